This design comes from an exercise in tuning for small area, a short achievable clock period and few clock cycles per item on the open sky130 flow, not from production work.
At most, simulation tests tie the RTL to the original design; equivalence was not proved.
Runs are listed by start time; runs that overlapped did not see each other's results, and the first one shown may already differ from the original design.
Some runs may be left out. An edit can pass the tests and still lose a function that they never use.
Only the layout flow was run in run 3; the RTL was not checked for function there.
Power and IR drop assume default switching activity.

`design.v`:
```
module gf128_mul_serial (
    input  wire         clk,
    input  wire         rst,
    input  wire         start,
    input  wire [127:0] x,
    input  wire [127:0] y,
    output reg          done,
    output wire [127:0] p
);
  reg         run;
  reg [6:0]   cnt;
  reg [127:0] xr;
  reg [127:0] yr;
  reg [127:0] z;
  wire [127:0] z_shift = {z[126:0], 1'b0} ^ (z[127] ? 128'h87 : 128'h0);
  assign p = z;
  always @(posedge clk) begin
    if (rst) begin
      run  <= 1'b0;
      done <= 1'b0;
    end else begin
      done <= 1'b0;
      if (start) begin
        run <= 1'b1;
        cnt <= 7'd0;
        xr  <= x;
        yr  <= y;
        z   <= 128'h0;
      end else if (run) begin
        z   <= z_shift ^ (yr[127] ? xr : 128'h0);
        yr  <= {yr[126:0], 1'b0};
        cnt <= cnt + 7'd1;
        if (cnt == 7'd127) begin
          run  <= 1'b0;
          done <= 1'b1;
        end
      end
    end
  end
endmodule
module gf128_field (
    input  wire         clk,
    input  wire         rst,         
    input  wire         req_valid,
    output wire         req_ready,
    input  wire [1:0]   req_op,
    input  wire [127:0] req_a,
    input  wire [127:0] req_b,
    output reg          rsp_valid,
    output reg  [127:0] rsp_data
);
  localparam OP_MUL = 2'd0;
  localparam OP_POW = 2'd1;
  localparam OP_INV = 2'd2;
  localparam S_IDLE   = 3'd0;
  localparam S_CHECK  = 3'd1;   
  localparam S_WAIT_R = 3'd2;   
  localparam S_WAIT_S = 3'd3;   
  localparam S_WAIT_F = 3'd4;   
  reg [2:0]   step;
  reg [1:0]   op;
  reg [6:0]   iter;
  reg [63:0]  e;
  reg [127:0] r;
  reg [127:0] s;
  reg         mul_start;
  reg [127:0] mul_x;
  reg [127:0] mul_y;
  wire        mul_done;
  wire [127:0] mul_p;
  gf128_mul_serial u_mul (
    .clk(clk), .rst(rst), .start(mul_start), .x(mul_x), .y(mul_y),
    .done(mul_done), .p(mul_p)
  );
  assign req_ready = (step == S_IDLE);
  always @(posedge clk) begin
    if (rst) begin
      step      <= S_IDLE;
      mul_start <= 1'b0;
      rsp_valid <= 1'b0;
    end else begin
      mul_start <= 1'b0;
      rsp_valid <= 1'b0;
      case (step)
        S_IDLE: begin
          if (req_valid) begin
            op   <= req_op;
            iter <= 7'd0;
            e    <= req_b[63:0];
            s    <= req_a;
            if (req_op == OP_POW) begin
              r    <= 128'h1;
              step <= S_CHECK;
            end else if (req_op == OP_INV) begin
              r    <= req_a;
              step <= S_CHECK;
            end else begin
              mul_x     <= req_a;
              mul_y     <= req_b;
              mul_start <= 1'b1;
              step      <= S_WAIT_F;
            end
          end
        end
        S_CHECK: begin
          if (op == OP_POW) begin
            if (iter == 7'd64) begin
              rsp_valid <= 1'b1;
              rsp_data  <= r;
              step      <= S_IDLE;
            end else if (e[0]) begin
              mul_x     <= r;
              mul_y     <= s;
              mul_start <= 1'b1;
              step      <= S_WAIT_R;
            end else begin
              mul_x     <= s;
              mul_y     <= s;
              mul_start <= 1'b1;
              step      <= S_WAIT_S;
            end
          end else begin
            if (iter == 7'd126) begin
              mul_x     <= r;
              mul_y     <= r;
              mul_start <= 1'b1;
              step      <= S_WAIT_F;
            end else begin
              mul_x     <= s;
              mul_y     <= s;
              mul_start <= 1'b1;
              step      <= S_WAIT_S;
            end
          end
        end
        S_WAIT_R: begin
          if (mul_done) begin
            r <= mul_p;
            if (op == OP_POW) begin
              mul_x     <= s;
              mul_y     <= s;
              mul_start <= 1'b1;
              step      <= S_WAIT_S;
            end else begin
              iter <= iter + 7'd1;
              step <= S_CHECK;
            end
          end
        end
        S_WAIT_S: begin
          if (mul_done) begin
            s <= mul_p;
            if (op == OP_POW) begin
              e    <= {1'b0, e[63:1]};
              iter <= iter + 7'd1;
              step <= S_CHECK;
            end else begin
              mul_x     <= r;
              mul_y     <= mul_p;
              mul_start <= 1'b1;
              step      <= S_WAIT_R;
            end
          end
        end
        S_WAIT_F: begin
          if (mul_done) begin
            rsp_valid <= 1'b1;
            rsp_data  <= mul_p;
            step      <= S_IDLE;
          end
        end
        default: step <= S_IDLE;
      endcase
    end
  end
endmodule
```
`run.sh`:
```
#!/bin/bash
# synth_recipe.tcl (not shown) runs the flow's synth.tcl, then flattens the netlist and writes it again
# the make line also repeats each setting of config.mk as NAME=value (left out here)
make -C /OpenROAD-flow-scripts/flow DESIGN_CONFIG=/design/flow/config.mk WORK_HOME=/design/flow/orfs CLKGATE_MAP_FILE= SYNTH_SCRIPT=/design/flow/synth_recipe.tcl finish
```
`config.mk`:
```
export PLATFORM = sky130hd
export DESIGN_NAME = gf128_field
export DESIGN_NICKNAME = gf128_field
export VERILOG_FILES = /design/flow/design.v
export SDC_FILE = /design/flow/constraint.sdc
export NUM_CORES = 4
export LEC_CHECK = 0
export CAP_MARGIN = 20
export CORE_MARGIN = 2
export CORE_UTILIZATION = 40
export SLEW_MARGIN = 20
```
`constraint.sdc`:
```
create_clock -name core_clock -period 6.0 [get_ports {clk}]
set_input_delay 1.2000 -clock core_clock [delete_from_list [all_inputs] [get_ports {clk}]]
set_output_delay 1.2000 -clock core_clock [all_outputs]
set_load 0.01 [all_outputs]
```
==> results of run 1 <==
==> cell type report <==
cell class / count / area, um^2 / share of cell area, %
Sequential cell: 1111 / 33300 / 52.7
Antenna cell: 1 / 2.50 / 0.00396
Multi-Input combinational cell: 3198 / 18700 / 29.5
Clock inverter: 74 / 656 / 1.04
Tap cell: 1768 / 2210 / 3.50
Clock buffer: 151 / 3200 / 5.07
Timing Repair Buffer: 468 / 4880 / 7.72
Inverter: 68 / 280 / 0.443
==> cells by family (layout without fill, tap and decap cells) <==
family / count (synthesis) / in the layout / synth area share [%]
buffers and inverters: 469 / 761 / 3.69
flip-flops: 1111 / 1111 / 61.9
AO/OA/AOI/OAI: 726 / 726 / 9.80
other: 0 / 1 / 0
multiplexers: 259 / 259 / 5.42
adder cells (fa/ha/maj): 7 / 7 / 0.163
AND/OR/NAND/NOR: 2066 / 2066 / 16.7
XOR/XNOR: 140 / 140 / 2.28
==> layer usage <==
metal  global-route usage [%]  vias up  part of all wire, %
met5                        0        -                0.049
met4                     9.07       14                  3.2
met3                     5.58      348                   10
met2                     38.9     2447                   45
met1                     35.0    19800                   41
li1                         -    17900                    -
==> registers in the layout (all words and copies together), names as in the netlist <==
register / flops
mul_x: 128
mul_y: 128
r: 128
rsp_data: 128
s: 128
u_mul.xr: 128
u_mul.yr: 128
u_mul.z: 128
e: 64
iter: 7
u_mul.cnt: 7
step: 3
op: 2
mul_start: 1
rsp_valid: 1
u_mul.done: 1
u_mul.run: 1
==> through the flow <==
step / hold slack (ns) / instances / cell area (um^2) / setup TNS (ns)
after global placement: 0.400 / 6610 / 59300 / 0
after detailed placement: 0.405 / 6613 / 59300 / 0
final: 0.417 / 6839 / 63200 / 0
after global routing: 0.410 / 6838 / 63200 / 0
after floorplan: 0.400 / 4778 / 53900 / -795.48
after CTS: 0.409 / 6838 / 63200 / 0
==> power breakdown <==
part | internal [mW] | total, mW | switching, mW
clock network | 4.23 | 7.41 | 3.17
logic | 1.30 | 3.58 | 2.28
registers | 9.56 | 10.0 | 0.465
==> worst max-delay path by stage <==
stage                       to
finish               req_ready
detailed placement  mul_x[114]
global route         req_ready
CTS                  req_ready
global placement    mul_x[114]
floorplan             mul_x[0]
==> layout by cell type, fill, tap and decap left out, types with 28 or more instances in the layout <==
master / count
a221oi_1: 127
a2bb2oi_1: 126
a31oi_1: 193
a32oi_1: 60
buf_12: 28
buf_4: 48
clkbuf_16: 124
clkdlybuf4s50_1: 390
clkinv_1: 30
edfxtp_1: 1104
inv_1: 65
mux2_2: 255
nand2_1: 851
nand2b_1: 196
nand3_1: 512
nor2_1: 468
o21ai_0: 133
o31ai_1: 60
xor2_1: 129
==> out/metrics.cfg, run 1 <==
[status]
status=timing/DRC/antenna clean

[synth]
yosysTopAreaCell=edfxtp_1
synth_edf_count=1104
synthTopCellsByArea=edfxtp_1 62%, nand2_1 5.9%, mux2_2 5.3%
synthMostInstantiatedCell=edfxtp_1
yosysSeqAreaShare_pct=61.9
synth_ff_type=edfxtp_1
syn_inst=4778
async_flop_share_pct=0
ys_warn_count=2
ys_ff_latch=1111
syn_avg_cell_area_um2=11.2
syn_area_um2=53700
synth_cell_types=51
synth.top_cell.area_share_pct=61.7
syn_nets=5046
ys_top_cells_by_count=1104 x edfxtp_1, 852 x nand2_1, 512 x nand3_1, 471 x nor2_1, 255 x mux2_2

[setup_path]
worstSetupPathType=reg2out
r2r_start=step[2]
path_buf_inv=2
cp_max_fo=52
slowest_delay_ns=0.78
critPathArrivalTime_ns=3.00
reg2reg_to=mul_x[116]
required_ns=4.80
reg2reg_slack_ns=1.91
end_kind=primary output
rr_worst_depth=8
path_cells=nor3_1 > buf_4 > clkdlybuf4s50_1
slowest_stage=nor3_1
crit_start=step[0]
cp_top_family=buffers and inverters
cp.depth=3
critPathLaunchType=flop

[grt]
grt_pass1_wl_mm=260
track_usage_pct=25.2
grt_start_max_net_pins=181
antenna_found_initial=12
grt-ovfl-total=0
grt_pass1_vias=39100

[floorplan]
die_y_um=371
row_count=134
start_util_pct=40.3
die_w_um=371
die_area_um2=137000
core_area_um2=133000
num_io_pins=391

[cts]
cts_hold_buf=0
cts_sinks=1111
clk-insertion-delay-late_ns=0.76
postCtsSetupBuffers=0
cts_inserted_buffers=119
cts_resized=0
clk_pin_slew_worst_paths_ns=0.07
cts_max_level=3
clockBufferDepth=3
cts-root-buf=clkbuf_16
cts_tree=done

[route]
drc=0
vias=40500
wirelength_mm=178
dr.pass1.iters=7
wl_per_cell_um=26.0
first_iter_violations=5605
ant_nets=0
detail_route.vias_per_cell=5.92

[timing]
fin_crit_ns=4.20
timing.final.hold_violations=0
layout_setup_ws_ns=1.80
tightest_slew_ns=1.23
finClkSkew_ns=0.0460
final.period_utilization_pct=70.1
fmax_ghz=0.238
setup_viol_count_final=0
drv_slew=0
rsz0062_at_grt=no
relSlewSlack_pct=17.8

[pwr]
power_mw=21.0
p_leak_nw=20.7
vdd_drop_max_v=0.000268
power_density_nw_per_um2=332

[layout]
final_util_pct=47.4
area_growth_syn_to_layout_pct=17.6
drive_gt1_share_pct=10.6
layout.nets=5234
fillers=12000

[job]
max-cap-violations=0

[hold_path]
holdPathEnd=u_mul.xr[61]
hold_path.class=reg2reg
holdPathStages=0
hp-start=mul_x[61]

[place]
pre_cts_ws_ns=1.74
hpwl_mm=97.3
gp_congestion=0.797
port_buffers=390

Testbench counts, summed over its fixed seeds: cycles 1,381,361, items 360.
==> run 2: changes to the inputs <==
==> design.v (replaced) <==
module gf_ka64 (
    input  wire [63:0] a,
    input  wire [63:0] b,
    output wire [126:0] p
);
  wire [31:0] w0 = a[31:0];
  wire [31:0] w1 = a[63:32];
  wire [31:0] w2 = b[31:0];
  wire [31:0] w3 = b[63:32];
  wire [31:0] w4 = w0 ^ w1;
  wire [31:0] w5 = w2 ^ w3;
  wire [15:0] w6 = w0[15:0];
  wire [15:0] w7 = w0[31:16];
  wire [15:0] w8 = w2[15:0];
  wire [15:0] w9 = w2[31:16];
  wire [15:0] w10 = w6 ^ w7;
  wire [15:0] w11 = w8 ^ w9;
  wire [7:0] w12 = w6[7:0];
  wire [7:0] w13 = w6[15:8];
  wire [7:0] w14 = w8[7:0];
  wire [7:0] w15 = w8[15:8];
  wire [7:0] w16 = w12 ^ w13;
  wire [7:0] w17 = w14 ^ w15;
  wire [14:0] w18 = {(w12[7] & w14[7]), (w12[6] & w14[7]) ^ (w12[7] & w14[6]), (w12[5] & w14[7]) ^ (w12[6] & w14[6]) ^ (w12[7] & w14[5]), (w12[4] & w14[7]) ^ (w12[5] & w14[6]) ^ (w12[6] & w14[5]) ^ (w12[7] & w14[4]), (w12[3] & w14[7]) ^ (w12[4] & w14[6]) ^ (w12[5] & w14[5]) ^ (w12[6] & w14[4]) ^ (w12[7] & w14[3]), (w12[2] & w14[7]) ^ (w12[3] & w14[6]) ^ (w12[4] & w14[5]) ^ (w12[5] & w14[4]) ^ (w12[6] & w14[3]) ^ (w12[7] & w14[2]), (w12[1] & w14[7]) ^ (w12[2] & w14[6]) ^ (w12[3] & w14[5]) ^ (w12[4] & w14[4]) ^ (w12[5] & w14[3]) ^ (w12[6] & w14[2]) ^ (w12[7] & w14[1]), (w12[0] & w14[7]) ^ (w12[1] & w14[6]) ^ (w12[2] & w14[5]) ^ (w12[3] & w14[4]) ^ (w12[4] & w14[3]) ^ (w12[5] & w14[2]) ^ (w12[6] & w14[1]) ^ (w12[7] & w14[0]), (w12[0] & w14[6]) ^ (w12[1] & w14[5]) ^ (w12[2] & w14[4]) ^ (w12[3] & w14[3]) ^ (w12[4] & w14[2]) ^ (w12[5] & w14[1]) ^ (w12[6] & w14[0]), (w12[0] & w14[5]) ^ (w12[1] & w14[4]) ^ (w12[2] & w14[3]) ^ (w12[3] & w14[2]) ^ (w12[4] & w14[1]) ^ (w12[5] & w14[0]), (w12[0] & w14[4]) ^ (w12[1] & w14[3]) ^ (w12[2] & w14[2]) ^ (w12[3] & w14[1]) ^ (w12[4] & w14[0]), (w12[0] & w14[3]) ^ (w12[1] & w14[2]) ^ (w12[2] & w14[1]) ^ (w12[3] & w14[0]), (w12[0] & w14[2]) ^ (w12[1] & w14[1]) ^ (w12[2] & w14[0]), (w12[0] & w14[1]) ^ (w12[1] & w14[0]), (w12[0] & w14[0])};
  wire [14:0] w19 = {(w13[7] & w15[7]), (w13[6] & w15[7]) ^ (w13[7] & w15[6]), (w13[5] & w15[7]) ^ (w13[6] & w15[6]) ^ (w13[7] & w15[5]), (w13[4] & w15[7]) ^ (w13[5] & w15[6]) ^ (w13[6] & w15[5]) ^ (w13[7] & w15[4]), (w13[3] & w15[7]) ^ (w13[4] & w15[6]) ^ (w13[5] & w15[5]) ^ (w13[6] & w15[4]) ^ (w13[7] & w15[3]), (w13[2] & w15[7]) ^ (w13[3] & w15[6]) ^ (w13[4] & w15[5]) ^ (w13[5] & w15[4]) ^ (w13[6] & w15[3]) ^ (w13[7] & w15[2]), (w13[1] & w15[7]) ^ (w13[2] & w15[6]) ^ (w13[3] & w15[5]) ^ (w13[4] & w15[4]) ^ (w13[5] & w15[3]) ^ (w13[6] & w15[2]) ^ (w13[7] & w15[1]), (w13[0] & w15[7]) ^ (w13[1] & w15[6]) ^ (w13[2] & w15[5]) ^ (w13[3] & w15[4]) ^ (w13[4] & w15[3]) ^ (w13[5] & w15[2]) ^ (w13[6] & w15[1]) ^ (w13[7] & w15[0]), (w13[0] & w15[6]) ^ (w13[1] & w15[5]) ^ (w13[2] & w15[4]) ^ (w13[3] & w15[3]) ^ (w13[4] & w15[2]) ^ (w13[5] & w15[1]) ^ (w13[6] & w15[0]), (w13[0] & w15[5]) ^ (w13[1] & w15[4]) ^ (w13[2] & w15[3]) ^ (w13[3] & w15[2]) ^ (w13[4] & w15[1]) ^ (w13[5] & w15[0]), (w13[0] & w15[4]) ^ (w13[1] & w15[3]) ^ (w13[2] & w15[2]) ^ (w13[3] & w15[1]) ^ (w13[4] & w15[0]), (w13[0] & w15[3]) ^ (w13[1] & w15[2]) ^ (w13[2] & w15[1]) ^ (w13[3] & w15[0]), (w13[0] & w15[2]) ^ (w13[1] & w15[1]) ^ (w13[2] & w15[0]), (w13[0] & w15[1]) ^ (w13[1] & w15[0]), (w13[0] & w15[0])};
  wire [14:0] w20 = {(w16[7] & w17[7]), (w16[6] & w17[7]) ^ (w16[7] & w17[6]), (w16[5] & w17[7]) ^ (w16[6] & w17[6]) ^ (w16[7] & w17[5]), (w16[4] & w17[7]) ^ (w16[5] & w17[6]) ^ (w16[6] & w17[5]) ^ (w16[7] & w17[4]), (w16[3] & w17[7]) ^ (w16[4] & w17[6]) ^ (w16[5] & w17[5]) ^ (w16[6] & w17[4]) ^ (w16[7] & w17[3]), (w16[2] & w17[7]) ^ (w16[3] & w17[6]) ^ (w16[4] & w17[5]) ^ (w16[5] & w17[4]) ^ (w16[6] & w17[3]) ^ (w16[7] & w17[2]), (w16[1] & w17[7]) ^ (w16[2] & w17[6]) ^ (w16[3] & w17[5]) ^ (w16[4] & w17[4]) ^ (w16[5] & w17[3]) ^ (w16[6] & w17[2]) ^ (w16[7] & w17[1]), (w16[0] & w17[7]) ^ (w16[1] & w17[6]) ^ (w16[2] & w17[5]) ^ (w16[3] & w17[4]) ^ (w16[4] & w17[3]) ^ (w16[5] & w17[2]) ^ (w16[6] & w17[1]) ^ (w16[7] & w17[0]), (w16[0] & w17[6]) ^ (w16[1] & w17[5]) ^ (w16[2] & w17[4]) ^ (w16[3] & w17[3]) ^ (w16[4] & w17[2]) ^ (w16[5] & w17[1]) ^ (w16[6] & w17[0]), (w16[0] & w17[5]) ^ (w16[1] & w17[4]) ^ (w16[2] & w17[3]) ^ (w16[3] & w17[2]) ^ (w16[4] & w17[1]) ^ (w16[5] & w17[0]), (w16[0] & w17[4]) ^ (w16[1] & w17[3]) ^ (w16[2] & w17[2]) ^ (w16[3] & w17[1]) ^ (w16[4] & w17[0]), (w16[0] & w17[3]) ^ (w16[1] & w17[2]) ^ (w16[2] & w17[1]) ^ (w16[3] & w17[0]), (w16[0] & w17[2]) ^ (w16[1] & w17[1]) ^ (w16[2] & w17[0]), (w16[0] & w17[1]) ^ (w16[1] & w17[0]), (w16[0] & w17[0])};
  wire [14:0] w21 = w20 ^ w18 ^ w19;
  wire [30:0] w22 = ({w19, 1'b0, w18}) ^ ({ 8'b0, w21, 8'b0 });
  wire [7:0] w23 = w7[7:0];
  wire [7:0] w24 = w7[15:8];
  wire [7:0] w25 = w9[7:0];
  wire [7:0] w26 = w9[15:8];
  wire [7:0] w27 = w23 ^ w24;
  wire [7:0] w28 = w25 ^ w26;
  wire [14:0] w29 = {(w23[7] & w25[7]), (w23[6] & w25[7]) ^ (w23[7] & w25[6]), (w23[5] & w25[7]) ^ (w23[6] & w25[6]) ^ (w23[7] & w25[5]), (w23[4] & w25[7]) ^ (w23[5] & w25[6]) ^ (w23[6] & w25[5]) ^ (w23[7] & w25[4]), (w23[3] & w25[7]) ^ (w23[4] & w25[6]) ^ (w23[5] & w25[5]) ^ (w23[6] & w25[4]) ^ (w23[7] & w25[3]), (w23[2] & w25[7]) ^ (w23[3] & w25[6]) ^ (w23[4] & w25[5]) ^ (w23[5] & w25[4]) ^ (w23[6] & w25[3]) ^ (w23[7] & w25[2]), (w23[1] & w25[7]) ^ (w23[2] & w25[6]) ^ (w23[3] & w25[5]) ^ (w23[4] & w25[4]) ^ (w23[5] & w25[3]) ^ (w23[6] & w25[2]) ^ (w23[7] & w25[1]), (w23[0] & w25[7]) ^ (w23[1] & w25[6]) ^ (w23[2] & w25[5]) ^ (w23[3] & w25[4]) ^ (w23[4] & w25[3]) ^ (w23[5] & w25[2]) ^ (w23[6] & w25[1]) ^ (w23[7] & w25[0]), (w23[0] & w25[6]) ^ (w23[1] & w25[5]) ^ (w23[2] & w25[4]) ^ (w23[3] & w25[3]) ^ (w23[4] & w25[2]) ^ (w23[5] & w25[1]) ^ (w23[6] & w25[0]), (w23[0] & w25[5]) ^ (w23[1] & w25[4]) ^ (w23[2] & w25[3]) ^ (w23[3] & w25[2]) ^ (w23[4] & w25[1]) ^ (w23[5] & w25[0]), (w23[0] & w25[4]) ^ (w23[1] & w25[3]) ^ (w23[2] & w25[2]) ^ (w23[3] & w25[1]) ^ (w23[4] & w25[0]), (w23[0] & w25[3]) ^ (w23[1] & w25[2]) ^ (w23[2] & w25[1]) ^ (w23[3] & w25[0]), (w23[0] & w25[2]) ^ (w23[1] & w25[1]) ^ (w23[2] & w25[0]), (w23[0] & w25[1]) ^ (w23[1] & w25[0]), (w23[0] & w25[0])};
  wire [14:0] w30 = {(w24[7] & w26[7]), (w24[6] & w26[7]) ^ (w24[7] & w26[6]), (w24[5] & w26[7]) ^ (w24[6] & w26[6]) ^ (w24[7] & w26[5]), (w24[4] & w26[7]) ^ (w24[5] & w26[6]) ^ (w24[6] & w26[5]) ^ (w24[7] & w26[4]), (w24[3] & w26[7]) ^ (w24[4] & w26[6]) ^ (w24[5] & w26[5]) ^ (w24[6] & w26[4]) ^ (w24[7] & w26[3]), (w24[2] & w26[7]) ^ (w24[3] & w26[6]) ^ (w24[4] & w26[5]) ^ (w24[5] & w26[4]) ^ (w24[6] & w26[3]) ^ (w24[7] & w26[2]), (w24[1] & w26[7]) ^ (w24[2] & w26[6]) ^ (w24[3] & w26[5]) ^ (w24[4] & w26[4]) ^ (w24[5] & w26[3]) ^ (w24[6] & w26[2]) ^ (w24[7] & w26[1]), (w24[0] & w26[7]) ^ (w24[1] & w26[6]) ^ (w24[2] & w26[5]) ^ (w24[3] & w26[4]) ^ (w24[4] & w26[3]) ^ (w24[5] & w26[2]) ^ (w24[6] & w26[1]) ^ (w24[7] & w26[0]), (w24[0] & w26[6]) ^ (w24[1] & w26[5]) ^ (w24[2] & w26[4]) ^ (w24[3] & w26[3]) ^ (w24[4] & w26[2]) ^ (w24[5] & w26[1]) ^ (w24[6] & w26[0]), (w24[0] & w26[5]) ^ (w24[1] & w26[4]) ^ (w24[2] & w26[3]) ^ (w24[3] & w26[2]) ^ (w24[4] & w26[1]) ^ (w24[5] & w26[0]), (w24[0] & w26[4]) ^ (w24[1] & w26[3]) ^ (w24[2] & w26[2]) ^ (w24[3] & w26[1]) ^ (w24[4] & w26[0]), (w24[0] & w26[3]) ^ (w24[1] & w26[2]) ^ (w24[2] & w26[1]) ^ (w24[3] & w26[0]), (w24[0] & w26[2]) ^ (w24[1] & w26[1]) ^ (w24[2] & w26[0]), (w24[0] & w26[1]) ^ (w24[1] & w26[0]), (w24[0] & w26[0])};
  wire [14:0] w31 = {(w27[7] & w28[7]), (w27[6] & w28[7]) ^ (w27[7] & w28[6]), (w27[5] & w28[7]) ^ (w27[6] & w28[6]) ^ (w27[7] & w28[5]), (w27[4] & w28[7]) ^ (w27[5] & w28[6]) ^ (w27[6] & w28[5]) ^ (w27[7] & w28[4]), (w27[3] & w28[7]) ^ (w27[4] & w28[6]) ^ (w27[5] & w28[5]) ^ (w27[6] & w28[4]) ^ (w27[7] & w28[3]), (w27[2] & w28[7]) ^ (w27[3] & w28[6]) ^ (w27[4] & w28[5]) ^ (w27[5] & w28[4]) ^ (w27[6] & w28[3]) ^ (w27[7] & w28[2]), (w27[1] & w28[7]) ^ (w27[2] & w28[6]) ^ (w27[3] & w28[5]) ^ (w27[4] & w28[4]) ^ (w27[5] & w28[3]) ^ (w27[6] & w28[2]) ^ (w27[7] & w28[1]), (w27[0] & w28[7]) ^ (w27[1] & w28[6]) ^ (w27[2] & w28[5]) ^ (w27[3] & w28[4]) ^ (w27[4] & w28[3]) ^ (w27[5] & w28[2]) ^ (w27[6] & w28[1]) ^ (w27[7] & w28[0]), (w27[0] & w28[6]) ^ (w27[1] & w28[5]) ^ (w27[2] & w28[4]) ^ (w27[3] & w28[3]) ^ (w27[4] & w28[2]) ^ (w27[5] & w28[1]) ^ (w27[6] & w28[0]), (w27[0] & w28[5]) ^ (w27[1] & w28[4]) ^ (w27[2] & w28[3]) ^ (w27[3] & w28[2]) ^ (w27[4] & w28[1]) ^ (w27[5] & w28[0]), (w27[0] & w28[4]) ^ (w27[1] & w28[3]) ^ (w27[2] & w28[2]) ^ (w27[3] & w28[1]) ^ (w27[4] & w28[0]), (w27[0] & w28[3]) ^ (w27[1] & w28[2]) ^ (w27[2] & w28[1]) ^ (w27[3] & w28[0]), (w27[0] & w28[2]) ^ (w27[1] & w28[1]) ^ (w27[2] & w28[0]), (w27[0] & w28[1]) ^ (w27[1] & w28[0]), (w27[0] & w28[0])};
  wire [14:0] w32 = w31 ^ w29 ^ w30;
  wire [30:0] w33 = ({w30, 1'b0, w29}) ^ ({ 8'b0, w32, 8'b0 });
  wire [7:0] w34 = w10[7:0];
  wire [7:0] w35 = w10[15:8];
  wire [7:0] w36 = w11[7:0];
  wire [7:0] w37 = w11[15:8];
  wire [7:0] w38 = w34 ^ w35;
  wire [7:0] w39 = w36 ^ w37;
  wire [14:0] w40 = {(w34[7] & w36[7]), (w34[6] & w36[7]) ^ (w34[7] & w36[6]), (w34[5] & w36[7]) ^ (w34[6] & w36[6]) ^ (w34[7] & w36[5]), (w34[4] & w36[7]) ^ (w34[5] & w36[6]) ^ (w34[6] & w36[5]) ^ (w34[7] & w36[4]), (w34[3] & w36[7]) ^ (w34[4] & w36[6]) ^ (w34[5] & w36[5]) ^ (w34[6] & w36[4]) ^ (w34[7] & w36[3]), (w34[2] & w36[7]) ^ (w34[3] & w36[6]) ^ (w34[4] & w36[5]) ^ (w34[5] & w36[4]) ^ (w34[6] & w36[3]) ^ (w34[7] & w36[2]), (w34[1] & w36[7]) ^ (w34[2] & w36[6]) ^ (w34[3] & w36[5]) ^ (w34[4] & w36[4]) ^ (w34[5] & w36[3]) ^ (w34[6] & w36[2]) ^ (w34[7] & w36[1]), (w34[0] & w36[7]) ^ (w34[1] & w36[6]) ^ (w34[2] & w36[5]) ^ (w34[3] & w36[4]) ^ (w34[4] & w36[3]) ^ (w34[5] & w36[2]) ^ (w34[6] & w36[1]) ^ (w34[7] & w36[0]), (w34[0] & w36[6]) ^ (w34[1] & w36[5]) ^ (w34[2] & w36[4]) ^ (w34[3] & w36[3]) ^ (w34[4] & w36[2]) ^ (w34[5] & w36[1]) ^ (w34[6] & w36[0]), (w34[0] & w36[5]) ^ (w34[1] & w36[4]) ^ (w34[2] & w36[3]) ^ (w34[3] & w36[2]) ^ (w34[4] & w36[1]) ^ (w34[5] & w36[0]), (w34[0] & w36[4]) ^ (w34[1] & w36[3]) ^ (w34[2] & w36[2]) ^ (w34[3] & w36[1]) ^ (w34[4] & w36[0]), (w34[0] & w36[3]) ^ (w34[1] & w36[2]) ^ (w34[2] & w36[1]) ^ (w34[3] & w36[0]), (w34[0] & w36[2]) ^ (w34[1] & w36[1]) ^ (w34[2] & w36[0]), (w34[0] & w36[1]) ^ (w34[1] & w36[0]), (w34[0] & w36[0])};
  wire [14:0] w41 = {(w35[7] & w37[7]), (w35[6] & w37[7]) ^ (w35[7] & w37[6]), (w35[5] & w37[7]) ^ (w35[6] & w37[6]) ^ (w35[7] & w37[5]), (w35[4] & w37[7]) ^ (w35[5] & w37[6]) ^ (w35[6] & w37[5]) ^ (w35[7] & w37[4]), (w35[3] & w37[7]) ^ (w35[4] & w37[6]) ^ (w35[5] & w37[5]) ^ (w35[6] & w37[4]) ^ (w35[7] & w37[3]), (w35[2] & w37[7]) ^ (w35[3] & w37[6]) ^ (w35[4] & w37[5]) ^ (w35[5] & w37[4]) ^ (w35[6] & w37[3]) ^ (w35[7] & w37[2]), (w35[1] & w37[7]) ^ (w35[2] & w37[6]) ^ (w35[3] & w37[5]) ^ (w35[4] & w37[4]) ^ (w35[5] & w37[3]) ^ (w35[6] & w37[2]) ^ (w35[7] & w37[1]), (w35[0] & w37[7]) ^ (w35[1] & w37[6]) ^ (w35[2] & w37[5]) ^ (w35[3] & w37[4]) ^ (w35[4] & w37[3]) ^ (w35[5] & w37[2]) ^ (w35[6] & w37[1]) ^ (w35[7] & w37[0]), (w35[0] & w37[6]) ^ (w35[1] & w37[5]) ^ (w35[2] & w37[4]) ^ (w35[3] & w37[3]) ^ (w35[4] & w37[2]) ^ (w35[5] & w37[1]) ^ (w35[6] & w37[0]), (w35[0] & w37[5]) ^ (w35[1] & w37[4]) ^ (w35[2] & w37[3]) ^ (w35[3] & w37[2]) ^ (w35[4] & w37[1]) ^ (w35[5] & w37[0]), (w35[0] & w37[4]) ^ (w35[1] & w37[3]) ^ (w35[2] & w37[2]) ^ (w35[3] & w37[1]) ^ (w35[4] & w37[0]), (w35[0] & w37[3]) ^ (w35[1] & w37[2]) ^ (w35[2] & w37[1]) ^ (w35[3] & w37[0]), (w35[0] & w37[2]) ^ (w35[1] & w37[1]) ^ (w35[2] & w37[0]), (w35[0] & w37[1]) ^ (w35[1] & w37[0]), (w35[0] & w37[0])};
  wire [14:0] w42 = {(w38[7] & w39[7]), (w38[6] & w39[7]) ^ (w38[7] & w39[6]), (w38[5] & w39[7]) ^ (w38[6] & w39[6]) ^ (w38[7] & w39[5]), (w38[4] & w39[7]) ^ (w38[5] & w39[6]) ^ (w38[6] & w39[5]) ^ (w38[7] & w39[4]), (w38[3] & w39[7]) ^ (w38[4] & w39[6]) ^ (w38[5] & w39[5]) ^ (w38[6] & w39[4]) ^ (w38[7] & w39[3]), (w38[2] & w39[7]) ^ (w38[3] & w39[6]) ^ (w38[4] & w39[5]) ^ (w38[5] & w39[4]) ^ (w38[6] & w39[3]) ^ (w38[7] & w39[2]), (w38[1] & w39[7]) ^ (w38[2] & w39[6]) ^ (w38[3] & w39[5]) ^ (w38[4] & w39[4]) ^ (w38[5] & w39[3]) ^ (w38[6] & w39[2]) ^ (w38[7] & w39[1]), (w38[0] & w39[7]) ^ (w38[1] & w39[6]) ^ (w38[2] & w39[5]) ^ (w38[3] & w39[4]) ^ (w38[4] & w39[3]) ^ (w38[5] & w39[2]) ^ (w38[6] & w39[1]) ^ (w38[7] & w39[0]), (w38[0] & w39[6]) ^ (w38[1] & w39[5]) ^ (w38[2] & w39[4]) ^ (w38[3] & w39[3]) ^ (w38[4] & w39[2]) ^ (w38[5] & w39[1]) ^ (w38[6] & w39[0]), (w38[0] & w39[5]) ^ (w38[1] & w39[4]) ^ (w38[2] & w39[3]) ^ (w38[3] & w39[2]) ^ (w38[4] & w39[1]) ^ (w38[5] & w39[0]), (w38[0] & w39[4]) ^ (w38[1] & w39[3]) ^ (w38[2] & w39[2]) ^ (w38[3] & w39[1]) ^ (w38[4] & w39[0]), (w38[0] & w39[3]) ^ (w38[1] & w39[2]) ^ (w38[2] & w39[1]) ^ (w38[3] & w39[0]), (w38[0] & w39[2]) ^ (w38[1] & w39[1]) ^ (w38[2] & w39[0]), (w38[0] & w39[1]) ^ (w38[1] & w39[0]), (w38[0] & w39[0])};
  wire [14:0] w43 = w42 ^ w40 ^ w41;
  wire [30:0] w44 = ({w41, 1'b0, w40}) ^ ({ 8'b0, w43, 8'b0 });
  wire [30:0] w45 = w44 ^ w22 ^ w33;
  wire [62:0] w46 = ({w33, 1'b0, w22}) ^ ({ 16'b0, w45, 16'b0 });
  wire [15:0] w47 = w1[15:0];
  wire [15:0] w48 = w1[31:16];
  wire [15:0] w49 = w3[15:0];
  wire [15:0] w50 = w3[31:16];
  wire [15:0] w51 = w47 ^ w48;
  wire [15:0] w52 = w49 ^ w50;
  wire [7:0] w53 = w47[7:0];
  wire [7:0] w54 = w47[15:8];
  wire [7:0] w55 = w49[7:0];
  wire [7:0] w56 = w49[15:8];
  wire [7:0] w57 = w53 ^ w54;
  wire [7:0] w58 = w55 ^ w56;
  wire [14:0] w59 = {(w53[7] & w55[7]), (w53[6] & w55[7]) ^ (w53[7] & w55[6]), (w53[5] & w55[7]) ^ (w53[6] & w55[6]) ^ (w53[7] & w55[5]), (w53[4] & w55[7]) ^ (w53[5] & w55[6]) ^ (w53[6] & w55[5]) ^ (w53[7] & w55[4]), (w53[3] & w55[7]) ^ (w53[4] & w55[6]) ^ (w53[5] & w55[5]) ^ (w53[6] & w55[4]) ^ (w53[7] & w55[3]), (w53[2] & w55[7]) ^ (w53[3] & w55[6]) ^ (w53[4] & w55[5]) ^ (w53[5] & w55[4]) ^ (w53[6] & w55[3]) ^ (w53[7] & w55[2]), (w53[1] & w55[7]) ^ (w53[2] & w55[6]) ^ (w53[3] & w55[5]) ^ (w53[4] & w55[4]) ^ (w53[5] & w55[3]) ^ (w53[6] & w55[2]) ^ (w53[7] & w55[1]), (w53[0] & w55[7]) ^ (w53[1] & w55[6]) ^ (w53[2] & w55[5]) ^ (w53[3] & w55[4]) ^ (w53[4] & w55[3]) ^ (w53[5] & w55[2]) ^ (w53[6] & w55[1]) ^ (w53[7] & w55[0]), (w53[0] & w55[6]) ^ (w53[1] & w55[5]) ^ (w53[2] & w55[4]) ^ (w53[3] & w55[3]) ^ (w53[4] & w55[2]) ^ (w53[5] & w55[1]) ^ (w53[6] & w55[0]), (w53[0] & w55[5]) ^ (w53[1] & w55[4]) ^ (w53[2] & w55[3]) ^ (w53[3] & w55[2]) ^ (w53[4] & w55[1]) ^ (w53[5] & w55[0]), (w53[0] & w55[4]) ^ (w53[1] & w55[3]) ^ (w53[2] & w55[2]) ^ (w53[3] & w55[1]) ^ (w53[4] & w55[0]), (w53[0] & w55[3]) ^ (w53[1] & w55[2]) ^ (w53[2] & w55[1]) ^ (w53[3] & w55[0]), (w53[0] & w55[2]) ^ (w53[1] & w55[1]) ^ (w53[2] & w55[0]), (w53[0] & w55[1]) ^ (w53[1] & w55[0]), (w53[0] & w55[0])};
  wire [14:0] w60 = {(w54[7] & w56[7]), (w54[6] & w56[7]) ^ (w54[7] & w56[6]), (w54[5] & w56[7]) ^ (w54[6] & w56[6]) ^ (w54[7] & w56[5]), (w54[4] & w56[7]) ^ (w54[5] & w56[6]) ^ (w54[6] & w56[5]) ^ (w54[7] & w56[4]), (w54[3] & w56[7]) ^ (w54[4] & w56[6]) ^ (w54[5] & w56[5]) ^ (w54[6] & w56[4]) ^ (w54[7] & w56[3]), (w54[2] & w56[7]) ^ (w54[3] & w56[6]) ^ (w54[4] & w56[5]) ^ (w54[5] & w56[4]) ^ (w54[6] & w56[3]) ^ (w54[7] & w56[2]), (w54[1] & w56[7]) ^ (w54[2] & w56[6]) ^ (w54[3] & w56[5]) ^ (w54[4] & w56[4]) ^ (w54[5] & w56[3]) ^ (w54[6] & w56[2]) ^ (w54[7] & w56[1]), (w54[0] & w56[7]) ^ (w54[1] & w56[6]) ^ (w54[2] & w56[5]) ^ (w54[3] & w56[4]) ^ (w54[4] & w56[3]) ^ (w54[5] & w56[2]) ^ (w54[6] & w56[1]) ^ (w54[7] & w56[0]), (w54[0] & w56[6]) ^ (w54[1] & w56[5]) ^ (w54[2] & w56[4]) ^ (w54[3] & w56[3]) ^ (w54[4] & w56[2]) ^ (w54[5] & w56[1]) ^ (w54[6] & w56[0]), (w54[0] & w56[5]) ^ (w54[1] & w56[4]) ^ (w54[2] & w56[3]) ^ (w54[3] & w56[2]) ^ (w54[4] & w56[1]) ^ (w54[5] & w56[0]), (w54[0] & w56[4]) ^ (w54[1] & w56[3]) ^ (w54[2] & w56[2]) ^ (w54[3] & w56[1]) ^ (w54[4] & w56[0]), (w54[0] & w56[3]) ^ (w54[1] & w56[2]) ^ (w54[2] & w56[1]) ^ (w54[3] & w56[0]), (w54[0] & w56[2]) ^ (w54[1] & w56[1]) ^ (w54[2] & w56[0]), (w54[0] & w56[1]) ^ (w54[1] & w56[0]), (w54[0] & w56[0])};
  wire [14:0] w61 = {(w57[7] & w58[7]), (w57[6] & w58[7]) ^ (w57[7] & w58[6]), (w57[5] & w58[7]) ^ (w57[6] & w58[6]) ^ (w57[7] & w58[5]), (w57[4] & w58[7]) ^ (w57[5] & w58[6]) ^ (w57[6] & w58[5]) ^ (w57[7] & w58[4]), (w57[3] & w58[7]) ^ (w57[4] & w58[6]) ^ (w57[5] & w58[5]) ^ (w57[6] & w58[4]) ^ (w57[7] & w58[3]), (w57[2] & w58[7]) ^ (w57[3] & w58[6]) ^ (w57[4] & w58[5]) ^ (w57[5] & w58[4]) ^ (w57[6] & w58[3]) ^ (w57[7] & w58[2]), (w57[1] & w58[7]) ^ (w57[2] & w58[6]) ^ (w57[3] & w58[5]) ^ (w57[4] & w58[4]) ^ (w57[5] & w58[3]) ^ (w57[6] & w58[2]) ^ (w57[7] & w58[1]), (w57[0] & w58[7]) ^ (w57[1] & w58[6]) ^ (w57[2] & w58[5]) ^ (w57[3] & w58[4]) ^ (w57[4] & w58[3]) ^ (w57[5] & w58[2]) ^ (w57[6] & w58[1]) ^ (w57[7] & w58[0]), (w57[0] & w58[6]) ^ (w57[1] & w58[5]) ^ (w57[2] & w58[4]) ^ (w57[3] & w58[3]) ^ (w57[4] & w58[2]) ^ (w57[5] & w58[1]) ^ (w57[6] & w58[0]), (w57[0] & w58[5]) ^ (w57[1] & w58[4]) ^ (w57[2] & w58[3]) ^ (w57[3] & w58[2]) ^ (w57[4] & w58[1]) ^ (w57[5] & w58[0]), (w57[0] & w58[4]) ^ (w57[1] & w58[3]) ^ (w57[2] & w58[2]) ^ (w57[3] & w58[1]) ^ (w57[4] & w58[0]), (w57[0] & w58[3]) ^ (w57[1] & w58[2]) ^ (w57[2] & w58[1]) ^ (w57[3] & w58[0]), (w57[0] & w58[2]) ^ (w57[1] & w58[1]) ^ (w57[2] & w58[0]), (w57[0] & w58[1]) ^ (w57[1] & w58[0]), (w57[0] & w58[0])};
  wire [14:0] w62 = w61 ^ w59 ^ w60;
  wire [30:0] w63 = ({w60, 1'b0, w59}) ^ ({ 8'b0, w62, 8'b0 });
  wire [7:0] w64 = w48[7:0];
  wire [7:0] w65 = w48[15:8];
  wire [7:0] w66 = w50[7:0];
  wire [7:0] w67 = w50[15:8];
  wire [7:0] w68 = w64 ^ w65;
  wire [7:0] w69 = w66 ^ w67;
  wire [14:0] w70 = {(w64[7] & w66[7]), (w64[6] & w66[7]) ^ (w64[7] & w66[6]), (w64[5] & w66[7]) ^ (w64[6] & w66[6]) ^ (w64[7] & w66[5]), (w64[4] & w66[7]) ^ (w64[5] & w66[6]) ^ (w64[6] & w66[5]) ^ (w64[7] & w66[4]), (w64[3] & w66[7]) ^ (w64[4] & w66[6]) ^ (w64[5] & w66[5]) ^ (w64[6] & w66[4]) ^ (w64[7] & w66[3]), (w64[2] & w66[7]) ^ (w64[3] & w66[6]) ^ (w64[4] & w66[5]) ^ (w64[5] & w66[4]) ^ (w64[6] & w66[3]) ^ (w64[7] & w66[2]), (w64[1] & w66[7]) ^ (w64[2] & w66[6]) ^ (w64[3] & w66[5]) ^ (w64[4] & w66[4]) ^ (w64[5] & w66[3]) ^ (w64[6] & w66[2]) ^ (w64[7] & w66[1]), (w64[0] & w66[7]) ^ (w64[1] & w66[6]) ^ (w64[2] & w66[5]) ^ (w64[3] & w66[4]) ^ (w64[4] & w66[3]) ^ (w64[5] & w66[2]) ^ (w64[6] & w66[1]) ^ (w64[7] & w66[0]), (w64[0] & w66[6]) ^ (w64[1] & w66[5]) ^ (w64[2] & w66[4]) ^ (w64[3] & w66[3]) ^ (w64[4] & w66[2]) ^ (w64[5] & w66[1]) ^ (w64[6] & w66[0]), (w64[0] & w66[5]) ^ (w64[1] & w66[4]) ^ (w64[2] & w66[3]) ^ (w64[3] & w66[2]) ^ (w64[4] & w66[1]) ^ (w64[5] & w66[0]), (w64[0] & w66[4]) ^ (w64[1] & w66[3]) ^ (w64[2] & w66[2]) ^ (w64[3] & w66[1]) ^ (w64[4] & w66[0]), (w64[0] & w66[3]) ^ (w64[1] & w66[2]) ^ (w64[2] & w66[1]) ^ (w64[3] & w66[0]), (w64[0] & w66[2]) ^ (w64[1] & w66[1]) ^ (w64[2] & w66[0]), (w64[0] & w66[1]) ^ (w64[1] & w66[0]), (w64[0] & w66[0])};
  wire [14:0] w71 = {(w65[7] & w67[7]), (w65[6] & w67[7]) ^ (w65[7] & w67[6]), (w65[5] & w67[7]) ^ (w65[6] & w67[6]) ^ (w65[7] & w67[5]), (w65[4] & w67[7]) ^ (w65[5] & w67[6]) ^ (w65[6] & w67[5]) ^ (w65[7] & w67[4]), (w65[3] & w67[7]) ^ (w65[4] & w67[6]) ^ (w65[5] & w67[5]) ^ (w65[6] & w67[4]) ^ (w65[7] & w67[3]), (w65[2] & w67[7]) ^ (w65[3] & w67[6]) ^ (w65[4] & w67[5]) ^ (w65[5] & w67[4]) ^ (w65[6] & w67[3]) ^ (w65[7] & w67[2]), (w65[1] & w67[7]) ^ (w65[2] & w67[6]) ^ (w65[3] & w67[5]) ^ (w65[4] & w67[4]) ^ (w65[5] & w67[3]) ^ (w65[6] & w67[2]) ^ (w65[7] & w67[1]), (w65[0] & w67[7]) ^ (w65[1] & w67[6]) ^ (w65[2] & w67[5]) ^ (w65[3] & w67[4]) ^ (w65[4] & w67[3]) ^ (w65[5] & w67[2]) ^ (w65[6] & w67[1]) ^ (w65[7] & w67[0]), (w65[0] & w67[6]) ^ (w65[1] & w67[5]) ^ (w65[2] & w67[4]) ^ (w65[3] & w67[3]) ^ (w65[4] & w67[2]) ^ (w65[5] & w67[1]) ^ (w65[6] & w67[0]), (w65[0] & w67[5]) ^ (w65[1] & w67[4]) ^ (w65[2] & w67[3]) ^ (w65[3] & w67[2]) ^ (w65[4] & w67[1]) ^ (w65[5] & w67[0]), (w65[0] & w67[4]) ^ (w65[1] & w67[3]) ^ (w65[2] & w67[2]) ^ (w65[3] & w67[1]) ^ (w65[4] & w67[0]), (w65[0] & w67[3]) ^ (w65[1] & w67[2]) ^ (w65[2] & w67[1]) ^ (w65[3] & w67[0]), (w65[0] & w67[2]) ^ (w65[1] & w67[1]) ^ (w65[2] & w67[0]), (w65[0] & w67[1]) ^ (w65[1] & w67[0]), (w65[0] & w67[0])};
  wire [14:0] w72 = {(w68[7] & w69[7]), (w68[6] & w69[7]) ^ (w68[7] & w69[6]), (w68[5] & w69[7]) ^ (w68[6] & w69[6]) ^ (w68[7] & w69[5]), (w68[4] & w69[7]) ^ (w68[5] & w69[6]) ^ (w68[6] & w69[5]) ^ (w68[7] & w69[4]), (w68[3] & w69[7]) ^ (w68[4] & w69[6]) ^ (w68[5] & w69[5]) ^ (w68[6] & w69[4]) ^ (w68[7] & w69[3]), (w68[2] & w69[7]) ^ (w68[3] & w69[6]) ^ (w68[4] & w69[5]) ^ (w68[5] & w69[4]) ^ (w68[6] & w69[3]) ^ (w68[7] & w69[2]), (w68[1] & w69[7]) ^ (w68[2] & w69[6]) ^ (w68[3] & w69[5]) ^ (w68[4] & w69[4]) ^ (w68[5] & w69[3]) ^ (w68[6] & w69[2]) ^ (w68[7] & w69[1]), (w68[0] & w69[7]) ^ (w68[1] & w69[6]) ^ (w68[2] & w69[5]) ^ (w68[3] & w69[4]) ^ (w68[4] & w69[3]) ^ (w68[5] & w69[2]) ^ (w68[6] & w69[1]) ^ (w68[7] & w69[0]), (w68[0] & w69[6]) ^ (w68[1] & w69[5]) ^ (w68[2] & w69[4]) ^ (w68[3] & w69[3]) ^ (w68[4] & w69[2]) ^ (w68[5] & w69[1]) ^ (w68[6] & w69[0]), (w68[0] & w69[5]) ^ (w68[1] & w69[4]) ^ (w68[2] & w69[3]) ^ (w68[3] & w69[2]) ^ (w68[4] & w69[1]) ^ (w68[5] & w69[0]), (w68[0] & w69[4]) ^ (w68[1] & w69[3]) ^ (w68[2] & w69[2]) ^ (w68[3] & w69[1]) ^ (w68[4] & w69[0]), (w68[0] & w69[3]) ^ (w68[1] & w69[2]) ^ (w68[2] & w69[1]) ^ (w68[3] & w69[0]), (w68[0] & w69[2]) ^ (w68[1] & w69[1]) ^ (w68[2] & w69[0]), (w68[0] & w69[1]) ^ (w68[1] & w69[0]), (w68[0] & w69[0])};
  wire [14:0] w73 = w72 ^ w70 ^ w71;
  wire [30:0] w74 = ({w71, 1'b0, w70}) ^ ({ 8'b0, w73, 8'b0 });
  wire [7:0] w75 = w51[7:0];
  wire [7:0] w76 = w51[15:8];
  wire [7:0] w77 = w52[7:0];
  wire [7:0] w78 = w52[15:8];
  wire [7:0] w79 = w75 ^ w76;
  wire [7:0] w80 = w77 ^ w78;
  wire [14:0] w81 = {(w75[7] & w77[7]), (w75[6] & w77[7]) ^ (w75[7] & w77[6]), (w75[5] & w77[7]) ^ (w75[6] & w77[6]) ^ (w75[7] & w77[5]), (w75[4] & w77[7]) ^ (w75[5] & w77[6]) ^ (w75[6] & w77[5]) ^ (w75[7] & w77[4]), (w75[3] & w77[7]) ^ (w75[4] & w77[6]) ^ (w75[5] & w77[5]) ^ (w75[6] & w77[4]) ^ (w75[7] & w77[3]), (w75[2] & w77[7]) ^ (w75[3] & w77[6]) ^ (w75[4] & w77[5]) ^ (w75[5] & w77[4]) ^ (w75[6] & w77[3]) ^ (w75[7] & w77[2]), (w75[1] & w77[7]) ^ (w75[2] & w77[6]) ^ (w75[3] & w77[5]) ^ (w75[4] & w77[4]) ^ (w75[5] & w77[3]) ^ (w75[6] & w77[2]) ^ (w75[7] & w77[1]), (w75[0] & w77[7]) ^ (w75[1] & w77[6]) ^ (w75[2] & w77[5]) ^ (w75[3] & w77[4]) ^ (w75[4] & w77[3]) ^ (w75[5] & w77[2]) ^ (w75[6] & w77[1]) ^ (w75[7] & w77[0]), (w75[0] & w77[6]) ^ (w75[1] & w77[5]) ^ (w75[2] & w77[4]) ^ (w75[3] & w77[3]) ^ (w75[4] & w77[2]) ^ (w75[5] & w77[1]) ^ (w75[6] & w77[0]), (w75[0] & w77[5]) ^ (w75[1] & w77[4]) ^ (w75[2] & w77[3]) ^ (w75[3] & w77[2]) ^ (w75[4] & w77[1]) ^ (w75[5] & w77[0]), (w75[0] & w77[4]) ^ (w75[1] & w77[3]) ^ (w75[2] & w77[2]) ^ (w75[3] & w77[1]) ^ (w75[4] & w77[0]), (w75[0] & w77[3]) ^ (w75[1] & w77[2]) ^ (w75[2] & w77[1]) ^ (w75[3] & w77[0]), (w75[0] & w77[2]) ^ (w75[1] & w77[1]) ^ (w75[2] & w77[0]), (w75[0] & w77[1]) ^ (w75[1] & w77[0]), (w75[0] & w77[0])};
  wire [14:0] w82 = {(w76[7] & w78[7]), (w76[6] & w78[7]) ^ (w76[7] & w78[6]), (w76[5] & w78[7]) ^ (w76[6] & w78[6]) ^ (w76[7] & w78[5]), (w76[4] & w78[7]) ^ (w76[5] & w78[6]) ^ (w76[6] & w78[5]) ^ (w76[7] & w78[4]), (w76[3] & w78[7]) ^ (w76[4] & w78[6]) ^ (w76[5] & w78[5]) ^ (w76[6] & w78[4]) ^ (w76[7] & w78[3]), (w76[2] & w78[7]) ^ (w76[3] & w78[6]) ^ (w76[4] & w78[5]) ^ (w76[5] & w78[4]) ^ (w76[6] & w78[3]) ^ (w76[7] & w78[2]), (w76[1] & w78[7]) ^ (w76[2] & w78[6]) ^ (w76[3] & w78[5]) ^ (w76[4] & w78[4]) ^ (w76[5] & w78[3]) ^ (w76[6] & w78[2]) ^ (w76[7] & w78[1]), (w76[0] & w78[7]) ^ (w76[1] & w78[6]) ^ (w76[2] & w78[5]) ^ (w76[3] & w78[4]) ^ (w76[4] & w78[3]) ^ (w76[5] & w78[2]) ^ (w76[6] & w78[1]) ^ (w76[7] & w78[0]), (w76[0] & w78[6]) ^ (w76[1] & w78[5]) ^ (w76[2] & w78[4]) ^ (w76[3] & w78[3]) ^ (w76[4] & w78[2]) ^ (w76[5] & w78[1]) ^ (w76[6] & w78[0]), (w76[0] & w78[5]) ^ (w76[1] & w78[4]) ^ (w76[2] & w78[3]) ^ (w76[3] & w78[2]) ^ (w76[4] & w78[1]) ^ (w76[5] & w78[0]), (w76[0] & w78[4]) ^ (w76[1] & w78[3]) ^ (w76[2] & w78[2]) ^ (w76[3] & w78[1]) ^ (w76[4] & w78[0]), (w76[0] & w78[3]) ^ (w76[1] & w78[2]) ^ (w76[2] & w78[1]) ^ (w76[3] & w78[0]), (w76[0] & w78[2]) ^ (w76[1] & w78[1]) ^ (w76[2] & w78[0]), (w76[0] & w78[1]) ^ (w76[1] & w78[0]), (w76[0] & w78[0])};
  wire [14:0] w83 = {(w79[7] & w80[7]), (w79[6] & w80[7]) ^ (w79[7] & w80[6]), (w79[5] & w80[7]) ^ (w79[6] & w80[6]) ^ (w79[7] & w80[5]), (w79[4] & w80[7]) ^ (w79[5] & w80[6]) ^ (w79[6] & w80[5]) ^ (w79[7] & w80[4]), (w79[3] & w80[7]) ^ (w79[4] & w80[6]) ^ (w79[5] & w80[5]) ^ (w79[6] & w80[4]) ^ (w79[7] & w80[3]), (w79[2] & w80[7]) ^ (w79[3] & w80[6]) ^ (w79[4] & w80[5]) ^ (w79[5] & w80[4]) ^ (w79[6] & w80[3]) ^ (w79[7] & w80[2]), (w79[1] & w80[7]) ^ (w79[2] & w80[6]) ^ (w79[3] & w80[5]) ^ (w79[4] & w80[4]) ^ (w79[5] & w80[3]) ^ (w79[6] & w80[2]) ^ (w79[7] & w80[1]), (w79[0] & w80[7]) ^ (w79[1] & w80[6]) ^ (w79[2] & w80[5]) ^ (w79[3] & w80[4]) ^ (w79[4] & w80[3]) ^ (w79[5] & w80[2]) ^ (w79[6] & w80[1]) ^ (w79[7] & w80[0]), (w79[0] & w80[6]) ^ (w79[1] & w80[5]) ^ (w79[2] & w80[4]) ^ (w79[3] & w80[3]) ^ (w79[4] & w80[2]) ^ (w79[5] & w80[1]) ^ (w79[6] & w80[0]), (w79[0] & w80[5]) ^ (w79[1] & w80[4]) ^ (w79[2] & w80[3]) ^ (w79[3] & w80[2]) ^ (w79[4] & w80[1]) ^ (w79[5] & w80[0]), (w79[0] & w80[4]) ^ (w79[1] & w80[3]) ^ (w79[2] & w80[2]) ^ (w79[3] & w80[1]) ^ (w79[4] & w80[0]), (w79[0] & w80[3]) ^ (w79[1] & w80[2]) ^ (w79[2] & w80[1]) ^ (w79[3] & w80[0]), (w79[0] & w80[2]) ^ (w79[1] & w80[1]) ^ (w79[2] & w80[0]), (w79[0] & w80[1]) ^ (w79[1] & w80[0]), (w79[0] & w80[0])};
  wire [14:0] w84 = w83 ^ w81 ^ w82;
  wire [30:0] w85 = ({w82, 1'b0, w81}) ^ ({ 8'b0, w84, 8'b0 });
  wire [30:0] w86 = w85 ^ w63 ^ w74;
  wire [62:0] w87 = ({w74, 1'b0, w63}) ^ ({ 16'b0, w86, 16'b0 });
  wire [15:0] w88 = w4[15:0];
  wire [15:0] w89 = w4[31:16];
  wire [15:0] w90 = w5[15:0];
  wire [15:0] w91 = w5[31:16];
  wire [15:0] w92 = w88 ^ w89;
  wire [15:0] w93 = w90 ^ w91;
  wire [7:0] w94 = w88[7:0];
  wire [7:0] w95 = w88[15:8];
  wire [7:0] w96 = w90[7:0];
  wire [7:0] w97 = w90[15:8];
  wire [7:0] w98 = w94 ^ w95;
  wire [7:0] w99 = w96 ^ w97;
  wire [14:0] w100 = {(w94[7] & w96[7]), (w94[6] & w96[7]) ^ (w94[7] & w96[6]), (w94[5] & w96[7]) ^ (w94[6] & w96[6]) ^ (w94[7] & w96[5]), (w94[4] & w96[7]) ^ (w94[5] & w96[6]) ^ (w94[6] & w96[5]) ^ (w94[7] & w96[4]), (w94[3] & w96[7]) ^ (w94[4] & w96[6]) ^ (w94[5] & w96[5]) ^ (w94[6] & w96[4]) ^ (w94[7] & w96[3]), (w94[2] & w96[7]) ^ (w94[3] & w96[6]) ^ (w94[4] & w96[5]) ^ (w94[5] & w96[4]) ^ (w94[6] & w96[3]) ^ (w94[7] & w96[2]), (w94[1] & w96[7]) ^ (w94[2] & w96[6]) ^ (w94[3] & w96[5]) ^ (w94[4] & w96[4]) ^ (w94[5] & w96[3]) ^ (w94[6] & w96[2]) ^ (w94[7] & w96[1]), (w94[0] & w96[7]) ^ (w94[1] & w96[6]) ^ (w94[2] & w96[5]) ^ (w94[3] & w96[4]) ^ (w94[4] & w96[3]) ^ (w94[5] & w96[2]) ^ (w94[6] & w96[1]) ^ (w94[7] & w96[0]), (w94[0] & w96[6]) ^ (w94[1] & w96[5]) ^ (w94[2] & w96[4]) ^ (w94[3] & w96[3]) ^ (w94[4] & w96[2]) ^ (w94[5] & w96[1]) ^ (w94[6] & w96[0]), (w94[0] & w96[5]) ^ (w94[1] & w96[4]) ^ (w94[2] & w96[3]) ^ (w94[3] & w96[2]) ^ (w94[4] & w96[1]) ^ (w94[5] & w96[0]), (w94[0] & w96[4]) ^ (w94[1] & w96[3]) ^ (w94[2] & w96[2]) ^ (w94[3] & w96[1]) ^ (w94[4] & w96[0]), (w94[0] & w96[3]) ^ (w94[1] & w96[2]) ^ (w94[2] & w96[1]) ^ (w94[3] & w96[0]), (w94[0] & w96[2]) ^ (w94[1] & w96[1]) ^ (w94[2] & w96[0]), (w94[0] & w96[1]) ^ (w94[1] & w96[0]), (w94[0] & w96[0])};
  wire [14:0] w101 = {(w95[7] & w97[7]), (w95[6] & w97[7]) ^ (w95[7] & w97[6]), (w95[5] & w97[7]) ^ (w95[6] & w97[6]) ^ (w95[7] & w97[5]), (w95[4] & w97[7]) ^ (w95[5] & w97[6]) ^ (w95[6] & w97[5]) ^ (w95[7] & w97[4]), (w95[3] & w97[7]) ^ (w95[4] & w97[6]) ^ (w95[5] & w97[5]) ^ (w95[6] & w97[4]) ^ (w95[7] & w97[3]), (w95[2] & w97[7]) ^ (w95[3] & w97[6]) ^ (w95[4] & w97[5]) ^ (w95[5] & w97[4]) ^ (w95[6] & w97[3]) ^ (w95[7] & w97[2]), (w95[1] & w97[7]) ^ (w95[2] & w97[6]) ^ (w95[3] & w97[5]) ^ (w95[4] & w97[4]) ^ (w95[5] & w97[3]) ^ (w95[6] & w97[2]) ^ (w95[7] & w97[1]), (w95[0] & w97[7]) ^ (w95[1] & w97[6]) ^ (w95[2] & w97[5]) ^ (w95[3] & w97[4]) ^ (w95[4] & w97[3]) ^ (w95[5] & w97[2]) ^ (w95[6] & w97[1]) ^ (w95[7] & w97[0]), (w95[0] & w97[6]) ^ (w95[1] & w97[5]) ^ (w95[2] & w97[4]) ^ (w95[3] & w97[3]) ^ (w95[4] & w97[2]) ^ (w95[5] & w97[1]) ^ (w95[6] & w97[0]), (w95[0] & w97[5]) ^ (w95[1] & w97[4]) ^ (w95[2] & w97[3]) ^ (w95[3] & w97[2]) ^ (w95[4] & w97[1]) ^ (w95[5] & w97[0]), (w95[0] & w97[4]) ^ (w95[1] & w97[3]) ^ (w95[2] & w97[2]) ^ (w95[3] & w97[1]) ^ (w95[4] & w97[0]), (w95[0] & w97[3]) ^ (w95[1] & w97[2]) ^ (w95[2] & w97[1]) ^ (w95[3] & w97[0]), (w95[0] & w97[2]) ^ (w95[1] & w97[1]) ^ (w95[2] & w97[0]), (w95[0] & w97[1]) ^ (w95[1] & w97[0]), (w95[0] & w97[0])};
  wire [14:0] w102 = {(w98[7] & w99[7]), (w98[6] & w99[7]) ^ (w98[7] & w99[6]), (w98[5] & w99[7]) ^ (w98[6] & w99[6]) ^ (w98[7] & w99[5]), (w98[4] & w99[7]) ^ (w98[5] & w99[6]) ^ (w98[6] & w99[5]) ^ (w98[7] & w99[4]), (w98[3] & w99[7]) ^ (w98[4] & w99[6]) ^ (w98[5] & w99[5]) ^ (w98[6] & w99[4]) ^ (w98[7] & w99[3]), (w98[2] & w99[7]) ^ (w98[3] & w99[6]) ^ (w98[4] & w99[5]) ^ (w98[5] & w99[4]) ^ (w98[6] & w99[3]) ^ (w98[7] & w99[2]), (w98[1] & w99[7]) ^ (w98[2] & w99[6]) ^ (w98[3] & w99[5]) ^ (w98[4] & w99[4]) ^ (w98[5] & w99[3]) ^ (w98[6] & w99[2]) ^ (w98[7] & w99[1]), (w98[0] & w99[7]) ^ (w98[1] & w99[6]) ^ (w98[2] & w99[5]) ^ (w98[3] & w99[4]) ^ (w98[4] & w99[3]) ^ (w98[5] & w99[2]) ^ (w98[6] & w99[1]) ^ (w98[7] & w99[0]), (w98[0] & w99[6]) ^ (w98[1] & w99[5]) ^ (w98[2] & w99[4]) ^ (w98[3] & w99[3]) ^ (w98[4] & w99[2]) ^ (w98[5] & w99[1]) ^ (w98[6] & w99[0]), (w98[0] & w99[5]) ^ (w98[1] & w99[4]) ^ (w98[2] & w99[3]) ^ (w98[3] & w99[2]) ^ (w98[4] & w99[1]) ^ (w98[5] & w99[0]), (w98[0] & w99[4]) ^ (w98[1] & w99[3]) ^ (w98[2] & w99[2]) ^ (w98[3] & w99[1]) ^ (w98[4] & w99[0]), (w98[0] & w99[3]) ^ (w98[1] & w99[2]) ^ (w98[2] & w99[1]) ^ (w98[3] & w99[0]), (w98[0] & w99[2]) ^ (w98[1] & w99[1]) ^ (w98[2] & w99[0]), (w98[0] & w99[1]) ^ (w98[1] & w99[0]), (w98[0] & w99[0])};
  wire [14:0] w103 = w102 ^ w100 ^ w101;
  wire [30:0] w104 = ({w101, 1'b0, w100}) ^ ({ 8'b0, w103, 8'b0 });
  wire [7:0] w105 = w89[7:0];
  wire [7:0] w106 = w89[15:8];
  wire [7:0] w107 = w91[7:0];
  wire [7:0] w108 = w91[15:8];
  wire [7:0] w109 = w105 ^ w106;
  wire [7:0] w110 = w107 ^ w108;
  wire [14:0] w111 = {(w105[7] & w107[7]), (w105[6] & w107[7]) ^ (w105[7] & w107[6]), (w105[5] & w107[7]) ^ (w105[6] & w107[6]) ^ (w105[7] & w107[5]), (w105[4] & w107[7]) ^ (w105[5] & w107[6]) ^ (w105[6] & w107[5]) ^ (w105[7] & w107[4]), (w105[3] & w107[7]) ^ (w105[4] & w107[6]) ^ (w105[5] & w107[5]) ^ (w105[6] & w107[4]) ^ (w105[7] & w107[3]), (w105[2] & w107[7]) ^ (w105[3] & w107[6]) ^ (w105[4] & w107[5]) ^ (w105[5] & w107[4]) ^ (w105[6] & w107[3]) ^ (w105[7] & w107[2]), (w105[1] & w107[7]) ^ (w105[2] & w107[6]) ^ (w105[3] & w107[5]) ^ (w105[4] & w107[4]) ^ (w105[5] & w107[3]) ^ (w105[6] & w107[2]) ^ (w105[7] & w107[1]), (w105[0] & w107[7]) ^ (w105[1] & w107[6]) ^ (w105[2] & w107[5]) ^ (w105[3] & w107[4]) ^ (w105[4] & w107[3]) ^ (w105[5] & w107[2]) ^ (w105[6] & w107[1]) ^ (w105[7] & w107[0]), (w105[0] & w107[6]) ^ (w105[1] & w107[5]) ^ (w105[2] & w107[4]) ^ (w105[3] & w107[3]) ^ (w105[4] & w107[2]) ^ (w105[5] & w107[1]) ^ (w105[6] & w107[0]), (w105[0] & w107[5]) ^ (w105[1] & w107[4]) ^ (w105[2] & w107[3]) ^ (w105[3] & w107[2]) ^ (w105[4] & w107[1]) ^ (w105[5] & w107[0]), (w105[0] & w107[4]) ^ (w105[1] & w107[3]) ^ (w105[2] & w107[2]) ^ (w105[3] & w107[1]) ^ (w105[4] & w107[0]), (w105[0] & w107[3]) ^ (w105[1] & w107[2]) ^ (w105[2] & w107[1]) ^ (w105[3] & w107[0]), (w105[0] & w107[2]) ^ (w105[1] & w107[1]) ^ (w105[2] & w107[0]), (w105[0] & w107[1]) ^ (w105[1] & w107[0]), (w105[0] & w107[0])};
  wire [14:0] w112 = {(w106[7] & w108[7]), (w106[6] & w108[7]) ^ (w106[7] & w108[6]), (w106[5] & w108[7]) ^ (w106[6] & w108[6]) ^ (w106[7] & w108[5]), (w106[4] & w108[7]) ^ (w106[5] & w108[6]) ^ (w106[6] & w108[5]) ^ (w106[7] & w108[4]), (w106[3] & w108[7]) ^ (w106[4] & w108[6]) ^ (w106[5] & w108[5]) ^ (w106[6] & w108[4]) ^ (w106[7] & w108[3]), (w106[2] & w108[7]) ^ (w106[3] & w108[6]) ^ (w106[4] & w108[5]) ^ (w106[5] & w108[4]) ^ (w106[6] & w108[3]) ^ (w106[7] & w108[2]), (w106[1] & w108[7]) ^ (w106[2] & w108[6]) ^ (w106[3] & w108[5]) ^ (w106[4] & w108[4]) ^ (w106[5] & w108[3]) ^ (w106[6] & w108[2]) ^ (w106[7] & w108[1]), (w106[0] & w108[7]) ^ (w106[1] & w108[6]) ^ (w106[2] & w108[5]) ^ (w106[3] & w108[4]) ^ (w106[4] & w108[3]) ^ (w106[5] & w108[2]) ^ (w106[6] & w108[1]) ^ (w106[7] & w108[0]), (w106[0] & w108[6]) ^ (w106[1] & w108[5]) ^ (w106[2] & w108[4]) ^ (w106[3] & w108[3]) ^ (w106[4] & w108[2]) ^ (w106[5] & w108[1]) ^ (w106[6] & w108[0]), (w106[0] & w108[5]) ^ (w106[1] & w108[4]) ^ (w106[2] & w108[3]) ^ (w106[3] & w108[2]) ^ (w106[4] & w108[1]) ^ (w106[5] & w108[0]), (w106[0] & w108[4]) ^ (w106[1] & w108[3]) ^ (w106[2] & w108[2]) ^ (w106[3] & w108[1]) ^ (w106[4] & w108[0]), (w106[0] & w108[3]) ^ (w106[1] & w108[2]) ^ (w106[2] & w108[1]) ^ (w106[3] & w108[0]), (w106[0] & w108[2]) ^ (w106[1] & w108[1]) ^ (w106[2] & w108[0]), (w106[0] & w108[1]) ^ (w106[1] & w108[0]), (w106[0] & w108[0])};
  wire [14:0] w113 = {(w109[7] & w110[7]), (w109[6] & w110[7]) ^ (w109[7] & w110[6]), (w109[5] & w110[7]) ^ (w109[6] & w110[6]) ^ (w109[7] & w110[5]), (w109[4] & w110[7]) ^ (w109[5] & w110[6]) ^ (w109[6] & w110[5]) ^ (w109[7] & w110[4]), (w109[3] & w110[7]) ^ (w109[4] & w110[6]) ^ (w109[5] & w110[5]) ^ (w109[6] & w110[4]) ^ (w109[7] & w110[3]), (w109[2] & w110[7]) ^ (w109[3] & w110[6]) ^ (w109[4] & w110[5]) ^ (w109[5] & w110[4]) ^ (w109[6] & w110[3]) ^ (w109[7] & w110[2]), (w109[1] & w110[7]) ^ (w109[2] & w110[6]) ^ (w109[3] & w110[5]) ^ (w109[4] & w110[4]) ^ (w109[5] & w110[3]) ^ (w109[6] & w110[2]) ^ (w109[7] & w110[1]), (w109[0] & w110[7]) ^ (w109[1] & w110[6]) ^ (w109[2] & w110[5]) ^ (w109[3] & w110[4]) ^ (w109[4] & w110[3]) ^ (w109[5] & w110[2]) ^ (w109[6] & w110[1]) ^ (w109[7] & w110[0]), (w109[0] & w110[6]) ^ (w109[1] & w110[5]) ^ (w109[2] & w110[4]) ^ (w109[3] & w110[3]) ^ (w109[4] & w110[2]) ^ (w109[5] & w110[1]) ^ (w109[6] & w110[0]), (w109[0] & w110[5]) ^ (w109[1] & w110[4]) ^ (w109[2] & w110[3]) ^ (w109[3] & w110[2]) ^ (w109[4] & w110[1]) ^ (w109[5] & w110[0]), (w109[0] & w110[4]) ^ (w109[1] & w110[3]) ^ (w109[2] & w110[2]) ^ (w109[3] & w110[1]) ^ (w109[4] & w110[0]), (w109[0] & w110[3]) ^ (w109[1] & w110[2]) ^ (w109[2] & w110[1]) ^ (w109[3] & w110[0]), (w109[0] & w110[2]) ^ (w109[1] & w110[1]) ^ (w109[2] & w110[0]), (w109[0] & w110[1]) ^ (w109[1] & w110[0]), (w109[0] & w110[0])};
  wire [14:0] w114 = w113 ^ w111 ^ w112;
  wire [30:0] w115 = ({w112, 1'b0, w111}) ^ ({ 8'b0, w114, 8'b0 });
  wire [7:0] w116 = w92[7:0];
  wire [7:0] w117 = w92[15:8];
  wire [7:0] w118 = w93[7:0];
  wire [7:0] w119 = w93[15:8];
  wire [7:0] w120 = w116 ^ w117;
  wire [7:0] w121 = w118 ^ w119;
  wire [14:0] w122 = {(w116[7] & w118[7]), (w116[6] & w118[7]) ^ (w116[7] & w118[6]), (w116[5] & w118[7]) ^ (w116[6] & w118[6]) ^ (w116[7] & w118[5]), (w116[4] & w118[7]) ^ (w116[5] & w118[6]) ^ (w116[6] & w118[5]) ^ (w116[7] & w118[4]), (w116[3] & w118[7]) ^ (w116[4] & w118[6]) ^ (w116[5] & w118[5]) ^ (w116[6] & w118[4]) ^ (w116[7] & w118[3]), (w116[2] & w118[7]) ^ (w116[3] & w118[6]) ^ (w116[4] & w118[5]) ^ (w116[5] & w118[4]) ^ (w116[6] & w118[3]) ^ (w116[7] & w118[2]), (w116[1] & w118[7]) ^ (w116[2] & w118[6]) ^ (w116[3] & w118[5]) ^ (w116[4] & w118[4]) ^ (w116[5] & w118[3]) ^ (w116[6] & w118[2]) ^ (w116[7] & w118[1]), (w116[0] & w118[7]) ^ (w116[1] & w118[6]) ^ (w116[2] & w118[5]) ^ (w116[3] & w118[4]) ^ (w116[4] & w118[3]) ^ (w116[5] & w118[2]) ^ (w116[6] & w118[1]) ^ (w116[7] & w118[0]), (w116[0] & w118[6]) ^ (w116[1] & w118[5]) ^ (w116[2] & w118[4]) ^ (w116[3] & w118[3]) ^ (w116[4] & w118[2]) ^ (w116[5] & w118[1]) ^ (w116[6] & w118[0]), (w116[0] & w118[5]) ^ (w116[1] & w118[4]) ^ (w116[2] & w118[3]) ^ (w116[3] & w118[2]) ^ (w116[4] & w118[1]) ^ (w116[5] & w118[0]), (w116[0] & w118[4]) ^ (w116[1] & w118[3]) ^ (w116[2] & w118[2]) ^ (w116[3] & w118[1]) ^ (w116[4] & w118[0]), (w116[0] & w118[3]) ^ (w116[1] & w118[2]) ^ (w116[2] & w118[1]) ^ (w116[3] & w118[0]), (w116[0] & w118[2]) ^ (w116[1] & w118[1]) ^ (w116[2] & w118[0]), (w116[0] & w118[1]) ^ (w116[1] & w118[0]), (w116[0] & w118[0])};
  wire [14:0] w123 = {(w117[7] & w119[7]), (w117[6] & w119[7]) ^ (w117[7] & w119[6]), (w117[5] & w119[7]) ^ (w117[6] & w119[6]) ^ (w117[7] & w119[5]), (w117[4] & w119[7]) ^ (w117[5] & w119[6]) ^ (w117[6] & w119[5]) ^ (w117[7] & w119[4]), (w117[3] & w119[7]) ^ (w117[4] & w119[6]) ^ (w117[5] & w119[5]) ^ (w117[6] & w119[4]) ^ (w117[7] & w119[3]), (w117[2] & w119[7]) ^ (w117[3] & w119[6]) ^ (w117[4] & w119[5]) ^ (w117[5] & w119[4]) ^ (w117[6] & w119[3]) ^ (w117[7] & w119[2]), (w117[1] & w119[7]) ^ (w117[2] & w119[6]) ^ (w117[3] & w119[5]) ^ (w117[4] & w119[4]) ^ (w117[5] & w119[3]) ^ (w117[6] & w119[2]) ^ (w117[7] & w119[1]), (w117[0] & w119[7]) ^ (w117[1] & w119[6]) ^ (w117[2] & w119[5]) ^ (w117[3] & w119[4]) ^ (w117[4] & w119[3]) ^ (w117[5] & w119[2]) ^ (w117[6] & w119[1]) ^ (w117[7] & w119[0]), (w117[0] & w119[6]) ^ (w117[1] & w119[5]) ^ (w117[2] & w119[4]) ^ (w117[3] & w119[3]) ^ (w117[4] & w119[2]) ^ (w117[5] & w119[1]) ^ (w117[6] & w119[0]), (w117[0] & w119[5]) ^ (w117[1] & w119[4]) ^ (w117[2] & w119[3]) ^ (w117[3] & w119[2]) ^ (w117[4] & w119[1]) ^ (w117[5] & w119[0]), (w117[0] & w119[4]) ^ (w117[1] & w119[3]) ^ (w117[2] & w119[2]) ^ (w117[3] & w119[1]) ^ (w117[4] & w119[0]), (w117[0] & w119[3]) ^ (w117[1] & w119[2]) ^ (w117[2] & w119[1]) ^ (w117[3] & w119[0]), (w117[0] & w119[2]) ^ (w117[1] & w119[1]) ^ (w117[2] & w119[0]), (w117[0] & w119[1]) ^ (w117[1] & w119[0]), (w117[0] & w119[0])};
  wire [14:0] w124 = {(w120[7] & w121[7]), (w120[6] & w121[7]) ^ (w120[7] & w121[6]), (w120[5] & w121[7]) ^ (w120[6] & w121[6]) ^ (w120[7] & w121[5]), (w120[4] & w121[7]) ^ (w120[5] & w121[6]) ^ (w120[6] & w121[5]) ^ (w120[7] & w121[4]), (w120[3] & w121[7]) ^ (w120[4] & w121[6]) ^ (w120[5] & w121[5]) ^ (w120[6] & w121[4]) ^ (w120[7] & w121[3]), (w120[2] & w121[7]) ^ (w120[3] & w121[6]) ^ (w120[4] & w121[5]) ^ (w120[5] & w121[4]) ^ (w120[6] & w121[3]) ^ (w120[7] & w121[2]), (w120[1] & w121[7]) ^ (w120[2] & w121[6]) ^ (w120[3] & w121[5]) ^ (w120[4] & w121[4]) ^ (w120[5] & w121[3]) ^ (w120[6] & w121[2]) ^ (w120[7] & w121[1]), (w120[0] & w121[7]) ^ (w120[1] & w121[6]) ^ (w120[2] & w121[5]) ^ (w120[3] & w121[4]) ^ (w120[4] & w121[3]) ^ (w120[5] & w121[2]) ^ (w120[6] & w121[1]) ^ (w120[7] & w121[0]), (w120[0] & w121[6]) ^ (w120[1] & w121[5]) ^ (w120[2] & w121[4]) ^ (w120[3] & w121[3]) ^ (w120[4] & w121[2]) ^ (w120[5] & w121[1]) ^ (w120[6] & w121[0]), (w120[0] & w121[5]) ^ (w120[1] & w121[4]) ^ (w120[2] & w121[3]) ^ (w120[3] & w121[2]) ^ (w120[4] & w121[1]) ^ (w120[5] & w121[0]), (w120[0] & w121[4]) ^ (w120[1] & w121[3]) ^ (w120[2] & w121[2]) ^ (w120[3] & w121[1]) ^ (w120[4] & w121[0]), (w120[0] & w121[3]) ^ (w120[1] & w121[2]) ^ (w120[2] & w121[1]) ^ (w120[3] & w121[0]), (w120[0] & w121[2]) ^ (w120[1] & w121[1]) ^ (w120[2] & w121[0]), (w120[0] & w121[1]) ^ (w120[1] & w121[0]), (w120[0] & w121[0])};
  wire [14:0] w125 = w124 ^ w122 ^ w123;
  wire [30:0] w126 = ({w123, 1'b0, w122}) ^ ({ 8'b0, w125, 8'b0 });
  wire [30:0] w127 = w126 ^ w104 ^ w115;
  wire [62:0] w128 = ({w115, 1'b0, w104}) ^ ({ 16'b0, w127, 16'b0 });
  wire [62:0] w129 = w128 ^ w46 ^ w87;
  wire [126:0] w130 = ({w87, 1'b0, w46}) ^ ({ 32'b0, w129, 32'b0 });
  assign p = w130;
endmodule
module gf128_field (
    input  wire         clk,
    input  wire         rst,         
    input  wire         req_valid,
    output wire         req_ready,
    input  wire [1:0]   req_op,
    input  wire [127:0] req_a,
    input  wire [127:0] req_b,
    output reg          rsp_valid,
    output wire [127:0] rsp_data
);
  localparam OP_MUL = 2'd0;
  localparam OP_POW = 2'd1;
  localparam OP_INV = 2'd2;
  localparam I_START = 2'd0;   
  localparam I_WAIT  = 2'd1;   
  localparam I_SQ    = 2'd2;   
  localparam L_DBL   = 2'd0;
  localparam L_PLUS  = 2'd1;
  localparam L_FIN   = 2'd2;
  function [127:0] f_sq;
    input [127:0] v;
    begin
      f_sq[0] = v[0] ^ v[64] ^ v[127];
      f_sq[1] = v[64] ^ v[125] ^ v[127];
      f_sq[2] = v[1] ^ v[64] ^ v[65] ^ v[125] ^ v[127];
      f_sq[3] = v[65] ^ v[125] ^ v[126];
      f_sq[4] = v[2] ^ v[65] ^ v[66] ^ v[126];
      f_sq[5] = v[66] ^ v[126] ^ v[127];
      f_sq[6] = v[3] ^ v[66] ^ v[67] ^ v[127];
      f_sq[7] = v[64] ^ v[67];
      f_sq[8] = v[4] ^ v[67] ^ v[68] ^ v[125];
      f_sq[9] = v[65] ^ v[68];
      f_sq[10] = v[5] ^ v[68] ^ v[69] ^ v[126];
      f_sq[11] = v[66] ^ v[69];
      f_sq[12] = v[6] ^ v[69] ^ v[70] ^ v[127];
      f_sq[13] = v[67] ^ v[70];
      f_sq[14] = v[7] ^ v[70] ^ v[71];
      f_sq[15] = v[68] ^ v[71];
      f_sq[16] = v[8] ^ v[71] ^ v[72];
      f_sq[17] = v[69] ^ v[72];
      f_sq[18] = v[9] ^ v[72] ^ v[73];
      f_sq[19] = v[70] ^ v[73];
      f_sq[20] = v[10] ^ v[73] ^ v[74];
      f_sq[21] = v[71] ^ v[74];
      f_sq[22] = v[11] ^ v[74] ^ v[75];
      f_sq[23] = v[72] ^ v[75];
      f_sq[24] = v[12] ^ v[75] ^ v[76];
      f_sq[25] = v[73] ^ v[76];
      f_sq[26] = v[13] ^ v[76] ^ v[77];
      f_sq[27] = v[74] ^ v[77];
      f_sq[28] = v[14] ^ v[77] ^ v[78];
      f_sq[29] = v[75] ^ v[78];
      f_sq[30] = v[15] ^ v[78] ^ v[79];
      f_sq[31] = v[76] ^ v[79];
      f_sq[32] = v[16] ^ v[79] ^ v[80];
      f_sq[33] = v[77] ^ v[80];
      f_sq[34] = v[17] ^ v[80] ^ v[81];
      f_sq[35] = v[78] ^ v[81];
      f_sq[36] = v[18] ^ v[81] ^ v[82];
      f_sq[37] = v[79] ^ v[82];
      f_sq[38] = v[19] ^ v[82] ^ v[83];
      f_sq[39] = v[80] ^ v[83];
      f_sq[40] = v[20] ^ v[83] ^ v[84];
      f_sq[41] = v[81] ^ v[84];
      f_sq[42] = v[21] ^ v[84] ^ v[85];
      f_sq[43] = v[82] ^ v[85];
      f_sq[44] = v[22] ^ v[85] ^ v[86];
      f_sq[45] = v[83] ^ v[86];
      f_sq[46] = v[23] ^ v[86] ^ v[87];
      f_sq[47] = v[84] ^ v[87];
      f_sq[48] = v[24] ^ v[87] ^ v[88];
      f_sq[49] = v[85] ^ v[88];
      f_sq[50] = v[25] ^ v[88] ^ v[89];
      f_sq[51] = v[86] ^ v[89];
      f_sq[52] = v[26] ^ v[89] ^ v[90];
      f_sq[53] = v[87] ^ v[90];
      f_sq[54] = v[27] ^ v[90] ^ v[91];
      f_sq[55] = v[88] ^ v[91];
      f_sq[56] = v[28] ^ v[91] ^ v[92];
      f_sq[57] = v[89] ^ v[92];
      f_sq[58] = v[29] ^ v[92] ^ v[93];
      f_sq[59] = v[90] ^ v[93];
      f_sq[60] = v[30] ^ v[93] ^ v[94];
      f_sq[61] = v[91] ^ v[94];
      f_sq[62] = v[31] ^ v[94] ^ v[95];
      f_sq[63] = v[92] ^ v[95];
      f_sq[64] = v[32] ^ v[95] ^ v[96];
      f_sq[65] = v[93] ^ v[96];
      f_sq[66] = v[33] ^ v[96] ^ v[97];
      f_sq[67] = v[94] ^ v[97];
      f_sq[68] = v[34] ^ v[97] ^ v[98];
      f_sq[69] = v[95] ^ v[98];
      f_sq[70] = v[35] ^ v[98] ^ v[99];
      f_sq[71] = v[96] ^ v[99];
      f_sq[72] = v[36] ^ v[99] ^ v[100];
      f_sq[73] = v[97] ^ v[100];
      f_sq[74] = v[37] ^ v[100] ^ v[101];
      f_sq[75] = v[98] ^ v[101];
      f_sq[76] = v[38] ^ v[101] ^ v[102];
      f_sq[77] = v[99] ^ v[102];
      f_sq[78] = v[39] ^ v[102] ^ v[103];
      f_sq[79] = v[100] ^ v[103];
      f_sq[80] = v[40] ^ v[103] ^ v[104];
      f_sq[81] = v[101] ^ v[104];
      f_sq[82] = v[41] ^ v[104] ^ v[105];
      f_sq[83] = v[102] ^ v[105];
      f_sq[84] = v[42] ^ v[105] ^ v[106];
      f_sq[85] = v[103] ^ v[106];
      f_sq[86] = v[43] ^ v[106] ^ v[107];
      f_sq[87] = v[104] ^ v[107];
      f_sq[88] = v[44] ^ v[107] ^ v[108];
      f_sq[89] = v[105] ^ v[108];
      f_sq[90] = v[45] ^ v[108] ^ v[109];
      f_sq[91] = v[106] ^ v[109];
      f_sq[92] = v[46] ^ v[109] ^ v[110];
      f_sq[93] = v[107] ^ v[110];
      f_sq[94] = v[47] ^ v[110] ^ v[111];
      f_sq[95] = v[108] ^ v[111];
      f_sq[96] = v[48] ^ v[111] ^ v[112];
      f_sq[97] = v[109] ^ v[112];
      f_sq[98] = v[49] ^ v[112] ^ v[113];
      f_sq[99] = v[110] ^ v[113];
      f_sq[100] = v[50] ^ v[113] ^ v[114];
      f_sq[101] = v[111] ^ v[114];
      f_sq[102] = v[51] ^ v[114] ^ v[115];
      f_sq[103] = v[112] ^ v[115];
      f_sq[104] = v[52] ^ v[115] ^ v[116];
      f_sq[105] = v[113] ^ v[116];
      f_sq[106] = v[53] ^ v[116] ^ v[117];
      f_sq[107] = v[114] ^ v[117];
      f_sq[108] = v[54] ^ v[117] ^ v[118];
      f_sq[109] = v[115] ^ v[118];
      f_sq[110] = v[55] ^ v[118] ^ v[119];
      f_sq[111] = v[116] ^ v[119];
      f_sq[112] = v[56] ^ v[119] ^ v[120];
      f_sq[113] = v[117] ^ v[120];
      f_sq[114] = v[57] ^ v[120] ^ v[121];
      f_sq[115] = v[118] ^ v[121];
      f_sq[116] = v[58] ^ v[121] ^ v[122];
      f_sq[117] = v[119] ^ v[122];
      f_sq[118] = v[59] ^ v[122] ^ v[123];
      f_sq[119] = v[120] ^ v[123];
      f_sq[120] = v[60] ^ v[123] ^ v[124];
      f_sq[121] = v[121] ^ v[124];
      f_sq[122] = v[61] ^ v[124] ^ v[125];
      f_sq[123] = v[122] ^ v[125];
      f_sq[124] = v[62] ^ v[125] ^ v[126];
      f_sq[125] = v[123] ^ v[126];
      f_sq[126] = v[63] ^ v[126] ^ v[127];
      f_sq[127] = v[124] ^ v[127];
    end
  endfunction
  function [127:0] f_rz64;
    input [127:0] v;
    begin
      f_rz64[0] = v[64];
      f_rz64[1] = v[64] ^ v[65];
      f_rz64[2] = v[64] ^ v[65] ^ v[66];
      f_rz64[3] = v[65] ^ v[66] ^ v[67];
      f_rz64[4] = v[66] ^ v[67] ^ v[68];
      f_rz64[5] = v[67] ^ v[68] ^ v[69];
      f_rz64[6] = v[68] ^ v[69] ^ v[70];
      f_rz64[7] = v[64] ^ v[69] ^ v[70] ^ v[71];
      f_rz64[8] = v[65] ^ v[70] ^ v[71] ^ v[72];
      f_rz64[9] = v[66] ^ v[71] ^ v[72] ^ v[73];
      f_rz64[10] = v[67] ^ v[72] ^ v[73] ^ v[74];
      f_rz64[11] = v[68] ^ v[73] ^ v[74] ^ v[75];
      f_rz64[12] = v[69] ^ v[74] ^ v[75] ^ v[76];
      f_rz64[13] = v[70] ^ v[75] ^ v[76] ^ v[77];
      f_rz64[14] = v[71] ^ v[76] ^ v[77] ^ v[78];
      f_rz64[15] = v[72] ^ v[77] ^ v[78] ^ v[79];
      f_rz64[16] = v[73] ^ v[78] ^ v[79] ^ v[80];
      f_rz64[17] = v[74] ^ v[79] ^ v[80] ^ v[81];
      f_rz64[18] = v[75] ^ v[80] ^ v[81] ^ v[82];
      f_rz64[19] = v[76] ^ v[81] ^ v[82] ^ v[83];
      f_rz64[20] = v[77] ^ v[82] ^ v[83] ^ v[84];
      f_rz64[21] = v[78] ^ v[83] ^ v[84] ^ v[85];
      f_rz64[22] = v[79] ^ v[84] ^ v[85] ^ v[86];
      f_rz64[23] = v[80] ^ v[85] ^ v[86] ^ v[87];
      f_rz64[24] = v[81] ^ v[86] ^ v[87] ^ v[88];
      f_rz64[25] = v[82] ^ v[87] ^ v[88] ^ v[89];
      f_rz64[26] = v[83] ^ v[88] ^ v[89] ^ v[90];
      f_rz64[27] = v[84] ^ v[89] ^ v[90] ^ v[91];
      f_rz64[28] = v[85] ^ v[90] ^ v[91] ^ v[92];
      f_rz64[29] = v[86] ^ v[91] ^ v[92] ^ v[93];
      f_rz64[30] = v[87] ^ v[92] ^ v[93] ^ v[94];
      f_rz64[31] = v[88] ^ v[93] ^ v[94] ^ v[95];
      f_rz64[32] = v[89] ^ v[94] ^ v[95] ^ v[96];
      f_rz64[33] = v[90] ^ v[95] ^ v[96] ^ v[97];
      f_rz64[34] = v[91] ^ v[96] ^ v[97] ^ v[98];
      f_rz64[35] = v[92] ^ v[97] ^ v[98] ^ v[99];
      f_rz64[36] = v[93] ^ v[98] ^ v[99] ^ v[100];
      f_rz64[37] = v[94] ^ v[99] ^ v[100] ^ v[101];
      f_rz64[38] = v[95] ^ v[100] ^ v[101] ^ v[102];
      f_rz64[39] = v[96] ^ v[101] ^ v[102] ^ v[103];
      f_rz64[40] = v[97] ^ v[102] ^ v[103] ^ v[104];
      f_rz64[41] = v[98] ^ v[103] ^ v[104] ^ v[105];
      f_rz64[42] = v[99] ^ v[104] ^ v[105] ^ v[106];
      f_rz64[43] = v[100] ^ v[105] ^ v[106] ^ v[107];
      f_rz64[44] = v[101] ^ v[106] ^ v[107] ^ v[108];
      f_rz64[45] = v[102] ^ v[107] ^ v[108] ^ v[109];
      f_rz64[46] = v[103] ^ v[108] ^ v[109] ^ v[110];
      f_rz64[47] = v[104] ^ v[109] ^ v[110] ^ v[111];
      f_rz64[48] = v[105] ^ v[110] ^ v[111] ^ v[112];
      f_rz64[49] = v[106] ^ v[111] ^ v[112] ^ v[113];
      f_rz64[50] = v[107] ^ v[112] ^ v[113] ^ v[114];
      f_rz64[51] = v[108] ^ v[113] ^ v[114] ^ v[115];
      f_rz64[52] = v[109] ^ v[114] ^ v[115] ^ v[116];
      f_rz64[53] = v[110] ^ v[115] ^ v[116] ^ v[117];
      f_rz64[54] = v[111] ^ v[116] ^ v[117] ^ v[118];
      f_rz64[55] = v[112] ^ v[117] ^ v[118] ^ v[119];
      f_rz64[56] = v[113] ^ v[118] ^ v[119] ^ v[120];
      f_rz64[57] = v[114] ^ v[119] ^ v[120] ^ v[121];
      f_rz64[58] = v[115] ^ v[120] ^ v[121] ^ v[122];
      f_rz64[59] = v[116] ^ v[121] ^ v[122] ^ v[123];
      f_rz64[60] = v[117] ^ v[122] ^ v[123] ^ v[124];
      f_rz64[61] = v[118] ^ v[123] ^ v[124] ^ v[125];
      f_rz64[62] = v[119] ^ v[124] ^ v[125] ^ v[126];
      f_rz64[63] = v[120] ^ v[125] ^ v[126] ^ v[127];
      f_rz64[64] = v[0] ^ v[121] ^ v[126] ^ v[127];
      f_rz64[65] = v[1] ^ v[122] ^ v[127];
      f_rz64[66] = v[2] ^ v[123];
      f_rz64[67] = v[3] ^ v[124];
      f_rz64[68] = v[4] ^ v[125];
      f_rz64[69] = v[5] ^ v[126];
      f_rz64[70] = v[6] ^ v[127];
      f_rz64[71] = v[7];
      f_rz64[72] = v[8];
      f_rz64[73] = v[9];
      f_rz64[74] = v[10];
      f_rz64[75] = v[11];
      f_rz64[76] = v[12];
      f_rz64[77] = v[13];
      f_rz64[78] = v[14];
      f_rz64[79] = v[15];
      f_rz64[80] = v[16];
      f_rz64[81] = v[17];
      f_rz64[82] = v[18];
      f_rz64[83] = v[19];
      f_rz64[84] = v[20];
      f_rz64[85] = v[21];
      f_rz64[86] = v[22];
      f_rz64[87] = v[23];
      f_rz64[88] = v[24];
      f_rz64[89] = v[25];
      f_rz64[90] = v[26];
      f_rz64[91] = v[27];
      f_rz64[92] = v[28];
      f_rz64[93] = v[29];
      f_rz64[94] = v[30];
      f_rz64[95] = v[31];
      f_rz64[96] = v[32];
      f_rz64[97] = v[33];
      f_rz64[98] = v[34];
      f_rz64[99] = v[35];
      f_rz64[100] = v[36];
      f_rz64[101] = v[37];
      f_rz64[102] = v[38];
      f_rz64[103] = v[39];
      f_rz64[104] = v[40];
      f_rz64[105] = v[41];
      f_rz64[106] = v[42];
      f_rz64[107] = v[43];
      f_rz64[108] = v[44];
      f_rz64[109] = v[45];
      f_rz64[110] = v[46];
      f_rz64[111] = v[47];
      f_rz64[112] = v[48];
      f_rz64[113] = v[49];
      f_rz64[114] = v[50];
      f_rz64[115] = v[51];
      f_rz64[116] = v[52];
      f_rz64[117] = v[53];
      f_rz64[118] = v[54];
      f_rz64[119] = v[55];
      f_rz64[120] = v[56];
      f_rz64[121] = v[57];
      f_rz64[122] = v[58];
      f_rz64[123] = v[59];
      f_rz64[124] = v[60];
      f_rz64[125] = v[61];
      f_rz64[126] = v[62];
      f_rz64[127] = v[63];
    end
  endfunction
  function [127:0] f_rp64;
    input [127:0] v;
    begin
      f_rp64[0] = v[64];
      f_rp64[1] = v[64] ^ v[65];
      f_rp64[2] = v[64] ^ v[65] ^ v[66];
      f_rp64[3] = v[65] ^ v[66] ^ v[67];
      f_rp64[4] = v[66] ^ v[67] ^ v[68];
      f_rp64[5] = v[67] ^ v[68] ^ v[69];
      f_rp64[6] = v[68] ^ v[69] ^ v[70];
      f_rp64[7] = v[64] ^ v[69] ^ v[70] ^ v[71];
      f_rp64[8] = v[65] ^ v[70] ^ v[71] ^ v[72];
      f_rp64[9] = v[66] ^ v[71] ^ v[72] ^ v[73];
      f_rp64[10] = v[67] ^ v[72] ^ v[73] ^ v[74];
      f_rp64[11] = v[68] ^ v[73] ^ v[74] ^ v[75];
      f_rp64[12] = v[69] ^ v[74] ^ v[75] ^ v[76];
      f_rp64[13] = v[70] ^ v[75] ^ v[76] ^ v[77];
      f_rp64[14] = v[71] ^ v[76] ^ v[77] ^ v[78];
      f_rp64[15] = v[72] ^ v[77] ^ v[78] ^ v[79];
      f_rp64[16] = v[73] ^ v[78] ^ v[79] ^ v[80];
      f_rp64[17] = v[74] ^ v[79] ^ v[80] ^ v[81];
      f_rp64[18] = v[75] ^ v[80] ^ v[81] ^ v[82];
      f_rp64[19] = v[76] ^ v[81] ^ v[82] ^ v[83];
      f_rp64[20] = v[77] ^ v[82] ^ v[83] ^ v[84];
      f_rp64[21] = v[78] ^ v[83] ^ v[84] ^ v[85];
      f_rp64[22] = v[79] ^ v[84] ^ v[85] ^ v[86];
      f_rp64[23] = v[80] ^ v[85] ^ v[86] ^ v[87];
      f_rp64[24] = v[81] ^ v[86] ^ v[87] ^ v[88];
      f_rp64[25] = v[82] ^ v[87] ^ v[88] ^ v[89];
      f_rp64[26] = v[83] ^ v[88] ^ v[89] ^ v[90];
      f_rp64[27] = v[84] ^ v[89] ^ v[90] ^ v[91];
      f_rp64[28] = v[85] ^ v[90] ^ v[91] ^ v[92];
      f_rp64[29] = v[86] ^ v[91] ^ v[92] ^ v[93];
      f_rp64[30] = v[87] ^ v[92] ^ v[93] ^ v[94];
      f_rp64[31] = v[88] ^ v[93] ^ v[94] ^ v[95];
      f_rp64[32] = v[89] ^ v[94] ^ v[95] ^ v[96];
      f_rp64[33] = v[90] ^ v[95] ^ v[96] ^ v[97];
      f_rp64[34] = v[91] ^ v[96] ^ v[97] ^ v[98];
      f_rp64[35] = v[92] ^ v[97] ^ v[98] ^ v[99];
      f_rp64[36] = v[93] ^ v[98] ^ v[99] ^ v[100];
      f_rp64[37] = v[94] ^ v[99] ^ v[100] ^ v[101];
      f_rp64[38] = v[95] ^ v[100] ^ v[101] ^ v[102];
      f_rp64[39] = v[96] ^ v[101] ^ v[102] ^ v[103];
      f_rp64[40] = v[97] ^ v[102] ^ v[103] ^ v[104];
      f_rp64[41] = v[98] ^ v[103] ^ v[104] ^ v[105];
      f_rp64[42] = v[99] ^ v[104] ^ v[105] ^ v[106];
      f_rp64[43] = v[100] ^ v[105] ^ v[106] ^ v[107];
      f_rp64[44] = v[101] ^ v[106] ^ v[107] ^ v[108];
      f_rp64[45] = v[102] ^ v[107] ^ v[108] ^ v[109];
      f_rp64[46] = v[103] ^ v[108] ^ v[109] ^ v[110];
      f_rp64[47] = v[104] ^ v[109] ^ v[110] ^ v[111];
      f_rp64[48] = v[105] ^ v[110] ^ v[111] ^ v[112];
      f_rp64[49] = v[106] ^ v[111] ^ v[112] ^ v[113];
      f_rp64[50] = v[107] ^ v[112] ^ v[113] ^ v[114];
      f_rp64[51] = v[108] ^ v[113] ^ v[114] ^ v[115];
      f_rp64[52] = v[109] ^ v[114] ^ v[115] ^ v[116];
      f_rp64[53] = v[110] ^ v[115] ^ v[116] ^ v[117];
      f_rp64[54] = v[111] ^ v[116] ^ v[117] ^ v[118];
      f_rp64[55] = v[112] ^ v[117] ^ v[118] ^ v[119];
      f_rp64[56] = v[113] ^ v[118] ^ v[119] ^ v[120];
      f_rp64[57] = v[114] ^ v[119] ^ v[120] ^ v[121];
      f_rp64[58] = v[115] ^ v[120] ^ v[121] ^ v[122];
      f_rp64[59] = v[116] ^ v[121] ^ v[122] ^ v[123];
      f_rp64[60] = v[117] ^ v[122] ^ v[123] ^ v[124];
      f_rp64[61] = v[118] ^ v[123] ^ v[124] ^ v[125];
      f_rp64[62] = v[119] ^ v[124] ^ v[125] ^ v[126];
      f_rp64[63] = v[120] ^ v[125] ^ v[126];
      f_rp64[64] = v[0] ^ v[121] ^ v[126];
      f_rp64[65] = v[1] ^ v[122];
      f_rp64[66] = v[2] ^ v[123];
      f_rp64[67] = v[3] ^ v[124];
      f_rp64[68] = v[4] ^ v[125];
      f_rp64[69] = v[5] ^ v[126];
      f_rp64[70] = v[6];
      f_rp64[71] = v[7];
      f_rp64[72] = v[8];
      f_rp64[73] = v[9];
      f_rp64[74] = v[10];
      f_rp64[75] = v[11];
      f_rp64[76] = v[12];
      f_rp64[77] = v[13];
      f_rp64[78] = v[14];
      f_rp64[79] = v[15];
      f_rp64[80] = v[16];
      f_rp64[81] = v[17];
      f_rp64[82] = v[18];
      f_rp64[83] = v[19];
      f_rp64[84] = v[20];
      f_rp64[85] = v[21];
      f_rp64[86] = v[22];
      f_rp64[87] = v[23];
      f_rp64[88] = v[24];
      f_rp64[89] = v[25];
      f_rp64[90] = v[26];
      f_rp64[91] = v[27];
      f_rp64[92] = v[28];
      f_rp64[93] = v[29];
      f_rp64[94] = v[30];
      f_rp64[95] = v[31];
      f_rp64[96] = v[32];
      f_rp64[97] = v[33];
      f_rp64[98] = v[34];
      f_rp64[99] = v[35];
      f_rp64[100] = v[36];
      f_rp64[101] = v[37];
      f_rp64[102] = v[38];
      f_rp64[103] = v[39];
      f_rp64[104] = v[40];
      f_rp64[105] = v[41];
      f_rp64[106] = v[42];
      f_rp64[107] = v[43];
      f_rp64[108] = v[44];
      f_rp64[109] = v[45];
      f_rp64[110] = v[46];
      f_rp64[111] = v[47];
      f_rp64[112] = v[48];
      f_rp64[113] = v[49];
      f_rp64[114] = v[50];
      f_rp64[115] = v[51];
      f_rp64[116] = v[52];
      f_rp64[117] = v[53];
      f_rp64[118] = v[54];
      f_rp64[119] = v[55];
      f_rp64[120] = v[56];
      f_rp64[121] = v[57];
      f_rp64[122] = v[58];
      f_rp64[123] = v[59];
      f_rp64[124] = v[60];
      f_rp64[125] = v[61];
      f_rp64[126] = v[62];
      f_rp64[127] = v[63];
    end
  endfunction
  reg         busy;
  reg         acc_pend;
  reg [1:0]   mode;
  reg         m0, m1, m2;      
  reg [63:0]  xa, xb, ya, yb;  
  reg [127:0] z;
  reg [127:0] s;
  reg [63:0]  e;
  reg         one;             
  reg [1:0]   ist;
  reg [1:0]   ilast;
  reg [2:0]   ij;
  reg [4:0]   icnt;
  assign req_ready = acc_pend;
  assign rsp_data  = z;
  wire [126:0] p;
  gf_ka64 u_mul (.a(xa), .b(ya), .p(p));
  wire [127:0] p128 = {1'b0, p};
  wire [127:0] zmul = p128
                    ^ (m2 ? f_rp64(p128) : 128'h0)
                    ^ ((m1 | m2) ? f_rz64(z) : 128'h0)
                    ^ (m1 ? z : 128'h0);
  reg          sq_z;           
  wire [127:0] sq1 = f_sq(sq_z ? z : s);
  wire [127:0] sq2 = f_sq(sq1);
  wire mul_free = ~(m0 | m1 | m2);
  wire e_zero   = (e == 64'h0);
  wire fin_mul = (mode == OP_MUL) & m2;
  wire fin_pow = (mode == OP_POW) & e_zero & (m2 | mul_free);
  wire fin_inv = (mode == OP_INV) & m2 & (ilast == L_FIN);
  wire fin     = busy & (fin_mul | fin_pow | fin_inv);
  wire load    = (~busy | fin) & req_valid & ~acc_pend;
  reg        x_from_a, x_from_z, x_one;
  reg        y_from_b, y_from_s, y_from_sq;
  reg        s_from_a, s_from_sq1, s_from_sq2;
  reg        e_load, e_sh1, e_sh2;
  reg        z_from_s, z_one;
  reg        start;
  always @* begin
    x_from_a = 1'b0; x_from_z = 1'b0; x_one = 1'b0;
    y_from_b = 1'b0; y_from_s = 1'b0; y_from_sq = 1'b0;
    s_from_a = 1'b0; s_from_sq1 = 1'b0; s_from_sq2 = 1'b0;
    e_load = 1'b0; e_sh1 = 1'b0; e_sh2 = 1'b0;
    z_from_s = 1'b0; z_one = 1'b0;
    start = 1'b0;
    sq_z = 1'b0;
    if (load) begin
      case (req_op)
        OP_POW: begin
          s_from_a = 1'b1;
          e_load   = 1'b1;
        end
        OP_INV: begin
          s_from_a = 1'b1;
          x_from_a = 1'b1;
        end
        default: begin
          x_from_a = 1'b1;
          y_from_b = 1'b1;
          start    = 1'b1;
        end
      endcase
    end
    if (busy && !fin) begin
      if (mode == OP_POW) begin
        if (!e_zero) begin
          if (e[0]) begin
            if (one) begin
              z_from_s   = 1'b1;
              s_from_sq1 = 1'b1;
              e_sh1      = 1'b1;
            end else if (mul_free) begin
              x_from_z   = 1'b1;
              y_from_s   = 1'b1;
              start      = 1'b1;
              s_from_sq1 = 1'b1;
              e_sh1      = 1'b1;
            end
          end else if (!e[1]) begin
            s_from_sq2 = 1'b1;
            e_sh2      = 1'b1;
          end else begin
            s_from_sq1 = 1'b1;
            e_sh1      = 1'b1;
          end
        end
      end else if (mode == OP_INV) begin
        case (ist)
          I_START: begin
            y_from_sq = 1'b1;
            start     = 1'b1;
          end
          I_SQ: begin
            if (icnt == 5'd0) begin
              y_from_sq = 1'b1;
              start     = 1'b1;
            end else begin
              s_from_sq2 = 1'b1;
            end
          end
          default: begin   
            if (mul_free) begin
              if (ilast == L_DBL) begin
                sq_z      = 1'b1;
                y_from_sq = 1'b1;
                x_from_a  = 1'b1;
                start     = 1'b1;
              end else if (ij == 3'd5) begin
                sq_z      = 1'b1;
                y_from_sq = 1'b1;
                x_one     = 1'b1;
                start     = 1'b1;
              end else begin
                sq_z       = 1'b1;
                x_from_z   = 1'b1;
                s_from_sq2 = 1'b1;
              end
            end
          end
        endcase
      end
    end
  end
  always @(posedge clk) begin
    if (rst) begin
      busy      <= 1'b0;
      acc_pend  <= 1'b0;
      rsp_valid <= 1'b0;
      m0        <= 1'b0;
      m1        <= 1'b0;
      m2        <= 1'b0;
    end else begin
      rsp_valid <= fin;
      m0 <= start;
      m1 <= m0;
      m2 <= m1;
      if (load) begin
        busy     <= 1'b1;
        mode     <= req_op;
        acc_pend <= (req_op != OP_INV);
        one      <= 1'b1;
        ist      <= I_START;
      end else begin
        if (fin)
          busy <= 1'b0;
        if (req_valid)
          acc_pend <= 1'b0;
        if (busy && !fin && mode == OP_POW && z_from_s)
          one <= 1'b0;
        if (busy && !fin && mode == OP_INV) begin
          case (ist)
            I_START: begin
              ist   <= I_WAIT;
              ilast <= L_DBL;
              ij    <= 3'd0;
            end
            I_SQ: begin
              if (icnt == 5'd0) begin
                ist   <= I_WAIT;
                ilast <= L_DBL;
              end
              icnt <= icnt - 5'd1;
            end
            default: begin
              if (mul_free) begin
                if (ilast == L_DBL) begin
                  ilast <= L_PLUS;
                  if (ij == 3'd5)
                    acc_pend <= 1'b1;
                end else if (ij == 3'd5) begin
                  ilast <= L_FIN;
                end else begin
                  ist  <= I_SQ;
                  ij   <= ij + 3'd1;
                  icnt <= (5'd1 << (ij + 3'd1)) - 5'd2;
                end
              end
            end
          endcase
        end
      end
    end
  end
  always @(posedge clk) begin
    if (x_from_a) begin
      xa <= req_a[127:64];
      xb <= req_a[63:0];
    end else if (x_from_z) begin
      xa <= z[127:64];
      xb <= z[63:0];
    end else if (x_one) begin
      xa <= 64'h0;
      xb <= 64'h1;
    end else if (m0) begin
      xa <= xa ^ xb;
    end else if (m1) begin
      xa <= xb;
    end
    if (y_from_b) begin
      ya <= req_b[127:64];
      yb <= req_b[63:0];
    end else if (y_from_s) begin
      ya <= s[127:64];
      yb <= s[63:0];
    end else if (y_from_sq) begin
      ya <= sq1[127:64];
      yb <= sq1[63:0];
    end else if (m0) begin
      ya <= ya ^ yb;
    end else if (m1) begin
      ya <= yb;
    end
    if (m0 | m1 | m2)
      z <= zmul;
    else if (z_from_s)
      z <= s;
    else if (fin & (mode == OP_POW) & one)
      z <= 128'h1;
    if (s_from_a)
      s <= req_a;
    else if (s_from_sq2)
      s <= sq2;
    else if (s_from_sq1)
      s <= sq1;
    if (e_load)
      e <= req_b[63:0];
    else if (e_sh2)
      e <= {2'b00, e[63:2]};
    else if (e_sh1)
      e <= {1'b0, e[63:1]};
  end
endmodule
==> run 2 against run 1 <==
Compared with the run above:
- global-route usage rose by 17 points
- critical endpoint is now z[7]
- still clean on timing, DRC and antenna
- final cell count up 80%
- final area increased by 40%
==> out/metrics.cfg, run 2 <==
[cts]
clk-insertion-delay-late_ns=0.71  ; -0.05 ns
postCtsSetupBuffers=0  ; unchanged
cts_inserted_buffers=72  ; -39%
cts_resized=0  ; unchanged
cts_hold_buf=0  ; unchanged
clockBufferDepth=3  ; unchanged
cts-root-buf=clkbuf_16
cts_sinks=597  ; -46%
cts_tree=done
cts_max_level=3  ; unchanged
clk_pin_slew_worst_paths_ns=0.07  ; about the same

[route]
first_iter_violations=12300  ; +120%
drc=0  ; unchanged
dr.pass1.iters=8  ; +1
vias=73900  ; +83%
detail_route.vias_per_cell=6.00  ; +1.4%
wl_per_cell_um=34.1  ; +31%
wirelength_mm=420  ; +140%
ant_nets=0  ; unchanged

[layout]
fin_cells=12300  ; +80%
drive_gt1_share_pct=9.78  ; -0.77 points
fillers=18700  ; +55%
reg.largest.list=s (128), z (128)
layout_commonest_cell=xnor2_1
layout.nets=10000  ; +91%
area_growth_syn_to_layout_pct=16.0
layout_common_cells=2230 x xnor2_1, 1565 x nor2_1, 1290 x nand2_1

[synth]
syn_inst=9282  ; +94%
ys_top_cells_by_count=2237 x xnor2_1, 1575 x nor2_1, 1293 x nand2_1, 877 x xor2_1, 591 x edfxtp_1
synth.top_cell.area_share_pct=25.7  ; -36 points
synth_cell_types=68  ; +33%
synth_edf_count=591  ; -46%
async_flop_share_pct=0  ; unchanged
yosysTopAreaCell=xnor2_1
syn_avg_cell_area_um2=8.21  ; -27%
ys_warn_count=1  ; -1
synth_ff_type=edfxtp_1
yosysSeqAreaShare_pct=23.4  ; -38 points
ys_ff_latch=597  ; -46%
syn_area_um2=76200  ; +42%
syn_nets=9553  ; +89%
synthTopCellsByArea=xnor2_1 26%, edfxtp_1 23%, xor2_1 10%
synthMostInstantiatedCell=xnor2_1

[floorplan]
die_w_um=441  ; +19%
die_y_um=441  ; +19%
row_count=160  ; +19%
num_io_pins=391  ; unchanged
start_util_pct=40.2  ; -0.11 points
die_area_um2=194000  ; +41%
core_area_um2=190000  ; +42%

[setup_path]
cp_max_fo=12  ; -77%
reg2reg_to=z[7]
path_cells=nand2_1 > xnor3_1 > xnor3_1 > xor2_2 > xnor3_4 > xnor2_4 > xnor2_4 > xnor3_1 > xnor2_4 > xnor2_1 > a211o_1 > nand3_1
critPathArrivalTime_ns=6.35  ; +3.35 ns
rr_worst_depth=12  ; +4
r2r_start=ya[52]
required_ns=6.45  ; +1.65 ns
slowest_stage=xnor3_1
end_kind=flop
slowest_delay_ns=0.93  ; +0.15 ns
critPathLaunchType=flop
reg2reg_slack_ns=0.1  ; -1.81 ns
worstSetupPathType=reg2reg

[timing]
setup_viol_count_final=0  ; unchanged
relSlewSlack_pct=15.0  ; -2.8 points
final.period_utilization_pct=98.4  ; +28 points
fmax_ghz=0.169  ; -29%
rsz0062_at_grt=no
fin_crit_ns=5.90  ; +1.70 ns
totalNegativeSetupSlack_ns=0  ; unchanged
timing.final.hold_violations=0  ; unchanged
drv_slew=0  ; unchanged
finClkSkew_ns=0.0376  ; -0.00840 ns
tightest_slew_ns=1.27  ; +0.0331 ns

[status]
status=timing/DRC/antenna clean

[grt]
grt-ovfl-total=0  ; unchanged
grt_start_max_net_pins=127  ; -30%
antenna_found_initial=17  ; +5
track_usage_pct=41.8  ; +17 points
grt_pass1_wl_mm=566  ; +120%
grt_pass1_vias=68000  ; +74%

[place]
gp_congestion=1.10  ; +38%
dpl.cell_count=12200  ; +84%
hpwl_mm=330  ; +240%
port_buffers=390  ; unchanged

[hold_path]
holdPathEnd=busy
hp-start=busy
holdPathStages=2  ; +2
hold_path.class=reg2reg

[job]
max-cap-violations=0  ; unchanged

[run 2: cell types whose count changed after synthesis, moves of 188 or more]
cell	before	now
mux2i_1	4	210
nand2_1	852	1293
o21ai_0	133	544
xor2_1	129	877
mux2_2	255	8
xnor2_1	11	2237
nor2_1	471	1575
a21oi_1	10	358
clkbuf_1	211	451
a31oi_1	193	5
edfxtp_1	1104	591
nand3_1	512	82
[run 2: worst max-delay path, delay by kind of cell, from the launching register on]
family | cells | cell delay, ns
XOR/XNOR | 9 | 4.31
flip-flops | 1 | 0.91
AND/OR/NAND/NOR | 2 | 0.21
AO/OA/AOI/OAI | 1 | 0.18
[run 2: kinds of logic after synthesis]
kind of cell / synth area share (%)
mux: 2.88
xor+xnor: 44.4
flops: 23.4
buf+inv: 3.69
fa+ha+maj: 0.164
simple gates: 15.5
compound gates: 9.90
[run 2: cell type report]
class	instances	area (um^2)	share of cell area, %
Multi-Input combinational cell	8001	55800	63.1
Sequential cell	597	17900	20.2
Timing Repair Buffer	1039	9130	10.3
Tap cell	2511	3140	3.55
Clock buffer	79	1850	2.09
Clock inverter	54	561	0.634
Inverter	21	78.8	0.0891
Antenna cell	8	20.0	0.0226
[run 2: per-stage QoR]
stage          util [%]  setup slack, ns  hold WS, ns  instance area (um^2)
3_5_place_dp       45.3            0.513        0.507                 86000
4_1_cts            46.6            0.468        0.516                 88400
6_report           46.6           0.0984        0.524                 88400
5_1_grt            46.6            0.125        0.548                 88400
3_3_place_gp       45.3            0.521        0.496                 86000
2_1_floorplan         -            0.546        0.472                 76200
[run 2: worst max-delay path by stage]
| stage | cells after the start | slack (ns) | from | end |
|---|---|---|---|---|
| after floorplan | 8 | 0.55 | e[0] | z[0] |
| after global placement | 15 | 0.52 | ya[61] | z[5] |
| after detailed placement | 15 | 0.51 | ya[61] | z[10] |
| after CTS | 12 | 0.47 | ya[52] | z[7] |
| after global routing | 13 | 0.12 | ya[52] | z[34] |
| final | 12 | 0.1 | ya[52] | z[7] |
[run 2: per-layer routing]
metal	track usage, %	vias up	routed length (um)
met3	13.6	1259	60500
met2	57.9	5962	165000
li1	-	31200	-
met5	0	-	81
met4	32.4	12	40900
met1	53.4	35500	153000
Testbench counts for the RTL of run 2, summed over its fixed seeds: cycles 9,333, items 360.
Power of run 2 is not shown: default switching activity piles up to over one toggle a cycle in this logic, so the estimate is an artifact.
==> run 3: changes to the inputs <==
--- a/design.v
+++ b/design.v
@@ -151,10 +151,8 @@
   localparam OP_POW = 2'd1;
   localparam OP_INV = 2'd2;
-  localparam I_START = 2'd0;   
-  localparam I_WAIT  = 2'd1;   
-  localparam I_SQ    = 2'd2;   
-  localparam L_DBL   = 2'd0;
-  localparam L_PLUS  = 2'd1;
-  localparam L_FIN   = 2'd2;
+  localparam I_START = 3'd0;   
+  localparam I_SQ    = 3'd1;   
+  localparam I_WAIT2 = 3'd2;   
+  localparam I_FINW  = 3'd3;   
   function [127:0] f_sq;
     input [127:0] v;
@@ -565,6 +563,5 @@
   reg [63:0]  e;
   reg         one;             
-  reg [1:0]   ist;
-  reg [1:0]   ilast;
+  reg [2:0]   ist;
   reg [2:0]   ij;
   reg [4:0]   icnt;
@@ -585,8 +582,8 @@
   wire fin_mul = (mode == OP_MUL) & m2;
   wire fin_pow = (mode == OP_POW) & e_zero & (m2 | mul_free);
-  wire fin_inv = (mode == OP_INV) & m2 & (ilast == L_FIN);
+  wire fin_inv = (mode == OP_INV) & m2 & (ist == I_FINW);
   wire fin     = busy & (fin_mul | fin_pow | fin_inv);
   wire load    = (~busy | fin) & req_valid & ~acc_pend;
-  reg        x_from_a, x_from_z, x_one;
+  reg        x_from_a, x_from_z, x_from_zm, x_one;
   reg        y_from_b, y_from_s, y_from_sq;
   reg        s_from_a, s_from_sq1, s_from_sq2;
@@ -595,5 +592,5 @@
   reg        start;
   always @* begin
-    x_from_a = 1'b0; x_from_z = 1'b0; x_one = 1'b0;
+    x_from_a = 1'b0; x_from_z = 1'b0; x_from_zm = 1'b0; x_one = 1'b0;
     y_from_b = 1'b0; y_from_s = 1'b0; y_from_sq = 1'b0;
     s_from_a = 1'b0; s_from_sq1 = 1'b0; s_from_sq2 = 1'b0;
@@ -627,6 +624,7 @@
               s_from_sq1 = 1'b1;
               e_sh1      = 1'b1;
-            end else if (mul_free) begin
-              x_from_z   = 1'b1;
+            end else if (m2 | mul_free) begin
+              x_from_zm  = m2;
+              x_from_z   = mul_free;
               y_from_s   = 1'b1;
               start      = 1'b1;
@@ -645,34 +643,32 @@
         case (ist)
           I_START: begin
-            y_from_sq = 1'b1;
-            start     = 1'b1;
+            s_from_sq1 = 1'b1;
+            y_from_sq  = 1'b1;
+            start      = 1'b1;
           end
           I_SQ: begin
-            if (icnt == 5'd0) begin
+            if (icnt != 5'd0) begin
+              s_from_sq2 = 1'b1;
+            end else if (m2 | mul_free) begin
               y_from_sq = 1'b1;
+              x_from_zm = m2;
+              x_from_z  = mul_free;
               start     = 1'b1;
-            end else begin
-              s_from_sq2 = 1'b1;
             end
           end
-          default: begin   
+          I_WAIT2: begin
             if (mul_free) begin
-              if (ilast == L_DBL) begin
-                sq_z      = 1'b1;
-                y_from_sq = 1'b1;
-                x_from_a  = 1'b1;
-                start     = 1'b1;
-              end else if (ij == 3'd5) begin
-                sq_z      = 1'b1;
-                y_from_sq = 1'b1;
-                x_one     = 1'b1;
-                start     = 1'b1;
+              sq_z      = 1'b1;
+              y_from_sq = 1'b1;
+              start     = 1'b1;
+              if (ij == 3'd5) begin
+                x_one      = 1'b1;
               end else begin
-                sq_z       = 1'b1;
-                x_from_z   = 1'b1;
-                s_from_sq2 = 1'b1;
+                x_from_a   = 1'b1;
+                s_from_sq1 = 1'b1;
               end
             end
           end
+          default: ;
         endcase
       end
@@ -708,30 +704,28 @@
           case (ist)
             I_START: begin
-              ist   <= I_WAIT;
-              ilast <= L_DBL;
-              ij    <= 3'd0;
+              ist  <= I_SQ;
+              ij   <= 3'd0;
+              icnt <= 5'd0;
             end
             I_SQ: begin
-              if (icnt == 5'd0) begin
-                ist   <= I_WAIT;
-                ilast <= L_DBL;
-              end
-              icnt <= icnt - 5'd1;
+              if (icnt != 5'd0)
+                icnt <= icnt - 5'd1;
+              else if (m2 | mul_free)
+                ist <= I_WAIT2;
             end
-            default: begin
+            I_WAIT2: begin
               if (mul_free) begin
-                if (ilast == L_DBL) begin
-                  ilast <= L_PLUS;
-                  if (ij == 3'd5)
-                    acc_pend <= 1'b1;
-                end else if (ij == 3'd5) begin
-                  ilast <= L_FIN;
+                if (ij == 3'd5) begin
+                  ist <= I_FINW;
                 end else begin
                   ist  <= I_SQ;
                   ij   <= ij + 3'd1;
-                  icnt <= (5'd1 << (ij + 3'd1)) - 5'd2;
+                  icnt <= (5'd1 << (ij + 3'd1)) - 5'd1;
+                  if (ij == 3'd4)
+                    acc_pend <= 1'b1;
                 end
               end
             end
+            default: ;
           endcase
         end
@@ -746,4 +740,7 @@
       xa <= z[127:64];
       xb <= z[63:0];
+    end else if (x_from_zm) begin
+      xa <= zmul[127:64];
+      xb <= zmul[63:0];
     end else if (x_one) begin
       xa <= 64'h0;
--- a/config.mk
+++ b/config.mk
@@ -6,6 +6,8 @@
 export NUM_CORES = 4
 export LEC_CHECK = 0
+export ABC_CLOCK_PERIOD_IN_PS = 4500
 export CAP_MARGIN = 20
 export CORE_MARGIN = 2
 export CORE_UTILIZATION = 40
+export SETUP_SLACK_MARGIN = 1.5
 export SLEW_MARGIN = 20
==> run 3 against run 2 <==
Compared with the run above:
- non-clock buffer count up 1261
- routed wire length up 14%
- flip-flop and latch count down 2
- maximum frequency up 18%
- worst setup slack better by 0.91 ns
- worst hold slack better by 0.0028 ns
- critical path depth up 11
- via count up 13%
- register-to-register slack better by 0.91 ns
- area after synthesis up 2.3%
- final area up 28%
- global-route usage up 3.3 points
- critical endpoint is now z[8]
- highest routed layer unchanged
==> out/metrics.cfg, run 3 <==
[setup_path]
critPathArrivalTime_ns=5.44  ; -0.91 ns
critPathLaunchType=flop
cp_max_fo=5  ; -7
required_ns=6.45  ; about the same
end_kind=flop
worstSetupPathType=reg2reg

[cts]
clk_pin_slew_worst_paths_ns=0.07  ; about the same
clockBufferDepth=3  ; unchanged
cts_sinks=595  ; -0.34%
cts-root-buf=clkbuf_16
cts_max_level=3  ; unchanged
cts_inserted_buffers=76  ; +5.6%
cts_tree=done
clk-insertion-delay-late_ns=0.74  ; +0.03 ns

[hold_path]
hold_path.class=reg2reg

[synth]
synth_ff_type=edfxtp_1
ys_top_cells_by_count=2251 x xnor2_1, 1879 x nor2_1, 1188 x nand2_1, 833 x xor2_1, 612 x a21oi_1
yosysSeqAreaShare_pct=22.8  ; -0.61 points
syn_inst=9632  ; +3.8%
synthTopCellsByArea=xnor2_1 25%, edfxtp_1 23%, xor2_1 9.4%
ys_ff_latch=595  ; -0.34%
syn_nets=9907  ; +3.7%
ys_warn_count=1  ; unchanged
synthMostInstantiatedCell=xnor2_1
syn_area_um2=78000  ; +2.3%
synth.top_cell.area_share_pct=25.3  ; -0.43 points
yosysTopAreaCell=xnor2_1
async_flop_share_pct=0  ; unchanged
synth_cell_types=70  ; +2.9%
synth_edf_count=589  ; -0.34%
syn_avg_cell_area_um2=8.10  ; -1.4%

[place]
gp_congestion=1.07  ; -3.0%
port_buffers=390  ; unchanged
hpwl_mm=359  ; +8.9%
postPlaceCellArea_um2=90100  ; +4.8%

[timing]
fmax_ghz=0.200  ; +18%
fin_crit_ns=4.99  ; -0.910 ns
totalNegativeSetupSlack_ns=0  ; unchanged
drv_slew=0  ; unchanged
finClkSkew_ns=0.0404  ; +0.00279 ns
relSlewSlack_pct=8.03  ; -7.0 points
rsz0062_at_grt=yes
final.period_utilization_pct=83.2  ; -15 points
tightest_slew_ns=1.37  ; +0.107 ns
setup_viol_count_final=0  ; unchanged
timing.final.hold_violations=0  ; unchanged

[route]
detail_route.vias_per_cell=5.98  ; -0.41%
wirelength_mm=479  ; +14%
ant_nets=0  ; unchanged
wl_per_cell_um=34.3  ; +0.74%
drc=0  ; unchanged
first_iter_violations=13300  ; +8.3%
vias=83300  ; +13%
dr.pass1.iters=7  ; -1

[grt]
antenna_found_initial=20  ; +3
track_usage_pct=45.1  ; +3.3 points
use_met3_pct=14.0  ; +0.36 points
grt-ovfl-total=0  ; unchanged
met1_usage_pct=58.5  ; +5.2 points
gr-usage-met2_pct=63.3  ; +5.4 points
grt_pass1_wl_mm=620  ; +9.6%
grt_start_max_net_pins=154  ; +21%
grt_pass1_vias=73700  ; +8.5%
busiest_layer=met2

[floorplan]
row_count=162  ; +1.3%
die_y_um=446  ; +1.2%
die_area_um2=199000  ; +2.3%
die_w_um=446  ; +1.2%
core_area_um2=194000  ; +2.4%
start_util_pct=40.1  ; about the same
num_io_pins=391  ; unchanged

[layout]
multi_input_area_um2=67300  ; +21%
area_growth_syn_to_layout_pct=45.4
reg.largest.list=s (128), z (128)
layout.nets=11600  ; +16%
seq_area_um2=17800  ; -0.34%
fillers=16800  ; -10%
drive_gt1_share_pct=28.9  ; +19 points
layout_common_cells=1756 x nor2_1, 1676 x xnor2_1, 1309 x buf_4
layout_commonest_cell=nor2_1
finalInstanceArea_um2=113000  ; +28%

[job]
max-cap-violations=0  ; unchanged

[status]
status=timing/DRC/antenna clean

-- run 3: per-stage QoR --
stage          std cells  hold WS [ns]  worst slack [ns]  utilization (%)
2_1_floorplan       9632         0.492              1.47                -
3_3_place_gp       12800         0.509            -0.203             46.3
3_5_place_dp       12800         0.511           0.00361             46.4
4_1_cts            13300         0.524              1.09             51.3
5_1_grt            13900         0.553             0.992             58.3
6_report           13900         0.527              1.01             58.3
-- run 3: critical path, stage by stage (launching register included) --
cell and delay (ns):
edfxtp_1 0.41, buf_12 0.18, buf_4 0.18, xnor2_4 0.15, buf_2 0.19, nor2_1 0.20
xor2_1 0.23, xnor2_1 0.15, xnor2_2 0.36, xnor2_1 0.20, xnor2_2 0.17, buf_4 0.17
xnor2_1 0.13, buf_4 0.16, xnor2_2 0.24, xnor2_2 0.18, buf_12 0.17, xor2_1 0.24
buf_4 0.21, xnor2_2 0.14, nand2_1 0.10, xnor2_1 0.25, buf_4 0.20, o21ai_1 0.06
-- run 3: logic make-up (layout without fill, tap and decap cells) --
group | count (synthesis) | after routing | share of synthesized area, %
muxes | 203 | 203 | 2.61
other | 0 | 8 | 0
buffers and inverters | 697 | 2456 | 3.74
and+or+nand+nor | 3268 | 3269 | 16.3
adders and majority gates | 14 | 14 | 0.225
AOI/OAI and AO/OA | 1434 | 1434 | 10.8
DFF | 595 | 595 | 22.8
xor gates and xnor gates | 3421 | 3421 | 43.5
-- run 3: worst paths after layout --
path,startpoint,end,slack [ns],cells after the start
worst min-delay path,acc_pend,acc_pend,0.53,2
worst max register to register,ya[14],z[8],1.01,23
worst min register to register,acc_pend,acc_pend,0.53,2
worst max-delay path,ya[14],z[8],1.01,23
-- run 3: final cells by class --
class / count / share of cell area, %
Antenna cell: 8 / 0.0177
Multi-Input combinational cell: 8341 / 59.4
Tap cell: 2542 / 2.80
Inverter: 19 / 0.0706
Clock buffer: 90 / 1.74
Timing Repair Buffer: 2300 / 19.9
Clock inverter: 47 / 0.325
Sequential cell: 595 / 15.7
-- run 3: timing repair --
action,4_1_cts,5_1_grt
cloned,1,19
setup buffers,384,588
endpoints found under the setup margin,547,489
pin swaps,193,768
hold buffers,0,0
gates resized for setup,499,1488
-- run 3: per-layer routing --
layer / vias up / wire [um]
li1: 35000 / -
met1: 40500 / 174000
met2: 6422 / 191000
met3: 1364 / 68500
met4: 18 / 44900
met5: - / 112
Power of run 3 is left out for the same reason.
==> run 4: changes to the inputs <==
--- a/design.v
+++ b/design.v
@@ -578,4 +578,5 @@
   wire [127:0] sq1 = f_sq(sq_z ? z : s);
   wire [127:0] sq2 = f_sq(sq1);
+  wire [127:0] sq4 = f_sq(f_sq(sq2));
   wire mul_free = ~(m0 | m1 | m2);
   wire e_zero   = (e == 64'h0);
@@ -587,6 +588,6 @@
   reg        x_from_a, x_from_z, x_from_zm, x_one;
   reg        y_from_b, y_from_s, y_from_sq;
-  reg        s_from_a, s_from_sq1, s_from_sq2;
-  reg        e_load, e_sh1, e_sh2;
+  reg        s_from_a, s_from_sq1, s_from_sq2, s_from_sq4;
+  reg        e_load, e_sh1, e_sh2, e_sh4;
   reg        z_from_s, z_one;
   reg        start;
@@ -594,6 +595,6 @@
     x_from_a = 1'b0; x_from_z = 1'b0; x_from_zm = 1'b0; x_one = 1'b0;
     y_from_b = 1'b0; y_from_s = 1'b0; y_from_sq = 1'b0;
-    s_from_a = 1'b0; s_from_sq1 = 1'b0; s_from_sq2 = 1'b0;
-    e_load = 1'b0; e_sh1 = 1'b0; e_sh2 = 1'b0;
+    s_from_a = 1'b0; s_from_sq1 = 1'b0; s_from_sq2 = 1'b0; s_from_sq4 = 1'b0;
+    e_load = 1'b0; e_sh1 = 1'b0; e_sh2 = 1'b0; e_sh4 = 1'b0;
     z_from_s = 1'b0; z_one = 1'b0;
     start = 1'b0;
@@ -632,4 +633,7 @@
               e_sh1      = 1'b1;
             end
+          end else if (e[3:1] == 3'b000) begin
+            s_from_sq4 = 1'b1;
+            e_sh4      = 1'b1;
           end else if (!e[1]) begin
             s_from_sq2 = 1'b1;
@@ -648,5 +652,7 @@
           end
           I_SQ: begin
-            if (icnt != 5'd0) begin
+            if (icnt > 5'd1) begin
+              s_from_sq4 = 1'b1;
+            end else if (icnt == 5'd1) begin
               s_from_sq2 = 1'b1;
             end else if (m2 | mul_free) begin
@@ -721,5 +727,5 @@
                   ist  <= I_SQ;
                   ij   <= ij + 3'd1;
-                  icnt <= (5'd1 << (ij + 3'd1)) - 5'd1;
+                  icnt <= 5'd1 << ij;
                   if (ij == 3'd4)
                     acc_pend <= 1'b1;
@@ -773,4 +779,6 @@
     if (s_from_a)
       s <= req_a;
+    else if (s_from_sq4)
+      s <= sq4;
     else if (s_from_sq2)
       s <= sq2;
@@ -779,4 +787,6 @@
     if (e_load)
       e <= req_b[63:0];
+    else if (e_sh4)
+      e <= {4'b0000, e[63:4]};
     else if (e_sh2)
       e <= {2'b00, e[63:2]};
--- a/config.mk
+++ b/config.mk
@@ -6,8 +6,6 @@
 export NUM_CORES = 4
 export LEC_CHECK = 0
-export ABC_CLOCK_PERIOD_IN_PS = 4500
 export CAP_MARGIN = 20
 export CORE_MARGIN = 2
 export CORE_UTILIZATION = 40
-export SETUP_SLACK_MARGIN = 1.5
 export SLEW_MARGIN = 20
==> run 4 against run 3 <==
Compared with the run above:
- now fails the layout checks on negative setup slack
- final area fell by 10%
- global-route usage rose by 0.72 points
- count of clock-buffer cells in the layout grew 16
- flip-flop and latch count stayed put
- maximum frequency decreased by 18%
- final cell count is 3.7% higher
- clock skew down 0.0098 ns
- worst hold slack better by 0.010 ns
- largest cell class unchanged
==> out/metrics.cfg, run 4 <==
[synth]
syn_area_um2=84100  ; +7.8%
synthTopCellsByArea=xnor2_1 27%, edfxtp_1 21%, xor2_1 10%
ys_top_cells_by_count=2550 x xnor2_1, 1811 x nor2_1, 1494 x nand2_1, 1007 x xor2_1, 612 x a21oi_1
syn_nets=10900  ; +9.9%
synth_edf_count=589  ; unchanged
synth_ff_type=edfxtp_1
syn_inst=10600  ; +10%
async_flop_share_pct=0  ; unchanged
yosysTopAreaCell=xnor2_1
synth_cell_types=74  ; +5.7%
synthMostInstantiatedCell=xnor2_1
yosysSeqAreaShare_pct=21.2  ; -1.7 points
synth.top_cell.area_share_pct=26.6  ; +1.3 points
ys_warn_count=1  ; unchanged
ys_ff_latch=595  ; unchanged
syn_avg_cell_area_um2=7.93  ; -2.1%

[timing]
finClkSkew_ns=0.0305  ; -0.00984 ns
setup_viol_count_final=6  ; +6
relSlewSlack_pct=15.7  ; +7.7 points
layout_setup_ws_ns=-0.0907  ; -1.10 ns
tightest_slew_ns=1.26  ; -0.108 ns
timing.final.hold_violations=0  ; unchanged
fin_crit_ns=6.09  ; +1.10 ns
fmax_ghz=0.164  ; -18%
rsz0062_at_grt=no
final.period_utilization_pct=102  ; +18 points
drv_slew=0  ; unchanged
hold-worst-slack_ns=0.538  ; +0.0105 ns

[floorplan]
row_count=168  ; +3.7%
num_io_pins=391  ; unchanged
die_w_um=462  ; +3.8%
die_y_um=462  ; +3.8%
die_area_um2=214000  ; +7.7%
core_area_um2=209000  ; +7.7%
start_util_pct=40.2  ; about the same

[setup_path]
worstSetupPathType=reg2reg
end_kind=flop
cp_max_fo=9  ; +4
required_ns=6.45  ; about the same
critPathLaunchType=flop
critPathArrivalTime_ns=6.54  ; +1.10 ns

[cts]
clk-insertion-delay-late_ns=0.73  ; about the same
cts_sinks=595  ; unchanged
cts_inserted_buffers=76  ; unchanged
clockBufferDepth=3  ; unchanged
cts_tree=done
cts_max_level=3  ; unchanged
clk_pin_slew_worst_paths_ns=0.06  ; about the same
cts-root-buf=clkbuf_16

[layout]
final_util_pct=48.5  ; -9.9 points
drive_gt1_share_pct=14.0  ; -15 points
multi_input_area_um2=63300  ; -5.9%
fillers=20700  ; +23%
layout_common_cells=2536 x xnor2_1, 1806 x nor2_1, 1489 x nand2_1
area_growth_syn_to_layout_pct=20.7
layout.nets=11800  ; +2.0%
seq_area_um2=17800  ; unchanged
reg.largest.list=s (128), z (128)
layout_commonest_cell=xnor2_1

[place]
hpwl_mm=409  ; +14%
port_buffers=390  ; unchanged
gp_congestion=1.12  ; +4.6%

[status]
so.violations=negative setup slack
status=complete, but fails checks

[route]
wl_per_cell_um=35.3  ; +2.9%
dr.pass1.iters=7  ; unchanged
detail_route.vias_per_cell=5.97  ; -0.14%
wirelength_mm=511  ; +6.7%
ant_nets=0  ; unchanged
vias=86300  ; +3.5%
drc=0  ; unchanged
first_iter_violations=13500  ; +1.4%

[grt]
grt_pass1_vias=79700  ; +8.0%
grt_start_max_net_pins=139  ; -9.7%
grt_pass1_wl_mm=683  ; +10%
antenna_found_initial=41  ; +110%
grt-ovfl-total=0  ; unchanged
track_usage_pct=45.8  ; +0.72 points

[job]
max-cap-violations=0  ; unchanged

[hold_path]
hold_path.class=reg2reg

[run 4: what timing repair did]
action | CTS | global route
resized for setup | 0 | 7
endpoints found under the setup margin | 0 | 10
hold buffers | 0 | 0
setup buffers | 0 | 8
[run 4: per-stage QoR]
| step | instance area (um^2) | TNS (ns) | setup WS, ns | cells |
|---|---|---|---|---|
| floorplan | 84100 | 0 | 0.249 | 10600 |
| detailed placement | 98800 | 0 | 0.140 | 14300 |
| global placement | 98700 | -0.0833 | -0.0833 | 14300 |
| global route | 101000 | 0 | 0.0122 | 14400 |
| CTS | 101000 | 0 | 0.0951 | 14400 |
| finish | 102000 | -0.250 | -0.0907 | 14500 |
[run 4: layout make-up]
class | instances | share of cell area (%)
repair buffers | 1637 | 14.0
diodes | 25 | 0.0616
well taps | 2805 | 3.46
clock inverters | 30 | 0.335
flip-flops and latches | 595 | 17.6
multi-input cells | 9235 | 62.4
inverters | 23 | 0.0851
clock buffers | 106 | 2.11
[run 4: cell families after synthesis]
kind of cell | Yosys count | share of synthesized area, %
AOI/OAI and AO/OA | 1701 | 12.0
xor gates and xnor gates | 3909 | 45.4
adders and majority gates | 15 | 0.223
buffers and inverters | 778 | 3.94
DFF | 595 | 21.2
muxes | 92 | 1.10
and+or+nand+nor | 3518 | 16.2
[run 4: final timing paths]
| kind | startpoint | to | slack [ns] | cells after the start |
|---|---|---|---|---|
| setup / recovery | xa[50] | xb[35] | -0.09 | 16 |
| hold / removal | busy | rsp_valid | 0.54 | 1 |
| setup reg to reg | xa[50] | xb[35] | -0.09 | 16 |
| hold reg to reg | busy | rsp_valid | 0.54 | 1 |
[run 4: routing by layer]
layer / vias up / share of wire, % / global-route usage (%)
met5: - / 0.0063 / 0
met4: 6 / 10 / 37.4
met3: 1410 / 13 / 14.0
met2: 6636 / 40 / 65.1
met1: 41600 / 37 / 56.9
li1: 36600 / - / -
[run 4: worst max-delay path, cell delays in order (launching register included)]
cell	delay [ns]
edfxtp_1	0.89
buf_4	0.32
nand2_1	0.08
xnor2_1	0.19
xnor2_1	0.10
xnor2_1	0.54
xnor3_1	0.75
xnor2_1	0.24
xnor3_1	0.89
xnor3_1	0.49
xor2_1	0.26
xnor2_1	0.15
o22ai_1	0.09
o21ai_1	0.14
xor2_1	0.37
o21ai_1	0.17
o21a_1	0.14
Testbench counts for the RTL of run 4, summed over its fixed seeds: cycles 7,001, items 360.
Power of run 4 is left out for the same reason.
==> run 5: changes to the inputs <==
--- a/design.v
+++ b/design.v
@@ -563,4 +563,8 @@
   reg [63:0]  e;
   reg         one;             
+  reg [127:0] t;
+  reg         tneed;           
+  reg         tinit;           
+  reg         tst;
   reg [2:0]   ist;
   reg [2:0]   ij;
@@ -579,13 +583,15 @@
   wire [127:0] sq2 = f_sq(sq1);
   wire [127:0] sq4 = f_sq(f_sq(sq2));
+  wire [127:0] tsq2 = f_sq(f_sq(t));
   wire mul_free = ~(m0 | m1 | m2);
   wire e_zero   = (e == 64'h0);
   wire fin_mul = (mode == OP_MUL) & m2;
-  wire fin_pow = (mode == OP_POW) & e_zero & (m2 | mul_free);
+  wire fin_pow = (mode == OP_POW) & e_zero & (m2 | mul_free) & ~tinit;
   wire fin_inv = (mode == OP_INV) & m2 & (ist == I_FINW);
   wire fin     = busy & (fin_mul | fin_pow | fin_inv);
   wire load    = (~busy | fin) & req_valid & ~acc_pend;
   reg        x_from_a, x_from_z, x_from_zm, x_one;
-  reg        y_from_b, y_from_s, y_from_sq;
+  reg        y_from_b, y_from_s, y_from_sq, y_from_t;
+  reg        t_from_z, t_from_sq2;
   reg        s_from_a, s_from_sq1, s_from_sq2, s_from_sq4;
   reg        e_load, e_sh1, e_sh2, e_sh4;
@@ -594,5 +600,6 @@
   always @* begin
     x_from_a = 1'b0; x_from_z = 1'b0; x_from_zm = 1'b0; x_one = 1'b0;
-    y_from_b = 1'b0; y_from_s = 1'b0; y_from_sq = 1'b0;
+    y_from_b = 1'b0; y_from_s = 1'b0; y_from_sq = 1'b0; y_from_t = 1'b0;
+    t_from_z = 1'b0; t_from_sq2 = 1'b0;
     s_from_a = 1'b0; s_from_sq1 = 1'b0; s_from_sq2 = 1'b0; s_from_sq4 = 1'b0;
     e_load = 1'b0; e_sh1 = 1'b0; e_sh2 = 1'b0; e_sh4 = 1'b0;
@@ -604,4 +611,5 @@
         OP_POW: begin
           s_from_a = 1'b1;
+          x_from_a = 1'b1;
           e_load   = 1'b1;
         end
@@ -619,27 +627,37 @@
     if (busy && !fin) begin
       if (mode == OP_POW) begin
-        if (!e_zero) begin
-          if (e[0]) begin
-            if (one) begin
+        if (tinit) begin
+          if (!tst) begin
+            y_from_sq = 1'b1;
+            start     = 1'b1;
+          end else if (mul_free) begin
+            t_from_z  = 1'b1;
+          end
+        end else if (!e_zero) begin
+          if (e[1:0] != 2'b00) begin
+            if (one && e[1:0] == 2'b01) begin
               z_from_s   = 1'b1;
-              s_from_sq1 = 1'b1;
-              e_sh1      = 1'b1;
-            end else if (m2 | mul_free) begin
-              x_from_zm  = m2;
-              x_from_z   = mul_free;
-              y_from_s   = 1'b1;
+              s_from_sq2 = 1'b1;
+              t_from_sq2 = 1'b1;
+              e_sh2      = 1'b1;
+            end else if (one | m2 | mul_free) begin
+              x_one      = one;
+              x_from_zm  = ~one & m2;
+              x_from_z   = ~one & mul_free;
+              y_from_s   = (e[1:0] == 2'b01);
+              y_from_sq  = (e[1:0] == 2'b10);
+              y_from_t   = (e[1:0] == 2'b11);
               start      = 1'b1;
-              s_from_sq1 = 1'b1;
-              e_sh1      = 1'b1;
+              s_from_sq2 = 1'b1;
+              t_from_sq2 = 1'b1;
+              e_sh2      = 1'b1;
             end
-          end else if (e[3:1] == 3'b000) begin
+          end else if (!tneed && e[3:2] == 2'b00) begin
             s_from_sq4 = 1'b1;
             e_sh4      = 1'b1;
-          end else if (!e[1]) begin
+          end else begin
             s_from_sq2 = 1'b1;
+            t_from_sq2 = 1'b1;
             e_sh2      = 1'b1;
-          end else begin
-            s_from_sq1 = 1'b1;
-            e_sh1      = 1'b1;
           end
         end
@@ -700,4 +718,8 @@
         one      <= 1'b1;
         ist      <= I_START;
+        tneed    <= |(req_b[63:0] & {req_b[62:0], 1'b0} & 64'haaaa_aaaa_aaaa_aaaa);
+        tinit    <= (req_op == OP_POW) &&
+                    |(req_b[63:0] & {req_b[62:0], 1'b0} & 64'haaaa_aaaa_aaaa_aaaa);
+        tst      <= 1'b0;
       end else begin
         if (fin)
@@ -705,6 +727,11 @@
         if (req_valid)
           acc_pend <= 1'b0;
-        if (busy && !fin && mode == OP_POW && z_from_s)
+        if (busy && !fin && mode == OP_POW && (z_from_s || x_one))
           one <= 1'b0;
+        if (busy && !fin && mode == OP_POW && tinit) begin
+          tst <= 1'b1;
+          if (t_from_z)
+            tinit <= 1'b0;
+        end
         if (busy && !fin && mode == OP_INV) begin
           case (ist)
@@ -766,4 +793,7 @@
       ya <= sq1[127:64];
       yb <= sq1[63:0];
+    end else if (y_from_t) begin
+      ya <= t[127:64];
+      yb <= t[63:0];
     end else if (m0) begin
       ya <= ya ^ yb;
@@ -785,4 +815,8 @@
     else if (s_from_sq1)
       s <= sq1;
+    if (t_from_z)
+      t <= z;
+    else if (t_from_sq2)
+      t <= tsq2;
     if (e_load)
       e <= req_b[63:0];
==> run 5 against run 4 <==
Compared with the run above:
- the layout still fails its checks (negative setup slack)
- routed wire length up 21%
- critical path type unchanged
- via count up 12%
- sequential share of layout area up 2.0 points
- clock skew up 0.016 ns
- register-to-register slack worse by 0.14 ns
- first-iteration DRC count up 27%
- maximum frequency down 2.2%
==> out/metrics.cfg, run 5 <==
[cts]
clockBufferDepth=3  ; unchanged
clk-insertion-delay-late_ns=0.78  ; +0.05 ns
cts-root-buf=clkbuf_16
cts_max_level=3  ; unchanged
cts_sinks=726  ; +22%
cts_inserted_buffers=89  ; +17%
cts_tree=done
clk_pin_slew_worst_paths_ns=0.07  ; about the same

[grt]
grt_pass1_vias=89300  ; +12%
grt_pass1_wl_mm=810  ; +19%
grt_start_max_net_pins=149  ; +7.2%
grt-ovfl-total=0  ; unchanged
track_usage_pct=50.7  ; +4.8 points
antenna_found_initial=46  ; +12%

[setup_path]
path_cells=buf_4 > nand2_1 > xnor2_1 > xnor3_1 > xnor2_1 > buf_4 > xnor3_1 > xor2_1 > xnor3_1 > xnor2_2 > buf_4 > xnor2_2 > buf_4 > mux2i_1 > o2bb2ai_1 > a32oi_1 > xnor2_1 > o21ai_0 > buf_4
end_kind=flop
slowest_stage=edfxtp_1
required_ns=6.54  ; +0.09 ns
worstSetupPathType=reg2reg
critPathArrivalTime_ns=6.77  ; +0.23 ns
crit_top_cell=buf_4
cp_max_fo=8  ; -1
critPathLaunchType=flop
slowest_delay_ns=0.93  ; +0.04 ns

[route]
vias=96800  ; +12%
dr.pass1.iters=9  ; +2
wl_per_cell_um=40.0  ; +13%
wirelength_mm=616  ; +21%
drc=0  ; unchanged
ant_nets=0  ; unchanged
detail_route.vias_per_cell=6.28  ; +5.2%
first_iter_violations=17100  ; +27%

[place]
port_buffers=390  ; unchanged
hpwl_mm=491  ; +20%
pre_cts_ws_ns=-0.291  ; -0.430 ns
gp_congestion=1.16  ; +4.1%
postPlaceCellArea_um2=108000  ; +9.0%

[synth]
syn_area_um2=91900  ; +9.3%
ys_top_cells_by_count=2871 x xnor2_1, 1929 x nor2_1, 1380 x nand2_1, 1154 x xor2_1, 720 x edfxtp_1
synthMostInstantiatedCell=xnor2_1
yosysSeqAreaShare_pct=23.7  ; +2.5 points
synth_cell_types=76  ; +2.7%
ys_warn_count=1  ; unchanged
syn_inst=11300  ; +6.5%
syn_nets=11600  ; +6.3%
synth_edf_count=720  ; +22%
synth_ff_type=edfxtp_1
synthTopCellsByArea=xnor2_1 27%, edfxtp_1 24%, xor2_1 11%
yosysTopAreaCell=xnor2_1
synth.top_cell.area_share_pct=27.4  ; +0.81 points
ys_ff_latch=726  ; +22%
syn_avg_cell_area_um2=8.13  ; +2.6%
async_flop_share_pct=0  ; unchanged

[timing]
layout_setup_ws_ns=-0.226  ; -0.136 ns
totalNegativeSetupSlack_ns=-0.618  ; -0.368 ns
finClkSkew_ns=0.0465  ; +0.0160 ns
fin_crit_ns=6.23  ; +0.136 ns
final.period_utilization_pct=104  ; +2.3 points
relSlewSlack_pct=8.91  ; -6.8 points
timing.final.hold_violations=0  ; unchanged
fmax_ghz=0.161  ; -2.2%
setup_viol_count_final=8  ; +2
rsz0062_at_grt=no
drv_slew=0  ; unchanged
tightest_slew_ns=1.36  ; +0.0921 ns

[floorplan]
num_io_pins=391  ; unchanged
die_w_um=483  ; +4.5%
die_area_um2=234000  ; +9.2%
start_util_pct=40.3  ; +0.14 points
core_area_um2=228000  ; +8.9%
die_y_um=483  ; +4.5%
row_count=175  ; +4.2%

[layout]
layout_commonest_cell=xnor2_1
area_growth_syn_to_layout_pct=21.2
final_util_pct=48.8  ; +0.35 points
finalInstanceArea_um2=111000  ; +9.7%
layout_common_cells=2829 x xnor2_1, 1923 x nor2_1, 1372 x nand2_1
drive_gt1_share_pct=13.2  ; -0.79 points
reg.largest.list=s (128), t (128), z (128)
layout.nets=12600  ; +6.2%

[hold_path]
hold_path.class=reg2reg

[status]
status=complete, but fails checks
so.violations=negative setup slack

[job]
max-cap-violations=0  ; unchanged

-- run 5: kinds of logic after synthesis --
group / after synthesis / share of synthesized area (%)
buffers and inverters: 847 / 3.60
adder cells (fa/ha/maj): 15 / 0.204
XOR/XNOR: 4283 / 44.4
AND/OR/NAND/NOR: 3529 / 14.9
multiplexers: 143 / 1.58
AO/OA/AOI/OAI: 1756 / 11.6
flip-flops: 726 / 23.7
-- run 5: layout make-up --
cell class	count	area, um^2
Timing Repair Buffer	1730	15100
Inverter	33	124
Sequential cell	726	21800
Antenna cell	31	77.6
Multi-Input combinational cell	9726	67500
Fill cell	22300	117000
Clock buffer	104	2330
Clock inverter	61	632
Tap cell	3009	3760
-- run 5: per-layer routing --
metal / wire length [um] / global-route usage (%) / vias to the layer above
met2: 242000 / 70.3 / 8294
met3: 88200 / 20.3 / 2271
met5: 92 / 0.0612 / -
li1: - / - / 39300
met4: 73300 / 47.4 / 10
met1: 213000 / 59.0 / 47000
-- run 5: per-stage QoR --
step	hold WS, ns	cells
CTS	0.539	15400
finish	0.542	15400
detailed placement	0.525	15200
floorplan	0.492	11300
global placement	0.536	15200
global route	0.558	15400
-- run 5: path summary, 6_finish.rpt --
check,start,slack (ns),depth (start not counted),end
max,ya[17],-0.23,19,xa[62]
min,busy,0.54,1,rsp_valid
max reg2reg,ya[17],-0.23,19,xa[62]
min reg2reg,busy,0.54,1,rsp_valid
-- run 5: what timing repair did --
action                                  4_1_cts  5_1_grt
hold endpoints to repair                      0        0
endpoints found under the setup margin       12       24
resized for setup                             9       24
hold buffers                                  0        0
setup buffers                                 3       18
-- run 5: critical path: cells and delay by family, from the launching register on --
kind            cells  cell delay (ns)
simple gates        1             0.09
buf+inv             5             1.18
xor+xnor            9             3.07
flops               1             0.93
compound gates      3             0.60
mux                 1             0.08
Testbench counts for the RTL of run 5, summed over its fixed seeds: cycles 5,769, items 360.
Power of run 5 is left out for the same reason.
==> run 6: changes to the inputs <==
--- a/design.v
+++ b/design.v
@@ -583,5 +583,6 @@
   wire [127:0] sq2 = f_sq(sq1);
   wire [127:0] sq4 = f_sq(f_sq(sq2));
-  wire [127:0] tsq2 = f_sq(f_sq(t));
+  wire [127:0] tsq1 = f_sq(t);
+  wire [127:0] tsq2 = f_sq(tsq1);
   wire mul_free = ~(m0 | m1 | m2);
   wire e_zero   = (e == 64'h0);
@@ -593,5 +594,5 @@
   reg        x_from_a, x_from_z, x_from_zm, x_one;
   reg        y_from_b, y_from_s, y_from_sq, y_from_t;
-  reg        t_from_z, t_from_sq2;
+  reg        t_from_z, t_from_sq1, t_from_sq2;
   reg        s_from_a, s_from_sq1, s_from_sq2, s_from_sq4;
   reg        e_load, e_sh1, e_sh2, e_sh4;
@@ -601,5 +602,5 @@
     x_from_a = 1'b0; x_from_z = 1'b0; x_from_zm = 1'b0; x_one = 1'b0;
     y_from_b = 1'b0; y_from_s = 1'b0; y_from_sq = 1'b0; y_from_t = 1'b0;
-    t_from_z = 1'b0; t_from_sq2 = 1'b0;
+    t_from_z = 1'b0; t_from_sq1 = 1'b0; t_from_sq2 = 1'b0;
     s_from_a = 1'b0; s_from_sq1 = 1'b0; s_from_sq2 = 1'b0; s_from_sq4 = 1'b0;
     e_load = 1'b0; e_sh1 = 1'b0; e_sh2 = 1'b0; e_sh4 = 1'b0;
@@ -611,10 +612,8 @@
         OP_POW: begin
           s_from_a = 1'b1;
-          x_from_a = 1'b1;
           e_load   = 1'b1;
         end
         OP_INV: begin
           s_from_a = 1'b1;
-          x_from_a = 1'b1;
         end
         default: begin
@@ -629,4 +628,5 @@
         if (tinit) begin
           if (!tst) begin
+            x_from_a  = 1'b1;
             y_from_sq = 1'b1;
             start     = 1'b1;
@@ -635,6 +635,6 @@
           end
         end else if (!e_zero) begin
-          if (e[1:0] != 2'b00) begin
-            if (one && e[1:0] == 2'b01) begin
+          if (e[0]) begin
+            if (one && !e[1]) begin
               z_from_s   = 1'b1;
               s_from_sq2 = 1'b1;
@@ -645,7 +645,6 @@
               x_from_zm  = ~one & m2;
               x_from_z   = ~one & mul_free;
-              y_from_s   = (e[1:0] == 2'b01);
-              y_from_sq  = (e[1:0] == 2'b10);
-              y_from_t   = (e[1:0] == 2'b11);
+              y_from_s   = ~e[1];
+              y_from_t   = e[1];
               start      = 1'b1;
               s_from_sq2 = 1'b1;
@@ -653,4 +652,8 @@
               e_sh2      = 1'b1;
             end
+          end else if (e[1]) begin
+            s_from_sq1 = 1'b1;
+            t_from_sq1 = 1'b1;
+            e_sh1      = 1'b1;
           end else if (!tneed && e[3:2] == 2'b00) begin
             s_from_sq4 = 1'b1;
@@ -666,4 +669,5 @@
           I_START: begin
             s_from_sq1 = 1'b1;
+            x_from_a   = 1'b1;
             y_from_sq  = 1'b1;
             start      = 1'b1;
@@ -718,7 +722,6 @@
         one      <= 1'b1;
         ist      <= I_START;
-        tneed    <= |(req_b[63:0] & {req_b[62:0], 1'b0} & 64'haaaa_aaaa_aaaa_aaaa);
-        tinit    <= (req_op == OP_POW) &&
-                    |(req_b[63:0] & {req_b[62:0], 1'b0} & 64'haaaa_aaaa_aaaa_aaaa);
+        tneed    <= |(req_b[63:0] & {req_b[62:0], 1'b0});
+        tinit    <= (req_op == OP_POW) && |(req_b[63:0] & {req_b[62:0], 1'b0});
         tst      <= 1'b0;
       end else begin
@@ -767,37 +770,37 @@
   end
   always @(posedge clk) begin
-    if (x_from_a) begin
-      xa <= req_a[127:64];
-      xb <= req_a[63:0];
-    end else if (x_from_z) begin
-      xa <= z[127:64];
-      xb <= z[63:0];
-    end else if (x_from_zm) begin
-      xa <= zmul[127:64];
-      xb <= zmul[63:0];
-    end else if (x_one) begin
-      xa <= 64'h0;
-      xb <= 64'h1;
-    end else if (m0) begin
-      xa <= xa ^ xb;
-    end else if (m1) begin
-      xa <= xb;
+    if (start) begin
+      if (x_from_zm) begin
+        xa <= zmul[127:64];
+        xb <= zmul[63:0];
+      end else if (x_from_a) begin
+        xa <= req_a[127:64];
+        xb <= req_a[63:0];
+      end else if (x_from_z) begin
+        xa <= z[127:64];
+        xb <= z[63:0];
+      end else begin   
+        xa <= 64'h0;
+        xb <= 64'h1;
+      end
+    end else begin
+      xa <= m0 ? (xa ^ xb) : xb;
     end
-    if (y_from_b) begin
-      ya <= req_b[127:64];
-      yb <= req_b[63:0];
-    end else if (y_from_s) begin
-      ya <= s[127:64];
-      yb <= s[63:0];
-    end else if (y_from_sq) begin
-      ya <= sq1[127:64];
-      yb <= sq1[63:0];
-    end else if (y_from_t) begin
-      ya <= t[127:64];
-      yb <= t[63:0];
-    end else if (m0) begin
-      ya <= ya ^ yb;
-    end else if (m1) begin
-      ya <= yb;
+    if (start) begin
+      if (y_from_b) begin
+        ya <= req_b[127:64];
+        yb <= req_b[63:0];
+      end else if (y_from_s) begin
+        ya <= s[127:64];
+        yb <= s[63:0];
+      end else if (y_from_sq) begin
+        ya <= sq1[127:64];
+        yb <= sq1[63:0];
+      end else begin   
+        ya <= t[127:64];
+        yb <= t[63:0];
+      end
+    end else begin
+      ya <= m0 ? (ya ^ yb) : yb;
     end
     if (m0 | m1 | m2)
@@ -819,4 +822,6 @@
     else if (t_from_sq2)
       t <= tsq2;
+    else if (t_from_sq1)
+      t <= tsq1;
     if (e_load)
       e <= req_b[63:0];
--- a/config.mk
+++ b/config.mk
@@ -9,3 +9,4 @@
 export CORE_MARGIN = 2
 export CORE_UTILIZATION = 40
+export SETUP_SLACK_MARGIN = 0.6
 export SLEW_MARGIN = 20
==> run 6 against run 5 <==
Compared with the run above:
- now clean on timing, DRC and antenna
- worst setup slack better by 0.74 ns
- first-iteration DRC count up 4.4%
- worst hold slack is essentially flat
- area after synthesis increased by 2.3%
- flip-flop and latch count unchanged
- routed wire length increased by 5.6%
==> out/metrics.cfg, run 6 <==
[status]
status=timing/DRC/antenna clean

[setup_path]
critPathLaunchType=flop
cp_max_fo=6  ; -2
worstSetupPathType=reg2reg
end_kind=flop
required_ns=6.52  ; -0.02 ns
critPathArrivalTime_ns=6.01  ; -0.76 ns

[cts]
cts_max_level=3  ; unchanged
cts-root-buf=clkbuf_16
clk_pin_slew_worst_paths_ns=0.07  ; about the same
clk-insertion-delay-late_ns=0.79  ; about the same
cts_inserted_buffers=89  ; unchanged
cts_sinks=726  ; unchanged
cts_hold_buf=0  ; unchanged
clockBufferDepth=3  ; unchanged
cts_tree=done

[synth]
async_flop_share_pct=0  ; unchanged
synth_edf_count=592  ; -18%
ys_warn_count=1  ; unchanged
synth_cell_types=76  ; unchanged
yosysTopAreaCell=xnor2_1
synthTopCellsByArea=xnor2_1 25%, edfxtp_1 19%, xor2_1 11%
synth.top_cell.area_share_pct=24.7  ; -2.6 points
syn_nets=11900  ; +3.0%
ys_ff_latch=726  ; unchanged
synth_compound_area_share_pct=13.1  ; +1.5 points
syn_area_um2=94000  ; +2.3%
synth_comb_area_leader=XOR/XNOR gates
syn_inst=11600  ; +3.1%
ys_top_cells_by_count=2654 x xnor2_1, 1869 x nor2_1, 1471 x nand2_1, 1212 x xor2_1, 786 x a21oi_1
synthMostInstantiatedCell=xnor2_1
yosysSeqAreaShare_pct=21.8  ; -1.9 points
syn_avg_cell_area_um2=8.07  ; -0.70%
synth_ff_type=edfxtp_1
synthSimpleGateAreaFrac_pct=15.1  ; +0.13 points
synthMuxAreaShare_pct=0.969  ; -0.62 points
synthXorXnorAreaFrac_pct=44.9  ; +0.45 points
synth_adder_area_share_pct=0.200  ; -0.0046 points

[layout]
fin_cells=15700  ; +1.8%
area_growth_syn_to_layout_pct=20.1
layout_common_cells=2543 x xnor2_1, 1856 x nor2_1, 1466 x nand2_1
drive_gt1_share_pct=14.3  ; +1.0 points
finalInstanceArea_um2=113000  ; +1.5%
layout.nets=12700  ; +0.98%
final_util_pct=48.4  ; -0.40 points
layout_commonest_cell=xnor2_1
reg.largest.list=s (128), t (128), z (128)

[place]
port_buffers=390  ; unchanged
pre_cts_ws_ns=-0.608  ; -0.317 ns
hpwl_mm=519  ; +5.7%
gp_congestion=1.18  ; +1.7%
postPlaceCellArea_um2=108000  ; +0.27%
dpl.cell_count=15400  ; +1.6%

[route]
wirelength_mm=651  ; +5.6%
detail_route.vias_per_cell=6.37  ; +1.4%
ant_nets=0  ; unchanged
drc=0  ; unchanged
vias=100000  ; +3.2%
first_iter_violations=17900  ; +4.4%
wl_per_cell_um=41.5  ; +3.7%
dr.pass1.iters=7  ; -2

[floorplan]
row_count=177  ; +1.1%
start_util_pct=40.3  ; about the same
die_area_um2=239000  ; +2.3%
die_y_um=489  ; +1.1%
num_io_pins=391  ; unchanged
core_area_um2=233000  ; +2.3%
die_w_um=489  ; +1.1%

[timing]
fin_crit_ns=5.49  ; -0.741 ns
layout_setup_ws_ns=0.514  ; +0.741 ns
timing.final.hold_violations=0  ; unchanged
rsz0062_at_grt=yes
final.period_utilization_pct=91.4  ; -12 points
relSlewSlack_pct=7.10  ; -1.8 points
setup_viol_count_final=0  ; -8
tightest_slew_ns=1.39  ; +0.0318 ns
drv_slew=0  ; unchanged
fmax_ghz=0.182  ; +14%
finClkSkew_ns=0.0375  ; -0.00898 ns

[grt]
grt-ovfl-total=0  ; unchanged
track_usage_pct=52.6  ; +1.9 points
antenna_found_initial=70  ; +52%
grt_start_max_net_pins=179  ; +20%
grt_pass1_vias=91100  ; +1.9%
grt_pass1_wl_mm=849  ; +4.8%

[hold_path]
hold_path.class=reg2reg

[job]
max-cap-violations=0  ; unchanged

-- run 6: layout make-up --
cell class	instances	area (um^2)
Multi-Input combinational cell	9994	71500
Fill cell	22700	120000
Clock buffer	114	2400
Timing Repair Buffer	1594	13700
Antenna cell	62	155
Inverter	24	101
Clock inverter	52	626
Tap cell	3132	3920
Sequential cell	726	20600
-- run 6: cells by family after synthesis --
group                    Yosys count
flip-flops                       726
AO/OA/AOI/OAI                   2002
buffers and inverters            924
adder cells (fa/ha/maj)           15
XOR/XNOR                        4264
multiplexers                      90
AND/OR/NAND/NOR                 3623
-- run 6: stage by stage --
| stage | setup TNS [ns] | hold WS (ns) |
|---|---|---|
| 6_report | 0 | 0.542 |
| 5_1_grt | 0 | 0.587 |
| 4_1_cts | 0 | 0.548 |
| 3_5_place_dp | -3.62 | 0.537 |
| 3_3_place_gp | -5.96 | 0.531 |
| 2_1_floorplan | 0 | 0.505 |
-- run 6: layer usage --
layer | GRT usage (%) | part of all wire (%) | up-vias
met5 | 1.15 | 0.063 | -
met4 | 49.4 | 12 | 36
met3 | 20.1 | 14 | 2251
met2 | 71.3 | 39 | 8974
met1 | 63.1 | 35 | 48500
li1 | - | - | 40200
-- run 6: repair_timing --
item | in CTS | in global routing
endpoints found under the hold margin | 0 | 0
endpoints found under the setup margin | 133 | 99
pin swaps | 2 | 13
gates resized for setup | 115 | 132
setup buffers | 3 | 27
-- run 6: worst max-delay path, cell delays in order, from the launching register on --
cell and delay [ns]:
dfxtp_1 0.69, buf_4 0.28, nand2_1 0.08, xor2_1 0.17, xnor2_1 0.14, xnor2_1 0.35, xnor3_4 0.72, xnor2_4 0.34
xnor3_4 0.66, xnor3_1 0.47, xor2_1 0.18, a32o_1 0.26, a31oi_1 0.24, xor2_2 0.18, a21oi_1 0.45
-- run 6: path summary, 6_finish.rpt --
path	start	endpoint	slack, ns	cells after the start
worst min register to register	xb[9]	xa[9]	0.54	2
worst min-delay path	xb[9]	xa[9]	0.54	2
worst max-delay path	xa[55]	xb[36]	0.51	14
worst max register to register	xa[55]	xb[36]	0.51	14
Testbench counts for the RTL of run 6, summed over its fixed seeds: cycles 5,515, items 360.
Power of run 6 is left out for the same reason.

## what the ideal ports hide
In the flow no input, the clock included, has a driving cell. The finished layouts below were timed again as built, in two steps.
Step 1, drivers: a clkbuf_16 drives clk and a buf_2 each remaining input, both assumed.
Step 2 also shifts input and output timing later by t, the mid clock arrival at the registers, as if the neighbouring blocks saw the same clock.
a / b / c = no drivers / after step 1 / after step 2; a / b = the first two.
| run | t (ns) | setup WS [ns] | worst setup path at the end | worst slew at a driven data input, ns |
|---|---|---|---|---|
| run 1 | 0.814 | 1.796 / 1.720 / 1.721 | input to register | 0.21 |
| run 2 | 0.774 | 0.098 / 0.098 / 0.098 | register to register | 0.09 |
| run 3 | 0.805 | 1.008 / 1.008 / 1.008 | register to register | 0.08 |
| run 4 | 0.797 | -0.091 / -0.091 / -0.091 | register to register | 0.12 |
| run 5 | 0.859 | -0.226 / -0.226 / -0.226 | register to register | 0.13 |
| run 6 | 0.861 | 0.514 / 0.514 / 0.514 | register to register | 0.18 |
The setup slack of run 1, which loses most, moves by -0.076 ns with the drivers and by -0.075 ns with both steps.
